Background: an optimization exercise with open tools, aiming at small area, a short achievable clock period and few clock cycles. Do not read the settings as production practice.
Where RTL was checked, it was by simulation tests only, not by an equivalence proof against the original.
The runs stand in the order in which they began. Some may have run side by side, so a run need not build on the results above it, and the first need not be the original design.
Some runs may be left out. An edit can pass the tests and still lose a function that they never use.
Function not checked in runs 3, 4, 11 and 16: the RTL went through the layout flow alone.
Power is estimated from default activity; no workload was simulated.

==> design.v <==
module cn_codec (
    input  wire        clk,
    input  wire        rst,
    input  wire        cmd_valid,
    input  wire [31:0] cmd_word,
    input  wire [31:0] opa_addr,
    input  wire [31:0] opa_len,
    input  wire [31:0] opa_dst,
    input  wire [7:0]  opa_flags,
    input  wire [31:0] opa_seqack,
    output reg         busy,
    output reg  [7:0]  res_code,
    output reg  [31:0] res_len,
    output reg  [15:0] res_cksum,
    output reg  [31:0] res_hdr0,
    output reg  [31:0] res_hdr1,
    output reg  [8:0]  res_hdr2,
    output reg         mem_req,
    output reg         mem_we,
    output reg  [31:0] mem_addr,
    output reg  [7:0]  mem_wdata,
    input  wire        mem_gnt,
    input  wire        mem_rvalid,
    input  wire [7:0]  mem_rdata
);
    localparam [7:0] RC_OK        = 8'd0;
    localparam [7:0] RC_ILLEGAL   = 8'd7;
    localparam [7:0] RC_INVALID   = 8'd8;
    localparam [7:0] RC_MALFORMED = 8'd9;
    localparam [31:0] HDR   = 32'd9;
    localparam [31:0] C_MAX = 32'd65526;
    localparam [1:0] OP_CKSUM  = 2'd1;
    localparam [1:0] OP_ENCODE = 2'd2;
    localparam [1:0] OP_DECODE = 2'd3;
    localparam [3:0] S_IDLE     = 4'd0;
    localparam [3:0] S_SUM_REQ  = 4'd1;   
    localparam [3:0] S_SUM_WAIT = 4'd2;
    localparam [3:0] S_HDR_WR   = 4'd3;   
    localparam [3:0] S_CP_REQ   = 4'd4;   
    localparam [3:0] S_CP_WAIT  = 4'd5;
    localparam [3:0] S_CP_WR    = 4'd6;   
    localparam [3:0] S_DH_REQ   = 4'd7;   
    localparam [3:0] S_DH_WAIT  = 4'd8;
    localparam [3:0] S_DH_CHK   = 4'd9;   
    localparam [3:0] S_SUM_END  = 4'd10;  
    localparam [3:0] S_FINISH   = 4'd11;
    reg [3:0]  state;
    reg [1:0]  op;
    reg [31:0] src_base;
    reg [31:0] dst_base;
    reg [31:0] n_len;
    reg [31:0] seqack;
    reg [7:0]  flags;
    reg [31:0] idx;         
    reg [31:0] cnt;         
    reg [7:0]  copy_byte;
    reg [15:0] acc;
    reg [7:0]  hi_byte;
    reg [71:0] hdr;
    wire [32:0] a_end   = {1'b0, opa_addr} + {1'b0, opa_len};
    wire [33:0] d_end   = {2'b0, opa_dst} + {2'b0, opa_len} + 34'd9;
    wire        a_ok    = (a_end <= 33'h1_0000_0000);
    wire        d_ok    = (d_end <= 34'h1_0000_0000);
    wire [16:0] word_sum = {1'b0, acc} + {1'b0, hi_byte, mem_rdata};
    wire [15:0] acc_word = word_sum[15:0] + {15'd0, word_sum[16]};
    wire [16:0] odd_sum  = {1'b0, acc} + {9'd0, hi_byte};
    wire [15:0] acc_odd  = odd_sum[15:0] + {15'd0, odd_sum[16]};
    wire [15:0] acc_fin  = cnt[0] ? acc_odd : acc;
    wire [15:0] ck_fin   = ~acc_fin;
    wire [15:0] dh_len   = hdr[55:40];
    always @(posedge clk) begin
        if (rst) begin
            state     <= S_IDLE;
            op        <= 2'd0;
            busy      <= 1'b0;
            res_code  <= 8'd0;
            res_len   <= 32'd0;
            res_cksum <= 16'd0;
            res_hdr0  <= 32'd0;
            res_hdr1  <= 32'd0;
            res_hdr2  <= 9'd0;
            mem_req   <= 1'b0;
            mem_we    <= 1'b0;
            mem_addr  <= 32'd0;
            mem_wdata <= 8'd0;
            src_base  <= 32'd0;
            dst_base  <= 32'd0;
            n_len     <= 32'd0;
            seqack    <= 32'd0;
            flags     <= 8'd0;
            idx       <= 32'd0;
            cnt       <= 32'd0;
            copy_byte <= 8'd0;
            acc       <= 16'd0;
            hi_byte   <= 8'd0;
            hdr       <= 72'd0;
        end else begin
            case (state)
            S_IDLE: begin
                if (cmd_valid) begin
                    src_base <= opa_addr;
                    dst_base <= opa_dst;
                    n_len    <= opa_len;
                    seqack   <= opa_seqack;
                    flags    <= opa_flags;
                    idx      <= 32'd0;
                    acc      <= 16'd0;
                    hi_byte  <= 8'd0;
                    busy     <= 1'b1;
                    state    <= S_FINISH;
                    case (cmd_word)
                    32'h0000_0001: begin
                        op <= OP_CKSUM;
                        if (!a_ok) begin
                            res_code <= RC_INVALID;
                            res_len  <= 32'd0;
                        end else begin
                            cnt <= opa_len;
                            if (opa_len == 32'd0) begin
                                res_code  <= RC_OK;
                                res_len   <= 32'd0;
                                res_cksum <= 16'hFFFF;
                            end else begin
                                state <= S_SUM_REQ;
                            end
                        end
                    end
                    32'h0000_0002: begin
                        op <= OP_ENCODE;
                        if (opa_len > C_MAX || !a_ok || !d_ok) begin
                            res_code <= RC_INVALID;
                            res_len  <= 32'd0;
                        end else begin
                            cnt <= opa_len;
                            if (opa_len == 32'd0) begin
                                hdr   <= {16'd0, 16'd9, opa_seqack[15:0],
                                          opa_seqack[31:16], opa_flags};
                                state <= S_HDR_WR;
                            end else begin
                                state <= S_SUM_REQ;
                            end
                        end
                    end
                    32'h0000_0003: begin
                        op <= OP_DECODE;
                        if (!a_ok) begin
                            res_code <= RC_INVALID;
                            res_len  <= 32'd0;
                        end else if (opa_len < HDR) begin
                            res_code <= RC_MALFORMED;
                            res_len  <= 32'd0;
                        end else begin
                            state <= S_DH_REQ;
                        end
                    end
                    default: begin
                        op       <= 2'd0;
                        res_code <= RC_ILLEGAL;
                        res_len  <= 32'd0;
                    end
                    endcase
                end
            end
            S_SUM_REQ: begin
                mem_req  <= 1'b1;
                mem_we   <= 1'b0;
                mem_addr <= src_base + idx;
                if (mem_req && mem_gnt) begin
                    mem_req <= 1'b0;
                    state   <= S_SUM_WAIT;
                end
            end
            S_SUM_WAIT: begin
                if (mem_rvalid) begin
                    if (idx[0])
                        acc <= acc_word;
                    else
                        hi_byte <= mem_rdata;
                    if (idx + 32'd1 == cnt) begin
                        idx   <= 32'd0;
                        state <= S_SUM_END;
                    end else begin
                        idx   <= idx + 32'd1;
                        state <= S_SUM_REQ;
                    end
                end
            end
            S_SUM_END: begin
                case (op)
                OP_CKSUM: begin
                    res_cksum <= ck_fin;
                    res_code  <= RC_OK;
                    res_len   <= n_len;
                    state     <= S_FINISH;
                end
                OP_ENCODE: begin
                    hdr   <= {ck_fin, n_len[15:0] + 16'd9, seqack[15:0],
                              seqack[31:16], flags};
                    state <= S_HDR_WR;
                end
                default: begin  
                    res_hdr2 <= {(ck_fin == hdr[71:56]), hdr[7:0]};
                    res_code <= RC_OK;
                    res_len  <= cnt;
                    state    <= S_FINISH;
                end
                endcase
            end
            S_HDR_WR: begin
                mem_req   <= 1'b1;
                mem_we    <= 1'b1;
                mem_addr  <= dst_base + idx;
                mem_wdata <= hdr[71:64];
                if (mem_req && mem_gnt) begin
                    mem_req <= 1'b0;
                    mem_we  <= 1'b0;
                    hdr     <= {hdr[63:0], 8'd0};
                    if (idx == HDR - 32'd1) begin
                        idx <= 32'd0;
                        if (cnt == 32'd0) begin
                            res_code <= RC_OK;
                            res_len  <= HDR;
                            state    <= S_FINISH;
                        end else begin
                            state <= S_CP_REQ;
                        end
                    end else begin
                        idx <= idx + 32'd1;
                    end
                end
            end
            S_CP_REQ: begin
                mem_req  <= 1'b1;
                mem_we   <= 1'b0;
                mem_addr <= src_base + idx;
                if (mem_req && mem_gnt) begin
                    mem_req <= 1'b0;
                    state   <= S_CP_WAIT;
                end
            end
            S_CP_WAIT: begin
                if (mem_rvalid) begin
                    copy_byte <= mem_rdata;
                    state     <= S_CP_WR;
                end
            end
            S_CP_WR: begin
                mem_req   <= 1'b1;
                mem_we    <= 1'b1;
                mem_addr  <= dst_base + HDR + idx;
                mem_wdata <= copy_byte;
                if (mem_req && mem_gnt) begin
                    mem_req <= 1'b0;
                    mem_we  <= 1'b0;
                    if (idx + 32'd1 == cnt) begin
                        res_code <= RC_OK;
                        res_len  <= cnt + HDR;
                        state    <= S_FINISH;
                    end else begin
                        idx   <= idx + 32'd1;
                        state <= S_CP_REQ;
                    end
                end
            end
            S_DH_REQ: begin
                mem_req  <= 1'b1;
                mem_we   <= 1'b0;
                mem_addr <= src_base + idx;
                if (mem_req && mem_gnt) begin
                    mem_req <= 1'b0;
                    state   <= S_DH_WAIT;
                end
            end
            S_DH_WAIT: begin
                if (mem_rvalid) begin
                    hdr <= {hdr[63:0], mem_rdata};
                    if (idx == HDR - 32'd1) begin
                        idx   <= 32'd0;
                        state <= S_DH_CHK;
                    end else begin
                        idx   <= idx + 32'd1;
                        state <= S_DH_REQ;
                    end
                end
            end
            S_DH_CHK: begin
                res_hdr0 <= {hdr[55:40], hdr[71:56]};
                res_hdr1 <= {hdr[23:8], hdr[39:24]};
                if ({16'd0, dh_len} < HDR || {16'd0, dh_len} > n_len) begin
                    res_hdr2 <= {1'b0, hdr[7:0]};
                    res_code <= RC_MALFORMED;
                    res_len  <= 32'd0;
                    state    <= S_FINISH;
                end else if ({16'd0, dh_len} == HDR) begin
                    res_hdr2 <= {(hdr[71:56] == 16'd0), hdr[7:0]};
                    res_code <= RC_OK;
                    res_len  <= 32'd0;
                    state    <= S_FINISH;
                end else begin
                    src_base <= src_base + HDR;
                    cnt      <= {16'd0, dh_len} - HDR;
                    state    <= S_SUM_REQ;
                end
            end
            default: begin  
                busy  <= 1'b0;
                state <= S_IDLE;
            end
            endcase
        end
    end
endmodule
==> run.sh <==
#!/bin/bash
# synth_recipe.tcl (not shown) runs the flow's synth.tcl, then flattens the netlist and writes it again
# the make line also repeats each setting of config.mk as NAME=value (left out here)
make -C /OpenROAD-flow-scripts/flow DESIGN_CONFIG=/design/flow/config.mk WORK_HOME=/design/flow/orfs CLKGATE_MAP_FILE= SYNTH_SCRIPT=/design/flow/synth_recipe.tcl finish
==> config.mk <==
export PLATFORM = sky130hd
export DESIGN_NAME = cn_codec
export DESIGN_NICKNAME = cn_codec
export VERILOG_FILES = /design/flow/design.v
export SDC_FILE = /design/flow/constraint.sdc
export NUM_CORES = 4
export LEC_CHECK = 0
export CAP_MARGIN = 20
export CORE_MARGIN = 2
export CORE_UTILIZATION = 40
export PLACE_DENSITY = 0.6
export SLEW_MARGIN = 20
==> constraint.sdc <==
create_clock -name core_clock -period 8.0 [get_ports {clk}]
set_input_delay 1.6000 -clock core_clock [delete_from_list [all_inputs] [get_ports {clk}]]
set_output_delay 1.6000 -clock core_clock [all_outputs]
set_load 0.01 [all_outputs]
==> flow_metrics.tcl, run 1 <==
set metrics [dict create \
    status "finished clean" \
    synth_xor_area_frac 0.0538 \
    clock_tree.htree_level_count 2 \
    cts_repair_resize_count 0 \
    clk_pin_slew_ns 0.06 \
    hold_path_startpoint "res_hdr0[26]$_SDFFE_PP0P_" \
    numClockSinks 477 \
    storage_element_area_um2 9550 \
    critical_path.reg2reg.endpoint "idx[27]$_SDFFE_PP0P_" \
    worst_skew_pair_latency_ns 0.68 \
    n_fill_cell 8416 \
    cts-hold-fix-buffers 0 \
    startpoint "opa_len[1]" \
    gr-total-overflow 0 \
    worstReg2RegStart "idx[4]$_SDFFE_PP0P_" \
    power-per-cell-area_nw_per_um2 274 \
    total_of_buffers_placed_on_input_and_output_ports 348 \
    worst_setup_path_endpoint "cnt[28]$_SDFFE_PP0P_" \
    timing.reg2reg.worst_path_depth 13 \
    synthAdderAreaFrac 0.0924 \
    asyncSetResetFlopFracSynth 0 \
    setup-violations-final 0 \
    detail_route.iter0.violations 3614 \
    cts_setup_buffers 0 \
    grt_max_degree 163 \
    post_synth_mux_area_share 0.0229 \
    rsz0062_at_grt "false" \
    post-route-period-util 0.831 \
    post_synth_and_or_nand_nor_area_fraction 0.222 \
    global_route_wire_length_before_repair_mm 208 \
    route.vias.total 35800 \
    yosysSeqAreaShare 0.281 \
    yosys-top-cells-area "dfxtp_1, ha_1, a21oi_1" \
    routed_wire_length_per_instance_um 24.1 \
    worstSetupStartpointType "input pin" \
    antenna_found_initial 9 \
    remaining_drc_errors 0 \
    synth.ff_latch_count 477 \
    floorplan.die.height_um 296 \
    number_of_synthesized_flops_with_an_enable_pin 0 \
    finalHoldViolations 0 \
    combPwrFrac 0.430 \
    worst_setup_path_end_kind "flip-flop" \
    final_net_count 5047 \
    flow.area_growth_from_synthesis_pct 18.0 \
    placeableCoreArea_um2 84000 \
    totalWireLength_mm 140 \
    initial_standard_cell_utilization_of_the_core 0.405 \
    reg2reg_setup_slack_ns 1.89 \
    cts_max_path_bufs 3 \
    grt_use_total 0.309 \
    grt_pass1_vias 33100 \
    yosysUniqueCellTypes 97 \
    syn_area_per_cell_um2 7.57 \
    crit_path_max_fanout 51 \
    min_path_type "flip-flop to flip-flop" \
    die_x_um 296 \
    cts-buffers-inserted 57 \
    maxSlewViolCount 0 \
    num_io_pins 353 \
    finClkSkew_ns 0.0480 \
    critical_path_required_ns 8.54 \
    netSwitchingPower_w 0.00475 \
    floorplan.die_area_um2 87400 \
    routed_via_density 6.17 \
    mapped_area_um2 34000 \
    tightest_slew_ns 1.14 \
    worst_slew_margin_rel 0.242 \
    power.static_leakage_nw 14.9 \
    power_w 0.0110 \
    yosys.cell_count.top_type "nand2_1" \
    clk_root_buffer_cell "clkbuf_16" \
    most_instantiated_cells_after_synthesis "nand2_1, a21oi_1, dfxtp_1, nor2_1, clkbuf_1" \
    post-route-util 0.479 \
    synth_largest_area_cell "dfxtp_1" \
    sw_frac_of_total 0.431 \
    synth-main-ff-cell "dfxtp_1" \
    yosysWarningCount 1 \
    share_seq_of_total_power 0.312 \
    max_clock_freq_mhz 150 \
    ant_nets 0 \
    p_int_w 0.00627 \
    power_frac_clock 0.258 \
    std_cell_rows 106 \
    ir_worst_vdd_mv 0.204 \
    gp_congestion 1.01 \
    critPathKind "input pin to flip-flop" \
    period_minus_slack_ns 6.65 \
    share_of_layout_cells_above_drive_strength_1 0.0615 \
    compound_cell_area_share_of_the_yosys_netlist 0.277 \
    area_of_the_multi_input_gates_um2 22900 \
    setup-tns-final_ns 0 \
    drt-pass1-iter-count 6 \
    place.detailed.hpwl_mm 103 \
    critical_path_arrival_ns 7.19 \
    cts_tree "done" \
    drv_cap 0 \
    yosys.area.top_type_share 0.281 \
    gate_count_post_synth 4496 \
    synth_comb_area_leader "compound AO/OA/AOI/OAI gates" \
]
through the flow:
step | cell area, um2 | worst slack [ns] | hold WS, ns | std cells
finish | 40200 | 1.35 | 0.452 | 5803
global route | 40200 | 0.746 | 0.472 | 5802
CTS | 40100 | 1.35 | 0.455 | 5801
detailed placement | 38100 | 0.681 | 0.447 | 5693
global placement | 38100 | 0.568 | 0.441 | 5693
floorplan | 34000 | 2.42 | 0.436 | 4499
power groups by stage:
stage,clock network [W],registers (W),logic (W)
6_report,0.00284,0.00344,0.00473
5_1_grt,0.00298,0.00349,0.00514
4_1_cts,0.00289,0.00342,0.00464
3_5_place_dp,0,0.00347,0.00461
3_3_place_gp,0,0.00347,0.00460
2_1_floorplan,0,0.00319,0.00320
cell usage in the layout, fill, tap and decap left out, drive strengths merged, types with 77 or more instances in the layout:
cell / Yosys / layout
dfxtp: 477 / 477
ha: 241 / 241
nand3: 139 / 139
clkbuf: 265 / 77
a22oi: 97 / 97
nor4: 77 / 77
a211oi: 111 / 111
nand2: 653 / 653
clkdlybuf4s50: 0 / 347
o21ai: 228 / 228
nor3: 103 / 103
xnor2: 147 / 147
inv: 97 / 98
nor2: 319 / 319
a21oi: 527 / 527
flip-flops by register name, indices dropped and copies added, names as in the netlist, 9 cells and up:
register	flops
res_len	32
src_base	32
res_hdr2	9
idx	32
seqack	32
res_hdr0	32
n_len	32
res_hdr1	32
cnt	32
res_cksum	16
hdr	72
mem_addr	32
acc	16
dst_base	32
worst min path at each step:
stage,to,slack [ns],cells after the start
2_1_floorplan,flags[0]$_SDFFE_PP0P_,0.44,2
3_3_place_gp,flags[4]$_SDFFE_PP0P_,0.44,2
3_5_place_dp,res_hdr1[24]$_SDFFE_PP0P_,0.45,2
4_1_cts,res_hdr1[24]$_SDFFE_PP0P_,0.46,2
5_1_grt,res_hdr1[24]$_SDFFE_PP0P_,0.47,2
6_report,res_hdr0[26]$_SDFFE_PP0P_,0.45,2
layer usage:
metal / vias up / wire (um) / GRT usage / share of wire
met2: 1623 / 61900 / 0.487 / 0.44
met1: 17000 / 58700 / 0.415 / 0.42
met5: - / 83 / 0 / 0.00059
met3: 325 / 11000 / 0.0399 / 0.079
met4: 12 / 8040 / 0.155 / 0.058
li1: 16800 / - / - / -
cell families (layout without fill, tap and decap cells):
family,after synthesis,count (layout)
AOI/OAI and AO/OA,1442,1442
xor gates and xnor gates,209,209
adders and majority gates,248,248
buffers and inverters,433,602
DFF,477,477
muxes,74,74
other,1,5
and+or+nand+nor,1612,1612
critical path: stages:
cell,delay (ns)
clkdlybuf4s50_1,0.68
ha_1,0.43
ha_1,0.17
inv_1,0.06
fa_1,0.38
xor2_1,0.15
o311ai_0,0.13
a2111oi_0,0.65
nand3_1,0.14
nor4_1,0.29
nand4_1,0.15
a2111oi_0,0.62
and4_1,0.37
o21ai_1,0.19
a221oi_4,0.25
buf_4,0.54
nor2_1,0.11
a311oi_2,0.25
final cells by class:
| type | instances | share of cell area |
|---|---|---|
| timing repair buffer | 396 | 0.0969 |
| tap | 1134 | 0.0353 |
| antenna | 1 | 0.0000623 |
| sequential | 477 | 0.238 |
| inverter | 98 | 0.00916 |
| clock inverter | 31 | 0.0106 |
| clock buffer | 77 | 0.0406 |
| multi-input combinational | 3589 | 0.570 |
Testbench counts, summed over its fixed seeds: cycles 678,958.
==> run 2, diff against run 1 <==
==> design.v (replaced) <==
module cn_codec (
    input  wire        clk,
    input  wire        rst,
    input  wire        cmd_valid,
    input  wire [31:0] cmd_word,
    input  wire [31:0] opa_addr,
    input  wire [31:0] opa_len,
    input  wire [31:0] opa_dst,
    input  wire [7:0]  opa_flags,
    input  wire [31:0] opa_seqack,
    output reg         busy,
    output wire [7:0]  res_code,
    output reg  [31:0] res_len,
    output reg  [15:0] res_cksum,
    output reg  [31:0] res_hdr0,
    output reg  [31:0] res_hdr1,
    output reg  [8:0]  res_hdr2,
    output wire        mem_req,
    output wire        mem_we,
    output wire [31:0] mem_addr,
    output wire [7:0]  mem_wdata,
    input  wire        mem_gnt,
    input  wire        mem_rvalid,
    input  wire [7:0]  mem_rdata
);
    localparam FD  = 4;    
    localparam LIM = 7;    
    reg [1:0] rc;
    assign res_code = {4'd0, rc[1], ~rc[1] & rc[0], ~rc[1] & rc[0], rc[0]};
    localparam [2:0] PH_CHK1 = 3'd0;
    localparam [2:0] PH_CHK2 = 3'd1;   
    localparam [2:0] PH_CHK3 = 3'd2;   
    localparam [2:0] PH_RUN  = 3'd3;   
    localparam [2:0] PH_DH1  = 3'd4;   
    localparam [2:0] PH_DH2  = 3'd5;   
    localparam [2:0] PH_EHDR = 3'd6;   
    localparam [2:0] PH_FIN  = 3'd7;
    reg [2:0]  ph;
    reg [1:0]  op;        
    reg        ill;       
    reg        dh;        
    reg [31:0] P;         
    reg [31:0] Q;         
    reg [39:0] X;         
    reg [3:0]  hc;        
    reg        rq, wq;    
    reg        rmore;     
    reg [2:0]  outst;     
    reg [7:0]  rb;        
    reg        rbv;
    reg [7:0]  f [0:FD-1];
    reg [2:0]  fc;
    reg [15:0] acc;       
    reg        cy;
    reg        hi;        
    reg        skip;      
    reg        nz;        
    wire is_ck  = (op == 2'd1);
    wire is_enc = (op == 2'd2);
    wire is_dec = (op == 2'd3);
    wire [32:0] sum  = {1'b0, P} + {1'b0, R_w};
    wire [31:0] R_w  = res_len;
    wire        s_ok = ~sum[32] | (sum[31:0] == 32'd0);
    wire [31:0] Pinc = P + 32'd1;
    wire [31:0] Pdec = P - 32'd1;
    wire [31:0] Pnx  = is_enc ? Pdec : Pinc;
    wire rd_g = rq & mem_gnt;
    wire wr_g = wq & mem_gnt;
    wire last_rd = dh ? (hc == 4'd1)
                 : is_enc ? (res_len[31:16] == 16'd10)
                 : (Pinc == Q);
    wire       rmore_n = rmore & ~(rd_g & last_rd);
    wire [2:0] outst_n = outst + {2'd0, rd_g} - {2'd0, rbv};
    wire       push    = rbv & is_enc;
    wire       pop     = wr_g & (ph == PH_RUN);
    wire [2:0] fc_n    = fc + {2'd0, push} - {2'd0, pop};
    wire [3:0] cred_n  = {1'b0, outst_n} + {1'b0, fc_n};
    wire        lastb  = ~is_enc & ~rmore & (outst == 3'd1);
    wire        role   = hi & ~lastb;
    wire [15:0] addend = role ? {rb, 8'd0} : {8'd0, rb};
    wire [16:0] asum   = {1'b0, acc} + {1'b0, addend} + {16'd0, cy};
    wire [16:0] fsum   = {1'b0, acc} + {16'd0, cy};
    wire [15:0] fold   = fsum[15:0] | {15'd0, fsum[16]};
    wire [15:0] ck     = ~fold;
    wire [15:0] ckf    = nz ? ck : 16'd0;
    reg [7:0] hbyte;
    always @(*) begin
        case (res_len[19:16])
        4'd4:    hbyte = res_len[7:0];
        4'd3:    hbyte = res_len[15:8];
        4'd2:    hbyte = ckf[7:0];
        4'd1:    hbyte = ckf[15:8];
        default: hbyte = X[7:0];
        endcase
    end
    assign mem_req   = rq | wq;
    assign mem_we    = wq;
    assign mem_addr  = wq ? Q : P;
    assign mem_wdata = (ph == PH_EHDR) ? hbyte : f[0];
    wire [15:0] L     = res_hdr0[31:16];
    wire        l_bad = (L < 16'd9) | ((res_len[31:16] == 16'd0) & (L > res_len[15:0]));
    integer i;
    always @(posedge clk) begin
        rb  <= mem_rdata;
        rbv <= mem_rvalid & ~rst;
        for (i = 0; i < FD; i = i + 1) begin
            if (pop)
                f[i] <= (i == FD - 1) ? f[i] : f[i + 1];
            if (push && (fc - {2'd0, pop}) == i)
                f[i] <= rb;
        end
        if (rbv && !dh) begin
            {cy, acc} <= asum;
            nz        <= 1'b1;
            if (skip) skip <= 1'b0;
            else      hi   <= ~hi;
        end
        if (!busy) begin
            P <= opa_addr;
            Q <= opa_dst;
            X <= {opa_seqack[15:0], opa_seqack[31:16], opa_flags};
        end
        if (rst) begin
            busy      <= 1'b0;
            rc        <= 2'd0;
            res_len   <= 32'd0;
            res_cksum <= 16'd0;
            res_hdr0  <= 32'd0;
            res_hdr1  <= 32'd0;
            res_hdr2  <= 9'd0;
            rq        <= 1'b0;
            wq        <= 1'b0;
            rmore     <= 1'b0;
            outst     <= 3'd0;
            fc        <= 3'd0;
            dh        <= 1'b0;
        end else if (!busy) begin
            if (cmd_valid) begin
                busy    <= 1'b1;
                ph      <= PH_CHK1;
                op      <= cmd_word[1:0];
                ill     <= (cmd_word[31:2] != 30'd0) | (cmd_word[1:0] == 2'd0);
                res_len <= opa_len;
            end
        end else begin
            case (ph)
            PH_CHK1: begin
                acc  <= 16'd0;
                cy   <= 1'b0;
                hi   <= 1'b1;
                skip <= 1'b0;
                nz   <= 1'b0;
                if (ill) begin
                    rc      <= 2'd1;
                    res_len <= 32'd0;
                    busy    <= 1'b0;
                end else if (!s_ok || (is_enc && (res_len > 32'd65526))) begin
                    rc      <= 2'd2;
                    res_len <= 32'd0;
                    busy    <= 1'b0;
                end else if (is_ck) begin
                    Q <= sum[31:0];
                    if (res_len == 32'd0) begin
                        ph <= PH_FIN;
                    end else begin
                        rmore <= 1'b1;
                        rq    <= 1'b1;
                        ph    <= PH_RUN;
                    end
                end else if (is_enc) begin
                    res_len[15:0] <= res_len[15:0] + 16'd9;
                    P  <= Q;
                    Q  <= sum[31:0];
                    ph <= PH_CHK2;
                end else begin  
                    if (res_len < 32'd9) begin
                        rc      <= 2'd3;
                        res_len <= 32'd0;
                        busy    <= 1'b0;
                    end else begin
                        dh    <= 1'b1;
                        hc    <= 4'd9;
                        rmore <= 1'b1;
                        rq    <= 1'b1;
                        ph    <= PH_RUN;
                    end
                end
            end
            PH_CHK2: begin
                if (!s_ok) begin
                    rc      <= 2'd2;
                    res_len <= 32'd0;
                    busy    <= 1'b0;
                end else begin
                    P  <= Q;
                    Q  <= sum[31:0];
                    res_len[31:16] <= res_len[15:0];
                    ph <= PH_CHK3;
                end
            end
            PH_CHK3: begin
                P    <= Pdec;
                Q    <= Q - 32'd1;
                hi   <= 1'b0;
                skip <= ~res_len[0];
                if (res_len[31:16] == 16'd9) begin
                    wq <= 1'b1;
                    ph <= PH_EHDR;
                end else begin
                    rmore <= 1'b1;
                    rq    <= 1'b1;
                    ph    <= PH_RUN;
                end
            end
            PH_RUN: begin
                if (rd_g) begin
                    P <= Pnx;
                    if (dh)     hc <= hc - 4'd1;
                    if (is_enc) res_len[31:16] <= res_len[31:16] - 16'd1;
                end
                if (wr_g)
                    Q <= Q - 32'd1;
                rmore <= rmore_n;
                outst <= outst_n;
                fc    <= fc_n;
                if (is_enc) begin
                    rq <= rmore_n & (cred_n < FD);
                    wq <= ~(rmore_n & (cred_n < FD)) & (fc_n != 3'd0);
                    if (!rmore_n && outst_n == 3'd0 && fc_n == 3'd0) begin
                        wq <= 1'b1;
                        ph <= PH_EHDR;
                    end
                end else begin
                    rq <= rmore_n & (outst_n < LIM);
                    if (!rmore_n && outst_n == 3'd0) begin
                        if (dh) begin
                            dh <= 1'b0;
                            ph <= PH_DH1;
                        end else begin
                            ph <= PH_FIN;
                        end
                    end
                end
            end
            PH_DH1: begin
                if (l_bad) begin
                    rc       <= 2'd3;
                    res_len  <= 32'd0;
                    res_hdr2[8] <= 1'b0;
                    busy     <= 1'b0;
                end else if (L == 16'd9) begin
                    rc       <= 2'd0;
                    res_len  <= 32'd0;
                    res_hdr2[8] <= (res_hdr0[15:0] == 16'd0);
                    busy     <= 1'b0;
                end else begin
                    res_len  <= {16'd0, L - 16'd9};
                    ph       <= PH_DH2;
                end
            end
            PH_DH2: begin
                Q     <= sum[31:0];
                acc   <= 16'd0;
                cy    <= 1'b0;
                hi    <= 1'b1;
                skip  <= 1'b0;
                rmore <= 1'b1;
                rq    <= 1'b1;
                ph    <= PH_RUN;
            end
            PH_EHDR: begin
                if (wr_g) begin
                    Q <= Q - 32'd1;
                    X <= {8'd0, X[39:8]};
                    res_len[31:16] <= res_len[31:16] - 16'd1;
                    if (res_len[19:16] == 4'd1) begin
                        wq   <= 1'b0;
                        rc   <= 2'd0;
                        busy <= 1'b0;
                    end
                end
            end
            default: begin  
                rc   <= 2'd0;
                busy <= 1'b0;
                if (is_ck)
                    res_cksum <= ck;
                else
                    res_hdr2[8] <= (ck == res_hdr0[15:0]);
            end
            endcase
            if (dh && rbv) begin
                res_hdr0[15:8]  <= res_hdr0[7:0];
                res_hdr0[7:0]   <= res_hdr0[31:24];
                res_hdr0[31:24] <= res_hdr0[23:16];
                res_hdr0[23:16] <= res_hdr1[15:8];
                res_hdr1[15:8]  <= res_hdr1[7:0];
                res_hdr1[7:0]   <= res_hdr1[31:24];
                res_hdr1[31:24] <= res_hdr1[23:16];
                res_hdr1[23:16] <= res_hdr2[7:0];
                res_hdr2[7:0]   <= rb;
            end
        end
    end
endmodule
==> flow_metrics.tcl, run 2 <==
set metrics [dict create \
    status "finished clean" \
    clock_tree.htree_level_count 2 \
    largest_register_by_flop_count "X" \
    number_of_flip_flops_in_the_largest_register 40 \
    critical_path_arrival_ns 6.78 \
    yosysWarningCount 2 \
    yosysUniqueCellTypes 101 \
    grt_use_total 0.338 \
    synth_largest_area_cell "dfxtp_1" \
    power_frac_clock 0.246 \
    share_of_layout_cells_above_drive_strength_1 0.0749 \
    commonest_cells_after_routing_fill_and_taps_aside "nand2_1, clkdlybuf4s50_1, a21oi_1, dfxtp_1, nor2_1" \
    cts-buffers-inserted 38 \
    syn_area_per_cell_um2 7.72 \
    cts_repair_resize_count 0 \
    gp_congestion 0.992 \
    power.static_leakage_nw 10.4 \
    drv_cap 0 \
    ant_nets 0 \
    totalWireLength_mm 106 \
    cts_setup_buffers 0 \
    startpoint "res_len[0]$_SDFFE_PP0P_" \
    yosys.area.top_type_share 0.230 \
    num_io_pins 353 \
    total_of_buffers_placed_on_input_and_output_ports 348 \
    combPwrFrac 0.430 \
    critPathKind "flip-flop to flip-flop" \
    critical_path_required_ns 8.46 \
    commonest_non_fill_non_tap_cell_in_the_layout "nand2_1" \
    maxSlewViolCount 0 \
    finalHoldWorstSlack_ns 0.455 \
    worst_slew_margin_rel 0.150 \
    setup-tns-final_ns 0 \
    global_route_wire_length_before_repair_mm 153 \
    power-per-cell-area_nw_per_um2 254 \
    floorplan.die_area_um2 60100 \
    finalHoldViolations 0 \
    timing.critical_path.slowest_stage_cell "nor4_4" \
    routed_via_density 6.21 \
    mapped_area_um2 23300 \
    asyncSetResetFlopFracSynth 0 \
    worst_skew_pair_latency_ns 0.57 \
    area_of_the_multi_input_gates_um2 15300 \
    cp_cell_sequence "ha_1, inv_1, fa_1, nor2b_1, o31a_1, o21ai_1, o22ai_1, nand4_1, nand3_1, o2111ai_1, nor4_4, nor2_2, buf_4, nor2_2, buf_4, o32ai_1, a211oi_1" \
    floorplan.die.height_um 245 \
    min_path_type "flip-flop to flip-flop" \
    worstSetupStartpointType "flip-flop" \
    synth-main-ff-cell "dfxtp_1" \
    flow.area_growth_from_synthesis_pct 22.2 \
    clk_root_buffer_cell "clkbuf_16" \
    route.vias.total 24900 \
    crit_path_max_fanout 22 \
    antenna-diode-count 0 \
    rsz0062_at_grt "false" \
    number_of_synthesized_flops_with_an_enable_pin 42 \
    remaining_drc_errors 0 \
    std_cell_rows 88 \
    tightest_slew_ns 1.26 \
    share_seq_of_total_power 0.325 \
    netSwitchingPower_w 0.00313 \
    sw_frac_of_total 0.432 \
    grt_pass1_vias 23400 \
    yosys.cell_count.top_type "nand2_1" \
    clk_pin_slew_ns 0.06 \
    cts_max_path_bufs 3 \
    post-route-period-util 0.790 \
    routed_wire_length_per_instance_um 26.4 \
    worstReg2RegStart "res_len[0]$_SDFFE_PP0P_" \
    place.detailed.hpwl_mm 79.7 \
    synth.ff_latch_count 309 \
    power_w 0.00723 \
    critPathMaxStageDelay_ns 1.05 \
    setup-violations-final 0 \
    yosys-top-cells-area "dfxtp_1, nand2_1, a21oi_1" \
    period_minus_slack_ns 6.32 \
    cts-hold-fix-buffers 0 \
    grt_max_degree 121 \
    gate_count_post_synth 3012 \
    drt-pass1-iter-count 6 \
    finClkSkew_ns 0.0163 \
    p_int_w 0.00410 \
    cts_tree "done" \
    hold_path_startpoint "res_cksum[15]$_SDFFE_PP0P_" \
    die_x_um 245 \
    yosysSeqAreaShare 0.284 \
    gr-total-overflow 0 \
    antenna_found_initial 0 \
    worst_setup_path_end_kind "flip-flop" \
    ir_worst_vdd_mv 0.141 \
    storage_element_area_um2 6610 \
    final_net_count 3489 \
    placeableCoreArea_um2 57600 \
    numClockSinks 309 \
    most_instantiated_cells_after_synthesis "nand2_1, a21oi_1, dfxtp_1, nor2_1, clkbuf_1" \
    n_fill_cell 5567 \
    initial_standard_cell_utilization_of_the_core 0.404 \
    max_clock_freq_mhz 158 \
    detail_route.iter0.violations 2507 \
]
run 2: kinds of logic (layout without fill, tap and decap cells):
family | count (synthesis) | after routing | share of synthesized area
AOI/OAI and AO/OA | 849 | 849 | 0.237
xor gates and xnor gates | 211 | 211 | 0.0795
buffers and inverters | 348 | 576 | 0.0598
muxes | 163 | 163 | 0.0739
adders and majority gates | 95 | 95 | 0.0526
other | 1 | 4 | 0.000161
DFF | 309 | 309 | 0.284
and+or+nand+nor | 1036 | 1036 | 0.213
run 2: through the flow:
step	cell area [um2]	instances	setup slack [ns]	util
6_report	28400	4008	1.68	0.494
5_1_grt	28400	4008	1.45	0.494
4_1_cts	28400	4008	1.95	0.493
3_5_place_dp	27100	3939	1.97	0.471
3_3_place_gp	27100	3939	2.05	0.471
2_1_floorplan	23300	3015	3.29	-
run 2: final timing paths:
path / endpoint / slack [ns] / cells after the start
max: res_len[12]$_SDFFE_PP0P_ / 1.68 / 17
min: res_cksum[15]$_SDFFE_PP0P_ / 0.45 / 2
max reg2reg: res_len[12]$_SDFFE_PP0P_ / 1.68 / 17
min reg2reg: res_cksum[15]$_SDFFE_PP0P_ / 0.45 / 2
run 2: worst max-delay path: cells and delay by family, from the launching register on:
kind / cells / cell delay, ns
simple gates: 6 / 2.42
compound gates: 6 / 1.62
fa+ha+maj: 2 / 0.73
buf+inv: 3 / 0.73
flops: 1 / 0.69
run 2: layout make-up:
type | count | area share
Timing Repair Buffer | 402 | 0.137
Tap cell | 765 | 0.0337
Clock inverter | 14 | 0.00511
Inverter | 105 | 0.0139
Clock buffer | 55 | 0.0392
Sequential cell | 309 | 0.233
Multi-Input combinational cell | 2358 | 0.539
run 2: layer usage:
metal | global-route usage | vias to the layer above | part of all wire
met3 | 0.0692 | 290 | 0.088
met5 | 0 | - | 0
li1 | - | 11400 | -
met4 | 0.171 | 0 | 0.057
met2 | 0.548 | 1333 | 0.46
met1 | 0.423 | 11900 | 0.40
run 2: power by group through the flow:
stage | registers (W) | clock network [W] | logic (W)
3_5_place_dp | 0.00235 | 0 | 0.00302
3_3_place_gp | 0.00235 | 0 | 0.00299
2_1_floorplan | 0.00198 | 0 | 0.00220
4_1_cts | 0.00232 | 0.00180 | 0.00304
6_report | 0.00235 | 0.00178 | 0.00311
5_1_grt | 0.00236 | 0.00185 | 0.00333
Testbench counts for the RTL of run 2, summed over its fixed seeds: cycles 157,120.
==> run 3, diff against run 2 <==
==> design.v (replaced) <==
module cn_codec (
    input  wire        clk,
    input  wire        rst,
    input  wire        cmd_valid,
    input  wire [31:0] cmd_word,
    input  wire [31:0] opa_addr,
    input  wire [31:0] opa_len,
    input  wire [31:0] opa_dst,
    input  wire [7:0]  opa_flags,
    input  wire [31:0] opa_seqack,
    output reg         busy,
    output wire [7:0]  res_code,
    output reg  [31:0] res_len,
    output reg  [15:0] res_cksum,
    output reg  [31:0] res_hdr0,
    output reg  [31:0] res_hdr1,
    output reg  [8:0]  res_hdr2,
    output wire        mem_req,
    output wire        mem_we,
    output wire [31:0] mem_addr,
    output wire [7:0]  mem_wdata,
    input  wire        mem_gnt,
    input  wire        mem_rvalid,
    input  wire [7:0]  mem_rdata
);
    function [31:0] step32(input [31:0] x, input dn);
        integer k;
        reg c;
        begin
            c = 1'b1;
            for (k = 0; k < 32; k = k + 1) begin
                step32[k] = x[k] ^ c;
                c = c & (x[k] ^ dn);
            end
        end
    endfunction
    function [15:0] dec16(input [15:0] x);
        integer k;
        reg c;
        begin
            c = 1'b1;
            for (k = 0; k < 16; k = k + 1) begin
                dec16[k] = x[k] ^ c;
                c = c & ~x[k];
            end
        end
    endfunction
    function [32:0] add32(input [31:0] a, input [31:0] b, input ci);
        integer k;
        reg c;
        begin
            c = ci;
            for (k = 0; k < 32; k = k + 1) begin
                add32[k] = a[k] ^ b[k] ^ c;
                c = (a[k] & b[k]) | (c & (a[k] ^ b[k]));
            end
            add32[32] = c;
        end
    endfunction
    function [16:0] add16(input [15:0] a, input [15:0] b, input ci);
        integer k;
        reg c;
        begin
            c = ci;
            for (k = 0; k < 16; k = k + 1) begin
                add16[k] = a[k] ^ b[k] ^ c;
                c = (a[k] & b[k]) | (c & (a[k] ^ b[k]));
            end
            add16[16] = c;
        end
    endfunction
    localparam FD  = 3;    
    localparam LIM = 7;    
    reg [1:0] rc;
    assign res_code = {4'd0, rc[1], ~rc[1] & rc[0], ~rc[1] & rc[0], rc[0]};
    localparam [3:0] PH_CHK1 = 4'd0;   
    localparam [3:0] PH_CHK2 = 4'd1;   
    localparam [3:0] PH_CHK3 = 4'd2;   
    localparam [3:0] PH_RUN  = 4'd3;   
    localparam [3:0] PH_DH0  = 4'd4;   
    localparam [3:0] PH_DH1  = 4'd5;   
    localparam [3:0] PH_DH2  = 4'd6;   
    localparam [3:0] PH_EHDR = 4'd7;   
    localparam [3:0] PH_FIN1 = 4'd8;   
    localparam [3:0] PH_FIN2 = 4'd9;
    reg [3:0]  ph;
    reg        aok, nbig, nlt9, lbad, l9;    
    reg [1:0]  op;        
    reg        ill;       
    reg        dh;        
    reg        dw;        
    reg [31:0] P;         
    reg [31:0] Q;         
    reg [39:0] X;         
    reg        rq, wq;    
    reg        rmore;     
    reg [2:0]  om;        
    reg [1:0]  cred;      
    reg [7:0]  rb;        
    reg        rbv;
    reg [7:0]  f0, f1, f2;    
    reg [1:0]  wp, rp;
    reg [1:0]  fc;
    reg [15:0] acc;       
    reg        cy;
    reg        hi;        
    reg        skip;      
    reg        nz;        
    wire is_ck  = (op == 2'd1);
    wire is_enc = (op == 2'd2);
    wire [32:0] sum  = add32(P, res_len, 1'b0);
    wire        s_ok = ~sum[32] | (sum[31:0] == 32'd0);
    wire [31:0] Pnx  = step32(P, is_enc);
    wire [31:0] Qdec = step32(Q, 1'b1);
    wire        qhi0 = (Q[31:1] == 31'd0);
    wire rd_g = rq & mem_gnt;
    wire wr_g = wq & mem_gnt;
    wire [15:0] W = res_len[31:16];    
    wire [15:0] Wdec = dec16(W);
    wire last_rd  = is_enc ? (W == 16'd10) : (qhi0 & Q[0]);
    wire       rmore_n = rmore & ~(rd_g & last_rd);
    wire [2:0] om_n    = om + {2'd0, rd_g} - {2'd0, mem_rvalid};
    wire       push    = mem_rvalid & is_enc;
    wire       pop     = wr_g & (ph == PH_RUN);
    wire [1:0] fc_n    = fc + {1'b0, push} - {1'b0, pop};
    wire [1:0] cred_n  = cred + {1'b0, rd_g & is_enc} - {1'b0, pop};
    wire       rd_ok   = rmore_n & (cred_n != 2'd3);
    wire        lastb  = ~is_enc & ~rmore & (om == 3'd0);
    wire        take   = rbv & ~dh;
    wire        role   = hi & ~lastb;
    wire [15:0] addend = {rb & {8{take & role}}, rb & {8{take & ~role}}};
    wire [16:0] asum   = add16(acc, addend, cy);
    wire [15:0] ck     = ~acc;
    wire [15:0] ckf    = nz ? ck : 16'd0;
    reg [7:0] xin;
    always @(*) begin
        case (W[1:0])
        2'b01:   xin = res_len[7:0];
        2'b00:   xin = res_len[15:8];
        2'b11:   xin = ckf[7:0];
        default: xin = ckf[15:8];
        endcase
    end
    reg [7:0] fo;
    always @(*) begin
        case (rp)
        2'd0:    fo = f0;
        2'd1:    fo = f1;
        default: fo = f2;
        endcase
    end
    assign mem_req   = rq | wq;
    assign mem_we    = wq;
    assign mem_addr  = wq ? Q : P;
    assign mem_wdata = (ph == PH_EHDR) ? X[7:0] : fo;
    wire [15:0] L     = res_hdr0[31:16];
    wire [15:0] Lm9   = add16(L, 16'hFFF7, 1'b0);
    wire        l_lt9 = (L[15:4] == 12'd0) & ~(L[3] & (L[2:0] != 3'd0));
    wire        l_gtn = (res_len[31:16] == 16'd0) & ~add16(res_len[15:0], ~L, 1'b1) >> 16;
    wire        l_bad = l_lt9 | l_gtn;
    wire        n_lt9 = (res_len[31:4] == 28'd0) & ~(res_len[3] & (res_len[2:0] != 3'd0));
    wire        n_big = (res_len[31:16] != 16'd0) |
                        ((res_len[15:4] == 12'hFFF) & (res_len[3] | (&res_len[2:0])));
    wire [15:0] Np9   = add16(res_len[15:0], 16'd9, 1'b0);
    always @(posedge clk) begin
        rb  <= mem_rdata;
        rbv <= mem_rvalid & ~rst;
        if (push && wp == 2'd0) f0 <= mem_rdata;
        if (push && wp == 2'd1) f1 <= mem_rdata;
        if (push && wp == 2'd2) f2 <= mem_rdata;
        {cy, acc} <= asum;
        if (take) begin
            nz <= 1'b1;
            if (skip) skip <= 1'b0;
            else      hi   <= ~hi;
        end
        if (!busy) begin
            P <= opa_addr;
            Q <= (cmd_word[1:0] == 2'd2) ? opa_dst : opa_len;
            X <= {opa_seqack[15:0], opa_seqack[31:16], opa_flags};
        end
        if (rst) begin
            busy      <= 1'b0;
            rc        <= 2'd0;
            res_len   <= 32'd0;
            res_cksum <= 16'd0;
            res_hdr0  <= 32'd0;
            res_hdr1  <= 32'd0;
            res_hdr2  <= 9'd0;
            rq        <= 1'b0;
            wq        <= 1'b0;
            rmore     <= 1'b0;
            om        <= 3'd0;
            fc        <= 2'd0;
            cred      <= 2'd0;
            wp        <= 2'd0;
            rp        <= 2'd0;
            dh        <= 1'b0;
        end else if (!busy) begin
            if (cmd_valid) begin
                busy    <= 1'b1;
                ph      <= PH_CHK1;
                op      <= cmd_word[1:0];
                ill     <= (cmd_word[31:2] != 30'd0) | (cmd_word[1:0] == 2'd0);
                res_len <= opa_len;
            end
        end else begin
            case (ph)
            PH_CHK1: begin
                {cy, acc} <= 17'd0;
                hi   <= 1'b1;
                skip <= 1'b0;
                nz   <= 1'b0;
                aok  <= s_ok;
                nbig <= n_big;
                nlt9 <= n_lt9;
                if (is_enc) begin
                    res_len[15:0] <= Np9;
                    P  <= Q;
                    Q  <= sum[31:0];
                end
                ph <= PH_CHK2;
            end
            PH_CHK2: begin
                aok <= s_ok;
                if (ill) begin
                    rc      <= 2'd1;
                    res_len <= 32'd0;
                    busy    <= 1'b0;
                end else if (!aok || (is_enc && nbig)) begin
                    rc      <= 2'd2;
                    res_len <= 32'd0;
                    busy    <= 1'b0;
                end else if (is_ck) begin
                    rmore <= ~(qhi0 & ~Q[0]);
                    rq    <= ~(qhi0 & ~Q[0]);
                    ph    <= PH_RUN;
                end else if (is_enc) begin
                    P  <= Q;
                    Q  <= sum[31:0];
                    res_len[31:16] <= res_len[15:0];
                    ph <= PH_CHK3;
                end else begin  
                    if (nlt9) begin
                        rc      <= 2'd3;
                        res_len <= 32'd0;
                        busy    <= 1'b0;
                    end else begin
                        dh    <= 1'b1;
                        Q     <= 32'd9;
                        rmore <= 1'b1;
                        rq    <= 1'b1;
                        ph    <= PH_RUN;
                    end
                end
            end
            PH_CHK3: begin
                if (!aok) begin
                    rc      <= 2'd2;
                    res_len <= 32'd0;
                    busy    <= 1'b0;
                end else begin
                    P     <= Pnx;
                    Q     <= Qdec;
                    hi    <= 1'b0;
                    skip  <= ~res_len[0];
                    rmore <= (W != 16'd9);
                    rq    <= (W != 16'd9);
                    ph    <= PH_RUN;
                end
            end
            PH_RUN: begin
                if (rd_g) begin
                    P <= Pnx;
                    if (is_enc) res_len[31:16] <= Wdec;
                end
                if (is_enc ? wr_g : rd_g)
                    Q <= Qdec;
                rmore <= rmore_n;
                om    <= om_n;
                fc    <= fc_n;
                cred  <= cred_n;
                if (push) wp <= (wp == 2'd2) ? 2'd0 : wp + 2'd1;
                if (pop)  rp <= (rp == 2'd2) ? 2'd0 : rp + 2'd1;
                if (is_enc) begin
                    rq <= rd_ok;
                    wq <= ~rd_ok & (fc_n != 2'd0);
                    if (!rmore_n && om_n == 3'd0 && fc_n == 2'd0) begin
                        wq <= 1'b1;
                        ph <= PH_EHDR;
                    end
                end else begin
                    rq <= rmore_n & (om_n < LIM);
                    if (!rmore_n && om_n == 3'd0)
                        ph <= dh ? PH_DH0 : PH_FIN1;
                end
            end
            PH_DH0: begin
                ph <= PH_DH1;
            end
            PH_DH1: begin
                dh   <= 1'b0;
                lbad <= l_bad;
                l9   <= (L == 16'd9);
                {cy, acc} <= 17'd0;
                ph   <= PH_DH2;
            end
            PH_DH2: begin
                if (lbad) begin
                    rc       <= 2'd3;
                    res_len  <= 32'd0;
                    res_hdr2[8] <= 1'b0;
                    busy     <= 1'b0;
                end else begin
                    res_len <= {16'd0, Lm9};
                    Q       <= {16'd0, Lm9};
                    rmore   <= ~l9;
                    rq      <= ~l9;
                    ph      <= PH_RUN;
                end
            end
            PH_EHDR: begin
                if (wr_g) begin
                    Q <= Qdec;
                    X <= {xin, X[39:8]};
                    res_len[31:16] <= Wdec;
                    if (W[3:0] == 4'd1) begin
                        wq   <= 1'b0;
                        rc   <= 2'd0;
                        busy <= 1'b0;
                    end
                end
            end
            PH_FIN1: begin
                if (!rbv) ph <= PH_FIN2;
            end
            default: begin  
                rc   <= 2'd0;
                busy <= 1'b0;
                if (is_ck)
                    res_cksum <= ck;
                else
                    res_hdr2[8] <= (ckf == res_hdr0[15:0]);
            end
            endcase
            if (dh && rbv) begin
                res_hdr0[15:8]  <= res_hdr0[7:0];
                res_hdr0[7:0]   <= res_hdr0[31:24];
                res_hdr0[31:24] <= res_hdr0[23:16];
                res_hdr0[23:16] <= res_hdr1[15:8];
                res_hdr1[15:8]  <= res_hdr1[7:0];
                res_hdr1[7:0]   <= res_hdr1[31:24];
                res_hdr1[31:24] <= res_hdr1[23:16];
                res_hdr1[23:16] <= res_hdr2[7:0];
                res_hdr2[7:0]   <= rb;
            end
        end
    end
endmodule
==> flow_metrics.tcl, run 3 <==
set metrics [dict create \
    asyncSetResetFlopFracSynth 0 \
    p_int_w 0.00329 \
    power_w 0.00487 \
    remaining_drc_errors 0 \
    finClkSkew_ns 0.0290 \
    power_frac_clock 0.360 \
    clk_pin_slew_ns 0.06 \
    cts_tree "done" \
    routed_via_density 5.83 \
    crit_path_max_fanout 2 \
    netSwitchingPower_w 0.00158 \
    drv_cap 0 \
    post-route-period-util 1.54 \
    yosysWarningCount 1 \
    final_net_count 2974 \
    commonest_non_fill_non_tap_cell_in_the_layout "clkdlybuf4s50_1" \
    num_io_pins 353 \
    end_point_of_the_most_critical_hold_path "X[20]$_DFF_P_" \
    synth.ff_latch_count 308 \
    ant_nets 0 \
    critPathMaxStageDelay_ns 0.53 \
    reg2reg_setup_slack_ns -4.35 \
    synth_largest_area_cell "dfxtp_1" \
    global_route_wire_length_before_repair_mm 116 \
    so.violations "setup timing" \
    status "finished with violations" \
    setup-violations-final 13 \
    timing.reg2reg.worst_path_depth 37 \
    antenna_found_initial 0 \
    finalHoldViolations 0 \
    initial_standard_cell_utilization_of_the_core 0.403 \
    gate_count_post_synth 2327 \
    yosysUniqueCellTypes 101 \
    routed_wire_length_per_instance_um 23.7 \
    power.static_leakage_nw 9.33 \
    grt_pass1_vias 18800 \
    yosys.area.top_type_share 0.278 \
    number_of_flip_flops_in_the_largest_register 40 \
    die_x_um 225 \
    timing.critical_path.slowest_stage_cell "or4_4" \
    worstSetupStartpointType "flip-flop" \
    floorplan.die_area_um2 50800 \
    number_of_synthesized_flops_with_an_enable_pin 36 \
    period_minus_slack_ns 12.35 \
    gr-total-overflow 0 \
    most_instantiated_cells_after_synthesis "nand2_1, dfxtp_1, nor2_1, a21oi_1, inv_1" \
    synth-main-ff-cell "dfxtp_1" \
    power-per-cell-area_nw_per_um2 192 \
    yosysSeqAreaShare 0.333 \
    grt_max_degree 160 \
    route.vias.total 19200 \
    pre_cts_slack_ns -4.25 \
    critical_path.reg2reg.endpoint "aok$_DFFE_PP_" \
    cpMostUsedCell "fa_2" \
    rsz0062_at_grt "true" \
    largest_register_by_flop_count "X" \
    tightest_slew_ns 1.10 \
    place.detailed.hpwl_mm 58.0 \
    worstHoldPathCells 2 \
    detail_route.iter0.violations 1449 \
    totalWireLength_mm 78.0 \
    gp_congestion 0.944 \
    worst_setup_path_end_kind "flip-flop" \
    numClockSinks 308 \
    hold_path_startpoint "X[28]$_DFF_P_" \
    yosys-top-cells-area "dfxtp_1, ha_1, mux2i_1" \
    syn_area_per_cell_um2 8.42 \
    mapped_area_um2 19600 \
    drt-pass1-iter-count 5 \
    maxSlewViolCount 0 \
    ir_worst_vdd_mv 0.163 \
    critPathKind "flip-flop to flip-flop" \
    setup_slack_ns -4.35 \
    sw_frac_of_total 0.324 \
    critical_path_required_ns 8.38 \
    share_of_layout_cells_above_drive_strength_1 0.0940 \
    worstReg2RegStart "P[0]$_DFF_P_" \
    cts-hold-fix-buffers 0 \
    cts_max_path_bufs 3 \
    clock_tree.htree_level_count 2 \
    floorplan.die.height_um 225 \
    clk_root_buffer_cell "clkbuf_16" \
    cts-buffers-inserted 39 \
    post-route-util 0.520 \
    std_cell_rows 81 \
    grt_use_total 0.299 \
    max_clock_freq_mhz 81.0 \
    combPwrFrac 0.247 \
    total_of_buffers_placed_on_input_and_output_ports 348 \
    share_seq_of_total_power 0.393 \
    finalHoldWorstSlack_ns 0.456 \
    min_path_type "flip-flop to flip-flop" \
    worst_slew_margin_rel 0.260 \
    flow.area_growth_from_synthesis_pct 29.2 \
    critical_path_arrival_ns 12.73 \
    n_fill_cell 4642 \
    yosys.cell_count.top_type "nand2_1" \
    placeableCoreArea_um2 48600 \
    worst_skew_pair_latency_ns 0.58 \
    commonest_cells_after_routing_fill_and_taps_aside "clkdlybuf4s50_1, nand2_1, dfxtp_1, nor2_1, a21oi_1" \
]
## run 3: cell families after synthesis
logic type	after synthesis	share of synthesized area
adder cells (fa/ha/maj)	152	0.115
AO/OA/AOI/OAI	605	0.201
AND/OR/NAND/NOR	769	0.194
buffers and inverters	319	0.0662
XOR/XNOR	39	0.0195
other	1	0.000191
multiplexers	134	0.0704
flip-flops	308	0.333
## run 3: metal layers
metal | routed length [um] | vias up | GRT usage
met3 | 6040 | 117 | 0.0717
li1 | - | 8950 | -
met2 | 35700 | 756 | 0.482
met1 | 34100 | 9365 | 0.395
met5 | 0 | - | 0
met4 | 2190 | 0 | 0.0927
## run 3: final cells by class
class | instances | area (um2) | area share
repair buffers | 437 | 4180 | 0.165
diodes | 1 | 2.50 | 0.0000989
flip-flops and latches | 308 | 6540 | 0.258
clock buffers | 56 | 1100 | 0.0434
well taps | 622 | 778 | 0.0307
inverters | 152 | 571 | 0.0225
multi-input cells | 1703 | 12000 | 0.474
clock inverters | 13 | 149 | 0.00588
## run 3: power groups by stage
stage | logic, W | clock network (W) | registers, W
CTS | 0.00118 | 0.00178 | 0.00191
floorplan | 0.000677 | 0 | 0.00186
detailed placement | 0.00116 | 0 | 0.00194
global route | 0.00131 | 0.00183 | 0.00193
global placement | 0.00114 | 0 | 0.00194
finish | 0.00120 | 0.00175 | 0.00192
## run 3: worst max-delay path by stage
stage | from | endpoint | depth (start not counted)
after CTS | P[0]$_DFF_P_ | aok$_DFFE_PP_ | 37
after floorplan | res_len[0]$_SDFFE_PP0P_ | aok$_DFFE_PP_ | 37
final | P[0]$_DFF_P_ | aok$_DFFE_PP_ | 37
after global routing | P[0]$_DFF_P_ | aok$_DFFE_PP_ | 37
after detailed placement | P[0]$_DFF_P_ | aok$_DFFE_PP_ | 37
after global placement | P[0]$_DFF_P_ | aok$_DFFE_PP_ | 37
## run 3: per-stage QoR
| step | setup TNS, ns | instances | instance area, um2 |
|---|---|---|---|
| final | -30.15 | 3292 | 25300 |
| after global placement | -28.85 | 3218 | 23900 |
| after detailed placement | -29.00 | 3218 | 24000 |
| after floorplan | -24.41 | 2330 | 19700 |
| after CTS | -29.23 | 3288 | 25200 |
| after global routing | -32.75 | 3291 | 25300 |
## run 3: repair_timing
action / in CTS / in global routing
pin swaps: 2 / 3
setup buffers: 1 / 2
resized for setup: 10 / 10
endpoints found under the setup margin: 14 / 16
## run 3: worst max-delay path: cells and delay by family, from the launching register on
family                   cells  cell delay (ns)
AO/OA/AOI/OAI                1             0.30
AND/OR/NAND/NOR              3             0.75
flip-flops                   1             0.35
buffers and inverters        2             0.09
adder cells (fa/ha/maj)     31            10.70
==> run 4, diff against run 3 <==
--- a/config.mk
+++ b/config.mk
@@ -6,7 +6,9 @@
 export NUM_CORES = 4
 export LEC_CHECK = 0
+export ABC_CLOCK_PERIOD_IN_PS = 3500
 export CAP_MARGIN = 20
 export CORE_MARGIN = 2
 export CORE_UTILIZATION = 40
 export PLACE_DENSITY = 0.6
+export SETUP_SLACK_MARGIN = 4.5
 export SLEW_MARGIN = 20
==> flow_metrics.tcl, run 4 <==
set metrics [dict create \
    status "finished with violations" \
    so.violations "setup timing" \
    total_of_buffers_placed_on_input_and_output_ports 348 \
    yosys.cell_count.top_type "nand2_1" \
    worstHoldPathCells 2 \
    initial_standard_cell_utilization_of_the_core 0.403 \
    synth-main-ff-cell "dfxtp_1" \
    power-per-cell-area_nw_per_um2 188 \
    worst_skew_pair_latency_ns 0.57 \
    grt_max_degree 102 \
    finalHoldViolations 0 \
    numClockSinks 308 \
    setup-violations-final 13 \
    drv_cap 0 \
    sw_frac_of_total 0.328 \
    routed_via_density 5.92 \
    gr-total-overflow 0 \
    finClkSkew_ns 0.0253 \
    period_minus_slack_ns 12.30 \
    mapped_area_um2 19600 \
    worst_setup_path_end_kind "flip-flop" \
    min_path_type "flip-flop to flip-flop" \
    clk_pin_slew_ns 0.06 \
    p_int_w 0.00335 \
    most_instantiated_cells_after_synthesis "nand2_1, dfxtp_1, nor2_1, a21oi_1, inv_1" \
    power.static_leakage_nw 9.78 \
    synth.ff_latch_count 308 \
    number_of_synthesized_flops_with_an_enable_pin 36 \
    final_net_count 3017 \
    cts-buffers-inserted 38 \
    timing.reg2reg.worst_path_depth 36 \
    syn_area_per_cell_um2 8.42 \
    synth_largest_area_cell "dfxtp_1" \
    critical_path_required_ns 8.39 \
    detail_route.iter0.violations 1868 \
    netSwitchingPower_w 0.00164 \
    critPathKind "flip-flop to flip-flop" \
    flow.area_growth_from_synthesis_pct 35.7 \
    num_io_pins 353 \
    power_frac_clock 0.364 \
    rsz0062_at_grt "true" \
    commonest_non_fill_non_tap_cell_in_the_layout "clkdlybuf4s50_1" \
    drt-pass1-iter-count 5 \
    global_route_wire_length_before_repair_mm 120 \
    worst_slew_margin_rel 0.222 \
    cpMostUsedCell "fa_2" \
    startpoint "P[0]$_DFF_P_" \
    yosys.area.top_type_share 0.278 \
    commonest_cells_after_routing_fill_and_taps_aside "clkdlybuf4s50_1, nand2_1, dfxtp_1, nor2_1, a21oi_1" \
    yosysWarningCount 1 \
    setup_slack_ns -4.30 \
    tightest_slew_ns 1.16 \
    share_of_layout_cells_above_drive_strength_1 0.162 \
    ant_nets 0 \
    grt_use_total 0.312 \
    number_of_flip_flops_in_the_largest_register 40 \
    maxSlewViolCount 0 \
    die_x_um 225 \
    cts_max_path_bufs 3 \
    max_clock_freq_mhz 81.3 \
    clock_tree.htree_level_count 2 \
    gp_congestion 0.939 \
    n_fill_cell 4502 \
    floorplan.die_area_um2 50800 \
    gate_count_post_synth 2327 \
    worstSetupStartpointType "flip-flop" \
    pre_cts_slack_ns -4.22 \
    detailed_place.area_um2 24000 \
    post-route-util 0.546 \
    met2_track_demand_over_resource_in_global_routing 0.503 \
    post-route-period-util 1.54 \
    critPathMaxStageDelay_ns 0.54 \
    setup-tns-final_ns -29.46 \
    routed_wire_length_per_instance_um 24.5 \
    ir_worst_vdd_mv 0.154 \
    global_route.usage.met1 0.412 \
    yosysSeqAreaShare 0.333 \
    combPwrFrac 0.253 \
    largest_register_by_flop_count "X" \
    timing.critical_path.slowest_stage_cell "or4_4" \
    remaining_drc_errors 0 \
    clk_root_buffer_cell "clkbuf_16" \
    yosys-top-cells-area "dfxtp_1, ha_1, mux2i_1" \
    yosysUniqueCellTypes 101 \
    std_cell_rows 81 \
    cts_tree "done" \
    critical_path.reg2reg.endpoint "aok$_DFFE_PP_" \
    hold_path_startpoint "X[16]$_DFF_P_" \
    place.detailed.hpwl_mm 59.4 \
    end_point_of_the_most_critical_hold_path "X[8]$_DFF_P_" \
    grt_most_used_layer "met2" \
    route.vias.total 19700 \
    critical_path_arrival_ns 12.70 \
    placeableCoreArea_um2 48600 \
    antenna_found_initial 1 \
    grt_use_met3 0.0555 \
    reg2reg_setup_slack_ns -4.30 \
    totalWireLength_mm 81.6 \
    postLayoutCellArea_um2 26600 \
    worstReg2RegStart "P[0]$_DFF_P_" \
    crit_path_max_fanout 2 \
    share_seq_of_total_power 0.382 \
    finalHoldWorstSlack_ns 0.450 \
    grt_pass1_vias 19000 \
    asyncSetResetFlopFracSynth 0 \
    floorplan.die.height_um 225 \
]
==> run 4: layout make-up <==
class | count | area (um2) | share of cell area
well taps | 622 | 778 | 0.0293
clock buffers | 50 | 1080 | 0.0405
repair buffers | 479 | 4680 | 0.176
diodes | 1 | 2.50 | 0.0000941
multi-input cells | 1705 | 12700 | 0.477
inverters | 152 | 581 | 0.0218
flip-flops and latches | 308 | 6570 | 0.247
clock inverters | 20 | 234 | 0.00880
==> run 4: worst max-delay path by stage <==
stage	endpoint	slack, ns	depth (start not counted)
2_1_floorplan	aok$_DFFE_PP_	-3.82	37
3_3_place_gp	aok$_DFFE_PP_	-4.18	37
3_5_place_dp	aok$_DFFE_PP_	-4.22	37
4_1_cts	aok$_DFFE_PP_	-4.21	36
5_1_grt	aok$_DFFE_PP_	-4.54	36
6_report	aok$_DFFE_PP_	-4.30	36
==> run 4: logic make-up after synthesis <==
group	count (synthesis)	synth area share
buf+inv	319	0.0662
xor+xnor	39	0.0195
compound gates	605	0.201
other cells	1	0.000191
simple gates	769	0.194
flops	308	0.333
fa+ha+maj	152	0.115
mux	134	0.0704
==> run 4: critical path: cells and delay by family, from the launching register on <==
kind / cells / cell delay (ns)
and+or+nand+nor: 1 / 0.54
AOI/OAI and AO/OA: 1 / 0.28
DFF: 1 / 0.35
buffers and inverters: 2 / 0.09
adders and majority gates: 32 / 10.85
==> run 4: power groups by stage <==
stage	clock (W)	combinational [W]	sequential, W
after global placement	0	0.00116	0.00193
after CTS	0.00184	0.00122	0.00190
after global routing	0.00190	0.00137	0.00192
after floorplan	0	0.000682	0.00187
after detailed placement	0	0.00118	0.00193
final	0.00182	0.00126	0.00191
==> run 4: routing by layer <==
metal  share of wire  vias to the layer above
li1                -                     9036
met1            0.42                     9604
met2            0.46                      926
met3           0.086                      183
met4           0.042                        0
met5               0                        -
==> run 4: metrics by stage <==
step           power [W]  instances
6_report         0.00499       3337
5_1_grt          0.00519       3336
4_1_cts          0.00496       3320
3_5_place_dp     0.00311       3212
3_3_place_gp     0.00309       3212
2_1_floorplan    0.00255       2330
==> run 4: what timing repair did <==
item,CTS,global route
gates resized for setup,197,91
cloned,9,0
hold buffers,0,0
endpoints found under the setup margin,117,99
pin swaps,21,15
setup buffers,29,15
==> run 5, diff against run 4 <==
--- a/design.v
+++ b/design.v
@@ -24,48 +24,59 @@
     input  wire [7:0]  mem_rdata
 );
-    function [31:0] step32(input [31:0] x, input dn);
-        integer k;
-        reg c;
+    function [32:0] bk_carry(input [31:0] g, input [31:0] p, input ci, input integer W);
+        reg [31:0] G, P;
+        integer i, l, d;
         begin
-            c = 1'b1;
-            for (k = 0; k < 32; k = k + 1) begin
-                step32[k] = x[k] ^ c;
-                c = c & (x[k] ^ dn);
+            G = g;
+            P = p;
+            G[0] = g[0] | (p[0] & ci);
+            P[0] = 1'b0;
+            for (l = 0; l < 5; l = l + 1) begin
+                d = 1 << l;
+                for (i = 0; i < 32; i = i + 1)
+                    if (i < W && ((i + 1) % (2 * d)) == 0) begin
+                        G[i] = G[i] | (P[i] & G[i - d]);
+                        P[i] = P[i] & P[i - d];
+                    end
+            end
+            for (l = 3; l >= 0; l = l - 1) begin
+                d = 1 << l;
+                for (i = 0; i < 32; i = i + 1)
+                    if (i < W && ((i + 1) % (2 * d)) == d && i >= 2 * d) begin
+                        G[i] = G[i] | (P[i] & G[i - d]);
+                        P[i] = P[i] & P[i - d];
+                    end
             end
+            bk_carry[0] = ci;
+            for (i = 1; i <= 32; i = i + 1)
+                bk_carry[i] = G[i - 1];
+        end
+    endfunction
+    function [31:0] step32(input [31:0] x, input dn);
+        reg [32:0] c;
+        begin
+            c = bk_carry(32'd0, x ^ {32{dn}}, 1'b1, 32);
+            step32 = x ^ c[31:0];
         end
     endfunction
     function [15:0] dec16(input [15:0] x);
-        integer k;
-        reg c;
+        reg [32:0] c;
         begin
-            c = 1'b1;
-            for (k = 0; k < 16; k = k + 1) begin
-                dec16[k] = x[k] ^ c;
-                c = c & ~x[k];
-            end
+            c = bk_carry(32'd0, {16'd0, ~x}, 1'b1, 16);
+            dec16 = x ^ c[15:0];
         end
     endfunction
     function [32:0] add32(input [31:0] a, input [31:0] b, input ci);
-        integer k;
-        reg c;
+        reg [32:0] c;
         begin
-            c = ci;
-            for (k = 0; k < 32; k = k + 1) begin
-                add32[k] = a[k] ^ b[k] ^ c;
-                c = (a[k] & b[k]) | (c & (a[k] ^ b[k]));
-            end
-            add32[32] = c;
+            c = bk_carry(a & b, a ^ b, ci, 32);
+            add32 = {c[32], (a ^ b) ^ c[31:0]};
         end
     endfunction
     function [16:0] add16(input [15:0] a, input [15:0] b, input ci);
-        integer k;
-        reg c;
+        reg [32:0] c;
         begin
-            c = ci;
-            for (k = 0; k < 16; k = k + 1) begin
-                add16[k] = a[k] ^ b[k] ^ c;
-                c = (a[k] & b[k]) | (c & (a[k] ^ b[k]));
-            end
-            add16[16] = c;
+            c = bk_carry({16'd0, a & b}, {16'd0, a ^ b}, ci, 16);
+            add16 = {c[16], (a ^ b) ^ c[15:0]};
         end
     endfunction
@@ -110,5 +121,6 @@
     wire is_enc = (op == 2'd2);
     wire [32:0] sum  = add32(P, res_len, 1'b0);
-    wire        s_ok = ~sum[32] | (sum[31:0] == 32'd0);
+    wire        s_zero = ((P ^ res_len) == {P[30:0] | res_len[30:0], 1'b0});
+    wire        s_ok = ~sum[32] | s_zero;
     wire [31:0] Pnx  = step32(P, is_enc);
     wire [31:0] Qdec = step32(Q, 1'b1);
--- a/config.mk
+++ b/config.mk
@@ -6,9 +6,8 @@
 export NUM_CORES = 4
 export LEC_CHECK = 0
-export ABC_CLOCK_PERIOD_IN_PS = 3500
 export CAP_MARGIN = 20
 export CORE_MARGIN = 2
 export CORE_UTILIZATION = 40
 export PLACE_DENSITY = 0.6
-export SETUP_SLACK_MARGIN = 4.5
+export SETUP_SLACK_MARGIN = 5.0
 export SLEW_MARGIN = 20
==> flow_metrics.tcl, run 5 <==
set metrics [dict create \
    rsz0062_at_grt "true" \
    yosysSeqAreaShare 0.320 \
    yosysWarningCount 1 \
    crit_path_max_fanout 2 \
    detail_route.iter0.violations 2065 \
    maxSlewViolCount 0 \
    syn_area_per_cell_um2 7.96 \
    period_minus_slack_ns 3.64 \
    place.detailed.hpwl_mm 61.6 \
    std_cell_rows 82 \
    global_route_wire_length_before_repair_mm 133 \
    floorplan.die_area_um2 52900 \
    synth.ff_latch_count 308 \
    clk_root_buffer_cell "clkbuf_16" \
    mapped_area_um2 20400 \
    yosys-top-cells-area "dfxtp_1, ha_1, nand2_1" \
    grt_use_total 0.328 \
    numClockSinks 308 \
    clock_tree.htree_level_count 2 \
    cts_tree "done" \
    most_instantiated_cells_after_synthesis "nand2_1, dfxtp_1, a21oi_1, nor2_1, o21ai_0" \
    ir_worst_vdd_mv 0.128 \
    power_w 0.00520 \
    synth-main-ff-cell "dfxtp_1" \
    route.vias.total 22100 \
    cts-buffers-inserted 39 \
    number_of_synthesized_flops_with_an_enable_pin 36 \
    power.static_leakage_nw 11.6 \
    cts_max_path_bufs 3 \
    placeableCoreArea_um2 50300 \
    setup-violations-final 0 \
    gp_congestion 0.956 \
    critical_path_required_ns 8.46 \
    finish.cell_count_without_fillers 3694 \
    yosysUniqueCellTypes 85 \
    finalHoldViolations 0 \
    ant_nets 0 \
    tightest_slew_ns 1.15 \
    yosys.cell_count.top_type "nand2_1" \
    die_x_um 230 \
    share_of_layout_cells_above_drive_strength_1 0.226 \
    grt_max_degree 91 \
    routed_wire_length_per_instance_um 24.7 \
    clk_pin_slew_ns 0.06 \
    worst_skew_pair_latency_ns 0.57 \
    cts-hold-fix-buffers 0 \
    gate_count_post_synth 2564 \
    totalWireLength_mm 91.3 \
    asyncSetResetFlopFracSynth 0 \
    critical_path_arrival_ns 4.10 \
    min_path_type "flip-flop to flip-flop" \
    commonest_cells_after_routing_fill_and_taps_aside "nand2_1, a21oi_1, dfxtp_1, nor2_1, clkdlybuf4s50_1" \
    post-route-period-util 0.455 \
    power-per-cell-area_nw_per_um2 179 \
    synth_largest_area_cell "dfxtp_1" \
    final_net_count 3346 \
    routed_via_density 5.98 \
    yosys.area.top_type_share 0.267 \
    critPathKind "flip-flop to flip-flop" \
    worst_setup_path_end_kind "flip-flop" \
    flow.area_growth_from_synthesis_pct 42.6 \
    initial_standard_cell_utilization_of_the_core 0.406 \
    num_io_pins 353 \
    drv_cap 0 \
    drt-pass1-iter-count 7 \
    gr-total-overflow 0 \
    status "finished clean" \
    worstSetupStartpointType "flip-flop" \
    remaining_drc_errors 0 \
    finalHoldWorstSlack_ns 0.456 \
    grt_pass1_vias 21100 \
    setup-tns-final_ns 0 \
    antenna_found_initial 0 \
    number_of_flip_flops_in_the_largest_register 40 \
    placed_cells_incl_taps 3465 \
    commonest_non_fill_non_tap_cell_in_the_layout "nand2_1" \
    finClkSkew_ns 0.0218 \
    floorplan.die.height_um 230 \
    largest_register_by_flop_count "X" \
    worst_slew_margin_rel 0.231 \
    total_of_buffers_placed_on_input_and_output_ports 348 \
    max_clock_freq_mhz 275 \
]
-- run 5: cell count changes in the layout (fill, tap and decap cells not counted), sizes merged, moves of 17 or more --
cell	before	now
nor2b	34	17
xor2	10	35
a2bb2oi	30	9
buf	137	225
clkdlybuf4s50	304	175
o21ai	138	183
fa	48	26
mux2i	113	74
xnor2	26	97
nand2b	37	19
dlygate4sd2	27	120
nand2	283	397
a21oi	176	227
ha	104	147
-- run 5: logic make-up (layout without fill, tap and decap cells) --
family          count (synthesis)  count (layout)  synth area share
flops                         308             308             0.320
other cells                     1               5          0.000184
fa+ha+maj                     173             173             0.116
xor+xnor                      132             132            0.0566
compound gates                675             678             0.203
simple gates                  872             874             0.199
mux                            91              91            0.0464
buf+inv                       312             761            0.0596
-- run 5: layout make-up --
cell class / count / area (um2)
sequential: 308 / 6720
clock inverter: 19 / 203
timing repair buffer: 535 / 5420
multi-input combinational: 1952 / 14300
fill: 4546 / 21100
tap: 672 / 841
inverter: 156 / 614
clock buffer: 51 / 1070
antenna: 1 / 2.50
-- run 5: layer usage --
layer,global-route usage,share of wire
met1,0.433,0.41
met2,0.514,0.44
met3,0.0719,0.10
met4,0.142,0.048
met5,0,0
-- run 5: worst paths after layout --
check / start / end / slack, ns / depth (start not counted)
min reg2reg: res_hdr1[15]$_SDFFE_PP0P_ / res_hdr0[23]$_SDFFE_PP0P_ / 0.46 / 2
min: res_hdr1[15]$_SDFFE_PP0P_ / res_hdr0[23]$_SDFFE_PP0P_ / 0.46 / 2
max: op[1]$_DFFE_PP_ / acc[14]$_DFF_P_ / 4.36 / 16
max reg2reg: op[1]$_DFFE_PP_ / acc[14]$_DFF_P_ / 4.36 / 16
-- run 5: timing repair --
action	4_1_cts	5_1_grt
setup buffers	87	53
gates cloned	15	3
pin swaps	50	76
resized for setup	667	216
setup endpoints to repair	296	145
-- run 5: critical path, cell delays in order, from the launching register on --
cell	delay (ns)
edfxtp_1	0.45
ha_4	0.21
or4_4	0.43
o21ai_2	0.15
nor2b_4	0.18
and2_4	0.15
fa_1	0.16
inv_2	0.05
fa_2	0.34
nor2b_2	0.12
o21a_1	0.17
o21ai_2	0.08
a21oi_2	0.21
a21oi_2	0.09
o21a_1	0.18
fa_2	0.52
nor2_1	0.04
-- run 5: power breakdown --
part	switching (W)	leakage (nW)	internal, W
clock	0.000746	0.622	0.00105
combinational	0.000798	8.36	0.000673
sequential	0.000243	2.61	0.00170
-- run 5: through the flow --
step	instance area [um2]	util	setup WS [ns]
finish	29100	0.579	4.36
global route	29100	0.579	4.26
CTS	27700	0.552	4.42
detailed placement	24500	0.488	3.45
global placement	24500	0.488	3.50
floorplan	20600	-	4.14
Testbench counts for the RTL of run 5, summed over its fixed seeds: cycles 157,732.
==> run 6, diff against run 5 <==
--- a/config.mk
+++ b/config.mk
@@ -10,4 +10,4 @@
 export CORE_UTILIZATION = 40
 export PLACE_DENSITY = 0.6
-export SETUP_SLACK_MARGIN = 5.0
+export SETUP_SLACK_MARGIN = 4.5
 export SLEW_MARGIN = 20
==> flow_metrics.tcl, run 6 <==
set metrics [dict create \
    clk_root_buffer_cell "clkbuf_16" \
    setup_slack_ns 4.35 \
    die_x_um 230 \
    worst_slew_margin_rel 0.269 \
    gp_congestion 0.997 \
    clock_tree.htree_level_count 2 \
    critPathKind "flip-flop to flip-flop" \
    min_path_type "flip-flop to flip-flop" \
    yosys.cell_count.top_type "nand2_1" \
    power_w 0.00498 \
    yosys.area.top_type_share 0.267 \
    remaining_drc_errors 0 \
    cts_max_path_bufs 3 \
    number_of_flip_flops_in_the_largest_register 40 \
    critical_path_required_ns 8.47 \
    maxSlewViolCount 0 \
    finClkSkew_ns 0.0253 \
    worst_skew_pair_latency_ns 0.58 \
    grt_use_total 0.317 \
    synth_largest_area_cell "dfxtp_1" \
    status "finished clean" \
    yosysSeqAreaShare 0.320 \
    synth.ff_latch_count 308 \
    number_of_synthesized_flops_with_an_enable_pin 36 \
    ant_nets 0 \
    share_of_layout_cells_above_drive_strength_1 0.103 \
    antenna-diode-count 0 \
    worstSetupStartpointType "flip-flop" \
    period_minus_slack_ns 3.65 \
    cts-buffers-inserted 38 \
    max_clock_freq_mhz 274 \
    drt-pass1-iter-count 8 \
    numClockSinks 308 \
    final_net_count 3240 \
    synth-main-ff-cell "dfxtp_1" \
    cts-hold-fix-buffers 0 \
    grt_max_degree 90 \
    power.static_leakage_nw 10.0 \
    syn_area_per_cell_um2 7.96 \
    power-per-cell-area_nw_per_um2 187 \
    timing.reg2reg.worst_path_depth 16 \
    totalWireLength_mm 86.5 \
    floorplan.die_area_um2 52900 \
    cts_tree "done" \
    yosys-top-cells-area "dfxtp_1, ha_1, nand2_1" \
    critical_path_arrival_ns 4.12 \
    worst_setup_path_end_kind "flip-flop" \
    setup-tns-final_ns 0 \
    antenna_found_initial 2 \
    tightest_slew_ns 1.10 \
    largest_register_by_flop_count "X" \
    yosysUniqueCellTypes 85 \
    num_io_pins 353 \
    total_of_buffers_placed_on_input_and_output_ports 348 \
    placeableCoreArea_um2 50300 \
    worstHoldPathCells 2 \
    std_cell_rows 82 \
    floorplan.die.height_um 230 \
    most_instantiated_cells_after_synthesis "nand2_1, dfxtp_1, a21oi_1, nor2_1, o21ai_0" \
    initial_standard_cell_utilization_of_the_core 0.406 \
    clk_pin_slew_ns 0.06 \
    setup-violations-final 0 \
    ir_worst_vdd_mv 0.149 \
    post-route-period-util 0.457 \
    routed_via_density 5.89 \
    finalHoldViolations 0 \
    crit_path_max_fanout 3 \
    routed_wire_length_per_instance_um 24.1 \
    route.vias.total 21100 \
    commonest_non_fill_non_tap_cell_in_the_layout "nand2_1" \
    commonest_cells_after_routing_fill_and_taps_aside "nand2_1, clkdlybuf4s50_1, dfxtp_1, a21oi_1, nor2_1" \
    drv_cap 0 \
    asyncSetResetFlopFracSynth 0 \
    rsz0062_at_grt "true" \
    gate_count_post_synth 2564 \
    gr-total-overflow 0 \
    flow.area_growth_from_synthesis_pct 30.5 \
    grt_pass1_vias 20600 \
    yosysWarningCount 1 \
    mapped_area_um2 20400 \
    pre_cts_slack_ns 3.46 \
    global_route_wire_length_before_repair_mm 128 \
    detail_route.iter0.violations 2001 \
    place.detailed.hpwl_mm 63.2 \
]
-- run 6: cell families after synthesis --
group	Yosys count	synth area share
muxes	91	0.0464
other	1	0.000184
adders and majority gates	173	0.116
xor gates and xnor gates	132	0.0566
and+or+nand+nor	872	0.199
AOI/OAI and AO/OA	675	0.203
DFF	308	0.320
buffers and inverters	312	0.0596
-- run 6: where the power goes --
| part | switching [W] | total, W | internal (W) | leakage (nW) |
|---|---|---|---|---|
| clock network | 0.000757 | 0.00174 | 0.000984 | 0.598 |
| logic | 0.000709 | 0.00128 | 0.000574 | 6.84 |
| registers | 0.000254 | 0.00195 | 0.00170 | 2.58 |
| total | 0.00172 | 0.00498 | 0.00325 | 10.0 |
-- run 6: critical path: stages (launching register included) --
cell and delay (ns):
edfxtp_1 0.43, ha_4 0.21, or4_4 0.43, o21ai_4 0.14, nor2b_4 0.18, and2_4 0.15
fa_2 0.18, inv_2 0.04, fa_2 0.34, nor2b_1 0.12, o21a_1 0.16, o21ai_2 0.08
a21oi_2 0.21, a21oi_2 0.11, o21a_1 0.21, fa_2 0.52, nor2_1 0.04
-- run 6: repair_timing --
item,CTS,global route
endpoints found under the setup margin,127,68
pin swaps,11,13
cloned,7,0
setup buffers,35,9
resized for setup,145,74
-- run 6: path summary, 6_finish.rpt --
path | from | to | slack [ns]
max | op[1]$_DFFE_PP_ | acc[14]$_DFF_P_ | 4.35
min | X[32]$_DFF_P_ | X[24]$_DFF_P_ | 0.45
max reg2reg | op[1]$_DFFE_PP_ | acc[14]$_DFF_P_ | 4.35
min reg2reg | X[32]$_DFF_P_ | X[24]$_DFF_P_ | 0.45
-- run 6: area by class of cell --
| cell class | instances | area (um2) |
|---|---|---|
| timing repair buffer | 434 | 4350 |
| tap | 672 | 841 |
| fill | 4922 | 23600 |
| sequential | 308 | 6580 |
| clock inverter | 20 | 165 |
| inverter | 156 | 588 |
| multi-input combinational | 1948 | 13000 |
| clock buffer | 50 | 1070 |
-- run 6: routing by layer --
layer  wire [um]  GRT usage  up-vias
met5          10          0        -
met4        3460      0.112        2
met3        8740     0.0882      214
met2       38000      0.494     1067
met1       36200      0.419    10100
li1            -          -     9704
-- run 6: stage by stage --
stage	instance area [um2]	utilization	cells	hold slack, ns
finish	26600	0.530	3588	0.453
global route	26600	0.530	3588	0.486
CTS	26400	0.524	3578	0.458
detailed placement	24500	0.488	3466	0.443
global placement	24500	0.487	3465	0.439
floorplan	20500	-	2567	0.425
==> run 7, diff against run 6 <==
--- a/design.v
+++ b/design.v
@@ -81,24 +81,22 @@
         end
     endfunction
-    localparam FD  = 3;    
     localparam LIM = 7;    
     reg [1:0] rc;
     assign res_code = {4'd0, rc[1], ~rc[1] & rc[0], ~rc[1] & rc[0], rc[0]};
-    localparam [3:0] PH_CHK1 = 4'd0;   
-    localparam [3:0] PH_CHK2 = 4'd1;   
-    localparam [3:0] PH_CHK3 = 4'd2;   
-    localparam [3:0] PH_RUN  = 4'd3;   
-    localparam [3:0] PH_DH0  = 4'd4;   
-    localparam [3:0] PH_DH1  = 4'd5;   
-    localparam [3:0] PH_DH2  = 4'd6;   
-    localparam [3:0] PH_EHDR = 4'd7;   
-    localparam [3:0] PH_FIN1 = 4'd8;   
-    localparam [3:0] PH_FIN2 = 4'd9;
-    reg [3:0]  ph;
-    reg        aok, nbig, nlt9, lbad, l9;    
-    reg [1:0]  op;        
+    localparam CHK1 = 0;   
+    localparam CHK2 = 1;   
+    localparam CHK3 = 2;   
+    localparam RUN  = 3;   
+    localparam DH0  = 4;   
+    localparam DH1  = 5;   
+    localparam DH2  = 6;   
+    localparam EH   = 7;   
+    localparam FIN1 = 8;   
+    localparam FIN2 = 9;
+    reg [9:0]  ph;
+    reg        aok, nbig, nlt9, nhz, lbad, l9;    
+    reg        is_ck, is_enc, is_dec;             
     reg        ill;       
     reg        dh;        
-    reg        dw;        
     reg [31:0] P;         
     reg [31:0] Q;         
@@ -108,8 +106,9 @@
     reg [2:0]  om;        
     reg [1:0]  cred;      
+    reg        lb;        
     reg [7:0]  rb;        
     reg        rbv;
     reg [7:0]  f0, f1, f2;    
-    reg [1:0]  wp, rp;
+    reg [2:0]  wp, rp;        
     reg [1:0]  fc;
     reg [15:0] acc;       
@@ -118,9 +117,9 @@
     reg        skip;      
     reg        nz;        
-    wire is_ck  = (op == 2'd1);
-    wire is_enc = (op == 2'd2);
-    wire [32:0] sum  = add32(P, res_len, 1'b0);
-    wire        s_zero = ((P ^ res_len) == {P[30:0] | res_len[30:0], 1'b0});
-    wire        s_ok = ~sum[32] | s_zero;
+    wire [31:0] pr_x = ~(P ^ res_len);
+    wire [31:0] pr_o = P | res_len;
+    wire [32:0] sum  = add32(pr_x, {pr_o[30:0], 1'b0}, 1'b0);
+    wire        r_zero = (res_len == 32'd0);
+    wire        s_ok = r_zero | ~(sum[32] & pr_o[31]);
     wire [31:0] Pnx  = step32(P, is_enc);
     wire [31:0] Qdec = step32(Q, 1'b1);
@@ -130,16 +129,18 @@
     wire [15:0] W = res_len[31:16];    
     wire [15:0] Wdec = dec16(W);
-    wire last_rd  = is_enc ? (W == 16'd10) : (qhi0 & Q[0]);
+    wire last_rd  = is_ck ? (qhi0 & Q[0]) : (W == 16'd10);
+    wire       run     = ph[RUN];
     wire       rmore_n = rmore & ~(rd_g & last_rd);
     wire [2:0] om_n    = om + {2'd0, rd_g} - {2'd0, mem_rvalid};
     wire       push    = mem_rvalid & is_enc;
-    wire       pop     = wr_g & (ph == PH_RUN);
+    wire       pop     = wr_g & run;
     wire [1:0] fc_n    = fc + {1'b0, push} - {1'b0, pop};
     wire [1:0] cred_n  = cred + {1'b0, rd_g & is_enc} - {1'b0, pop};
     wire       rd_ok   = rmore_n & (cred_n != 2'd3);
-    wire        lastb  = ~is_enc & ~rmore & (om == 3'd0);
     wire        take   = rbv & ~dh;
-    wire        role   = hi & ~lastb;
-    wire [15:0] addend = {rb & {8{take & role}}, rb & {8{take & ~role}}};
+    wire        role   = hi & ~lb;
+    wire        hiE    = take & role;
+    wire        loE    = take & ~role;
+    wire [15:0] addend = {rb & {8{hiE}}, rb & {8{loE}}};
     wire [16:0] asum   = add16(acc, addend, cy);
     wire [15:0] ck     = ~acc;
@@ -154,21 +155,14 @@
         endcase
     end
-    reg [7:0] fo;
-    always @(*) begin
-        case (rp)
-        2'd0:    fo = f0;
-        2'd1:    fo = f1;
-        default: fo = f2;
-        endcase
-    end
     assign mem_req   = rq | wq;
     assign mem_we    = wq;
     assign mem_addr  = wq ? Q : P;
-    assign mem_wdata = (ph == PH_EHDR) ? X[7:0] : fo;
+    assign mem_wdata = ({8{ph[EH]}} & X[7:0]) | ({8{rp[0]}} & f0) |
+                       ({8{rp[1]}} & f1) | ({8{rp[2]}} & f2);
     wire [15:0] L     = res_hdr0[31:16];
     wire [15:0] Lm9   = add16(L, 16'hFFF7, 1'b0);
     wire        l_lt9 = (L[15:4] == 12'd0) & ~(L[3] & (L[2:0] != 3'd0));
-    wire        l_gtn = (res_len[31:16] == 16'd0) & ~add16(res_len[15:0], ~L, 1'b1) >> 16;
-    wire        l_bad = l_lt9 | l_gtn;
+    wire [16:0] n_l   = add16(res_len[15:0], ~L, 1'b1);
+    wire        l_gtn = ~nhz & ~n_l[16];
     wire        n_lt9 = (res_len[31:4] == 28'd0) & ~(res_len[3] & (res_len[2:0] != 3'd0));
     wire        n_big = (res_len[31:16] != 16'd0) |
@@ -177,13 +171,24 @@
     always @(posedge clk) begin
         rb  <= mem_rdata;
-        rbv <= mem_rvalid & ~rst;
-        if (push && wp == 2'd0) f0 <= mem_rdata;
-        if (push && wp == 2'd1) f1 <= mem_rdata;
-        if (push && wp == 2'd2) f2 <= mem_rdata;
-        {cy, acc} <= asum;
-        if (take) begin
-            nz <= 1'b1;
-            if (skip) skip <= 1'b0;
-            else      hi   <= ~hi;
+        rbv <= mem_rvalid;
+        if (push && wp[0]) f0 <= mem_rdata;
+        if (push && wp[1]) f1 <= mem_rdata;
+        if (push && wp[2]) f2 <= mem_rdata;
+        if (busy && (ph[CHK1] || ph[DH1])) begin
+            {cy, acc} <= 17'd0;
+            nz        <= 1'b0;
+            hi        <= 1'b1;
+            skip      <= 1'b0;
+        end else begin
+            {cy, acc} <= asum;
+            if (take) begin
+                nz <= 1'b1;
+                if (skip) skip <= 1'b0;
+                else      hi   <= ~hi;
+            end
+            if (busy && ph[CHK3]) begin
+                hi   <= 1'b0;
+                skip <= ~res_len[0];
+            end
         end
         if (!busy) begin
@@ -191,5 +196,18 @@
             Q <= (cmd_word[1:0] == 2'd2) ? opa_dst : opa_len;
             X <= {opa_seqack[15:0], opa_seqack[31:16], opa_flags};
+        end else begin
+            if ((ph[CHK1] || ph[CHK2]) && is_enc) begin
+                P <= Q;
+                Q <= sum[31:0];
+            end
+            if (run && rd_g)
+                P <= Pnx;
+            if ((run || ph[EH]) && (is_enc ? wr_g : rd_g))
+                Q <= Qdec;
+            if (ph[EH] && wr_g)
+                X <= {xin, X[39:8]};
         end
+    end
+    always @(posedge clk) begin
         if (rst) begin
             busy      <= 1'b0;
@@ -206,33 +224,27 @@
             fc        <= 2'd0;
             cred      <= 2'd0;
-            wp        <= 2'd0;
-            rp        <= 2'd0;
             dh        <= 1'b0;
+            lb        <= 1'b0;
         end else if (!busy) begin
             if (cmd_valid) begin
                 busy    <= 1'b1;
-                ph      <= PH_CHK1;
-                op      <= cmd_word[1:0];
+                ph      <= 10'd1 << CHK1;
+                is_ck   <= (cmd_word[1:0] == 2'd1);
+                is_enc  <= (cmd_word[1:0] == 2'd2);
+                is_dec  <= (cmd_word[1:0] == 2'd3);
                 ill     <= (cmd_word[31:2] != 30'd0) | (cmd_word[1:0] == 2'd0);
                 res_len <= opa_len;
             end
         end else begin
-            case (ph)
-            PH_CHK1: begin
-                {cy, acc} <= 17'd0;
-                hi   <= 1'b1;
-                skip <= 1'b0;
-                nz   <= 1'b0;
+            if (ph[CHK1]) begin
                 aok  <= s_ok;
                 nbig <= n_big;
                 nlt9 <= n_lt9;
-                if (is_enc) begin
+                nhz  <= (res_len[31:16] != 16'd0);
+                if (is_enc)
                     res_len[15:0] <= Np9;
-                    P  <= Q;
-                    Q  <= sum[31:0];
-                end
-                ph <= PH_CHK2;
+                ph <= 10'd1 << CHK2;
             end
-            PH_CHK2: begin
+            if (ph[CHK2]) begin
                 aok <= s_ok;
                 if (ill) begin
@@ -247,10 +259,8 @@
                     rmore <= ~(qhi0 & ~Q[0]);
                     rq    <= ~(qhi0 & ~Q[0]);
-                    ph    <= PH_RUN;
+                    ph    <= 10'd1 << RUN;
                 end else if (is_enc) begin
-                    P  <= Q;
-                    Q  <= sum[31:0];
                     res_len[31:16] <= res_len[15:0];
-                    ph <= PH_CHK3;
+                    ph <= 10'd1 << CHK3;
                 end else begin  
                     if (nlt9) begin
@@ -260,12 +270,12 @@
                     end else begin
                         dh    <= 1'b1;
-                        Q     <= 32'd9;
+                        res_len[31:16] <= 16'd18;
                         rmore <= 1'b1;
                         rq    <= 1'b1;
-                        ph    <= PH_RUN;
+                        ph    <= 10'd1 << RUN;
                     end
                 end
             end
-            PH_CHK3: begin
+            if (ph[CHK3]) begin
                 if (!aok) begin
                     rc      <= 2'd2;
@@ -273,26 +283,21 @@
                     busy    <= 1'b0;
                 end else begin
-                    P     <= Pnx;
-                    Q     <= Qdec;
-                    hi    <= 1'b0;
-                    skip  <= ~res_len[0];
                     rmore <= (W != 16'd9);
                     rq    <= (W != 16'd9);
-                    ph    <= PH_RUN;
+                    wp    <= 3'b001;
+                    rp    <= 3'b001;
+                    ph    <= 10'd1 << RUN;
                 end
             end
-            PH_RUN: begin
-                if (rd_g) begin
-                    P <= Pnx;
-                    if (is_enc) res_len[31:16] <= Wdec;
-                end
-                if (is_enc ? wr_g : rd_g)
-                    Q <= Qdec;
+            if (run) begin
+                if (rd_g && !is_ck)
+                    res_len[31:16] <= Wdec;
                 rmore <= rmore_n;
                 om    <= om_n;
                 fc    <= fc_n;
                 cred  <= cred_n;
-                if (push) wp <= (wp == 2'd2) ? 2'd0 : wp + 2'd1;
-                if (pop)  rp <= (rp == 2'd2) ? 2'd0 : rp + 2'd1;
+                lb    <= ~is_enc & ~rmore_n & (om_n == 3'd0);
+                if (push) wp <= {wp[1:0], wp[2]};
+                if (pop)  rp <= {rp[1:0], rp[2]};
                 if (is_enc) begin
                     rq <= rd_ok;
@@ -300,23 +305,22 @@
                     if (!rmore_n && om_n == 3'd0 && fc_n == 2'd0) begin
                         wq <= 1'b1;
-                        ph <= PH_EHDR;
+                        rp <= 3'b000;
+                        ph <= 10'd1 << EH;
                     end
                 end else begin
                     rq <= rmore_n & (om_n < LIM);
                     if (!rmore_n && om_n == 3'd0)
-                        ph <= dh ? PH_DH0 : PH_FIN1;
+                        ph <= dh ? (10'd1 << DH0) : (10'd1 << FIN1);
                 end
             end
-            PH_DH0: begin
-                ph <= PH_DH1;
-            end
-            PH_DH1: begin
+            if (ph[DH0])
+                ph <= 10'd1 << DH1;
+            if (ph[DH1]) begin
                 dh   <= 1'b0;
-                lbad <= l_bad;
+                lbad <= l_lt9 | l_gtn;
                 l9   <= (L == 16'd9);
-                {cy, acc} <= 17'd0;
-                ph   <= PH_DH2;
+                ph   <= 10'd1 << DH2;
             end
-            PH_DH2: begin
+            if (ph[DH2]) begin
                 if (lbad) begin
                     rc       <= 2'd3;
@@ -325,15 +329,12 @@
                     busy     <= 1'b0;
                 end else begin
-                    res_len <= {16'd0, Lm9};
-                    Q       <= {16'd0, Lm9};
+                    res_len <= {L, Lm9};
                     rmore   <= ~l9;
                     rq      <= ~l9;
-                    ph      <= PH_RUN;
+                    ph      <= 10'd1 << RUN;
                 end
             end
-            PH_EHDR: begin
+            if (ph[EH]) begin
                 if (wr_g) begin
-                    Q <= Qdec;
-                    X <= {xin, X[39:8]};
                     res_len[31:16] <= Wdec;
                     if (W[3:0] == 4'd1) begin
@@ -344,10 +345,11 @@
                 end
             end
-            PH_FIN1: begin
-                if (!rbv) ph <= PH_FIN2;
-            end
-            default: begin  
+            if (ph[FIN1] && !rbv)
+                ph <= 10'd1 << FIN2;
+            if (ph[FIN2]) begin
                 rc   <= 2'd0;
                 busy <= 1'b0;
+                if (is_dec)
+                    res_len[31:16] <= 16'd0;
                 if (is_ck)
                     res_cksum <= ck;
@@ -355,5 +357,4 @@
                     res_hdr2[8] <= (ckf == res_hdr0[15:0]);
             end
-            endcase
             if (dh && rbv) begin
                 res_hdr0[15:8]  <= res_hdr0[7:0];
--- a/config.mk
+++ b/config.mk
@@ -10,4 +10,4 @@
 export CORE_UTILIZATION = 40
 export PLACE_DENSITY = 0.6
-export SETUP_SLACK_MARGIN = 4.5
+export SETUP_SLACK_MARGIN = 4.8
 export SLEW_MARGIN = 20
==> flow_metrics.tcl, run 7 <==
set metrics [dict create \
    status "finished clean" \
    flow.area_growth_from_synthesis_pct 35.4 \
    critical_path.reg2reg.endpoint "Q[30]$_DFFE_PP_" \
    setup_slack_ns 4.47 \
    number_of_synthesized_flops_with_an_enable_pin 154 \
    floorplan.die_area_um2 53600 \
    rsz0062_at_grt "true" \
    worstHoldPathCells 2 \
    hold_path_startpoint "res_hdr1[20]$_SDFFE_PP0P_" \
    remaining_drc_errors 0 \
    mapped_area_um2 20700 \
    min_path_type "flip-flop to flip-flop" \
    ir_worst_vdd_mv 0.136 \
    most_instantiated_cells_after_synthesis "nand2_1, a21oi_1, inv_1, nor2_1, dfxtp_1" \
    detailroute.wirelength.met3_mm 7.65 \
    worst_slew_margin_rel 0.230 \
    cts-buffers-inserted 39 \
    crit_path_max_fanout 3 \
    synth_largest_area_cell "edfxtp_1" \
    setup-violations-final 0 \
    synth-main-ff-cell "dfxtp_1" \
    num_io_pins 353 \
    yosysSeqAreaShare 0.383 \
    floorplan.die.height_um 232 \
    yosysWarningCount 1 \
    commonest_cells_after_routing_fill_and_taps_aside "nand2_1, clkdlybuf4s50_1, a21oi_1, nor2_1, inv_1" \
    synth.ff_latch_count 319 \
    share_of_layout_cells_above_drive_strength_1 0.190 \
    grt_pass1_vias 19400 \
    share_seq_of_total_power 0.380 \
    largest_register_by_flop_count "X" \
    syn_area_per_cell_um2 8.69 \
    reg2reg_setup_slack_ns 4.47 \
    cp_cell_sequence "inv_2, ha_4, inv_4, ha_4, o21ai_2, o21ai_2, a31oi_4, o41a_1, buf_6, o22ai_4, a21oi_4, o21a_1, fa_2, mux2i_1, nor2_1, a21oi_1" \
    power_frac_clock 0.315 \
    critPathMaxStageDelay_ns 0.53 \
    post-route-period-util 0.442 \
    combPwrFrac 0.305 \
    sw_frac_of_total 0.337 \
    worstReg2RegStart "P[4]$_DFFE_PP_" \
    finalHoldViolations 0 \
    critical_path_arrival_ns 3.80 \
    clk_pin_slew_ns 0.06 \
    numClockSinks 319 \
    post-route-util 0.547 \
    drv_cap 0 \
    drt-pass1-iter-count 6 \
    pre_cts_slack_ns 3.05 \
    power.static_leakage_nw 11.3 \
    setup-tns-final_ns 0 \
    initial_standard_cell_utilization_of_the_core 0.404 \
    metal1_wirelength_mm 33.9 \
    critPathKind "flip-flop to flip-flop" \
    yosys.area.top_type_share 0.223 \
    maxSlewViolCount 0 \
    routed_wire_length_per_instance_um 22.7 \
    finClkSkew_ns 0.0284 \
    p_int_w 0.00370 \
    cts_max_path_bufs 3 \
    grt_max_degree 107 \
    netSwitchingPower_w 0.00189 \
    clk_root_buffer_cell "clkbuf_16" \
    critical_path_required_ns 8.27 \
    asyncSetResetFlopFracSynth 0 \
    gate_count_post_synth 2385 \
    final_net_count 3121 \
    yosys.cell_count.top_type "nand2_1" \
    route.vias.total 20000 \
    end_point_of_the_most_critical_hold_path "res_hdr1[28]$_SDFFE_PP0P_" \
    cts_tree "done" \
    max_clock_freq_mhz 283 \
    clock_tree.htree_level_count 2 \
    worst_setup_path_end_kind "flip-flop" \
    worst_skew_pair_latency_ns 0.58 \
    gr-total-overflow 0 \
    grt_use_total 0.285 \
    routed.top_layer "met4" \
    routed_via_density 5.74 \
    number_of_flip_flops_in_the_largest_register 40 \
    global_route_wire_length_before_repair_mm 118 \
    placeableCoreArea_um2 51300 \
    yosysUniqueCellTypes 75 \
    worstSetupStartpointType "flip-flop" \
    detail_route.iter0.violations 2160 \
    antenna_found_initial 0 \
    gp_congestion 0.934 \
    place.detailed.hpwl_mm 55.4 \
    antenna-diode-count 0 \
    die_x_um 232 \
    power-per-cell-area_nw_per_um2 199 \
    route.met2.wl_mm 34.8 \
    std_cell_rows 83 \
    total_of_buffers_placed_on_input_and_output_ports 348 \
    yosys-top-cells-area "edfxtp_1, dfxtp_1, ha_1" \
    totalWireLength_mm 79.0 \
    timing.critical_path.slowest_stage_cell "fa_2" \
    commonest_non_fill_non_tap_cell_in_the_layout "nand2_1" \
    ant_nets 0 \
    tightest_slew_ns 1.15 \
    timing.reg2reg.worst_path_depth 16 \
    period_minus_slack_ns 3.53 \
]
-- run 7: per-layer routing --
| layer | global-route usage | up-vias |
|---|---|---|
| met5 | 0 | - |
| met4 | 0.0905 | 0 |
| met3 | 0.0664 | 161 |
| met2 | 0.440 | 976 |
| met1 | 0.394 | 9616 |
| li1 | - | 9208 |
-- run 7: per-stage QoR --
step / hold slack [ns] / total power (W) / area (um2) / std cells
after floorplan: 0.436 / 0.00302 / 21000 / 2388
after global placement: 0.450 / 0.00355 / 24900 / 3292
after detailed placement: 0.462 / 0.00359 / 24900 / 3292
after CTS: 0.468 / 0.00548 / 27300 / 3449
after global routing: 0.489 / 0.00584 / 28100 / 3478
final: 0.467 / 0.00559 / 28100 / 3478
-- run 7: cell type report --
cell class / instances / area, um2
Tap cell: 680 / 851
Inverter: 195 / 746
Multi-Input combinational cell: 1733 / 12500
Clock buffer: 58 / 1160
Timing Repair Buffer: 480 / 4640
Fill cell: 4660 / 23200
Clock inverter: 13 / 80.1
Sequential cell: 319 / 8050
-- run 7: worst max-delay path: cells and delay by family (launching register included) --
kind                       cells  cell delay [ns]
muxes                          1             0.06
and+or+nand+nor                1             0.11
AOI/OAI and AO/OA              8             1.30
buffers and inverters          3             0.30
adders and majority gates      3             1.07
DFF                            1             0.39
-- run 7: timing repair --
| item | 4_1_cts | 5_1_grt |
|---|---|---|
| pin swaps | 40 | 19 |
| hold buffers | 0 | 0 |
| setup buffers | 80 | 27 |
| hold endpoints to repair | 0 | 0 |
| gates resized for setup | 396 | 157 |
| setup endpoints to repair | 276 | 106 |
| cloned | 6 | 2 |
-- run 7: worst max-delay path by stage --
stage,slack [ns],start,to,cells after the start
floorplan,4.01,mem_gnt,ph[8]$_SDFFCE_PP0P_,13
global placement,3.16,mem_gnt,ph[6]$_SDFFCE_PP0P_,13
detailed placement,3.05,mem_gnt,ph[6]$_SDFFCE_PP0P_,13
CTS,4.55,wq$_SDFFE_PP0P_,mem_addr[15],6
global route,4.40,P[6]$_DFFE_PP_,Q[26]$_DFFE_PP_,16
finish,4.47,P[4]$_DFFE_PP_,Q[30]$_DFFE_PP_,16
-- run 7: power by group through the flow --
stage                     registers, W  logic [W]  clock network, W
final                          0.00212    0.00170           0.00176
after global routing           0.00214    0.00186           0.00184
after global placement         0.00216    0.00139                 0
after detailed placement       0.00217    0.00143                 0
after CTS                      0.00211    0.00160           0.00178
after floorplan                0.00205   0.000970                 0
-- run 7: kinds of logic after synthesis --
family                   share of synthesized area
multiplexers                                0.0547
buffers and inverters                       0.0619
adder cells (fa/ha/maj)                      0.113
XOR/XNOR                                    0.0448
flip-flops                                   0.383
AND/OR/NAND/NOR                              0.163
AO/OA/AOI/OAI                                0.180
other                                     0.000181
Testbench counts for the RTL of run 7, summed over its fixed seeds: cycles 157,732.
==> run 8, diff against run 7 <==
==> flow/run.sh (new file) <==
#!/bin/bash
set -euo pipefail
export BUFFER_PORTS_ARGS="-buffer_cell sky130_fd_sc_hd__buf_1"
bash standard.sh > standard_flow.log 2>&1
==> standard.sh (new file) <==
#!/bin/bash
# synth_recipe.tcl (not shown) runs the flow's synth.tcl, then flattens the netlist and writes it again
# the make line also repeats each setting of config.mk as NAME=value (left out here)
make -C /OpenROAD-flow-scripts/flow DESIGN_CONFIG=/design/flow/config.mk WORK_HOME=/design/flow/orfs CLKGATE_MAP_FILE= SYNTH_SCRIPT=/design/flow/synth_recipe.tcl "${@:-finish}"
removed: run.sh
==> flow_metrics.tcl, run 8 <==
set metrics [dict create \
    mapped_area_um2 20700 \
    num_io_pins 353 \
    clk_pin_slew_ns 0.06 \
    totalWireLength_mm 77.2 \
    most_instantiated_cells_after_synthesis "nand2_1, a21oi_1, inv_1, nor2_1, dfxtp_1" \
    place.detailed.hpwl_mm 54.2 \
    sw_frac_of_total 0.347 \
    floorplan.die.height_um 232 \
    clock_tree.htree_level_count 2 \
    cp_cell_sequence "buf_12, nand2_8, ha_4, inv_2, ha_4, fa_2, xor2_4, xnor2_2, nor3_2, o21a_2, buf_4, buf_6, and3_4, a21oi_2" \
    grt_use_met3 0.0600 \
    flow.area_growth_from_synthesis_pct 27.2 \
    critPathKind "input pin to flip-flop" \
    total_of_buffers_placed_on_input_and_output_ports 348 \
    gp_congestion 0.966 \
    worst_setup_path_end_kind "flip-flop" \
    initial_standard_cell_utilization_of_the_core 0.404 \
    floorplan.die_area_um2 53600 \
    synth-main-ff-cell "dfxtp_1" \
    power-per-cell-area_nw_per_um2 213 \
    gr-total-overflow 0 \
    synth.ff_latch_count 319 \
    remaining_drc_errors 0 \
    timing.reg2reg.worst_path_depth 15 \
    drt-pass1-iter-count 5 \
    crit_path_max_fanout 7 \
    period_minus_slack_ns 3.53 \
    yosys.cell_count.top_type "nand2_1" \
    reg2reg_setup_slack_ns 4.54 \
    share_of_layout_cells_above_drive_strength_1 0.189 \
    setup-violations-final 0 \
    critical_path_arrival_ns 3.89 \
    rsz0062_at_grt "true" \
    worstSetupStartpointType "input pin" \
    netSwitchingPower_w 0.00195 \
    clk_root_buffer_cell "clkbuf_16" \
    cts-buffers-inserted 40 \
    yosysUniqueCellTypes 75 \
    post-route-period-util 0.442 \
    finClkSkew_ns 0.0378 \
    critPathMaxStageDelay_ns 0.37 \
    cts_tree "done" \
    largest_register_by_flop_count "X" \
    gate_count_post_synth 2385 \
    postLayoutCellArea_um2 26400 \
    syn_area_per_cell_um2 8.69 \
    combPwrFrac 0.296 \
    end_point_of_the_most_critical_hold_path "cred[0]$_SDFFE_PP0P_" \
    share_seq_of_total_power 0.382 \
    asyncSetResetFlopFracSynth 0 \
    grt_use_total 0.275 \
    yosysSeqAreaShare 0.383 \
    die_x_um 232 \
    commonest_cells_after_routing_fill_and_taps_aside "buf_1, nand2_1, a21oi_1, nor2_1, inv_1" \
    power.static_leakage_nw 10.1 \
    routed_via_density 5.77 \
    global_route_wire_length_before_repair_mm 113 \
    status "finished clean" \
    finalHoldViolations 0 \
    detail_route.iter0.violations 2429 \
    grt_pass1_vias 19000 \
    ir_worst_vdd_mv 0.170 \
    timing.critical_path.slowest_stage_cell "fa_2" \
    cts_max_path_bufs 3 \
    worst_skew_pair_latency_ns 0.60 \
    grt_max_degree 90 \
    yosysWarningCount 1 \
    power_w 0.00561 \
    tightest_slew_ns 1.10 \
    grt_most_used_layer "met2" \
    cpMostUsedCell "ha_4" \
    worstHoldPathCells 2 \
    synth_largest_area_cell "edfxtp_1" \
    critical_path_buffers_and_inverters 4 \
    setup-tns-final_ns 0 \
    number_of_flip_flops_in_the_largest_register 40 \
    route.vias.total 20100 \
    ant_nets 0 \
    power_frac_clock 0.323 \
    max_clock_freq_mhz 283 \
    detailed_place.area_um2 22800 \
    number_of_synthesized_flops_with_an_enable_pin 154 \
    routed_wire_length_per_instance_um 22.2 \
    placeableCoreArea_um2 51300 \
    critical_path.reg2reg.endpoint "Q[30]$_DFFE_PP_" \
    antenna-diode-count 0 \
    worstReg2RegStart "P[6]$_DFFE_PP_" \
    global_route.usage.met1 0.376 \
    numClockSinks 319 \
    final_net_count 3123 \
    maxSlewViolCount 0 \
    commonest_non_fill_non_tap_cell_in_the_layout "buf_1" \
    hold_path_startpoint "cred[0]$_SDFFE_PP0P_" \
    min_path_type "flip-flop to flip-flop" \
    worst_slew_margin_rel 0.264 \
    antenna_found_initial 1 \
    yosys.area.top_type_share 0.223 \
    drv_cap 0 \
    yosys-top-cells-area "edfxtp_1, dfxtp_1, ha_1" \
    family_with_the_most_delay_on_the_worst_path "adder cells" \
    std_cell_rows 83 \
    met2_track_demand_over_resource_in_global_routing 0.428 \
    p_int_w 0.00366 \
    critical_path_required_ns 8.35 \
]
## run 8: cell count changes in the layout (fill, tap and decap cells not counted), moves of 11 or more
cell / before / now
clkdlybuf4s50_1: 243 / 0
dlymetal6s2s_1: 18 / 0
nand2_1: 291 / 280
dlygate4sd2_1: 42 / 0
dfxtp_2: 31 / 5
buf_1: 0 / 305
nand2_4: 10 / 25
dfxtp_1: 111 / 140
## run 8: worst max path at each step
stage                    from                  end  cells after the start
6_report              mem_gnt      rp[1]$_DFFE_PP_                     14
3_5_place_dp          mem_gnt  ph[6]$_SDFFCE_PP0P_                     13
3_3_place_gp          mem_gnt  ph[6]$_SDFFCE_PP0P_                     13
5_1_grt               mem_gnt  ph[6]$_SDFFCE_PP0P_                     13
4_1_cts        P[2]$_DFFE_PP_      Q[30]$_DFFE_PP_                     15
2_1_floorplan         mem_gnt  ph[8]$_SDFFCE_PP0P_                     13
## run 8: cell families after synthesis
logic type,synth area share
simple gates,0.163
compound gates,0.180
buf+inv,0.0619
flops,0.383
fa+ha+maj,0.113
mux,0.0547
xor+xnor,0.0448
other cells,0.000181
## run 8: metrics by stage
step / hold slack, ns / instances / setup WS [ns] / utilization
3_5_place_dp: 0.456 / 3292 / 3.37 / 0.444
4_1_cts: 0.468 / 3441 / 4.60 / 0.491
2_1_floorplan: 0.436 / 2388 / 4.01 / -
3_3_place_gp: 0.450 / 3292 / 3.52 / 0.444
5_1_grt: 0.488 / 3481 / 4.39 / 0.514
6_report: 0.468 / 3481 / 4.47 / 0.514
## run 8: metal layers
layer	wire, um	up-vias
met1	32500	9663
met2	34400	1045
li1	-	9216
met5	0	-
met4	3000	0
met3	7400	176
## run 8: power groups by stage
stage	registers (W)	clock network [W]	logic (W)
global placement	0.00217	0	0.00128
global route	0.00216	0.00190	0.00181
detailed placement	0.00217	0	0.00132
floorplan	0.00205	0	0.000970
CTS	0.00212	0.00183	0.00148
finish	0.00214	0.00181	0.00166
## run 8: area by class of cell
cell class	instances	area, um2
clock buffer	56	1140
sequential	319	8010
inverter	195	743
tap	680	851
clock inverter	17	153
timing repair buffer	480	2710
multi-input combinational	1734	12800
fill	4777	24900
## run 8: timing repair
action	4_1_cts	5_1_grt
cloned	5	3
hold buffers	0	0
setup buffers	71	37
setup endpoints to repair	127	105
resized for setup	168	213
pin swaps	38	42
## run 8: worst min-delay path: cells and delay by family, from the launching register on
kind	cells	cell delay [ns]
AO/OA/AOI/OAI	1	0.05
flip-flops	1	0.31
AND/OR/NAND/NOR	1	0.05
==> run 9, diff against run 8 <==
--- a/config.mk
+++ b/config.mk
@@ -9,4 +9,5 @@
 export CORE_MARGIN = 2
 export CORE_UTILIZATION = 40
+export CTS_BUF_LIST = sky130_fd_sc_hd__clkbuf_4
 export PLACE_DENSITY = 0.6
 export SETUP_SLACK_MARGIN = 4.8
==> flow_metrics.tcl, run 9 <==
set metrics [dict create \
    status "finished clean" \
    syn_area_per_cell_um2 8.69 \
    finalHoldWorstSlack_ns 0.468 \
    max_clock_freq_mhz 284 \
    most_instantiated_cells_after_synthesis "nand2_1, a21oi_1, inv_1, nor2_1, dfxtp_1" \
    combPwrFrac 0.310 \
    route.vias.total 20500 \
    hold_path_startpoint "cred[0]$_SDFFE_PP0P_" \
    grt_use_total 0.279 \
    numClockSinks 319 \
    commonest_non_fill_non_tap_cell_in_the_layout "nand2_1" \
    yosysSeqAreaShare 0.383 \
    power.static_leakage_nw 10.1 \
    rsz0062_at_grt "true" \
    family_with_the_most_delay_on_the_worst_path "compound AO/OA/AOI/OAI gates" \
    detail_route.iter0.violations 2228 \
    largest_register_by_flop_count "X" \
    critical_path_arrival_ns 4.08 \
    synth-main-ff-cell "dfxtp_1" \
    cpMostUsedCell "ha_4" \
    setup_slack_ns 4.48 \
    global_route_wire_length_before_repair_mm 115 \
    gate_count_post_synth 2385 \
    setup-violations-final 0 \
    worstSetupStartpointType "flip-flop" \
    ant_nets 0 \
    period_minus_slack_ns 3.52 \
    power-per-cell-area_nw_per_um2 206 \
    number_of_synthesized_flops_with_an_enable_pin 154 \
    cp_cell_sequence "inv_2, ha_4, inv_4, ha_4, a211oi_4, o21ai_2, a31oi_4, o41a_1, o22ai_4, a21oi_4, o21a_1, fa_2, mux2i_1, nor2_1, a21oi_1" \
    cts_tree "done" \
    routed_via_density 5.71 \
    flow.area_growth_from_synthesis_pct 25.7 \
    yosys.cell_count.top_type "nand2_1" \
    critical_path_required_ns 8.56 \
    floorplan.die_area_um2 53600 \
    cts-hold-fix-buffers 0 \
    number_of_flip_flops_in_the_largest_register 40 \
    sw_frac_of_total 0.361 \
    grt_pass1_vias 19500 \
    grt_max_degree 90 \
    pre_cts_slack_ns 3.37 \
    std_cell_rows 83 \
    routed_wire_length_per_instance_um 21.7 \
    synth_largest_area_cell "edfxtp_1" \
    yosys-top-cells-area "edfxtp_1, dfxtp_1, ha_1" \
    critPathKind "flip-flop to flip-flop" \
    worst_slew_margin_rel 0.252 \
    yosysWarningCount 1 \
    worstReg2RegStart "P[1]$_DFFE_PP_" \
    ir_worst_vdd_mv 0.103 \
    p_int_w 0.00343 \
    place.detailed.hpwl_mm 54.2 \
    setup-tns-final_ns 0 \
    synth.ff_latch_count 319 \
    min_path_type "flip-flop to flip-flop" \
    yosys.area.top_type_share 0.223 \
    antenna_found_initial 2 \
    gp_congestion 0.966 \
    floorplan.die.height_um 232 \
    final_net_count 3167 \
    finalHoldViolations 0 \
    mapped_area_um2 20700 \
    clk_root_buffer_cell "clkbuf_4" \
    cts-buffers-inserted 94 \
    num_io_pins 353 \
    share_seq_of_total_power 0.395 \
    tightest_slew_ns 1.12 \
    maxSlewViolCount 0 \
    die_x_um 232 \
    critical_path_buffers_and_inverters 2 \
    critPathMaxStageDelay_ns 0.53 \
    crit_path_max_fanout 3 \
    worst_setup_path_end_kind "flip-flop" \
    netSwitchingPower_w 0.00194 \
    clk_pin_slew_ns 0.08 \
    remaining_drc_errors 0 \
    power_frac_clock 0.295 \
    total_of_buffers_placed_on_input_and_output_ports 348 \
    drv_cap 0 \
    finClkSkew_ns 0.102 \
    gr-total-overflow 0 \
    share_of_layout_cells_above_drive_strength_1 0.217 \
    initial_standard_cell_utilization_of_the_core 0.404 \
    asyncSetResetFlopFracSynth 0 \
    post-route-period-util 0.440 \
    timing.critical_path.slowest_stage_cell "fa_2" \
    cts_max_path_bufs 3 \
    totalWireLength_mm 77.6 \
    drt-pass1-iter-count 8 \
    startpoint "P[1]$_DFFE_PP_" \
    yosysUniqueCellTypes 75 \
    worst_skew_pair_latency_ns 0.91 \
    placeableCoreArea_um2 51300 \
    commonest_cells_after_routing_fill_and_taps_aside "nand2_1, buf_1, a21oi_1, nor2_1, inv_1" \
    clock_tree.htree_level_count 3 \
]
## run 9: worst paths after layout
kind,cells past startpoint,to,slack (ns)
min,2,cred[0]$_SDFFE_PP0P_,0.47
min reg2reg,2,cred[0]$_SDFFE_PP0P_,0.47
max reg2reg,15,Q[30]$_DFFE_PP_,4.48
max,15,Q[30]$_DFFE_PP_,4.48
## run 9: metal layers
| layer | part of all wire | global-route usage | routed length [um] |
|---|---|---|---|
| met2 | 0.45 | 0.429 | 34600 |
| met4 | 0.037 | 0.111 | 2890 |
| met3 | 0.097 | 0.0672 | 7510 |
| met5 | 0 | 0 | 0 |
| met1 | 0.42 | 0.376 | 32600 |
## run 9: final cells by class
cell class | count | area, um2
well taps | 680 | 851
multi-input cells | 1733 | 12500
inverters | 195 | 751
clock buffers | 135 | 1010
clock inverters | 41 | 189
flip-flops and latches | 319 | 8060
repair buffers | 471 | 2670
fillers | 4893 | 25200
diodes | 6 | 15.0
## run 9: per-stage QoR
stage,instance area [um2],std cells,power [W],util
after floorplan,21000,2388,0.00302,-
after global placement,22800,3292,0.00344,0.444
after detailed placement,22800,3292,0.00349,0.444
after CTS,25300,3541,0.00528,0.494
after global routing,26100,3580,0.00567,0.508
final,26100,3580,0.00537,0.508
## run 9: kinds of logic (layout without fill, tap and decap cells)
kind of cell	Yosys count	count (layout)	synth area share
AO/OA/AOI/OAI	604	604	0.180
XOR/XNOR	106	106	0.0448
adder cells (fa/ha/maj)	172	172	0.113
buffers and inverters	336	842	0.0619
flip-flops	319	319	0.383
multiplexers	108	108	0.0547
other	1	10	0.000181
AND/OR/NAND/NOR	739	739	0.163
## run 9: what timing repair did
item | in CTS | in global routing
gates cloned | 3 | 2
setup endpoints to repair | 164 | 105
setup buffers | 70 | 31
pin swaps | 37 | 50
resized for setup | 281 | 124
## run 9: power by group through the flow
stage / sequential [W] / clock [W] / combinational, W
2_1_floorplan: 0.00205 / 0 / 0.000970
3_3_place_gp: 0.00217 / 0 / 0.00128
3_5_place_dp: 0.00217 / 0 / 0.00132
4_1_cts: 0.00211 / 0.00162 / 0.00154
5_1_grt: 0.00214 / 0.00171 / 0.00182
6_report: 0.00212 / 0.00159 / 0.00166
## run 9: worst min-delay path, delay by kind of cell (launching register included)
family          cells  cell delay [ns]
flops               1             0.31
compound gates      1             0.06
simple gates        1             0.05
==> run 10, diff against run 9 <==
--- a/config.mk
+++ b/config.mk
@@ -11,4 +11,4 @@
 export CTS_BUF_LIST = sky130_fd_sc_hd__clkbuf_4
 export PLACE_DENSITY = 0.6
-export SETUP_SLACK_MARGIN = 4.8
+export SETUP_SLACK_MARGIN = 4.5
 export SLEW_MARGIN = 20
==> flow_metrics.tcl, run 10 <==
set metrics [dict create \
    critical_path_required_ns 6.40 \
    n_fill_cell 4944 \
    num_io_pins 353 \
    setup_slack_ns 4.42 \
    synth.ff_latch_count 319 \
    critical_path.reg2reg.endpoint "Q[30]$_DFFE_PP_" \
    critPathKind "flip-flop to output port" \
    grt_use_total 0.274 \
    gp_congestion 0.954 \
    reg2reg_setup_slack_ns 4.50 \
    finalHoldViolations 0 \
    commonest_non_fill_non_tap_cell_in_the_layout "buf_1" \
    cts-buffers-inserted 94 \
    remaining_drc_errors 0 \
    antenna_found_initial 2 \
    worstSetupStartpointType "flip-flop" \
    total_of_buffers_placed_on_input_and_output_ports 348 \
    area_of_the_multi_input_gates_um2 12300 \
    rsz0062_at_grt "true" \
    number_of_flip_flops_in_the_largest_register 40 \
    finish.cell_count_without_fillers 3554 \
    floorplan.die_area_um2 53600 \
    detail_route.iter0.violations 1850 \
    std_cell_rows 83 \
    cts_tree "done" \
    number_of_synthesized_flops_with_an_enable_pin 154 \
    route.vias.total 20000 \
    place.detailed.hpwl_mm 53.7 \
    yosys-top-cells-area "edfxtp_1, dfxtp_1, ha_1" \
    grt_max_degree 109 \
    status "finished clean" \
    asyncSetResetFlopFracSynth 0 \
    drt-pass1-iter-count 5 \
    finClkSkew_ns 0.104 \
    tightest_slew_ns 1.12 \
    placed_cells_incl_taps 3293 \
    yosysWarningCount 1 \
    end_point_of_the_most_critical_hold_path "cred[0]$_SDFFE_PP0P_" \
    routed_via_density 5.63 \
    yosys.area.top_type_share 0.223 \
    cts_max_path_bufs 3 \
    ant_nets 0 \
    global_route_wire_length_before_repair_mm 113 \
    gate_count_post_synth 2385 \
    clk_pin_slew_ns 0.07 \
    timing.reg2reg.worst_path_depth 16 \
    period_minus_slack_ns 3.58 \
    synth-main-ff-cell "dfxtp_1" \
    mapped_area_um2 20700 \
    pre_cts_slack_ns 3.39 \
    grt_pass1_vias 19100 \
    numClockSinks 319 \
    worst_slew_margin_rel 0.253 \
    power.static_leakage_nw 9.92 \
    placeableCoreArea_um2 51300 \
    ir_worst_vdd_mv 0.143 \
    commonest_cells_after_routing_fill_and_taps_aside "buf_1, nand2_1, a21oi_1, nor2_1, inv_1" \
    die_x_um 232 \
    gr-total-overflow 0 \
    drv_cap 0 \
    initial_standard_cell_utilization_of_the_core 0.404 \
    yosys.cell_count.top_type "nand2_1" \
    most_instantiated_cells_after_synthesis "nand2_1, a21oi_1, inv_1, nor2_1, dfxtp_1" \
    power-per-cell-area_nw_per_um2 208 \
    setup-tns-final_ns 0 \
    syn_area_per_cell_um2 8.69 \
    critical_path_arrival_ns 1.98 \
    totalWireLength_mm 76.0 \
    startpoint "wq$_SDFFE_PP0P_" \
    min_path_type "flip-flop to flip-flop" \
    max_clock_freq_mhz 279 \
    crit_path_max_fanout 10 \
    clk_root_buffer_cell "clkbuf_4" \
    synth_largest_area_cell "edfxtp_1" \
    worstHoldPathCells 2 \
    floorplan.die.height_um 232 \
    largest_register_by_flop_count "X" \
    finalHoldWorstSlack_ns 0.469 \
    flow.area_growth_from_synthesis_pct 23.0 \
    routed_wire_length_per_instance_um 21.4 \
    setup-violations-final 0 \
    yosysSeqAreaShare 0.383 \
    clock_tree.htree_level_count 3 \
    final_net_count 3147 \
    worst_setup_path_end_kind "output port" \
    maxSlewViolCount 0 \
    hold_path_startpoint "cred[0]$_SDFFE_PP0P_" \
    post-route-period-util 0.448 \
    storage_element_area_um2 8000 \
    share_of_layout_cells_above_drive_strength_1 0.183 \
    yosysUniqueCellTypes 75 \
    post-route-util 0.497 \
    worst_skew_pair_latency_ns 0.90 \
    worstReg2RegStart "P[3]$_DFFE_PP_" \
]
-- run 10: cell counts after synthesis --
No cell type changed its count.
-- run 10: cell type report --
| class | instances | share of cell area |
|---|---|---|
| multi-input combinational | 1734 | 0.482 |
| sequential | 319 | 0.314 |
| timing repair buffer | 450 | 0.0915 |
| clock buffer | 150 | 0.0442 |
| tap | 680 | 0.0334 |
| inverter | 195 | 0.0294 |
| clock inverter | 21 | 0.00466 |
| antenna | 5 | 0.000491 |
-- run 10: routing by layer --
layer | vias up | global-route usage | wire, um
li1 | 9321 | - | -
met1 | 9514 | 0.371 | 32100
met2 | 955 | 0.418 | 33700
met3 | 207 | 0.0625 | 6940
met4 | 0 | 0.116 | 3310
met5 | - | 0 | 0
-- run 10: power by group --
part,internal [W],total [W],switching [W]
registers,0.00189,0.00213,0.000242
logic,0.000680,0.00153,0.000852
clock network,0.000853,0.00165,0.000796
-- run 10: what timing repair did --
item,4_1_cts,5_1_grt
setup buffers,50,27
endpoints found under the setup margin,74,70
pin swaps,16,20
gates cloned,5,2
hold buffers,0,0
gates resized for setup,180,116
-- run 10: logic make-up (layout without fill, tap and decap cells) --
kind of cell    after synthesis  count (layout)  synth area share
simple gates                739             739             0.163
fa+ha+maj                   172             172             0.113
compound gates              604             605             0.180
flops                       319             319             0.383
other cells                   1               9          0.000181
buf+inv                     336             816            0.0619
xor+xnor                    106             106            0.0448
mux                         108             108            0.0547
-- run 10: through the flow --
stage                     power [W]  cell area (um2)
after CTS                   0.00520            24800
after global placement      0.00340            22600
final                       0.00531            25500
after floorplan             0.00299            20800
after global routing        0.00561            25500
after detailed placement    0.00344            22600
-- run 10: worst max path at each step --
stage                     slack [ns]                   to  cells after the start
final                           4.42         mem_addr[31]                      5
after CTS                       4.33          mem_addr[0]                      3
after global routing            4.36         mem_wdata[2]                      4
after floorplan                 4.01  ph[8]$_SDFFCE_PP0P_                     13
after detailed placement        3.39  ph[9]$_SDFFCE_PN0P_                     13
after global placement          3.51  ph[6]$_SDFFCE_PP0P_                     13
-- run 10: critical path: stages, from the launching register on --
cell and delay [ns]:
dfxtp_4 0.46, buf_12 0.17, buf_4 0.12, nand2_1 0.05
o21ai_0 0.13, buf_2 0.19
==> run 11, diff against run 10 <==
--- a/design.v
+++ b/design.v
@@ -107,4 +107,6 @@
     reg [1:0]  cred;      
     reg        lb;        
+    reg [31:0] ma;        
+    reg [7:0]  wd;        
     reg [7:0]  rb;        
     reg        rbv;
@@ -157,7 +159,29 @@
     assign mem_req   = rq | wq;
     assign mem_we    = wq;
-    assign mem_addr  = wq ? Q : P;
-    assign mem_wdata = ({8{ph[EH]}} & X[7:0]) | ({8{rp[0]}} & f0) |
-                       ({8{rp[1]}} & f1) | ({8{rp[2]}} & f2);
+    assign mem_addr  = ma;
+    assign mem_wdata = wd;
+    wire        enc_done = run & is_enc & ~rmore_n & (om_n == 3'd0) & (fc_n == 2'd0);
+    wire        eh_last  = ph[EH] & wr_g & (W[3:0] == 4'd1);
+    wire [31:0] P_n = !busy ? opa_addr
+                    : ((ph[CHK1] | ph[CHK2]) & is_enc) ? Q
+                    : (run & rd_g) ? Pnx : P;
+    wire [31:0] Q_n = !busy ? ((cmd_word[1:0] == 2'd2) ? opa_dst : opa_len)
+                    : ((ph[CHK1] | ph[CHK2]) & is_enc) ? sum[31:0]
+                    : ((run | ph[EH]) & (is_enc ? wr_g : rd_g)) ? Qdec : Q;
+    wire        wq_n = !busy ? wq
+                     : (run & is_enc) ? (enc_done | (~rd_ok & (fc_n != 2'd0)))
+                     : ph[EH] ? ~eh_last : wq;
+    wire [39:0] X_n = !busy ? {opa_seqack[15:0], opa_seqack[31:16], opa_flags}
+                    : (ph[EH] & wr_g) ? {xin, X[39:8]} : X;
+    wire [2:0]  rp_n = !busy ? rp
+                     : (ph[CHK3] & aok) ? 3'b001
+                     : enc_done ? 3'b000
+                     : pop ? {rp[1:0], rp[2]} : rp;
+    wire        eh_n = busy & (enc_done | (ph[EH] & ~eh_last));
+    wire [7:0]  f0_n = (push & wp[0]) ? mem_rdata : f0;
+    wire [7:0]  f1_n = (push & wp[1]) ? mem_rdata : f1;
+    wire [7:0]  f2_n = (push & wp[2]) ? mem_rdata : f2;
+    wire [7:0]  wd_n = ({8{eh_n}} & X_n[7:0]) | ({8{rp_n[0]}} & f0_n) |
+                       ({8{rp_n[1]}} & f1_n) | ({8{rp_n[2]}} & f2_n);
     wire [15:0] L     = res_hdr0[31:16];
     wire [15:0] Lm9   = add16(L, 16'hFFF7, 1'b0);
@@ -172,7 +196,13 @@
         rb  <= mem_rdata;
         rbv <= mem_rvalid;
-        if (push && wp[0]) f0 <= mem_rdata;
-        if (push && wp[1]) f1 <= mem_rdata;
-        if (push && wp[2]) f2 <= mem_rdata;
+        f0 <= f0_n;
+        f1 <= f1_n;
+        f2 <= f2_n;
+        P  <= P_n;
+        Q  <= Q_n;
+        X  <= X_n;
+        rp <= rp_n;
+        ma <= wq_n ? Q_n : P_n;
+        wd <= wd_n;
         if (busy && (ph[CHK1] || ph[DH1])) begin
             {cy, acc} <= 17'd0;
@@ -192,20 +222,4 @@
             end
         end
-        if (!busy) begin
-            P <= opa_addr;
-            Q <= (cmd_word[1:0] == 2'd2) ? opa_dst : opa_len;
-            X <= {opa_seqack[15:0], opa_seqack[31:16], opa_flags};
-        end else begin
-            if ((ph[CHK1] || ph[CHK2]) && is_enc) begin
-                P <= Q;
-                Q <= sum[31:0];
-            end
-            if (run && rd_g)
-                P <= Pnx;
-            if ((run || ph[EH]) && (is_enc ? wr_g : rd_g))
-                Q <= Qdec;
-            if (ph[EH] && wr_g)
-                X <= {xin, X[39:8]};
-        end
     end
     always @(posedge clk) begin
@@ -286,5 +300,4 @@
                     rq    <= (W != 16'd9);
                     wp    <= 3'b001;
-                    rp    <= 3'b001;
                     ph    <= 10'd1 << RUN;
                 end
@@ -299,13 +312,9 @@
                 lb    <= ~is_enc & ~rmore_n & (om_n == 3'd0);
                 if (push) wp <= {wp[1:0], wp[2]};
-                if (pop)  rp <= {rp[1:0], rp[2]};
                 if (is_enc) begin
                     rq <= rd_ok;
-                    wq <= ~rd_ok & (fc_n != 2'd0);
-                    if (!rmore_n && om_n == 3'd0 && fc_n == 2'd0) begin
-                        wq <= 1'b1;
-                        rp <= 3'b000;
+                    wq <= wq_n;
+                    if (enc_done)
                         ph <= 10'd1 << EH;
-                    end
                 end else begin
                     rq <= rmore_n & (om_n < LIM);
@@ -336,8 +345,8 @@
             end
             if (ph[EH]) begin
+                wq <= wq_n;
                 if (wr_g) begin
                     res_len[31:16] <= Wdec;
                     if (W[3:0] == 4'd1) begin
-                        wq   <= 1'b0;
                         rc   <= 2'd0;
                         busy <= 1'b0;
==> flow_metrics.tcl, run 11 <==
set metrics [dict create \
    status "finished clean" \
    post-route-period-util 0.453 \
    worst_skew_pair_latency_ns 0.91 \
    asyncSetResetFlopFracSynth 0 \
    place.detailed.hpwl_mm 56.6 \
    period_minus_slack_ns 3.62 \
    floorplan.die_area_um2 55100 \
    critPathKind "flip-flop to flip-flop" \
    crit_path_max_fanout 4 \
    antenna_found_initial 4 \
    initial_standard_cell_utilization_of_the_core 0.405 \
    clk_root_buffer_cell "clkbuf_4" \
    timing.critical_path.slowest_stage_cell "dfxtp_4" \
    synth.ff_latch_count 359 \
    yosysWarningCount 1 \
    gr-total-overflow 0 \
    routed_via_density 5.55 \
    critical_path.reg2reg.endpoint "ma[31]$_DFF_P_" \
    number_of_flip_flops_in_the_largest_register 40 \
    grt_max_degree 101 \
    num_io_pins 353 \
    timing.reg2reg.worst_path_depth 17 \
    flow.area_growth_from_synthesis_pct 22.0 \
    max_clock_freq_mhz 276 \
    final_net_count 3279 \
    synth_largest_area_cell "dfxtp_1" \
    gp_congestion 0.944 \
    numClockSinks 359 \
    yosys.cell_count.top_type "nand2_1" \
    worst_setup_path_endpoint "ma[31]$_DFF_P_" \
    grt_use_total 0.271 \
    maxSlewViolCount 0 \
    post-route-util 0.494 \
    global_route_wire_length_before_repair_mm 117 \
    finalHoldViolations 0 \
    critical_path_arrival_ns 4.37 \
    worst_setup_path_end_kind "flip-flop" \
    totalWireLength_mm 78.3 \
    grt_pass1_vias 19900 \
    route.vias.total 20500 \
    syn_area_per_cell_um2 8.39 \
    yosys-top-cells-area "dfxtp_1, ha_1, edfxtp_1" \
    die_x_um 235 \
    yosysUniqueCellTypes 80 \
    setup-violations-final 0 \
    cts_tree "done" \
    critPathMaxStageDelay_ns 0.37 \
    power-per-cell-area_nw_per_um2 211 \
    min_path_type "flip-flop to flip-flop" \
    tightest_slew_ns 1.15 \
    share_of_layout_cells_above_drive_strength_1 0.161 \
    commonest_non_fill_non_tap_cell_in_the_layout "nand2_1" \
    yosysSeqAreaShare 0.363 \
    gate_count_post_synth 2537 \
    met2_track_demand_over_resource_in_global_routing 0.445 \
    worstSetupStartpointType "flip-flop" \
    mapped_area_um2 21300 \
    clock_tree.htree_level_count 3 \
    remaining_drc_errors 0 \
    cts-hold-fix-buffers 0 \
    routed_wire_length_per_instance_um 21.2 \
    worstReg2RegStart "P[2]$_DFF_P_" \
    cts_max_path_bufs 3 \
    pre_cts_slack_ns 3.09 \
    total_of_buffers_placed_on_input_and_output_ports 348 \
    power.static_leakage_nw 10.3 \
    finClkSkew_ns 0.0600 \
    startpoint "P[2]$_DFF_P_" \
    grt_most_used_layer "met2" \
    std_cell_rows 84 \
    detail_route.iter0.violations 1600 \
    clk_pin_slew_ns 0.07 \
    finalHoldWorstSlack_ns 0.462 \
    worst_slew_margin_rel 0.234 \
    setup_slack_ns 4.38 \
    drv_cap 0 \
    commonest_cells_after_routing_fill_and_taps_aside "nand2_1, buf_1, dfxtp_1, nor2_1, inv_1" \
    cp_cell_sequence "inv_4, ha_4, inv_2, ha_4, a211oi_4, o21ai_2, a311oi_4, o31ai_4, a31oi_4, o21ai_2, and4_4, a2111oi_4, fa_2, xnor2_1, o211ai_1, o21ai_1, mux2_4" \
    reg2reg_setup_slack_ns 4.38 \
    largest_register_by_flop_count "X" \
    setup-tns-final_ns 0 \
    most_instantiated_cells_after_synthesis "nand2_1, dfxtp_1, inv_1, nor2_1, a21oi_1" \
    rsz0062_at_grt "true" \
    detailed_place.area_um2 23300 \
    ir_worst_vdd_mv 0.118 \
    yosys.area.top_type_share 0.286 \
    number_of_synthesized_flops_with_an_enable_pin 55 \
    global_route.usage.met1 0.348 \
    floorplan.die.height_um 235 \
    grt_use_met3 0.0550 \
    synth-main-ff-cell "dfxtp_1" \
    postLayoutCellArea_um2 26000 \
    placeableCoreArea_um2 52600 \
    cts-buffers-inserted 101 \
    ant_nets 0 \
    hold_path_startpoint "fc[0]$_SDFFE_PP0P_" \
    drt-pass1-iter-count 7 \
    critical_path_required_ns 8.75 \
]
[run 11: cell types whose count changed after synthesis, moves of 19 or more]
cell / previous run / this run
a31oi_1: 12 / 39
edfxtp_1: 154 / 55
nand2_1: 312 / 348
dfxtp_1: 165 / 304
o21ai_0: 162 / 143
o2bb2ai_1: 1 / 28
nor2_1: 174 / 202
a21oi_1: 201 / 166
[run 11: worst max-delay path, delay by kind of cell (launching register included)]
family                   cells  cell delay [ns]
multiplexers                 1             0.27
AND/OR/NAND/NOR              1             0.17
XOR/XNOR                     1             0.06
flip-flops                   1             0.37
AO/OA/AOI/OAI                9             1.77
buffers and inverters        2             0.08
adder cells (fa/ha/maj)      3             0.75
[run 11: final cells by class]
class | instances | area, um2
clock inverter | 25 | 151
inverter | 208 | 801
sequential | 359 | 7850
antenna | 6 | 15.0
multi-input combinational | 1829 | 13000
timing repair inverter | 1 | 7.51
tap | 688 | 861
clock buffer | 158 | 1190
timing repair buffer | 426 | 2100
fill | 5177 | 26600
[run 11: power by group]
| part | switching [W] | internal, W | leakage [nW] | total (W) |
|---|---|---|---|---|
| combinational | 0.000806 | 0.000654 | 6.46 | 0.00146 |
| sequential | 0.000217 | 0.00202 | 3.08 | 0.00224 |
| clock | 0.000844 | 0.000932 | 0.801 | 0.00178 |
| total | 0.00187 | 0.00361 | 10.3 | 0.00548 |
[run 11: timing repair]
item | in CTS | in global routing
cloned | 4 | 4
endpoints found under the setup margin | 72 | 61
setup buffers | 28 | 24
pin swaps | 39 | 37
resized for setup | 142 | 81
[run 11: kinds of logic after synthesis]
kind of cell,synth area share
multiplexers,0.0617
buffers and inverters,0.0646
other,0.000176
AO/OA/AOI/OAI,0.184
flip-flops,0.363
XOR/XNOR,0.0440
adder cells (fa/ha/maj),0.110
AND/OR/NAND/NOR,0.172
[run 11: worst min-delay path by stage]
stage | endpoint | depth (start not counted) | slack (ns)
after floorplan | f1[0]$_DFF_P_ | 2 | 0.42
after global placement | f1[0]$_DFF_P_ | 2 | 0.45
after detailed placement | f1[0]$_DFF_P_ | 2 | 0.46
after CTS | fc[0]$_SDFFE_PP0P_ | 2 | 0.47
after global routing | res_hdr1[8]$_SDFFE_PP0P_ | 2 | 0.49
final | fc[0]$_SDFFE_PP0P_ | 2 | 0.46
[run 11: metal layers]
layer / vias up / share of wire
met4: 2 / 0.045
li1: 9695 / -
met5: - / 0.00017
met2: 816 / 0.47
met3: 208 / 0.068
met1: 9827 / 0.42
[run 11: through the flow]
step | total power, W | std cells
4_1_cts | 0.00540 | 3666
2_1_floorplan | 0.00307 | 2540
5_1_grt | 0.00578 | 3698
6_report | 0.00548 | 3700
3_5_place_dp | 0.00349 | 3451
3_3_place_gp | 0.00346 | 3451
==> run 12, diff against run 11 <==
==> design.v: back to that of run 7 <==
--- a/config.mk
+++ b/config.mk
@@ -8,7 +8,7 @@
 export CAP_MARGIN = 20
 export CORE_MARGIN = 2
-export CORE_UTILIZATION = 40
+export CORE_UTILIZATION = 65
 export CTS_BUF_LIST = sky130_fd_sc_hd__clkbuf_4
-export PLACE_DENSITY = 0.6
+export PLACE_DENSITY = 0.85
 export SETUP_SLACK_MARGIN = 4.5
 export SLEW_MARGIN = 20
==> flow_metrics.tcl, run 12 <==
set metrics [dict create \
    status "finished clean" \
    worstSetupStartpointType "flip-flop" \
    num_io_pins 353 \
    finish.cell_count_without_fillers 3231 \
    detail_route.iter0.violations 2764 \
    period_minus_slack_ns 3.67 \
    commonest_non_fill_non_tap_cell_in_the_layout "buf_1" \
    grt_use_total 0.415 \
    power.static_leakage_nw 9.38 \
    drv_cap 0 \
    rsz0062_at_grt "true" \
    critical_path_buffers_and_inverters 4 \
    min_path_type "flip-flop to flip-flop" \
    floorplan.die.height_um 183 \
    gp_congestion 1.01 \
    most_instantiated_cells_after_synthesis "nand2_1, a21oi_1, inv_1, nor2_1, dfxtp_1" \
    setup-violations-final 0 \
    totalWireLength_mm 72.5 \
    routed_wire_length_per_instance_um 22.4 \
    cts_max_path_bufs 3 \
    yosysUniqueCellTypes 75 \
    cts-hold-fix-buffers 0 \
    critPathKind "flip-flop to flip-flop" \
    global_route_wire_length_before_repair_mm 107 \
    asyncSetResetFlopFracSynth 0 \
    mapped_area_um2 20700 \
    critical_path_required_ns 8.46 \
    placeableCoreArea_um2 31500 \
    std_cell_rows 65 \
    number_of_synthesized_flops_with_an_enable_pin 154 \
    synth-main-ff-cell "dfxtp_1" \
    ant_nets 0 \
    gr-total-overflow 0 \
    share_of_layout_cells_above_drive_strength_1 0.142 \
    final_net_count 3119 \
    yosys-top-cells-area "edfxtp_1, dfxtp_1, ha_1" \
    largest_register_by_flop_count "X" \
    routed_via_density 6.46 \
    ir_worst_vdd_mv 0.108 \
    finClkSkew_ns 0.0724 \
    max_clock_freq_mhz 273 \
    tightest_slew_ns 1.11 \
    yosys.cell_count.top_type "nand2_1" \
    cts_tree "done" \
    clk_root_buffer_cell "clkbuf_4" \
    worst_slew_margin_rel 0.262 \
    numClockSinks 319 \
    finalHoldViolations 0 \
    maxSlewViolCount 0 \
    antenna_found_initial 1 \
    worst_skew_pair_latency_ns 0.77 \
    yosysSeqAreaShare 0.383 \
    crit_path_max_fanout 4 \
    grt_pass1_vias 19300 \
    critPathMaxStageDelay_ns 0.42 \
    syn_area_per_cell_um2 8.69 \
    number_of_flip_flops_in_the_largest_register 40 \
    setup-tns-final_ns 0 \
    family_with_the_most_delay_on_the_worst_path "compound AO/OA/AOI/OAI gates" \
    commonest_cells_after_routing_fill_and_taps_aside "buf_1, nand2_1, a21oi_1, nor2_1, inv_1" \
    timing.critical_path.slowest_stage_cell "edfxtp_1" \
    floorplan.die_area_um2 33300 \
    synth.ff_latch_count 319 \
    place.detailed.hpwl_mm 50.6 \
    grt_max_degree 81 \
    clock_tree.htree_level_count 3 \
    worst_setup_path_end_kind "flip-flop" \
    post-route-period-util 0.458 \
    setup_slack_ns 4.33 \
    total_of_buffers_placed_on_input_and_output_ports 348 \
    pre_cts_slack_ns 3.42 \
    initial_standard_cell_utilization_of_the_core 0.658 \
    drt-pass1-iter-count 8 \
    synth_largest_area_cell "edfxtp_1" \
    yosysWarningCount 1 \
    yosys.area.top_type_share 0.223 \
    flow.area_growth_from_synthesis_pct 17.8 \
    placed_cells_incl_taps 3011 \
    remaining_drc_errors 0 \
    power-per-cell-area_nw_per_um2 211 \
    cts-buffers-inserted 86 \
    die_x_um 183 \
    gate_count_post_synth 2385 \
    route.vias.total 20900 \
    cp_cell_sequence "inv_2, ha_1, inv_1, ha_4, a21oi_1, nand2_1, a31oi_4, o41a_1, buf_6, o22ai_4, a31o_4, buf_4, fa_1, xor2_1, o211ai_1, o21ai_1" \
    critical_path_arrival_ns 4.13 \
    clk_pin_slew_ns 0.07 \
]
[run 12: cell types whose count changed after synthesis, sizes merged, moves of 23 or more]
cell | previous run | this run
o2bb2ai | 28 | 1
nor2 | 203 | 174
a31oi | 39 | 12
dfxtp | 304 | 165
a21oi | 168 | 201
nand2 | 348 | 312
edfxtp | 55 | 154
o21ai | 145 | 168
[run 12: worst paths after layout]
kind | from | to | slack (ns) | depth (start not counted)
worst max-delay path | P[7]$_DFFE_PP_ | Q[25]$_DFFE_PP_ | 4.33 | 16
worst min-delay path | res_hdr1[15]$_SDFFE_PP0P_ | res_hdr0[23]$_SDFFE_PP0P_ | 0.45 | 2
worst max register to register | P[7]$_DFFE_PP_ | Q[25]$_DFFE_PP_ | 4.33 | 16
worst min register to register | res_hdr1[15]$_SDFFE_PP0P_ | res_hdr0[23]$_SDFFE_PP0P_ | 0.45 | 2
[run 12: final cells by class]
type                            instances  area [um2]
Tap cell                              402         503
Sequential cell                       319        8010
Clock inverter                         20         114
Timing Repair Buffer                  431        1970
Inverter                              195         752
Clock buffer                          128         961
Fill cell                            2236        7060
Multi-Input combinational cell       1733       12100
Antenna cell                            3        7.51
[run 12: cell families after synthesis]
logic type	synth area share
mux	0.0547
xor+xnor	0.0448
fa+ha+maj	0.113
flops	0.383
buf+inv	0.0619
other cells	0.000181
simple gates	0.163
compound gates	0.180
[run 12: per-layer routing]
metal | GRT usage | routed length (um)
met3 | 0.114 | 9970
met1 | 0.554 | 27300
met4 | 0.178 | 3510
met2 | 0.636 | 31800
met5 | 0 | 0
[run 12: what timing repair did]
item | CTS | global route
setup buffers | 29 | 40
pin swaps | 7 | 21
resized for setup | 84 | 75
endpoints found under the setup margin | 113 | 91
[run 12: where the power goes]
group,switching [W],internal (W)
clock network,0.000720,0.000761
registers,0.000232,0.00189
logic,0.000878,0.000674
total,0.00183,0.00332
[run 12: per-stage QoR]
step           hold WS (ns)   util  power (W)  instance area [um2]
3_5_place_dp          0.459  0.705    0.00342                22200
2_1_floorplan         0.436      -    0.00299                20800
6_report              0.455  0.776    0.00515                24400
4_1_cts               0.472  0.756    0.00497                23800
3_3_place_gp          0.451  0.705    0.00336                22200
5_1_grt               0.492  0.775    0.00538                24400
[run 12: worst min-delay path, stage by stage (launching register included)]
cell and delay (ns):
dfxtp_1 0.33, nand2_1 0.06, a21oi_1 0.05
Testbench counts for the RTL of run 12, summed over its fixed seeds: cycles 157,732.
==> run 13, diff against run 12 <==
--- a/config.mk
+++ b/config.mk
@@ -8,7 +8,7 @@
 export CAP_MARGIN = 20
 export CORE_MARGIN = 2
-export CORE_UTILIZATION = 65
-export CTS_BUF_LIST = sky130_fd_sc_hd__clkbuf_4
-export PLACE_DENSITY = 0.85
+export CORE_UTILIZATION = 55
+export CTS_BUF_LIST = sky130_fd_sc_hd__clkbuf_8
+export PLACE_DENSITY = 0.75
 export SETUP_SLACK_MARGIN = 4.5
 export SLEW_MARGIN = 20
==> flow_metrics.tcl, run 13 <==
set metrics [dict create \
    synth_largest_area_cell "edfxtp_1" \
    family_with_the_most_delay_on_the_worst_path "adder cells" \
    cts-hold-fix-buffers 0 \
    die_x_um 198 \
    total_of_buffers_placed_on_input_and_output_ports 348 \
    num_io_pins 353 \
    most_instantiated_cells_after_synthesis "nand2_1, a21oi_1, inv_1, nor2_1, dfxtp_1" \
    cts_max_path_bufs 3 \
    ir_worst_vdd_mv 0.168 \
    numClockSinks 319 \
    post-route-period-util 0.435 \
    rsz0062_at_grt "true" \
    critical_path_buffers_and_inverters 3 \
    worst_setup_path_end_kind "flip-flop" \
    antenna_found_initial 0 \
    number_of_synthesized_flops_with_an_enable_pin 154 \
    place.detailed.hpwl_mm 50.6 \
    floorplan.die_area_um2 39200 \
    grt_max_degree 101 \
    critPathKind "flip-flop to flip-flop" \
    synth_comb_area_leader "compound AO/OA/AOI/OAI gates" \
    global_route_wire_length_before_repair_mm 105 \
    detailed_place.area_um2 22400 \
    postLayoutCellArea_um2 24700 \
    status "finished clean" \
    synth_xor_area_frac 0.0448 \
    final_net_count 3081 \
    clk_pin_slew_ns 0.07 \
    synthAdderAreaFrac 0.113 \
    power.static_leakage_nw 9.41 \
    finalHoldViolations 0 \
    startpoint "P[6]$_DFFE_PP_" \
    hold_path_startpoint "res_hdr1[22]$_SDFFE_PP0P_" \
    drt-pass1-iter-count 6 \
    yosys.cell_count.top_type "nand2_1" \
    cts-buffers-inserted 57 \
    route.vias.total 20000 \
    clk_root_buffer_cell "clkbuf_8" \
    gate_count_post_synth 2385 \
    worst_skew_pair_latency_ns 0.67 \
    std_cell_rows 71 \
    crit_path_max_fanout 3 \
    placeableCoreArea_um2 37400 \
    power-per-cell-area_nw_per_um2 216 \
    commonest_non_fill_non_tap_cell_in_the_layout "buf_1" \
    drv_cap 0 \
    compound_cell_area_share_of_the_yosys_netlist 0.180 \
    finalHoldWorstSlack_ns 0.448 \
    share_of_layout_cells_above_drive_strength_1 0.125 \
    cpMostUsedCell "inv_2" \
    cp_cell_sequence "inv_2, ha_4, inv_2, ha_2, o211ai_1, nand2_1, a31oi_4, o41a_1, o22ai_4, a21oi_2, buf_4, fa_2, mux2i_1, nor2_1, a21oi_1" \
    flow.area_growth_from_synthesis_pct 19.0 \
    yosys-top-cells-area "edfxtp_1, dfxtp_1, ha_1" \
    n_fill_cell 3035 \
    gp_congestion 1.00 \
    commonest_cells_after_routing_fill_and_taps_aside "buf_1, nand2_1, a21oi_1, inv_1, nor2_1" \
    setup-tns-final_ns 0 \
    post_synth_and_or_nand_nor_area_fraction 0.163 \
    post_synth_mux_area_share 0.0547 \
    routed_wire_length_per_instance_um 21.7 \
    synth-main-ff-cell "dfxtp_1" \
    grt_use_total 0.348 \
    critical_path_arrival_ns 3.83 \
    post-route-util 0.659 \
    critPathMaxStageDelay_ns 0.51 \
    syn_area_per_cell_um2 8.69 \
    period_minus_slack_ns 3.48 \
    floorplan.die.height_um 198 \
    routed_via_density 6.07 \
    setup-violations-final 0 \
    worstSetupStartpointType "flip-flop" \
    yosysSeqAreaShare 0.383 \
    reg2reg_setup_slack_ns 4.52 \
    mapped_area_um2 20700 \
    tightest_slew_ns 1.14 \
    initial_standard_cell_utilization_of_the_core 0.554 \
    number_of_flip_flops_in_the_largest_register 40 \
    worstReg2RegStart "P[6]$_DFFE_PP_" \
    antenna-diode-count 0 \
    finClkSkew_ns 0.0417 \
    detail_route.iter0.violations 2322 \
    yosysUniqueCellTypes 75 \
    yosys.area.top_type_share 0.223 \
    worst_slew_margin_rel 0.241 \
    clock_tree.htree_level_count 2 \
    maxSlewViolCount 0 \
    largest_register_by_flop_count "X" \
    totalWireLength_mm 71.4 \
    max_clock_freq_mhz 287 \
    remaining_drc_errors 0 \
    critical_path_required_ns 8.35 \
    yosysWarningCount 1 \
    timing.critical_path.slowest_stage_cell "fa_2" \
    asyncSetResetFlopFracSynth 0 \
    gr-total-overflow 0 \
    synth.ff_latch_count 319 \
    grt_pass1_vias 18700 \
    min_path_type "flip-flop to flip-flop" \
    cts_tree "done" \
    ant_nets 0 \
]
-- run 13: cell counts after synthesis --
Identical to the previous run, type by type.
-- run 13: cells by family after synthesis --
logic type                 after synthesis
DFF                                    319
muxes                                  108
buffers and inverters                  336
other                                    1
and+or+nand+nor                        739
xor gates and xnor gates               106
AOI/OAI and AO/OA                      604
adders and majority gates              172
-- run 13: area by class of cell --
type / count / area [um2] / share of cell area
inverter: 195 / 738 / 0.0299
tap: 511 / 639 / 0.0259
multi-input combinational: 1733 / 12100 / 0.490
timing repair buffer: 422 / 1960 / 0.0794
clock inverter: 37 / 277 / 0.0112
clock buffer: 70 / 963 / 0.0391
sequential: 319 / 8000 / 0.325
-- run 13: layer usage --
layer | up-vias | track usage | wire (um)
li1 | 9122 | - | -
met1 | 9458 | 0.466 | 28500
met2 | 1178 | 0.543 | 31900
met3 | 208 | 0.0821 | 7930
met4 | 0 | 0.144 | 3030
met5 | - | 0 | 0
-- run 13: final timing paths --
kind | depth (start not counted) | end
max | 15 | Q[28]$_DFFE_PP_
min | 2 | res_hdr1[30]$_SDFFE_PP0P_
max reg2reg | 15 | Q[28]$_DFFE_PP_
min reg2reg | 2 | res_hdr1[30]$_SDFFE_PP0P_
-- run 13: worst min-delay path, delay by kind of cell, from the launching register on --
family          cells  cell delay [ns]
compound gates      1             0.05
flops               1             0.32
simple gates        1             0.06
-- run 13: power by group --
| part | switching [W] | internal [W] | total (W) | leakage [nW] |
|---|---|---|---|---|
| Combinational | 0.000853 | 0.000665 | 0.00152 | 5.82 |
| Clock | 0.000756 | 0.000925 | 0.00168 | 0.694 |
| Sequential | 0.000228 | 0.00189 | 0.00212 | 2.89 |
-- run 13: timing repair --
item / 4_1_cts / 5_1_grt
pin swaps: 14 / 22
setup buffers: 31 / 24
resized for setup: 91 / 70
cloned: 0 / 1
endpoints found under the setup margin: 98 / 75
-- run 13: stage by stage --
stage,worst slack [ns],instances,power (W)
2_1_floorplan,4.01,2388,0.00299
3_3_place_gp,3.58,3124,0.00336
3_5_place_dp,3.48,3124,0.00342
4_1_cts,4.49,3262,0.00518
5_1_grt,4.41,3287,0.00556
6_report,4.52,3287,0.00532
==> run 14, diff against run 13 <==
--- a/config.mk
+++ b/config.mk
@@ -9,5 +9,5 @@
 export CORE_MARGIN = 2
 export CORE_UTILIZATION = 55
-export CTS_BUF_LIST = sky130_fd_sc_hd__clkbuf_8
+export CTS_BUF_LIST = sky130_fd_sc_hd__clkbuf_4
 export PLACE_DENSITY = 0.75
 export SETUP_SLACK_MARGIN = 4.5
==> flow_metrics.tcl, run 14 <==
set metrics [dict create \
    post-route-period-util 0.434 \
    clock_tree.htree_level_count 3 \
    drv_cap 0 \
    synth.ff_latch_count 319 \
    worstHoldPathCells 2 \
    cts-hold-fix-buffers 0 \
    routed_via_density 6.08 \
    final_net_count 3120 \
    total_of_buffers_placed_on_input_and_output_ports 348 \
    synth_largest_area_cell "edfxtp_1" \
    routed_wire_length_per_instance_um 21.5 \
    mapped_area_um2 20700 \
    tightest_slew_ns 1.14 \
    numClockSinks 319 \
    yosys-top-cells-area "edfxtp_1, dfxtp_1, ha_1" \
    crit_path_max_fanout 2 \
    gr-total-overflow 0 \
    cts_tree "done" \
    asyncSetResetFlopFracSynth 0 \
    grt_use_total 0.354 \
    number_of_synthesized_flops_with_an_enable_pin 154 \
    gp_congestion 1.00 \
    yosysSeqAreaShare 0.383 \
    power_w 0.00519 \
    gate_count_post_synth 2385 \
    antenna_found_initial 3 \
    critical_path_required_ns 6.40 \
    commonest_cells_after_routing_fill_and_taps_aside "buf_1, nand2_1, a21oi_1, nor2_1, inv_1" \
    most_instantiated_cells_after_synthesis "nand2_1, a21oi_1, inv_1, nor2_1, dfxtp_1" \
    ir_worst_vdd_mv 0.113 \
    syn_area_per_cell_um2 8.69 \
    timing.reg2reg.worst_path_depth 15 \
    worstSetupStartpointType "flip-flop" \
    die_x_um 198 \
    yosysWarningCount 1 \
    ant_nets 0 \
    finalHoldViolations 0 \
    yosysUniqueCellTypes 75 \
    worst_slew_margin_rel 0.241 \
    maxSlewViolCount 0 \
    yosys.area.top_type_share 0.223 \
    power-per-cell-area_nw_per_um2 211 \
    setup-violations-final 0 \
    grt_pass1_vias 19100 \
    clk_root_buffer_cell "clkbuf_4" \
    critPathMaxStageDelay_ns 0.40 \
    commonest_non_fill_non_tap_cell_in_the_layout "buf_1" \
    power.static_leakage_nw 9.46 \
    global_route_wire_length_before_repair_mm 107 \
    share_of_layout_cells_above_drive_strength_1 0.144 \
    place.detailed.hpwl_mm 50.6 \
    worst_skew_pair_latency_ns 0.82 \
    period_minus_slack_ns 3.47 \
    totalWireLength_mm 72.1 \
    max_clock_freq_mhz 288 \
    flow.area_growth_from_synthesis_pct 18.7 \
    cts_max_path_bufs 3 \
    grt_max_degree 101 \
    critPathKind "flip-flop to output port" \
    floorplan.die_area_um2 39200 \
    worst_setup_path_end_kind "output port" \
    route.vias.total 20400 \
    rsz0062_at_grt "true" \
    remaining_drc_errors 0 \
    yosys.cell_count.top_type "nand2_1" \
    detail_route.iter0.violations 2469 \
    clk_pin_slew_ns 0.07 \
    largest_register_by_flop_count "X" \
    std_cell_rows 71 \
    critical_path_arrival_ns 1.87 \
    timing.critical_path.slowest_stage_cell "edfxtp_1" \
    finClkSkew_ns 0.0566 \
    floorplan.die.height_um 198 \
    number_of_flip_flops_in_the_largest_register 40 \
    synth-main-ff-cell "dfxtp_1" \
    status "finished clean" \
    cts-buffers-inserted 90 \
    cp_cell_sequence "inv_2, buf_4, o21ai_0, buf_1" \
    initial_standard_cell_utilization_of_the_core 0.554 \
    placeableCoreArea_um2 37400 \
    num_io_pins 353 \
    min_path_type "flip-flop to flip-flop" \
    drt-pass1-iter-count 6 \
    setup-tns-final_ns 0 \
]
## run 14: cell counts after synthesis
Identical to the previous run, type by type.
## run 14: kinds of logic after synthesis
kind of cell    share of synthesized area
other cells                      0.000181
xor+xnor                           0.0448
simple gates                        0.163
fa+ha+maj                           0.113
buf+inv                            0.0619
mux                                0.0547
compound gates                      0.180
flops                               0.383
## run 14: report_power, final
part	internal, W	leakage (nW)	switching [W]	total, W
logic	0.000665	5.89	0.000851	0.00152
clock network	0.000806	0.678	0.000751	0.00156
registers	0.00189	2.89	0.000224	0.00211
total	0.00336	9.46	0.00183	0.00519
## run 14: metrics by stage
stage	setup slack, ns	util	cell area (um2)	hold WS [ns]	std cells
CTS	4.43	0.646	24200	0.469	3316
detailed placement	3.48	0.598	22400	0.456	3124
floorplan	4.01	-	20800	0.436	2388
finish	4.53	0.657	24600	0.469	3349
global placement	3.58	0.598	22400	0.452	3124
global route	4.42	0.657	24600	0.484	3348
## run 14: critical path, delay by kind of cell (launching register included)
family | cells | cell delay [ns]
AOI/OAI and AO/OA | 1 | 0.24
DFF | 1 | 0.40
buffers and inverters | 3 | 0.43
## run 14: repair_timing
action                     CTS  global route
setup buffers               32            26
resized for setup          122            48
pin swaps                   14             9
cloned                       1             3
setup endpoints to repair   73            90
## run 14: layout make-up
| class | instances | area (um2) |
|---|---|---|
| Fill cell | 3103 | 12800 |
| Multi-Input combinational cell | 1734 | 12000 |
| Sequential cell | 319 | 8000 |
| Timing Repair Buffer | 427 | 2050 |
| Clock buffer | 136 | 1020 |
| Inverter | 195 | 736 |
| Tap cell | 511 | 639 |
| Clock inverter | 23 | 131 |
| Antenna cell | 4 | 10.0 |
## run 14: worst paths after layout
check | startpoint | to | slack [ns]
hold reg to reg | res_hdr1[10]$_SDFFE_PP0P_ | res_hdr0[18]$_SDFFE_PP0P_ | 0.47
setup / recovery | P[1]$_DFFE_PP_ | mem_addr[1] | 4.53
hold / removal | res_hdr1[10]$_SDFFE_PP0P_ | res_hdr0[18]$_SDFFE_PP0P_ | 0.47
setup reg to reg | P[14]$_DFFE_PP_ | Q[30]$_DFFE_PP_ | 4.55
## run 14: routing by layer
| layer | routed length (um) | global-route usage | up-vias |
|---|---|---|---|
| li1 | - | - | 9252 |
| met1 | 28000 | 0.472 | 9521 |
| met2 | 32100 | 0.550 | 1345 |
| met3 | 8680 | 0.0884 | 236 |
| met4 | 3250 | 0.145 | 2 |
| met5 | 8 | 0 | - |
==> run 15, diff against run 14 <==
==> flow/run.sh (replaced) <==
#!/bin/bash
set -euo pipefail
export BUFFER_PORTS_ARGS="-buffer_cell sky130_fd_sc_hd__buf_1"
export CTS_ARGS="-sink_clustering_enable -repair_clock_nets -dont_use_dummy_load -buf_list sky130_fd_sc_hd__clkbuf_4"
bash standard.sh > standard_flow.log 2>&1
==> flow_metrics.tcl, run 15 <==
set metrics [dict create \
    status "finished clean" \
    initial_standard_cell_utilization_of_the_core 0.554 \
    cts_max_path_bufs 3 \
    worstReg2RegStart "P[12]$_DFFE_PP_" \
    gr-total-overflow 0 \
    finish.cell_count_without_fillers 3287 \
    detail_route.iter0.violations 2419 \
    finClkSkew_ns 0.0622 \
    worstSetupStartpointType "flip-flop" \
    flow.area_growth_from_synthesis_pct 17.1 \
    setup-violations-final 0 \
    reg2reg_setup_slack_ns 4.44 \
    cts_tree "done" \
    ir_worst_vdd_mv 0.128 \
    setup-tns-final_ns 0 \
    yosys.cell_count.top_type "nand2_1" \
    area_of_the_multi_input_gates_um2 12100 \
    worst_slew_margin_rel 0.220 \
    place.detailed.hpwl_mm 50.6 \
    yosys-top-cells-area "edfxtp_1, dfxtp_1, ha_1" \
    clk_pin_slew_ns 0.06 \
    detailed_place.area_um2 22400 \
    clk_root_buffer_cell "clkbuf_4" \
    power_w 0.00484 \
    yosys.area.top_type_share 0.223 \
    global_route_wire_length_before_repair_mm 106 \
    number_of_flip_flops_in_the_largest_register 40 \
    synth_largest_area_cell "edfxtp_1" \
    std_cell_rows 71 \
    power-per-cell-area_nw_per_um2 199 \
    syn_area_per_cell_um2 8.69 \
    finalHoldWorstSlack_ns 0.451 \
    post-route-period-util 0.445 \
    yosysSeqAreaShare 0.383 \
    cp_cell_sequence "inv_2, ha_4, inv_1, ha_1, o21ai_1, o2bb2ai_2, o41a_1, o22ai_4, buf_6, a21oi_4, buf_6, fa_2, mux2i_1, nor2_1, a21oi_1" \
    worstHoldPathCells 2 \
    die_x_um 198 \
    clock_tree.htree_level_count 3 \
    storage_element_area_um2 8010 \
    period_minus_slack_ns 3.56 \
    route.vias.total 20300 \
    gp_congestion 1.00 \
    placed_cells_incl_taps 3124 \
    critPathMaxStageDelay_ns 0.53 \
    routed_wire_length_per_instance_um 22.0 \
    num_io_pins 353 \
    worst_skew_pair_latency_ns 0.78 \
    total_of_buffers_placed_on_input_and_output_ports 348 \
    family_with_the_most_delay_on_the_worst_path "compound AO/OA/AOI/OAI gates" \
    routed_via_density 6.16 \
    final_net_count 3130 \
    most_instantiated_cells_after_synthesis "nand2_1, a21oi_1, inv_1, nor2_1, dfxtp_1" \
    placeableCoreArea_um2 37400 \
    postLayoutCellArea_um2 24300 \
    commonest_non_fill_non_tap_cell_in_the_layout "buf_1" \
    numClockSinks 319 \
    floorplan.die.height_um 198 \
    critical_path.reg2reg.endpoint "Q[28]$_DFFE_PP_" \
    mapped_area_um2 20700 \
    asyncSetResetFlopFracSynth 0 \
    number_of_synthesized_flops_with_an_enable_pin 154 \
    max_clock_freq_mhz 281 \
    grt_max_degree 101 \
    floorplan.die_area_um2 39200 \
    maxSlewViolCount 0 \
    critPathKind "flip-flop to flip-flop" \
    antenna_found_initial 2 \
    totalWireLength_mm 72.2 \
    yosysWarningCount 1 \
    grt_use_total 0.351 \
    commonest_cells_after_routing_fill_and_taps_aside "buf_1, nand2_1, a21oi_1, nor2_1, inv_1" \
    finalHoldViolations 0 \
    hold_path_startpoint "res_hdr1[22]$_SDFFE_PP0P_" \
    cts-hold-fix-buffers 0 \
    critical_path_arrival_ns 4.01 \
    grt_pass1_vias 19000 \
    end_point_of_the_most_critical_hold_path "res_hdr1[30]$_SDFFE_PP0P_" \
    synth-main-ff-cell "dfxtp_1" \
    share_of_layout_cells_above_drive_strength_1 0.136 \
    timing.reg2reg.worst_path_depth 15 \
    drt-pass1-iter-count 7 \
    crit_path_max_fanout 4 \
    n_fill_cell 3128 \
    cts-buffers-inserted 90 \
    gate_count_post_synth 2385 \
    power.static_leakage_nw 9.26 \
    drv_cap 0 \
    synth.ff_latch_count 319 \
    critical_path_required_ns 8.45 \
    ant_nets 0 \
    largest_register_by_flop_count "X" \
    critical_path_buffers_and_inverters 4 \
    remaining_drc_errors 0 \
    timing.critical_path.slowest_stage_cell "o41a_1" \
    worst_setup_path_end_kind "flip-flop" \
    tightest_slew_ns 1.17 \
    min_path_type "flip-flop to flip-flop" \
    cpMostUsedCell "buf_6" \
    yosysUniqueCellTypes 75 \
    rsz0062_at_grt "true" \
]
==> run 15: cell counts after synthesis <==
No cell type changed its count.
==> run 15: worst reg2reg max path, stage by stage (launching register included) <==
cell       delay, ns
edfxtp_1        0.41
inv_2           0.17
ha_4            0.24
inv_1           0.06
ha_1            0.21
o21ai_1         0.14
o2bb2ai_2       0.16
o41a_1          0.53
o22ai_4         0.20
buf_6           0.14
a21oi_4         0.06
buf_6           0.13
fa_2            0.51
mux2i_1         0.08
nor2_1          0.15
a21oi_1         0.07
==> run 15: worst max path at each step <==
stage / startpoint / end / depth (start not counted)
after CTS: busy$_SDFF_PP0_ / busy / 2
after detailed placement: mem_gnt / ph[6]$_SDFFCE_PP0P_ / 13
final: P[12]$_DFFE_PP_ / Q[28]$_DFFE_PP_ / 15
after global routing: P[4]$_DFFE_PP_ / Q[8]$_DFFE_PP_ / 19
after global placement: mem_gnt / ph[6]$_SDFFCE_PP0P_ / 13
after floorplan: mem_gnt / ph[8]$_SDFFCE_PP0P_ / 13
==> run 15: routing by layer <==
layer  routed length, um  global-route usage
met5                   8                   0
met4                3450               0.151
met3                8690              0.0877
met2               32000               0.543
met1               28100               0.468
==> run 15: layout make-up <==
cell class                 instances  area share
multi-input combinational       1734       0.498
inverter                         195      0.0305
antenna                            1    0.000103
clock buffer                      90      0.0278
tap                              511      0.0263
timing repair buffer             437      0.0876
sequential                       319       0.330
==> run 15: cell families (layout without fill, tap and decap cells) <==
group / Yosys count / in the layout / share of synthesized area
buffers and inverters: 336 / 722 / 0.0619
AOI/OAI and AO/OA: 604 / 605 / 0.180
DFF: 319 / 319 / 0.383
other: 1 / 5 / 0.000181
adders and majority gates: 172 / 172 / 0.113
and+or+nand+nor: 739 / 739 / 0.163
muxes: 108 / 108 / 0.0547
xor gates and xnor gates: 106 / 106 / 0.0448
==> run 15: metrics by stage <==
step / setup slack [ns] / utilization
after detailed placement: 3.48 / 0.598
after CTS: 4.38 / 0.632
after global routing: 4.42 / 0.649
after floorplan: 4.01 / -
after global placement: 3.58 / 0.598
final: 4.44 / 0.649
==> run 15: where the power goes <==
| part | internal (W) | switching [W] |
|---|---|---|
| registers | 0.00189 | 0.000224 |
| logic | 0.000690 | 0.000872 |
| clock network | 0.000507 | 0.000653 |
==> run 15: what timing repair did <==
item                       CTS  global route
setup buffers               35            33
pin swaps                   10            17
gates resized for setup    117            79
gates cloned                 2             2
setup endpoints to repair   71            64
hold endpoints to repair     0             0
==> run 16, diff against run 15 <==
--- a/design.v
+++ b/design.v
@@ -94,6 +94,9 @@
     localparam FIN1 = 8;   
     localparam FIN2 = 9;
-    reg [9:0]  ph;
+    localparam CHK1A = 10;  
+    localparam CHK2A = 11;  
+    reg [11:0] ph;
     reg        aok, nbig, nlt9, nhz, lbad, l9;    
+    reg        c16;       
     reg        is_ck, is_enc, is_dec;             
     reg        ill;       
@@ -107,4 +110,6 @@
     reg [1:0]  cred;      
     reg        lb;        
+    reg [31:0] ma;        
+    reg [7:0]  wd;        
     reg [7:0]  rb;        
     reg        rbv;
@@ -119,5 +124,7 @@
     wire [31:0] pr_x = ~(P ^ res_len);
     wire [31:0] pr_o = P | res_len;
-    wire [32:0] sum  = add32(pr_x, {pr_o[30:0], 1'b0}, 1'b0);
+    wire [16:0] sum_lo = add16(pr_x[15:0], {pr_o[14:0], 1'b0}, 1'b0);
+    wire [16:0] sum_hi = add16(pr_x[31:16], pr_o[30:15], c16);
+    wire [32:0] sum    = {sum_hi, sum_lo[15:0]};
     wire        r_zero = (res_len == 32'd0);
     wire        s_ok = r_zero | ~(sum[32] & pr_o[31]);
@@ -157,7 +164,29 @@
     assign mem_req   = rq | wq;
     assign mem_we    = wq;
-    assign mem_addr  = wq ? Q : P;
-    assign mem_wdata = ({8{ph[EH]}} & X[7:0]) | ({8{rp[0]}} & f0) |
-                       ({8{rp[1]}} & f1) | ({8{rp[2]}} & f2);
+    assign mem_addr  = ma;
+    assign mem_wdata = wd;
+    wire        enc_done = run & is_enc & ~rmore_n & (om_n == 3'd0) & (fc_n == 2'd0);
+    wire        eh_last  = ph[EH] & wr_g & (W[3:0] == 4'd1);
+    wire [31:0] P_n = !busy ? opa_addr
+                    : ((ph[CHK1] | ph[CHK2]) & is_enc) ? Q
+                    : (run & rd_g) ? Pnx : P;
+    wire [31:0] Q_n = !busy ? ((cmd_word[1:0] == 2'd2) ? opa_dst : opa_len)
+                    : ((ph[CHK1] | ph[CHK2]) & is_enc) ? sum[31:0]
+                    : ((run | ph[EH]) & (is_enc ? wr_g : rd_g)) ? Qdec : Q;
+    wire        wq_n = !busy ? wq
+                     : (run & is_enc) ? (enc_done | (~rd_ok & (fc_n != 2'd0)))
+                     : ph[EH] ? ~eh_last : wq;
+    wire [39:0] X_n = !busy ? {opa_seqack[15:0], opa_seqack[31:16], opa_flags}
+                    : (ph[EH] & wr_g) ? {xin, X[39:8]} : X;
+    wire [2:0]  rp_n = !busy ? rp
+                     : (ph[CHK3] & aok) ? 3'b001
+                     : enc_done ? 3'b000
+                     : pop ? {rp[1:0], rp[2]} : rp;
+    wire        eh_n = busy & (enc_done | (ph[EH] & ~eh_last));
+    wire [7:0]  f0_n = (push & wp[0]) ? mem_rdata : f0;
+    wire [7:0]  f1_n = (push & wp[1]) ? mem_rdata : f1;
+    wire [7:0]  f2_n = (push & wp[2]) ? mem_rdata : f2;
+    wire [7:0]  wd_n = ({8{eh_n}} & X_n[7:0]) | ({8{rp_n[0]}} & f0_n) |
+                       ({8{rp_n[1]}} & f1_n) | ({8{rp_n[2]}} & f2_n);
     wire [15:0] L     = res_hdr0[31:16];
     wire [15:0] Lm9   = add16(L, 16'hFFF7, 1'b0);
@@ -172,7 +201,14 @@
         rb  <= mem_rdata;
         rbv <= mem_rvalid;
-        if (push && wp[0]) f0 <= mem_rdata;
-        if (push && wp[1]) f1 <= mem_rdata;
-        if (push && wp[2]) f2 <= mem_rdata;
+        f0 <= f0_n;
+        f1 <= f1_n;
+        f2 <= f2_n;
+        P  <= P_n;
+        Q  <= Q_n;
+        X  <= X_n;
+        rp <= rp_n;
+        ma <= wq_n ? (((run | ph[EH]) & (is_enc ? wr_g : rd_g)) ? Qdec : Q)
+                   : ((run & rd_g) ? Pnx : P);
+        wd <= wd_n;
         if (busy && (ph[CHK1] || ph[DH1])) begin
             {cy, acc} <= 17'd0;
@@ -192,20 +228,4 @@
             end
         end
-        if (!busy) begin
-            P <= opa_addr;
-            Q <= (cmd_word[1:0] == 2'd2) ? opa_dst : opa_len;
-            X <= {opa_seqack[15:0], opa_seqack[31:16], opa_flags};
-        end else begin
-            if ((ph[CHK1] || ph[CHK2]) && is_enc) begin
-                P <= Q;
-                Q <= sum[31:0];
-            end
-            if (run && rd_g)
-                P <= Pnx;
-            if ((run || ph[EH]) && (is_enc ? wr_g : rd_g))
-                Q <= Qdec;
-            if (ph[EH] && wr_g)
-                X <= {xin, X[39:8]};
-        end
     end
     always @(posedge clk) begin
@@ -229,5 +249,5 @@
             if (cmd_valid) begin
                 busy    <= 1'b1;
-                ph      <= 10'd1 << CHK1;
+                ph      <= 12'd1 << CHK1A;
                 is_ck   <= (cmd_word[1:0] == 2'd1);
                 is_enc  <= (cmd_word[1:0] == 2'd2);
@@ -237,4 +257,8 @@
             end
         end else begin
+            if (ph[CHK1A] || ph[CHK2A]) begin
+                c16 <= sum_lo[16];
+                ph  <= ph[CHK1A] ? (12'd1 << CHK1) : (12'd1 << CHK2);
+            end
             if (ph[CHK1]) begin
                 aok  <= s_ok;
@@ -244,5 +268,5 @@
                 if (is_enc)
                     res_len[15:0] <= Np9;
-                ph <= 10'd1 << CHK2;
+                ph <= is_enc ? (12'd1 << CHK2A) : (12'd1 << CHK2);
             end
             if (ph[CHK2]) begin
@@ -259,8 +283,8 @@
                     rmore <= ~(qhi0 & ~Q[0]);
                     rq    <= ~(qhi0 & ~Q[0]);
-                    ph    <= 10'd1 << RUN;
+                    ph    <= 12'd1 << RUN;
                 end else if (is_enc) begin
                     res_len[31:16] <= res_len[15:0];
-                    ph <= 10'd1 << CHK3;
+                    ph <= 12'd1 << CHK3;
                 end else begin  
                     if (nlt9) begin
@@ -273,5 +297,5 @@
                         rmore <= 1'b1;
                         rq    <= 1'b1;
-                        ph    <= 10'd1 << RUN;
+                        ph    <= 12'd1 << RUN;
                     end
                 end
@@ -286,6 +310,5 @@
                     rq    <= (W != 16'd9);
                     wp    <= 3'b001;
-                    rp    <= 3'b001;
-                    ph    <= 10'd1 << RUN;
+                    ph    <= 12'd1 << RUN;
                 end
             end
@@ -299,26 +322,22 @@
                 lb    <= ~is_enc & ~rmore_n & (om_n == 3'd0);
                 if (push) wp <= {wp[1:0], wp[2]};
-                if (pop)  rp <= {rp[1:0], rp[2]};
                 if (is_enc) begin
                     rq <= rd_ok;
-                    wq <= ~rd_ok & (fc_n != 2'd0);
-                    if (!rmore_n && om_n == 3'd0 && fc_n == 2'd0) begin
-                        wq <= 1'b1;
-                        rp <= 3'b000;
-                        ph <= 10'd1 << EH;
-                    end
+                    wq <= wq_n;
+                    if (enc_done)
+                        ph <= 12'd1 << EH;
                 end else begin
                     rq <= rmore_n & (om_n < LIM);
                     if (!rmore_n && om_n == 3'd0)
-                        ph <= dh ? (10'd1 << DH0) : (10'd1 << FIN1);
+                        ph <= dh ? (12'd1 << DH0) : (12'd1 << FIN1);
                 end
             end
             if (ph[DH0])
-                ph <= 10'd1 << DH1;
+                ph <= 12'd1 << DH1;
             if (ph[DH1]) begin
                 dh   <= 1'b0;
                 lbad <= l_lt9 | l_gtn;
                 l9   <= (L == 16'd9);
-                ph   <= 10'd1 << DH2;
+                ph   <= 12'd1 << DH2;
             end
             if (ph[DH2]) begin
@@ -332,12 +351,12 @@
                     rmore   <= ~l9;
                     rq      <= ~l9;
-                    ph      <= 10'd1 << RUN;
+                    ph      <= 12'd1 << RUN;
                 end
             end
             if (ph[EH]) begin
+                wq <= wq_n;
                 if (wr_g) begin
                     res_len[31:16] <= Wdec;
                     if (W[3:0] == 4'd1) begin
-                        wq   <= 1'b0;
                         rc   <= 2'd0;
                         busy <= 1'b0;
@@ -346,5 +365,5 @@
             end
             if (ph[FIN1] && !rbv)
-                ph <= 10'd1 << FIN2;
+                ph <= 12'd1 << FIN2;
             if (ph[FIN2]) begin
                 rc   <= 2'd0;
==> flow/run.sh (replaced) <==
#!/bin/bash
set -euo pipefail
export BUFFER_PORTS_ARGS="-buffer_cell sky130_fd_sc_hd__buf_1"
bash standard.sh > standard_flow.log 2>&1
--- a/config.mk
+++ b/config.mk
@@ -11,4 +11,4 @@
 export CTS_BUF_LIST = sky130_fd_sc_hd__clkbuf_4
 export PLACE_DENSITY = 0.75
-export SETUP_SLACK_MARGIN = 4.5
+export SETUP_SLACK_MARGIN = 4.7
 export SLEW_MARGIN = 20
==> flow_metrics.tcl, run 16 <==
set metrics [dict create \
    worst_setup_path_end_kind "flip-flop" \
    commonest_non_fill_non_tap_cell_in_the_layout "nand2_1" \
    timing.critical_path.slowest_stage_cell "fa_2" \
    most_instantiated_cells_after_synthesis "nand2_1, dfxtp_1, inv_1, a21oi_1, nor2_1" \
    largest_register_by_flop_count "X" \
    cts-hold-fix-buffers 0 \
    finish.cell_count_without_fillers 3537 \
    route.vias.total 21300 \
    min_path_type "flip-flop to flip-flop" \
    cts-buffers-inserted 98 \
    num_io_pins 353 \
    synth_xor_area_frac 0.0446 \
    tightest_slew_ns 1.11 \
    ir_worst_vdd_mv 0.143 \
    critical_path_required_ns 8.67 \
    n_fill_cell 3291 \
    compound_cell_area_share_of_the_yosys_netlist 0.190 \
    synthAdderAreaFrac 0.108 \
    cts_tree "done" \
    synth-main-ff-cell "dfxtp_1" \
    power-per-cell-area_nw_per_um2 209 \
    grt_use_total 0.355 \
    cts_max_path_bufs 3 \
    clock_tree.htree_level_count 3 \
    critical_path_arrival_ns 4.25 \
    routed_via_density 6.02 \
    totalWireLength_mm 75.6 \
    critPathMaxStageDelay_ns 0.58 \
    gp_congestion 0.962 \
    routed_wire_length_per_instance_um 21.4 \
    worstSetupStartpointType "flip-flop" \
    number_of_flip_flops_in_the_largest_register 40 \
    synth_comb_area_leader "compound AO/OA/AOI/OAI gates" \
    finalHoldViolations 0 \
    maxSlewViolCount 0 \
    ant_nets 0 \
    total_of_buffers_placed_on_input_and_output_ports 348 \
    yosys-top-cells-area "dfxtp_1, ha_1, edfxtp_1" \
    worst_slew_margin_rel 0.260 \
    post_synth_and_or_nand_nor_area_fraction 0.168 \
    period_minus_slack_ns 3.59 \
    drv_cap 0 \
    crit_path_max_fanout 7 \
    initial_standard_cell_utilization_of_the_core 0.559 \
    commonest_cells_after_routing_fill_and_taps_aside "nand2_1, buf_1, dfxtp_1, inv_1, a21oi_1" \
    clk_pin_slew_ns 0.07 \
    post-route-util 0.666 \
    status "finished clean" \
    power.static_leakage_nw 10.4 \
    grt_pass1_vias 20400 \
    std_cell_rows 72 \
    power_w 0.00538 \
    yosys.area.top_type_share 0.281 \
    yosysWarningCount 1 \
    antenna_found_initial 1 \
    worst_skew_pair_latency_ns 0.86 \
    yosysSeqAreaShare 0.362 \
    syn_area_per_cell_um2 8.47 \
    die_x_um 202 \
    clk_root_buffer_cell "clkbuf_4" \
    global_route_wire_length_before_repair_mm 114 \
    finClkSkew_ns 0.0819 \
    asyncSetResetFlopFracSynth 0 \
    cp_cell_sequence "inv_1, ha_2, inv_1, fa_2, a211oi_4, o21ai_2, a2111oi_4, or3_1, o21a_1, o21a_2, fa_2, nor2_2, a311oi_1, a21oi_1" \
    critPathKind "flip-flop to flip-flop" \
    post_synth_mux_area_share 0.0605 \
    yosys.cell_count.top_type "nand2_1" \
    final_net_count 3288 \
    numClockSinks 362 \
    remaining_drc_errors 0 \
    area_of_the_multi_input_gates_um2 12900 \
    synth.ff_latch_count 362 \
    floorplan.die.height_um 202 \
    gate_count_post_synth 2555 \
    placeableCoreArea_um2 38700 \
    detail_route.iter0.violations 2026 \
    floorplan.die_area_um2 41000 \
    storage_element_area_um2 7910 \
    yosysUniqueCellTypes 93 \
    share_of_layout_cells_above_drive_strength_1 0.138 \
    grt_max_degree 91 \
    setup-violations-final 0 \
    rsz0062_at_grt "true" \
    gr-total-overflow 0 \
    drt-pass1-iter-count 5 \
    mapped_area_um2 21600 \
    place.detailed.hpwl_mm 52.7 \
    flow.area_growth_from_synthesis_pct 19.1 \
    post-route-period-util 0.449 \
    max_clock_freq_mhz 279 \
    synth_largest_area_cell "dfxtp_1" \
    number_of_synthesized_flops_with_an_enable_pin 58 \
    placed_cells_incl_taps 3294 \
    setup-tns-final_ns 0 \
]
[run 16: cell types whose count changed after synthesis, moves of 24 or more]
| cell | delta |
|---|---|
| mux2i_1 | +48 |
| o2bb2ai_1 | +24 |
| edfxtp_1 | -96 |
| mux2_2 | -27 |
| nand2_1 | +52 |
| inv_1 | +25 |
| dfxtp_1 | +139 |
[run 16: repair_timing]
action,4_1_cts,5_1_grt
gates cloned,6,2
pin swaps,33,41
hold endpoints to repair,0,0
setup buffers,32,20
resized for setup,101,67
setup endpoints to repair,94,64
[run 16: logic make-up (layout without fill, tap and decap cells)]
logic type                 Yosys count  count (layout)
DFF                                362             362
adders and majority gates          171             171
xor gates and xnor gates           107             107
and+or+nand+nor                    783             783
AOI/OAI and AO/OA                  631             633
buffers and inverters              371             828
muxes                              129             129
other                                1               6
[run 16: worst paths after layout]
kind	start	endpoint	slack [ns]	cells after the start
worst min register to register	res_hdr1[0]$_SDFFE_PP0P_	res_hdr1[8]$_SDFFE_PP0P_	0.47	2
worst max-delay path	res_len[17]$_SDFFE_PP0N_	Q[30]$_DFF_P_	4.41	14
worst min-delay path	res_hdr1[0]$_SDFFE_PP0P_	res_hdr1[8]$_SDFFE_PP0P_	0.47	2
worst max register to register	res_len[17]$_SDFFE_PP0N_	Q[30]$_DFF_P_	4.41	14
[run 16: area by class of cell]
| class | count | area share |
|---|---|---|
| repair buffers | 428 | 0.0833 |
| clock inverters | 26 | 0.00602 |
| well taps | 518 | 0.0251 |
| clock buffers | 155 | 0.0451 |
| diodes | 2 | 0.000194 |
| multi-input cells | 1827 | 0.501 |
| flip-flops and latches | 362 | 0.307 |
| inverters | 219 | 0.0326 |
[run 16: critical path, delay by kind of cell, from the launching register on]
kind                       cells  cell delay [ns]
AOI/OAI and AO/OA              7             1.20
adders and majority gates      3             1.14
buffers and inverters          2             0.25
DFF                            1             0.39
and+or+nand+nor                2             0.40
[run 16: metrics by stage]
stage / setup slack, ns / hold slack (ns) / instance area (um2)
floorplan: 3.89 / 0.428 / 21800
global placement: 3.15 / 0.454 / 23300
detailed placement: 3.04 / 0.455 / 23300
CTS: 4.48 / 0.465 / 25300
global route: 4.30 / 0.489 / 25800
finish: 4.41 / 0.469 / 25800
[run 16: metal layers]
layer	global-route usage	vias to the layer above	routed length, um
met2	0.558	1127	34300
met1	0.456	10100	30100
met4	0.200	0	4200
met5	0	-	0
met3	0.0729	253	6930
li1	-	9803	-
[run 16: power breakdown]
| group | switching, W | internal [W] |
|---|---|---|
| sequential | 0.000235 | 0.00204 |
| clock | 0.000814 | 0.000940 |
| combinational | 0.000756 | 0.000592 |
| total | 0.00180 | 0.00358 |
==> run 17, diff against run 16 <==
==> design.v: back to that of run 7 <==
==> flow/run.sh (replaced) <==
#!/bin/bash
set -euo pipefail
export BUFFER_PORTS_ARGS="-buffer_cell sky130_fd_sc_hd__buf_1"
export CTS_ARGS="-sink_clustering_enable -repair_clock_nets -dont_use_dummy_load -buf_list sky130_fd_sc_hd__clkbuf_8 -sink_clustering_size 12 -sink_clustering_max_diameter 60"
bash standard.sh > standard_flow.log 2>&1
--- a/config.mk
+++ b/config.mk
@@ -11,4 +11,4 @@
 export CTS_BUF_LIST = sky130_fd_sc_hd__clkbuf_4
 export PLACE_DENSITY = 0.75
-export SETUP_SLACK_MARGIN = 4.7
+export SETUP_SLACK_MARGIN = 4.5
 export SLEW_MARGIN = 20
==> flow_metrics.tcl, run 17 <==
set metrics [dict create \
    commonest_non_fill_non_tap_cell_in_the_layout "buf_1" \
    worstSetupStartpointType "flip-flop" \
    power.static_leakage_nw 8.96 \
    worst_setup_path_end_kind "output port" \
    gate_count_post_synth 2385 \
    clock_tree.htree_level_count 2 \
    finClkSkew_ns 0.0612 \
    tightest_slew_ns 1.13 \
    drt-pass1-iter-count 6 \
    synth_largest_area_cell "edfxtp_1" \
    setup-tns-final_ns 0 \
    grt_use_total 0.346 \
    share_of_layout_cells_above_drive_strength_1 0.107 \
    number_of_synthesized_flops_with_an_enable_pin 154 \
    yosys.area.top_type_share 0.223 \
    max_clock_freq_mhz 288 \
    total_of_buffers_placed_on_input_and_output_ports 348 \
    flow.area_growth_from_synthesis_pct 15.4 \
    gr-total-overflow 0 \
    global_route_wire_length_before_repair_mm 104 \
    setup_slack_ns 4.52 \
    power-per-cell-area_nw_per_um2 195 \
    cts-buffers-inserted 39 \
    cts_max_path_bufs 3 \
    number_of_flip_flops_in_the_largest_register 40 \
    detail_route.iter0.violations 2395 \
    yosys-top-cells-area "edfxtp_1, dfxtp_1, ha_1" \
    clk_pin_slew_ns 0.08 \
    grt_max_degree 101 \
    totalWireLength_mm 70.2 \
    routed_wire_length_per_instance_um 21.9 \
    period_minus_slack_ns 3.48 \
    post-route-period-util 0.435 \
    commonest_cells_after_routing_fill_and_taps_aside "buf_1, nand2_1, a21oi_1, nor2_1, inv_1" \
    clk_root_buffer_cell "clkbuf_8" \
    placeableCoreArea_um2 37400 \
    cts_tree "done" \
    detailed_place.area_um2 22400 \
    finalHoldWorstSlack_ns 0.459 \
    largest_register_by_flop_count "X" \
    floorplan.die_area_um2 39200 \
    numClockSinks 319 \
    std_cell_rows 71 \
    grt_pass1_vias 18600 \
    crit_path_max_fanout 83 \
    critPathKind "flip-flop to output port" \
    min_path_type "flip-flop to flip-flop" \
    antenna_found_initial 0 \
    rsz0062_at_grt "true" \
    route.vias.total 19700 \
    yosysWarningCount 1 \
    yosysSeqAreaShare 0.383 \
    finalHoldViolations 0 \
    asyncSetResetFlopFracSynth 0 \
    setup-violations-final 0 \
    pre_cts_slack_ns 3.48 \
    worst_skew_pair_latency_ns 0.64 \
    power_w 0.00467 \
    most_instantiated_cells_after_synthesis "nand2_1, a21oi_1, inv_1, nor2_1, dfxtp_1" \
    gp_congestion 1.00 \
    synth.ff_latch_count 319 \
    remaining_drc_errors 0 \
    critical_path_required_ns 6.40 \
    postLayoutCellArea_um2 23900 \
    mapped_area_um2 20700 \
    initial_standard_cell_utilization_of_the_core 0.554 \
    num_io_pins 353 \
    yosys.cell_count.top_type "nand2_1" \
    antenna-diode-count 0 \
    status "finished clean" \
    floorplan.die.height_um 198 \
    final_net_count 3058 \
    ir_worst_vdd_mv 0.122 \
    syn_area_per_cell_um2 8.69 \
    ant_nets 0 \
    critical_path_arrival_ns 1.88 \
    routed_via_density 6.12 \
    drv_cap 0 \
    yosysUniqueCellTypes 75 \
    die_x_um 198 \
    place.detailed.hpwl_mm 50.6 \
    worst_slew_margin_rel 0.241 \
    maxSlewViolCount 0 \
    synth-main-ff-cell "dfxtp_1" \
]
## run 17: cell types whose count changed after synthesis, sizes merged, moves of 16 or more
cell	change
a22oi	+18
a21oi	+18
dfxtp	-139
mux2i	-48
nand2	-53
inv	-24
buf	-16
mux2	+27
o2bb2ai	-24
a311oi	-18
edfxtp	+96
## run 17: worst paths after layout
kind | startpoint | end | slack (ns) | cells past startpoint
setup / recovery | busy$_SDFF_PP0_ | busy | 4.52 | 2
hold / removal | res_hdr1[22]$_SDFFE_PP0P_ | res_hdr1[30]$_SDFFE_PP0P_ | 0.46 | 2
setup reg to reg | P[3]$_DFFE_PP_ | Q[26]$_DFFE_PP_ | 4.53 | 15
hold reg to reg | res_hdr1[22]$_SDFFE_PP0P_ | res_hdr1[30]$_SDFFE_PP0P_ | 0.46 | 2
## run 17: cell families (layout without fill, tap and decap cells)
logic type | after synthesis | in the layout | share of synthesized area
AO/OA/AOI/OAI | 604 | 604 | 0.180
XOR/XNOR | 106 | 106 | 0.0448
adder cells (fa/ha/maj) | 172 | 172 | 0.113
buffers and inverters | 336 | 651 | 0.0619
flip-flops | 319 | 319 | 0.383
multiplexers | 108 | 108 | 0.0547
other | 1 | 4 | 0.000181
AND/OR/NAND/NOR | 739 | 739 | 0.163
## run 17: worst max-delay path, cell delays in order, from the launching register on
cell     delay, ns
dfxtp_4       0.62
buf_12        0.38
buf_1         0.23
## run 17: metal layers
| layer | vias up | wire length [um] | GRT usage |
|---|---|---|---|
| met1 | 9294 | 28300 | 0.469 |
| met4 | 0 | 2980 | 0.139 |
| met5 | - | 0 | 0 |
| met2 | 1150 | 31100 | 0.535 |
| met3 | 198 | 7800 | 0.0795 |
| li1 | 9022 | - | - |
## run 17: timing repair
action | in CTS | in global routing
resized for setup | 92 | 66
setup buffers | 33 | 18
hold buffers | 0 | 0
pin swaps | 17 | 13
setup endpoints to repair | 81 | 69
## run 17: metrics by stage
stage	std cells	util
2_1_floorplan	2388	-
5_1_grt	3214	0.639
6_report	3214	0.639
4_1_cts	3196	0.628
3_5_place_dp	3124	0.598
3_3_place_gp	3124	0.598
## run 17: report_power, final
part | internal (W) | switching [W]
sequential | 0.00189 | 0.000230
combinational | 0.000663 | 0.000847
clock | 0.000434 | 0.000603
## run 17: cell type report
class,count,area (um2)
well taps,511,639
repair buffers,417,1890
flip-flops and latches,319,8010
fillers,3127,13500
multi-input cells,1733,12100
inverters,195,742
clock buffers,39,537
Testbench counts for the RTL of run 17, summed over its fixed seeds: cycles 157,732.
==> run 18, diff against run 17 <==
--- a/config.mk
+++ b/config.mk
@@ -11,4 +11,4 @@
 export CTS_BUF_LIST = sky130_fd_sc_hd__clkbuf_4
 export PLACE_DENSITY = 0.75
-export SETUP_SLACK_MARGIN = 4.5
+export SETUP_SLACK_MARGIN = 4.65
 export SLEW_MARGIN = 20
==> flow_metrics.tcl, run 18 <==
set metrics [dict create \
    worstSetupStartpointType "flip-flop" \
    combPwrFrac 0.339 \
    cts-buffers-inserted 38 \
    numClockSinks 319 \
    rsz0062_at_grt "true" \
    sw_frac_of_total 0.358 \
    yosys.cell_count.top_type "nand2_1" \
    setup-violations-final 0 \
    yosysSeqAreaShare 0.383 \
    flow.area_growth_from_synthesis_pct 17.3 \
    yosysWarningCount 1 \
    status "finished clean" \
    yosys-top-cells-area "edfxtp_1, dfxtp_1, ha_1" \
    finClkSkew_ns 0.0518 \
    number_of_flip_flops_in_the_largest_register 40 \
    min_path_type "flip-flop to flip-flop" \
    final_net_count 3089 \
    gate_count_post_synth 2385 \
    power-per-cell-area_nw_per_um2 195 \
    critical_path_required_ns 8.28 \
    share_of_layout_cells_above_drive_strength_1 0.125 \
    finalHoldWorstSlack_ns 0.444 \
    power.static_leakage_nw 9.15 \
    routed_wire_length_per_instance_um 21.8 \
    commonest_cells_after_routing_fill_and_taps_aside "buf_1, nand2_1, a21oi_1, nor2_1, inv_1" \
    reg2reg_setup_slack_ns 4.47 \
    tightest_slew_ns 1.11 \
    maxSlewViolCount 0 \
    drt-pass1-iter-count 7 \
    yosysUniqueCellTypes 75 \
    yosys.area.top_type_share 0.223 \
    gr-total-overflow 0 \
    routed_via_density 6.15 \
    die_x_um 198 \
    global_route_wire_length_before_repair_mm 105 \
    grt_use_total 0.348 \
    setup-tns-final_ns 0 \
    synth-main-ff-cell "dfxtp_1" \
    netSwitchingPower_w 0.00169 \
    gp_congestion 1.00 \
    placeableCoreArea_um2 37400 \
    ir_worst_vdd_mv 0.135 \
    period_minus_slack_ns 3.53 \
    critical_path_arrival_ns 3.80 \
    number_of_synthesized_flops_with_an_enable_pin 154 \
    syn_area_per_cell_um2 8.69 \
    grt_pass1_vias 18700 \
    critPathKind "flip-flop to flip-flop" \
    antenna-diode-count 0 \
    remaining_drc_errors 0 \
    worst_slew_margin_rel 0.260 \
    mapped_area_um2 20700 \
    clock_tree.htree_level_count 2 \
    clk_root_buffer_cell "clkbuf_8" \
    place.detailed.hpwl_mm 50.2 \
    std_cell_rows 71 \
    max_clock_freq_mhz 284 \
    num_io_pins 353 \
    post-route-period-util 0.441 \
    ant_nets 0 \
    clk_pin_slew_ns 0.08 \
    initial_standard_cell_utilization_of_the_core 0.554 \
    total_of_buffers_placed_on_input_and_output_ports 348 \
    synth_largest_area_cell "edfxtp_1" \
    route.vias.total 20000 \
    floorplan.die_area_um2 39200 \
    worst_setup_path_end_kind "flip-flop" \
    commonest_non_fill_non_tap_cell_in_the_layout "buf_1" \
    totalWireLength_mm 70.9 \
    asyncSetResetFlopFracSynth 0 \
    pre_cts_slack_ns 3.47 \
    cts_tree "done" \
    share_seq_of_total_power 0.446 \
    most_instantiated_cells_after_synthesis "nand2_1, a21oi_1, inv_1, nor2_1, dfxtp_1" \
    p_int_w 0.00304 \
    synth.ff_latch_count 319 \
    detail_route.iter0.violations 2335 \
    floorplan.die.height_um 198 \
    finalHoldViolations 0 \
    grt_max_degree 103 \
    worst_skew_pair_latency_ns 0.62 \
    antenna_found_initial 0 \
    cts_max_path_bufs 3 \
    drv_cap 0 \
    setup_slack_ns 4.47 \
    largest_register_by_flop_count "X" \
    crit_path_max_fanout 4 \
    power_frac_clock 0.215 \
]
run 18: cell counts after synthesis:
No cell type changed its count.
run 18: area by class of cell:
class / instances / area [um2]
clock buffer: 38 / 523
sequential: 319 / 8010
inverter: 195 / 749
tap: 511 / 639
multi-input combinational: 1733 / 12200
timing repair buffer: 449 / 2200
fill: 3102 / 13100
run 18: timing repair:
item	CTS	global route
setup buffers	49	36
cloned	1	0
endpoints found under the hold margin	0	0
gates resized for setup	137	72
setup endpoints to repair	151	56
hold buffers	0	0
pin swaps	30	35
run 18: worst paths after layout:
kind | startpoint | endpoint | cells after the start
max | P[2]$_DFFE_PP_ | Q[30]$_DFFE_PP_ | 16
min | res_hdr1[21]$_SDFFE_PP0P_ | res_hdr1[29]$_SDFFE_PP0P_ | 2
max reg2reg | P[2]$_DFFE_PP_ | Q[30]$_DFFE_PP_ | 16
min reg2reg | res_hdr1[21]$_SDFFE_PP0P_ | res_hdr1[29]$_SDFFE_PP0P_ | 2
run 18: per-stage QoR:
step | area [um2] | utilization | cells | power, W
after floorplan | 20800 | - | 2388 | 0.00299
after global placement | 22400 | 0.598 | 3121 | 0.00336
after detailed placement | 22400 | 0.598 | 3121 | 0.00341
after CTS | 23700 | 0.634 | 3209 | 0.00456
after global routing | 24300 | 0.650 | 3245 | 0.00497
final | 24300 | 0.650 | 3245 | 0.00474
run 18: metal layers:
metal,global-route usage,share of wire,vias up
li1,-,-,9079
met1,0.473,0.40,9433
met2,0.534,0.44,1230
met3,0.0824,0.11,209
met4,0.143,0.044,0
met5,0,0,-
run 18: logic make-up after synthesis:
kind of cell / count (synthesis) / share of synthesized area
and+or+nand+nor: 739 / 0.163
AOI/OAI and AO/OA: 604 / 0.180
buffers and inverters: 336 / 0.0619
DFF: 319 / 0.383
adders and majority gates: 172 / 0.113
muxes: 108 / 0.0547
xor gates and xnor gates: 106 / 0.0448
other: 1 / 0.000181
run 18: worst max-delay path, stage by stage (launching register included):
cell	delay, ns
edfxtp_1	0.40
inv_2	0.09
ha_4	0.29
inv_4	0.03
ha_4	0.28
a211oi_4	0.07
o21ai_2	0.18
a31oi_2	0.14
o41a_1	0.33
buf_6	0.14
o22ai_4	0.16
a21oi_4	0.12
o21a_1	0.21
fa_1	0.49
mux2i_1	0.08
nor2_1	0.13
a21oi_1	0.06
run 18: power groups by stage:
stage | clock network, W | logic, W | registers [W]
3_3_place_gp | 0 | 0.00121 | 0.00215
4_1_cts | 0.00103 | 0.00143 | 0.00211
6_report | 0.00102 | 0.00161 | 0.00211
5_1_grt | 0.00108 | 0.00176 | 0.00213
3_5_place_dp | 0 | 0.00126 | 0.00215
2_1_floorplan | 0 | 0.000939 | 0.00205
==> run 19, diff against run 18 <==
--- a/config.mk
+++ b/config.mk
@@ -6,4 +6,5 @@
 export NUM_CORES = 4
 export LEC_CHECK = 0
+export ABC_AREA = 1
 export CAP_MARGIN = 20
 export CORE_MARGIN = 2
@@ -11,4 +12,4 @@
 export CTS_BUF_LIST = sky130_fd_sc_hd__clkbuf_4
 export PLACE_DENSITY = 0.75
-export SETUP_SLACK_MARGIN = 4.65
+export SETUP_SLACK_MARGIN = 4.5
 export SLEW_MARGIN = 20
==> flow_metrics.tcl, run 19 <==
set metrics [dict create \
    finClkSkew_ns 0.0566 \
    yosysUniqueCellTypes 64 \
    crit_path_max_fanout 40 \
    most_instantiated_cells_after_synthesis "nand2_1, inv_1, o21ai_0, nor2_1, a21oi_1" \
    tightest_slew_ns 1.05 \
    placed_cells_incl_taps 3521 \
    grt_use_total 0.366 \
    maxSlewViolCount 0 \
    synth.ff_latch_count 319 \
    p_int_w 0.00281 \
    cp_cell_sequence "buf_4, nand2_1, nor2_2, inv_1, nand2_2" \
    max_clock_freq_mhz 292 \
    worst_setup_path_end_kind "flip-flop" \
    family_with_the_most_delay_on_the_worst_path "simple AND/OR/NAND/NOR gates" \
    clk_root_buffer_cell "clkbuf_8" \
    yosysWarningCount 1 \
    finish.cell_count_without_fillers 3589 \
    std_cell_rows 71 \
    critPathMaxStageDelay_ns 0.83 \
    min_path_type "flip-flop to flip-flop" \
    combPwrFrac 0.297 \
    yosysSeqAreaShare 0.379 \
    gr-total-overflow 0 \
    gp_congestion 0.978 \
    post-route-util 0.624 \
    total_of_buffers_placed_on_input_and_output_ports 348 \
    status "finished clean" \
    cts_max_path_bufs 3 \
    num_io_pins 353 \
    ir_worst_vdd_mv 0.118 \
    clk_pin_slew_ns 0.07 \
    cts_tree "done" \
    number_of_synthesized_flops_with_an_enable_pin 154 \
    numClockSinks 319 \
    timing.critical_path.slowest_stage_cell "nand2_2" \
    critical_path_buffers_and_inverters 2 \
    syn_area_per_cell_um2 7.54 \
    netSwitchingPower_w 0.00162 \
    cts-hold-fix-buffers 0 \
    mapped_area_um2 20900 \
    final_net_count 3432 \
    synth-main-ff-cell "dfxtp_1" \
    drv_cap 0 \
    postLayoutCellArea_um2 23500 \
    period_minus_slack_ns 3.42 \
    detailed_place.area_um2 22500 \
    power-per-cell-area_nw_per_um2 189 \
    global_route_wire_length_before_repair_mm 110 \
    cts-buffers-inserted 40 \
    detail_route.iter0.violations 2295 \
    worst_slew_margin_rel 0.301 \
    placeableCoreArea_um2 37600 \
    routed_wire_length_per_instance_um 20.4 \
    floorplan.die_area_um2 39600 \
    number_of_flip_flops_in_the_largest_register 40 \
    power.static_leakage_nw 10.1 \
    critical_path_required_ns 8.22 \
    gate_count_post_synth 2772 \
    yosys.area.top_type_share 0.221 \
    commonest_cells_after_routing_fill_and_taps_aside "nand2_1, inv_1, buf_1, o21ai_0, nor2_1" \
    worst_skew_pair_latency_ns 0.62 \
    commonest_non_fill_non_tap_cell_in_the_layout "nand2_1" \
    setup-tns-final_ns 0 \
    grt_pass1_vias 19500 \
    initial_standard_cell_utilization_of_the_core 0.556 \
    grt_max_degree 124 \
    finalHoldViolations 0 \
    post-route-period-util 0.428 \
    critPathKind "input pin to flip-flop" \
    synth_largest_area_cell "edfxtp_1" \
    n_fill_cell 3451 \
    ant_nets 0 \
    rsz0062_at_grt "true" \
    antenna_found_initial 2 \
    place.detailed.hpwl_mm 55.0 \
    largest_register_by_flop_count "X" \
    share_of_layout_cells_above_drive_strength_1 0.0604 \
    asyncSetResetFlopFracSynth 0 \
    critical_path_arrival_ns 3.65 \
    flow.area_growth_from_synthesis_pct 12.2 \
    power_frac_clock 0.236 \
    share_seq_of_total_power 0.466 \
    setup-violations-final 0 \
    yosys-top-cells-area "edfxtp_1, dfxtp_1, nand2_1" \
    floorplan.die.height_um 199 \
    remaining_drc_errors 0 \
    drt-pass1-iter-count 7 \
    worstSetupStartpointType "input pin" \
    routed_via_density 5.82 \
    sw_frac_of_total 0.365 \
    yosys.cell_count.top_type "nand2_1" \
    route.vias.total 20900 \
    finalHoldWorstSlack_ns 0.461 \
    clock_tree.htree_level_count 2 \
    die_x_um 199 \
    totalWireLength_mm 73.4 \
]
run 19: worst min-delay path, stage by stage (launching register included):
cell	delay, ns
dfxtp_1	0.32
inv_1	0.05
a21oi_1	0.05
run 19: cells by family (layout without fill, tap and decap cells):
family | Yosys count | count (layout) | synth area share
buffers and inverters | 514 | 815 | 0.0958
flip-flops | 319 | 319 | 0.379
AND/OR/NAND/NOR | 994 | 995 | 0.198
AO/OA/AOI/OAI | 682 | 682 | 0.176
other | 1 | 5 | 0.000179
adder cells (fa/ha/maj) | 172 | 172 | 0.112
XOR/XNOR | 90 | 90 | 0.0388
run 19: final timing paths:
path	start	to	slack [ns]	depth (start not counted)
worst max-delay path	mem_gnt	X[18]$_DFFE_PP_	4.58	5
worst min-delay path	res_hdr1[13]$_SDFFE_PP0P_	res_hdr1[13]$_SDFFE_PP0P_	0.46	2
worst max register to register	res_len[12]$_SDFFE_PP0N_	Q[31]$_DFFE_PP_	4.63	17
worst min register to register	res_hdr1[13]$_SDFFE_PP0P_	res_hdr1[13]$_SDFFE_PP0P_	0.46	2
run 19: per-layer routing:
metal | track usage | wire length [um]
met1 | 0.506 | 30500
met2 | 0.553 | 31500
met3 | 0.0805 | 8360
met4 | 0.150 | 2970
met5 | 0 | 35
run 19: final cells by class:
| cell class | instances | area (um2) | share of cell area |
|---|---|---|---|
| antenna | 1 | 2.50 | 0.000107 |
| multi-input combinational | 1943 | 11200 | 0.476 |
| tap | 511 | 639 | 0.0273 |
| clock buffer | 40 | 551 | 0.0235 |
| sequential | 319 | 7980 | 0.340 |
| timing repair buffer | 386 | 1630 | 0.0695 |
| inverter | 389 | 1490 | 0.0635 |
run 19: stage by stage:
stage               setup WS (ns)  total power, W
floorplan                    4.27         0.00291
global placement             3.55         0.00331
detailed placement           3.47         0.00334
CTS                          4.51         0.00438
global route                 4.49         0.00466
finish                       4.58         0.00442
run 19: timing repair:
item                                    CTS  global route
gates resized for setup                  29            46
endpoints found under the setup margin   88           111
pin swaps                                 2             8
setup buffers                             6            19
gates cloned                              1             0
run 19: power groups by stage:
stage | registers, W | clock network, W | logic (W)
finish | 0.00206 | 0.00104 | 0.00132
CTS | 0.00206 | 0.00105 | 0.00127
global route | 0.00208 | 0.00110 | 0.00147
detailed placement | 0.00209 | 0 | 0.00125
floorplan | 0.00202 | 0 | 0.000893
global placement | 0.00209 | 0 | 0.00122
==> run 20, diff against run 19 <==
--- a/config.mk
+++ b/config.mk
@@ -12,4 +12,4 @@
 export CTS_BUF_LIST = sky130_fd_sc_hd__clkbuf_4
 export PLACE_DENSITY = 0.75
-export SETUP_SLACK_MARGIN = 4.5
+export SETUP_SLACK_MARGIN = 4.3
 export SLEW_MARGIN = 20
==> flow_metrics.tcl, run 20 <==
set metrics [dict create \
    status "finished clean" \
    global_route.usage.met1 0.510 \
    clk_root_buffer_cell "clkbuf_8" \
    commonest_cells_after_routing_fill_and_taps_aside "nand2_1, inv_1, buf_1, o21ai_0, nor2_1" \
    yosys.area.top_type_share 0.221 \
    clock_tree.htree_level_count 2 \
    critical_path_buffers_and_inverters 2 \
    largest_register_by_flop_count "X" \
    critical_path_arrival_ns 3.93 \
    tightest_slew_ns 1.08 \
    mapped_area_um2 20900 \
    gr-total-overflow 0 \
    yosys.cell_count.top_type "nand2_1" \
    power-per-cell-area_nw_per_um2 190 \
    power_frac_clock 0.235 \
    totalWireLength_mm 72.5 \
    timing.critical_path.slowest_stage_cell "dfxtp_1" \
    routed_wire_length_per_instance_um 20.3 \
    grt_use_met3 0.0827 \
    cts_max_path_bufs 3 \
    grt_max_degree 91 \
    routed_via_density 5.78 \
    flow.area_growth_from_synthesis_pct 10.7 \
    synth_largest_area_cell "edfxtp_1" \
    number_of_flip_flops_in_the_largest_register 40 \
    post_synth_mux_area_share 0 \
    global_route_wire_length_before_repair_mm 109 \
    pre_cts_slack_ns 3.67 \
    critPathMaxStageDelay_ns 0.56 \
    remaining_drc_errors 0 \
    post_synth_and_or_nand_nor_area_fraction 0.198 \
    compound_cell_area_share_of_the_yosys_netlist 0.176 \
    numClockSinks 319 \
    rsz0062_at_grt "false" \
    netSwitchingPower_w 0.00161 \
    yosys-top-cells-area "edfxtp_1, dfxtp_1, nand2_1" \
    critPathKind "flip-flop to flip-flop" \
    grt_most_used_layer "met2" \
    crit_path_max_fanout 6 \
    commonest_non_fill_non_tap_cell_in_the_layout "nand2_1" \
    final_net_count 3409 \
    worst_setup_path_end_kind "flip-flop" \
    synth-main-ff-cell "dfxtp_1" \
    yosysSeqAreaShare 0.379 \
    ant_nets 0 \
    storage_element_area_um2 7960 \
    route.vias.total 20600 \
    yosysWarningCount 1 \
    postLayoutCellArea_um2 23100 \
    critical_path_required_ns 8.34 \
    period_minus_slack_ns 3.59 \
    worst_slew_margin_rel 0.279 \
    std_cell_rows 71 \
    maxSlewViolCount 0 \
    p_int_w 0.00278 \
    share_of_layout_cells_above_drive_strength_1 0.0439 \
    floorplan.die.height_um 199 \
    cts_tree "done" \
    share_seq_of_total_power 0.470 \
    place.detailed.hpwl_mm 54.9 \
    asyncSetResetFlopFracSynth 0 \
    ir_worst_vdd_mv 0.139 \
    synth_comb_area_leader "simple AND/OR/NAND/NOR gates" \
    setup-tns-final_ns 0 \
    sw_frac_of_total 0.367 \
    setup-violations-final 0 \
    antenna_found_initial 2 \
    yosysUniqueCellTypes 64 \
    n_fill_cell 3472 \
    gp_congestion 1.01 \
    cts-hold-fix-buffers 0 \
    grt_use_total 0.363 \
    max_clock_freq_mhz 278 \
    finalHoldViolations 0 \
    clk_pin_slew_ns 0.08 \
    drv_cap 0 \
    placeableCoreArea_um2 37600 \
    worstSetupStartpointType "flip-flop" \
    synth_xor_area_frac 0.0388 \
    synthAdderAreaFrac 0.112 \
    cp_cell_sequence "inv_1, ha_1, inv_1, ha_1, nand2_1, nor4_1, nand2_1, nand2_1, nand2_1, nand2_1, nand2_1, nand2_1, a21oi_1, fa_1, xnor2_1, o21ai_0, o22ai_1" \
    grt_pass1_vias 19100 \
    met2_track_demand_over_resource_in_global_routing 0.542 \
    num_io_pins 353 \
    floorplan.die_area_um2 39600 \
    most_instantiated_cells_after_synthesis "nand2_1, inv_1, o21ai_0, nor2_1, a21oi_1" \
    cpMostUsedCell "nand2_1" \
    gate_count_post_synth 2772 \
    family_with_the_most_delay_on_the_worst_path "adder cells" \
    synth.ff_latch_count 319 \
    worst_skew_pair_latency_ns 0.65 \
    drt-pass1-iter-count 6 \
    power.static_leakage_nw 9.93 \
    detailed_place.area_um2 22500 \
    cts-buffers-inserted 38 \
    area_of_the_multi_input_gates_um2 11100 \
    number_of_synthesized_flops_with_an_enable_pin 154 \
    syn_area_per_cell_um2 7.54 \
    detail_route.iter0.violations 2611 \
    finClkSkew_ns 0.0772 \
    setup_slack_ns 4.41 \
    initial_standard_cell_utilization_of_the_core 0.556 \
    min_path_type "flip-flop to flip-flop" \
    combPwrFrac 0.294 \
    die_x_um 199 \
    total_of_buffers_placed_on_input_and_output_ports 348 \
    post-route-period-util 0.449 \
]
## run 20: cell counts after synthesis
No cell type changed its count.
## run 20: worst paths after layout
path | from | to | slack (ns) | cells past startpoint
worst max-delay path | res_len[8]$_SDFFE_PP0N_ | Q[31]$_DFFE_PP_ | 4.41 | 17
worst min-delay path | res_hdr1[14]$_SDFFE_PP0P_ | res_hdr1[14]$_SDFFE_PP0P_ | 0.46 | 2
worst max register to register | res_len[8]$_SDFFE_PP0N_ | Q[31]$_DFFE_PP_ | 4.41 | 17
worst min register to register | res_hdr1[14]$_SDFFE_PP0P_ | res_hdr1[14]$_SDFFE_PP0P_ | 0.46 | 2
## run 20: final cells by class
class	instances	area share
multi-input cells	1942	0.480
diodes	1	0.000108
clock buffers	38	0.0226
repair buffers	366	0.0625
well taps	511	0.0276
inverters	389	0.0635
flip-flops and latches	319	0.344
## run 20: timing repair
item | 4_1_cts | 5_1_grt
resized for setup | 3 | 26
pin swaps | 0 | 1
endpoints found under the hold margin | 0 | 0
setup buffers | 0 | 5
endpoints found under the setup margin | 5 | 73
## run 20: kinds of logic (layout without fill, tap and decap cells)
kind of cell               Yosys count  count (layout)
AOI/OAI and AO/OA                  682             682
xor gates and xnor gates            90              90
adders and majority gates          172             172
buffers and inverters              514             793
DFF                                319             319
other                                1               5
and+or+nand+nor                    994             994
## run 20: per-layer routing
metal / wire (um) / vias to the layer above
met2: 30800 / 1243
met3: 8940 / 171
met1: 29900 / 9461
met5: 12 / -
met4: 2870 / 2
li1: - / 9720
## run 20: worst register-to-register path: cells and delay by family, from the launching register on
| kind | cells | cell delay (ns) |
|---|---|---|
| adder cells (fa/ha/maj) | 3 | 1.05 |
| buffers and inverters | 2 | 0.32 |
| AND/OR/NAND/NOR | 8 | 0.93 |
| XOR/XNOR | 1 | 0.14 |
| flip-flops | 1 | 0.56 |
| AO/OA/AOI/OAI | 3 | 0.33 |
## run 20: power groups by stage
stage	sequential (W)	combinational, W	clock, W
6_report	0.00206	0.00129	0.00103
5_1_grt	0.00208	0.00145	0.00109
2_1_floorplan	0.00202	0.000893	0
4_1_cts	0.00206	0.00126	0.00104
3_3_place_gp	0.00209	0.00121	0
3_5_place_dp	0.00209	0.00125	0
## run 20: stage by stage
stage | util | hold WS (ns) | total power, W | std cells
after floorplan | - | 0.434 | 0.00291 | 2775
after global placement | 0.599 | 0.444 | 0.00330 | 3522
after detailed placement | 0.599 | 0.450 | 0.00334 | 3522
after CTS | 0.613 | 0.463 | 0.00436 | 3560
after global routing | 0.616 | 0.485 | 0.00462 | 3566
final | 0.616 | 0.462 | 0.00439 | 3566
==> run 21, diff against run 20 <==
==> flow/run.sh (replaced) <==
#!/bin/bash
set -euo pipefail
export BUFFER_PORTS_ARGS="-buffer_cell sky130_fd_sc_hd__buf_1"
export CTS_ARGS="-sink_clustering_enable -repair_clock_nets -dont_use_dummy_load -buf_list sky130_fd_sc_hd__clkbuf_8 -sink_clustering_size 16 -sink_clustering_max_diameter 50"
bash standard.sh > standard_flow.log 2>&1
--- a/config.mk
+++ b/config.mk
@@ -12,4 +12,4 @@
 export CTS_BUF_LIST = sky130_fd_sc_hd__clkbuf_4
 export PLACE_DENSITY = 0.75
-export SETUP_SLACK_MARGIN = 4.3
+export SETUP_SLACK_MARGIN = 4.5
 export SLEW_MARGIN = 20
==> flow_metrics.tcl, run 21 <==
set metrics [dict create \
    status "finished clean" \
    total_of_buffers_placed_on_input_and_output_ports 348 \
    critical_path_arrival_ns 3.74 \
    routed_wire_length_per_instance_um 20.5 \
    ant_nets 0 \
    cp_cell_sequence "clkinvlp_4, ha_1, inv_1, ha_1, nand2_1, nor4_1, nand2_1, nand2_2, nand2_1, nand2_2, nand2_1, nand2_1, a21oi_2, fa_1, xnor2_1, o21ai_1, o22ai_1" \
    num_io_pins 353 \
    post_synth_and_or_nand_nor_area_fraction 0.198 \
    remaining_drc_errors 0 \
    worst_setup_path_end_kind "flip-flop" \
    post-route-period-util 0.426 \
    place.detailed.hpwl_mm 55.0 \
    gr-total-overflow 0 \
    ir_worst_vdd_mv 0.133 \
    grt_pass1_vias 19400 \
    detailroute.wirelength.met3_mm 7.94 \
    crit_path_max_fanout 5 \
    yosys-top-cells-area "edfxtp_1, dfxtp_1, nand2_1" \
    gp_congestion 0.978 \
    power-per-cell-area_nw_per_um2 190 \
    final_net_count 3440 \
    synth-main-ff-cell "dfxtp_1" \
    compound_cell_area_share_of_the_yosys_netlist 0.176 \
    yosysWarningCount 1 \
    most_instantiated_cells_after_synthesis "nand2_1, inv_1, o21ai_0, nor2_1, a21oi_1" \
    setup-tns-final_ns 0 \
    metal1_wirelength_mm 31.1 \
    routed_via_density 5.80 \
    routed.top_layer "met5" \
    synth_comb_area_leader "simple AND/OR/NAND/NOR gates" \
    detail_route.iter0.violations 2455 \
    commonest_non_fill_non_tap_cell_in_the_layout "nand2_1" \
    synthAdderAreaFrac 0.112 \
    tightest_slew_ns 1.01 \
    post_synth_mux_area_share 0 \
    period_minus_slack_ns 3.41 \
    drv_cap 0 \
    largest_register_by_flop_count "X" \
    synth_xor_area_frac 0.0388 \
    synth_largest_area_cell "edfxtp_1" \
    route.met2.wl_mm 31.9 \
    antenna-diode-count 0 \
    max_clock_freq_mhz 293 \
    grt_max_degree 124 \
    std_cell_rows 71 \
    cts-buffers-inserted 43 \
    number_of_flip_flops_in_the_largest_register 40 \
    global_route_wire_length_before_repair_mm 110 \
    asyncSetResetFlopFracSynth 0 \
    clk_pin_slew_ns 0.07 \
    maxSlewViolCount 0 \
    min_path_type "flip-flop to flip-flop" \
    timing.critical_path.slowest_stage_cell "dfxtp_4" \
    clk_root_buffer_cell "clkbuf_8" \
    setup-violations-final 0 \
    cts_tree "done" \
    route.vias.total 20900 \
    numClockSinks 319 \
    synth.ff_latch_count 319 \
    yosys.area.top_type_share 0.221 \
    critPathKind "flip-flop to flip-flop" \
    reg2reg_setup_slack_ns 4.59 \
    rsz0062_at_grt "false" \
    yosys.cell_count.top_type "nand2_1" \
    totalWireLength_mm 73.7 \
    worstSetupStartpointType "flip-flop" \
    clock_tree.htree_level_count 2 \
    flow.area_growth_from_synthesis_pct 12.7 \
    finish.cell_count_without_fillers 3596 \
    die_x_um 199 \
    mapped_area_um2 20900 \
    placed_cells_incl_taps 3521 \
    number_of_synthesized_flops_with_an_enable_pin 154 \
    antenna_found_initial 1 \
    yosysSeqAreaShare 0.379 \
    worst_skew_pair_latency_ns 0.64 \
    gate_count_post_synth 2772 \
    syn_area_per_cell_um2 7.54 \
    drt-pass1-iter-count 7 \
    finalHoldViolations 0 \
    floorplan.die.height_um 199 \
    critPathMaxStageDelay_ns 0.39 \
    worst_slew_margin_rel 0.329 \
    n_fill_cell 3468 \
    initial_standard_cell_utilization_of_the_core 0.556 \
    share_of_layout_cells_above_drive_strength_1 0.0642 \
    power.static_leakage_nw 10.1 \
    cts_max_path_bufs 3 \
    floorplan.die_area_um2 39600 \
    finClkSkew_ns 0.0622 \
    cpMostUsedCell "nand2_1" \
    commonest_cells_after_routing_fill_and_taps_aside "nand2_1, inv_1, buf_1, o21ai_0, nor2_1" \
    critical_path_required_ns 8.33 \
    grt_use_total 0.365 \
    yosysUniqueCellTypes 64 \
    placeableCoreArea_um2 37600 \
]
-- run 21: cell counts after synthesis --
No cell type changed its count.
-- run 21: area by class of cell --
cell class                      count  area, um2  share of cell area
Sequential cell                   319       7980               0.339
Clock buffer                       43        592              0.0251
Multi-Input combinational cell   1943      11200               0.475
Tap cell                          511        639              0.0271
Timing Repair Buffer              391       1650              0.0701
Inverter                          389       1500              0.0635
-- run 21: stage by stage --
stage               setup slack [ns]  hold WS [ns]  power (W)  utilization  instance area [um2]
floorplan                       4.27         0.434    0.00291            -                21000
global placement                3.55         0.446    0.00331        0.599                22500
detailed placement              3.47         0.451    0.00334        0.599                22500
CTS                             4.41         0.462    0.00441        0.617                23200
global route                    4.50         0.473    0.00471        0.627                23600
finish                          4.59         0.460    0.00448        0.627                23600
-- run 21: where the power goes --
group          internal (W)  leakage, nW  switching [W]  total, W
sequential          0.00188         2.90       0.000183   0.00207
clock              0.000474        0.309       0.000614   0.00109
combinational      0.000489         6.89       0.000838   0.00133
total               0.00285         10.1        0.00164   0.00448
-- run 21: timing repair --
action | in CTS | in global routing
pin swaps | 2 | 10
gates cloned | 1 | 0
hold buffers | 0 | 0
endpoints found under the setup margin | 90 | 65
setup buffers | 2 | 28
resized for setup | 25 | 60
-- run 21: routing by layer --
metal | GRT usage | up-vias
met3 | 0.0697 | 177
met2 | 0.558 | 1147
met5 | 0 | -
li1 | - | 9792
met4 | 0.140 | 2
met1 | 0.512 | 9754
-- run 21: path summary, 6_finish.rpt --
| kind | startpoint | endpoint | depth (start not counted) |
|---|---|---|---|
| worst max register to register | res_len[15]$_SDFFE_PP0N_ | Q[31]$_DFFE_PP_ | 17 |
| worst max-delay path | res_len[15]$_SDFFE_PP0N_ | Q[31]$_DFFE_PP_ | 17 |
| worst min-delay path | res_hdr1[12]$_SDFFE_PP0P_ | res_hdr1[12]$_SDFFE_PP0P_ | 2 |
| worst min register to register | res_hdr1[12]$_SDFFE_PP0P_ | res_hdr1[12]$_SDFFE_PP0P_ | 2 |
-- run 21: critical path: cells and delay by family (launching register included) --
kind,cells,cell delay [ns]
DFF,1,0.39
xor gates and xnor gates,1,0.14
buffers and inverters,2,0.24
adders and majority gates,3,1.03
and+or+nand+nor,8,1.00
AOI/OAI and AO/OA,3,0.32
-- run 21: kinds of logic (layout without fill, tap and decap cells) --
family	after synthesis	after routing
other cells	1	4
compound gates	682	682
fa+ha+maj	172	172
flops	319	319
xor+xnor	90	90
simple gates	994	995
buf+inv	514	823
==> run 22, diff against run 21 <==
==> flow/run.sh (replaced) <==
#!/bin/bash
set -euo pipefail
export BUFFER_PORTS_ARGS="-buffer_cell sky130_fd_sc_hd__buf_1"
export CTS_ARGS="-sink_clustering_enable -repair_clock_nets -dont_use_dummy_load -buf_list sky130_fd_sc_hd__clkbuf_8 -sink_clustering_size 12 -sink_clustering_max_diameter 60"
bash standard.sh > standard_flow.log 2>&1
--- a/config.mk
+++ b/config.mk
@@ -9,7 +9,7 @@
 export CAP_MARGIN = 20
 export CORE_MARGIN = 2
-export CORE_UTILIZATION = 55
+export CORE_UTILIZATION = 60
 export CTS_BUF_LIST = sky130_fd_sc_hd__clkbuf_4
-export PLACE_DENSITY = 0.75
+export PLACE_DENSITY = 0.8
 export SETUP_SLACK_MARGIN = 4.5
 export SLEW_MARGIN = 20
==> flow_metrics.tcl, run 22 <==
set metrics [dict create \
    worstReg2RegStart "res_len[1]$_SDFFE_PP0N_" \
    antenna_found_initial 1 \
    critPathKind "flip-flop to output port" \
    n_fill_cell 3003 \
    worstSetupStartpointType "flip-flop" \
    power_w 0.00441 \
    critical_path.reg2reg.endpoint "Q[14]$_DFFE_PP_" \
    number_of_synthesized_flops_with_an_enable_pin 154 \
    rsz0062_at_grt "true" \
    floorplan.die_area_um2 36300 \
    yosysUniqueCellTypes 64 \
    placed_cells_incl_taps 3467 \
    place.detailed.hpwl_mm 55.8 \
    pre_cts_slack_ns 3.70 \
    synth_largest_area_cell "edfxtp_1" \
    maxSlewViolCount 0 \
    yosysSeqAreaShare 0.379 \
    cp_cell_sequence "clkbuf_8, o21ai_0, buf_1" \
    finClkSkew_ns 0.0657 \
    drt-pass1-iter-count 6 \
    status "finished clean" \
    finish.cell_count_without_fillers 3526 \
    crit_path_max_fanout 67 \
    critical_path_required_ns 6.40 \
    grt_use_total 0.397 \
    worst_setup_path_endpoint "mem_addr[16]" \
    max_clock_freq_mhz 292 \
    power.static_leakage_nw 10.0 \
    num_io_pins 353 \
    min_path_type "flip-flop to flip-flop" \
    gp_congestion 0.976 \
    cts_tree "done" \
    post-route-period-util 0.428 \
    worst_setup_path_end_kind "output port" \
    floorplan.die.height_um 191 \
    totalWireLength_mm 74.1 \
    storage_element_area_um2 7980 \
    worstHoldPathCells 2 \
    worst_skew_pair_latency_ns 0.62 \
    drv_cap 0 \
    finalHoldWorstSlack_ns 0.466 \
    grt_max_degree 131 \
    timing.reg2reg.worst_path_depth 16 \
    placeableCoreArea_um2 34500 \
    clk_root_buffer_cell "clkbuf_8" \
    final_net_count 3425 \
    yosys.cell_count.top_type "nand2_1" \
    clk_pin_slew_ns 0.07 \
    power-per-cell-area_nw_per_um2 189 \
    remaining_drc_errors 0 \
    mapped_area_um2 20900 \
    area_of_the_multi_input_gates_um2 11200 \
    flow.area_growth_from_synthesis_pct 11.5 \
    grt_pass1_vias 19600 \
    worst_slew_margin_rel 0.298 \
    timing.critical_path.slowest_stage_cell "o21ai_0" \
    asyncSetResetFlopFracSynth 0 \
    most_instantiated_cells_after_synthesis "nand2_1, inv_1, o21ai_0, nor2_1, a21oi_1" \
    critPathMaxStageDelay_ns 0.38 \
    tightest_slew_ns 1.05 \
    syn_area_per_cell_um2 7.54 \
    die_x_um 191 \
    std_cell_rows 68 \
    synth.ff_latch_count 319 \
    commonest_non_fill_non_tap_cell_in_the_layout "nand2_1" \
    cts-buffers-inserted 38 \
    reg2reg_setup_slack_ns 4.61 \
    detail_route.iter0.violations 2672 \
    critical_path_arrival_ns 1.82 \
    period_minus_slack_ns 3.42 \
    number_of_flip_flops_in_the_largest_register 40 \
    setup-tns-final_ns 0 \
    largest_register_by_flop_count "X" \
    startpoint "wq$_SDFFE_PP0P_" \
    initial_standard_cell_utilization_of_the_core 0.607 \
    route.vias.total 21100 \
    share_of_layout_cells_above_drive_strength_1 0.0557 \
    synth-main-ff-cell "dfxtp_1" \
    total_of_buffers_placed_on_input_and_output_ports 348 \
    routed_wire_length_per_instance_um 21.0 \
    ant_nets 0 \
    finalHoldViolations 0 \
    gate_count_post_synth 2772 \
    setup_slack_ns 4.58 \
    global_route_wire_length_before_repair_mm 110 \
    clock_tree.htree_level_count 2 \
    setup-violations-final 0 \
    yosys.area.top_type_share 0.221 \
    yosys-top-cells-area "edfxtp_1, dfxtp_1, nand2_1" \
    ir_worst_vdd_mv 0.160 \
    yosysWarningCount 1 \
    routed_via_density 5.99 \
    numClockSinks 319 \
    cts_max_path_bufs 3 \
    gr-total-overflow 0 \
    commonest_cells_after_routing_fill_and_taps_aside "nand2_1, inv_1, buf_1, o21ai_0, nor2_1" \
]
[run 22: cell counts after synthesis]
No cell type changed its count.
[run 22: cell type report]
| cell class | instances | area share |
|---|---|---|
| Antenna cell | 1 | 0.000107 |
| Clock buffer | 38 | 0.0224 |
| Inverter | 389 | 0.0640 |
| Multi-Input combinational cell | 1942 | 0.479 |
| Sequential cell | 319 | 0.342 |
| Tap cell | 455 | 0.0244 |
| Timing Repair Buffer | 382 | 0.0677 |
[run 22: cell families (layout without fill, tap and decap cells)]
| group | count (synthesis) | after routing | share of synthesized area |
|---|---|---|---|
| and+or+nand+nor | 994 | 994 | 0.198 |
| AOI/OAI and AO/OA | 682 | 682 | 0.176 |
| buffers and inverters | 514 | 809 | 0.0958 |
| adders and majority gates | 172 | 172 | 0.112 |
| DFF | 319 | 319 | 0.379 |
| other | 1 | 5 | 0.000179 |
| xor gates and xnor gates | 90 | 90 | 0.0388 |
[run 22: metal layers]
| layer | vias to the layer above | share of wire | track usage |
|---|---|---|---|
| met2 | 1348 | 0.43 | 0.602 |
| met3 | 198 | 0.12 | 0.0922 |
| met4 | 0 | 0.042 | 0.161 |
| li1 | 9745 | - | - |
| met1 | 9839 | 0.41 | 0.548 |
| met5 | - | 0 | 0 |
[run 22: where the power goes]
part           leakage, nW  internal [W]  switching (W)
clock                0.273      0.000423       0.000602
sequential            2.90       0.00188       0.000178
combinational         6.83      0.000484       0.000846
total                 10.0       0.00279        0.00163
[run 22: worst max-delay path: cells and delay by family (launching register included)]
family / cells / cell delay [ns]
compound gates: 1 / 0.38
buf+inv: 2 / 0.46
flops: 1 / 0.34
[run 22: worst min-delay path by stage]
| stage | startpoint | endpoint | slack, ns |
|---|---|---|---|
| after global placement | res_hdr1[8]$_SDFFE_PP0P_ | res_hdr1[8]$_SDFFE_PP0P_ | 0.45 |
| final | res_hdr1[0]$_SDFFE_PP0P_ | res_hdr1[0]$_SDFFE_PP0P_ | 0.47 |
| after floorplan | acc[11]$_SDFF_PP0_ | res_cksum[11]$_SDFFE_PP0P_ | 0.43 |
| after detailed placement | res_hdr1[9]$_SDFFE_PP0P_ | res_hdr1[9]$_SDFFE_PP0P_ | 0.46 |
| after global routing | res_hdr1[29]$_SDFFE_PP0P_ | res_hdr1[29]$_SDFFE_PP0P_ | 0.49 |
| after CTS | res_hdr1[9]$_SDFFE_PP0P_ | res_hdr1[9]$_SDFFE_PP0P_ | 0.47 |
[run 22: through the flow]
stage | util | cell area (um2)
6_report | 0.676 | 23300
2_1_floorplan | - | 21000
5_1_grt | 0.676 | 23300
3_3_place_gp | 0.652 | 22500
4_1_cts | 0.669 | 23000
3_5_place_dp | 0.652 | 22500
[run 22: repair_timing]
item / CTS / global route
setup endpoints to repair: 53 / 88
hold buffers: 0 / 0
endpoints found under the hold margin: 0 / 0
setup buffers: 1 / 19
pin swaps: 2 / 10
cloned: 0 / 0
resized for setup: 23 / 45
==> run 23, diff against run 22 <==
==> flow/run.sh (replaced) <==
#!/bin/bash
set -euo pipefail
export BUFFER_PORTS_ARGS="-buffer_cell sky130_fd_sc_hd__buf_1"
export CTS_ARGS="-sink_clustering_enable -repair_clock_nets -dont_use_dummy_load -buf_list sky130_fd_sc_hd__clkbuf_8 -sink_clustering_size 16 -sink_clustering_max_diameter 50"
bash standard.sh > standard_flow.log 2>&1
==> flow_metrics.tcl, run 23 <==
set metrics [dict create \
    initial_standard_cell_utilization_of_the_core 0.607 \
    std_cell_rows 68 \
    worstSetupStartpointType "input pin" \
    global_route_wire_length_before_repair_mm 110 \
    min_path_type "flip-flop to flip-flop" \
    critPathKind "input pin to flip-flop" \
    critical_path_required_ns 8.40 \
    clk_root_buffer_cell "clkbuf_8" \
    clk_pin_slew_ns 0.09 \
    max_clock_freq_mhz 293 \
    status "finished clean" \
    gr-total-overflow 0 \
    synth-main-ff-cell "dfxtp_1" \
    critical_path_arrival_ns 3.82 \
    finClkSkew_ns 0.0520 \
    timing.reg2reg.worst_path_depth 15 \
    place.detailed.hpwl_mm 55.8 \
    number_of_flip_flops_in_the_largest_register 40 \
    drv_cap 0 \
    cts-hold-fix-buffers 0 \
    floorplan.die.height_um 191 \
    routed_wire_length_per_instance_um 21.0 \
    total_of_buffers_placed_on_input_and_output_ports 348 \
    tightest_slew_ns 1.07 \
    flow.area_growth_from_synthesis_pct 11.3 \
    drt-pass1-iter-count 8 \
    worst_setup_path_endpoint "rp[1]$_DFFE_PP_" \
    power_w 0.00444 \
    setup-violations-final 0 \
    commonest_non_fill_non_tap_cell_in_the_layout "nand2_1" \
    commonest_cells_after_routing_fill_and_taps_aside "nand2_1, inv_1, buf_1, o21ai_0, nor2_1" \
    final_net_count 3420 \
    numClockSinks 319 \
    worst_setup_path_end_kind "flip-flop" \
    die_x_um 191 \
    setup-tns-final_ns 0 \
    yosysUniqueCellTypes 64 \
    yosys.cell_count.top_type "nand2_1" \
    most_instantiated_cells_after_synthesis "nand2_1, inv_1, o21ai_0, nor2_1, a21oi_1" \
    num_io_pins 353 \
    post-route-period-util 0.427 \
    share_of_layout_cells_above_drive_strength_1 0.0535 \
    number_of_synthesized_flops_with_an_enable_pin 154 \
    remaining_drc_errors 0 \
    totalWireLength_mm 73.9 \
    placed_cells_incl_taps 3467 \
    placeableCoreArea_um2 34500 \
    detail_route.iter0.violations 2773 \
    yosys-top-cells-area "edfxtp_1, dfxtp_1, nand2_1" \
    grt_use_total 0.397 \
    routed_via_density 5.99 \
    grt_max_degree 131 \
    syn_area_per_cell_um2 7.54 \
    floorplan.die_area_um2 36300 \
    gate_count_post_synth 2772 \
    asyncSetResetFlopFracSynth 0 \
    power-per-cell-area_nw_per_um2 191 \
    power.static_leakage_nw 9.99 \
    startpoint "mem_gnt" \
    ir_worst_vdd_mv 0.172 \
    rsz0062_at_grt "true" \
    setup_slack_ns 4.58 \
    critical_path.reg2reg.endpoint "res_len[31]$_SDFFE_PP0N_" \
    pre_cts_slack_ns 3.70 \
    grt_pass1_vias 19500 \
    ant_nets 0 \
    worst_slew_margin_rel 0.285 \
    synth_largest_area_cell "edfxtp_1" \
    reg2reg_setup_slack_ns 4.64 \
    yosys.area.top_type_share 0.221 \
    worstReg2RegStart "res_len[17]$_SDFFE_PP0N_" \
    clock_tree.htree_level_count 2 \
    mapped_area_um2 20900 \
    route.vias.total 21100 \
    largest_register_by_flop_count "X" \
    maxSlewViolCount 0 \
    cts_tree "done" \
    crit_path_max_fanout 6 \
    period_minus_slack_ns 3.42 \
    finish.cell_count_without_fillers 3521 \
    yosysSeqAreaShare 0.379 \
    cts_max_path_bufs 3 \
    antenna_found_initial 3 \
    finalHoldViolations 0 \
    yosysWarningCount 1 \
    synth.ff_latch_count 319 \
    cts-buffers-inserted 40 \
    worst_skew_pair_latency_ns 0.64 \
    gp_congestion 0.976 \
]
run 23: changes by cell type in the layout (fill, tap and decap cells not counted), sizes merged:
| cell | previous run | this run |
|---|---|---|
| clkbuf | 41 | 42 |
| inv | 378 | 380 |
| clkinvlp | 7 | 5 |
| buf | 379 | 373 |
run 23: cells by family (layout without fill, tap and decap cells):
family                   Yosys count  in the layout  share of synthesized area
other                              1              5                   0.000179
buffers and inverters            514            804                     0.0958
flip-flops                       319            319                      0.379
AO/OA/AOI/OAI                    682            682                      0.176
XOR/XNOR                          90             90                     0.0388
AND/OR/NAND/NOR                  994            994                      0.198
adder cells (fa/ha/maj)          172            172                      0.112
run 23: layer usage:
metal / global-route usage / vias to the layer above / wire length [um]
li1: - / 9734 / -
met1: 0.549 / 9791 / 30300
met2: 0.608 / 1348 / 32000
met3: 0.0927 / 201 / 8730
met4: 0.145 / 4 / 2830
met5: 0 / - / 26
run 23: what timing repair did:
action,CTS,global route
setup buffers,1,12
endpoints found under the setup margin,68,85
pin swaps,1,9
cloned,0,0
endpoints found under the hold margin,0,0
resized for setup,21,47
run 23: worst min-delay path by stage:
stage / cells past startpoint / startpoint / endpoint
6_report: 2 / res_hdr1[8]$_SDFFE_PP0P_ / res_hdr1[8]$_SDFFE_PP0P_
5_1_grt: 2 / res_hdr1[29]$_SDFFE_PP0P_ / res_hdr1[29]$_SDFFE_PP0P_
3_5_place_dp: 2 / res_hdr1[9]$_SDFFE_PP0P_ / res_hdr1[9]$_SDFFE_PP0P_
3_3_place_gp: 2 / res_hdr1[8]$_SDFFE_PP0P_ / res_hdr1[8]$_SDFFE_PP0P_
4_1_cts: 2 / res_hdr1[8]$_SDFFE_PP0P_ / res_hdr1[8]$_SDFFE_PP0P_
2_1_floorplan: 1 / acc[11]$_SDFF_PP0_ / res_cksum[11]$_SDFFE_PP0P_
run 23: critical path: stages:
cell     delay [ns]
buf_6          0.10
nand2_8        0.07
ha_4           0.28
inv_2          0.04
ha_4           0.14
fa_2           0.34
xnor2_2        0.15
inv_1          0.06
nand2_1        0.09
nand2_2        0.09
nor3_4         0.36
nand4_1        0.21
nor2_1         0.21
a21oi_1        0.06
run 23: layout make-up:
class | instances | area (um2)
multi-input combinational | 1942 | 11100
clock buffer | 40 | 551
antenna | 1 | 2.50
fill | 3004 | 11200
inverter | 389 | 1480
tap | 455 | 569
timing repair buffer | 375 | 1530
sequential | 319 | 7980
run 23: metrics by stage:
stage	hold WS (ns)	util	instance area [um2]
final	0.464	0.675	23300
after global routing	0.488	0.675	23300
after CTS	0.464	0.669	23100
after detailed placement	0.456	0.652	22500
after global placement	0.446	0.652	22500
after floorplan	0.434	-	21000
run 23: where the power goes:
group / switching [W] / internal, W
Sequential: 0.000178 / 0.00188
Combinational: 0.000843 / 0.000480
Clock: 0.000611 / 0.000444
Total: 0.00163 / 0.00281

## separate check: timing with driven ports
The flow's constraints put no driver on any port. The routed layouts listed below were extracted and timed again, unchanged, in two steps. Step 1: set_driving_cell puts a clkbuf_16 on clk and a buf_2 on each other input, an assumption about the parent block. Step 2 moves the port delays by t, midway between the first and last clock arrival at a register: inputs arrive t later, outputs are due t later. That takes back most of the time a late clock gives input paths. a / b / c = ideal / step 1 / step 2; a / b = the first two.
run | t (ns) | slack for setup (ns) | clock arrival spread, ns | pins driven straight from the clock port
run 1 | 0.730 | 1.350 / 1.361 / 0.632 | 0.049 / 0.049 | 1
run 2 | 0.622 | 1.679 / 1.679 / 1.679 | 0.017 / 0.016 | 1
run 3 | 0.621 | -4.346 / -4.346 / -4.346 | 0.031 / 0.031 | 1
run 4 | 0.621 | -4.305 / -4.305 / -4.305 | 0.026 / 0.027 | 1
run 5 | 0.625 | 4.362 / 4.362 / 3.985 | 0.023 / 0.023 | 1
run 6 | 0.627 | 4.345 / 4.319 / 3.797 | 0.027 / 0.027 | 1
run 7 | 0.623 | 4.466 / 4.466 / 3.910 | 0.032 / 0.032 | 1
run 8 | 0.640 | 4.466 / 4.433 / 3.793 | 0.039 / 0.040 | 1
run 9 | 0.918 | 4.483 / 4.436 / 3.815 | 0.103 / 0.104 | 1
run 10 | 0.902 | 4.417 / 4.360 / 3.650 | 0.106 / 0.106 | 1
run 11 | 0.936 | 4.379 / 4.379 / 3.467 | 0.071 / 0.070 | 1
run 12 | 0.781 | 4.334 / 4.334 / 3.772 | 0.081 / 0.081 | 1
run 13 | 0.700 | 4.517 / 4.517 / 3.829 | 0.042 / 0.042 | 1
run 14 | 0.843 | 4.527 / 4.475 / 3.724 | 0.058 / 0.058 | 1
run 15 | 0.801 | 4.440 / 4.440 / 3.770 | 0.065 / 0.065 | 1
run 16 | 0.871 | 4.411 / 4.378 / 3.508 | 0.082 / 0.083 | 1
run 17 | 0.654 | 4.522 / 4.472 / 3.858 | 0.068 / 0.068 | 1
run 18 | 0.645 | 4.475 / 4.475 / 3.834 | 0.059 / 0.059 | 1
run 19 | 0.647 | 4.576 / 4.551 / 3.932 | 0.060 / 0.060 | 1
run 20 | 0.662 | 4.409 / 4.409 / 3.774 | 0.077 / 0.078 | 1
run 21 | 0.662 | 4.590 / 4.551 / 3.957 | 0.069 / 0.069 | 1
run 22 | 0.646 | 4.576 / 4.523 / 3.931 | 0.078 / 0.078 | 1
run 23 | 0.668 | 4.585 / 4.556 / 3.910 | 0.052 / 0.052 | 1
For run 11, which loses most, drivers alone change the setup slack by 0.000 ns; drivers and shift together by -0.912 ns.
